From an optimization exercise on the open Yosys and OpenROAD flow, aimed at small area, a short achievable clock period and few clock cycles; shortcuts taken in it are not production practice. At most, simulation tests tie the RTL to the original design; equivalence was not proved. Order is by start time. A run may have started before the one above it ended, and the first run may already hold edits. Some runs may be left out. An edit can pass the tests and still lose a function that they never use. Only the layout flow was run in runs 5 to 9, 13, 16, 17 and 22; the RTL was not checked for function there. Power and IR drop assume default switching activity. The flow treats the clock pin as an ideal source, which a real chip does not have.

`flow/config.mk`:
```
export PLATFORM = sky130hd
export DESIGN_NAME = fdrd_stream
export DESIGN_NICKNAME = fdrd_stream
export VERILOG_FILES = /design/flow/design.v
export SDC_FILE = /design/flow/constraint.sdc
export NUM_CORES = 4
export LEC_CHECK = 0
export CAP_MARGIN = 20
export CORE_MARGIN = 2
export CORE_UTILIZATION = 40
export SLEW_MARGIN = 20
```
`flow/constraint.sdc`:
```
create_clock -name core_clock -period 11.0 [get_ports {clk}]
set_input_delay 2.2000 -clock core_clock [delete_from_list [all_inputs] [get_ports {clk}]]
set_output_delay 2.2000 -clock core_clock [all_outputs]
set_load 0.01 [all_outputs]
```
`flow/design.v`:
```
module fdrd_stream (
    input  wire        clk,
    input  wire        rst,             
    input  wire        start,
    input  wire [11:0] frame_len,
    output wire        start_ready,
    input  wire        in_valid,
    input  wire [7:0]  in_data,
    output wire        in_ready,
    output reg         rec_valid,
    output reg  [63:0] rec_ts,
    output reg  [7:0]  rec_prio,
    output reg  [31:0] rec_lon,
    output reg  [31:0] rec_lat,
    output reg  [15:0] rec_alt,
    output reg  [15:0] rec_angle,
    output reg  [7:0]  rec_sats,
    output reg  [15:0] rec_speed,
    output reg  [15:0] rec_event_io,
    output reg  [15:0] rec_total_io,
    output reg  [15:0] rec_cnt_1b,
    output reg  [15:0] rec_cnt_2b,
    output reg  [15:0] rec_cnt_4b,
    output reg  [15:0] rec_cnt_8b,
    output reg  [15:0] rec_cnt_nx,
    output reg  [9:0]  rec_elem_first,
    output reg  [10:0] rec_off,
    output reg  [10:0] rec_len,
    output reg         elem_valid,
    output reg  [15:0] elem_id,
    output reg  [2:0]  elem_kind,
    output reg  [7:0]  elem_rec,
    output reg  [15:0] elem_vlen,
    output reg  [10:0] elem_voff,
    output reg  [63:0] elem_val,
    output reg         done,
    output reg  [2:0]  result,
    output reg  [7:0]  anomaly,
    output reg  [15:0] crc_calc,
    output reg  [7:0]  ack,
    output reg  [7:0]  rec_count,
    output reg  [9:0]  elem_count,
    output reg  [10:0] err_pos
);
    localparam [2:0] R_OK        = 3'd1;
    localparam [2:0] R_FRAME_LEN = 3'd2;
    localparam [2:0] R_SHORT     = 3'd3;
    localparam [2:0] R_CODEC     = 3'd4;
    localparam [2:0] R_CRC       = 3'd5;
    localparam [2:0] R_MALFORMED = 3'd6;
    localparam [11:0] C8_STRIDE = 12'd26;
    localparam [3:0] F_NONE  = 4'd0,  F_TS   = 4'd1,  F_PRIO = 4'd2,  F_LON  = 4'd3,
                     F_LAT   = 4'd4,  F_ALT  = 4'd5,  F_ANG  = 4'd6,  F_SATS = 4'd7,
                     F_SPD   = 4'd8,  F_PAD  = 4'd9,  F_EV   = 4'd10, F_TOT  = 4'd11,
                     F_GCNT  = 4'd12, F_ID   = 4'd13, F_VAL  = 4'd14, F_NXLEN = 4'd15;
    reg        busy;
    reg [11:0] len;
    reg [11:0] pos;           
    reg [7:0]  codec;
    reg [7:0]  n1;
    reg [7:0]  n2;
    reg [31:0] dfl;
    reg        pre_nz;
    reg [31:0] recv;
    reg [15:0] crc;
    assign start_ready = !busy;
    assign in_ready    = busy;
    wire        fire     = busy && in_valid;
    wire [11:0] body_end = len - 12'd5;
    wire        last     = (pos == len - 12'd1);
    wire codec8  = (codec == 8'h08);
    wire codec8e = (codec == 8'h8E);
    function [15:0] crc_byte(input [15:0] c, input [7:0] d);
        integer i;
        reg [15:0] x;
        begin
            x = c ^ {8'h00, d};
            for (i = 0; i < 8; i = i + 1)
                x = x[0] ? ((x >> 1) ^ 16'hA001) : (x >> 1);
            crc_byte = x;
        end
    endfunction
    reg [3:0]  fld;           
    reg [11:0] fcnt;          
    reg [2:0]  grp;           
    reg [15:0] grem;          
    reg [63:0] acc;           
    reg [7:0]  rec_idx;       
    reg [9:0]  elem_idx;      
    reg [10:0] cur_off;       
    reg [9:0]  cur_first;     
    reg [15:0] cur_id;        
    reg [15:0] cur_vlen;      
    reg [10:0] cur_voff;      
    reg        p_end;         
    reg        p_trunc;
    reg        p_mal;
    reg [10:0] p_errpos;
    reg [11:0] p_cur;         
    reg [63:0] w_ts;
    reg [7:0]  w_prio;
    reg [31:0] w_lon, w_lat;
    reg [15:0] w_alt, w_angle, w_speed, w_event_io, w_total_io;
    reg [7:0]  w_sats;
    reg [15:0] w_cnt_1b, w_cnt_2b, w_cnt_4b, w_cnt_8b, w_cnt_nx;
    reg [63:0] v;             
    reg [11:0] c;             
    reg        fdone;         
    reg        nx_set;        
    reg [3:0]  nx_fld;
    reg [15:0] nx_n;          
    reg [2:0]  nx_grp;
    reg [15:0] nx_grem;
    reg        do_elem;       
    reg        do_elem_val;   
    reg        do_rec;        
    reg        do_begin;      
    reg [7:0]  nx_rec_idx;
    reg [9:0]  nx_elem_idx;
    reg        nx_end, nx_trunc, nx_mal;
    reg [16:0] need;
    always @(*) begin
        v           = {acc[55:0], in_data};
        c           = pos + 12'd1;
        fdone       = 1'b0;
        nx_set      = 1'b0;
        nx_fld      = F_NONE;
        nx_n        = 16'd0;
        nx_grp      = grp;
        nx_grem     = grem;
        do_elem     = 1'b0;
        do_elem_val = 1'b0;
        do_rec      = 1'b0;
        do_begin    = 1'b0;
        nx_rec_idx  = rec_idx;
        nx_elem_idx = elem_idx;
        nx_end      = 1'b0;
        nx_trunc    = 1'b0;
        nx_mal      = 1'b0;
        need        = 17'd0;
        if (fire && pos == 12'd9 && (codec8 || codec8e)) begin
            do_begin = 1'b1;
        end else if (fire && fld != F_NONE && fcnt == 12'd1) begin
            fdone = 1'b1;
            case (fld)
                F_TS:   begin nx_set = 1'b1; nx_fld = F_PRIO; nx_n = 16'd1; end
                F_PRIO: begin nx_set = 1'b1; nx_fld = F_LON;  nx_n = 16'd4; end
                F_LON:  begin nx_set = 1'b1; nx_fld = F_LAT;  nx_n = 16'd4; end
                F_LAT:  begin nx_set = 1'b1; nx_fld = F_ALT;  nx_n = 16'd2; end
                F_ALT:  begin nx_set = 1'b1; nx_fld = F_ANG;  nx_n = 16'd2; end
                F_ANG:  begin nx_set = 1'b1; nx_fld = F_SATS; nx_n = 16'd1; end
                F_SATS: begin nx_set = 1'b1; nx_fld = F_SPD;  nx_n = 16'd2; end
                F_SPD: begin
                    nx_set = 1'b1;
                    nx_n   = 16'd2;
                    nx_fld = codec8 ? F_PAD : F_EV;
                end
                F_PAD: begin do_rec = 1'b1; end
                F_EV:  begin nx_set = 1'b1; nx_fld = F_TOT;  nx_n = 16'd2; end
                F_TOT: begin
                    nx_set = 1'b1; nx_fld = F_GCNT; nx_n = 16'd2; nx_grp = 3'd0;
                end
                F_GCNT: begin
                    if (v[15:0] == 16'd0) begin
                        if (grp == 3'd4) begin
                            do_rec = 1'b1;
                        end else begin
                            nx_set = 1'b1; nx_fld = F_GCNT; nx_n = 16'd2;
                            nx_grp = grp + 3'd1;
                        end
                    end else begin
                        nx_grem = v[15:0];
                        nx_set  = 1'b1; nx_fld = F_ID; nx_n = 16'd2;
                    end
                end
                F_ID: begin
                    nx_set = 1'b1;
                    if (grp == 3'd4) begin
                        nx_fld = F_NXLEN; nx_n = 16'd2;
                    end else begin
                        nx_fld = F_VAL;   nx_n = 16'd1 << grp;
                    end
                end
                F_NXLEN: begin
                    if (v[15:0] == 16'd0) begin
                        do_elem = 1'b1;
                        nx_grem = grem - 16'd1;
                        if (grem == 16'd1) begin
                            do_rec = 1'b1;
                        end else begin
                            nx_set = 1'b1; nx_fld = F_ID; nx_n = 16'd2;
                        end
                    end else begin
                        nx_set = 1'b1; nx_fld = F_VAL; nx_n = v[15:0];
                    end
                end
                F_VAL: begin
                    do_elem     = 1'b1;
                    do_elem_val = 1'b1;
                    nx_grem     = grem - 16'd1;
                    if (grem == 16'd1) begin
                        if (grp == 3'd4) begin
                            do_rec = 1'b1;
                        end else begin
                            nx_set = 1'b1; nx_fld = F_GCNT; nx_n = 16'd2;
                            nx_grp = grp + 3'd1;
                        end
                    end else begin
                        nx_set = 1'b1; nx_fld = F_ID; nx_n = 16'd2;
                    end
                end
                default: ;
            endcase
        end
        if (do_elem)
            nx_elem_idx = elem_idx + 10'd1;
        if (do_rec) begin
            nx_rec_idx = rec_idx + 8'd1;
            do_begin   = 1'b1;
        end
        if (do_begin) begin
            if (nx_rec_idx == ((pos == 12'd9) ? in_data : n1)) begin
                nx_end = 1'b1;
            end else if (codec8 && (body_end - c) < C8_STRIDE) begin
                nx_end   = 1'b1;
                nx_trunc = 1'b1;
            end else begin
                nx_set = 1'b1; nx_fld = F_TS; nx_n = 16'd8;
            end
        end
        if (nx_set) begin
            need = {5'd0, c} + {1'b0, nx_n};
            if (need > {5'd0, body_end}) begin
                nx_set = 1'b0;
                nx_mal = 1'b1;
            end
        end
    end
    wire [7:0] rec_cnt_final  = p_end ? rec_idx : 8'd0;
    wire       crc_ok         = ({16'd0, crc} == {recv[23:0], in_data});
    always @(posedge clk) begin
        rec_valid  <= 1'b0;
        elem_valid <= 1'b0;
        done       <= 1'b0;
        if (rst) begin
            busy      <= 1'b0;
            fld       <= F_NONE;
            result    <= 3'd0;
            anomaly   <= 8'd0;
            crc_calc  <= 16'd0;
            ack       <= 8'd0;
            rec_count <= 8'd0;
            elem_count <= 10'd0;
            err_pos   <= 11'd0;
        end else if (!busy) begin
            if (start) begin
                len      <= frame_len;
                pos      <= 12'd0;
                crc      <= 16'd0;
                pre_nz   <= 1'b0;
                fld      <= F_NONE;
                fcnt     <= 12'd0;
                grp      <= 3'd0;
                grem     <= 16'd0;
                rec_idx  <= 8'd0;
                elem_idx <= 10'd0;
                p_end    <= 1'b0;
                p_trunc  <= 1'b0;
                p_mal    <= 1'b0;
                p_errpos <= 11'd0;
                p_cur    <= 12'd10;
                if (frame_len > 12'd2048 || frame_len < 12'd15) begin
                    done       <= 1'b1;
                    result     <= (frame_len > 12'd2048) ? R_FRAME_LEN : R_SHORT;
                    anomaly    <= 8'd0;
                    crc_calc   <= 16'd0;
                    ack        <= 8'd0;
                    rec_count  <= 8'd0;
                    elem_count <= 10'd0;
                    err_pos    <= 11'd0;
                end else begin
                    busy <= 1'b1;
                end
            end
        end else if (fire) begin
            pos <= pos + 12'd1;
            if (pos < 12'd4 && in_data != 8'd0) pre_nz <= 1'b1;
            if (pos >= 12'd4 && pos < 12'd8)   dfl   <= {dfl[23:0], in_data};
            if (pos == 12'd8)                  codec <= in_data;
            if (pos == 12'd9)                  n1    <= in_data;
            if (pos == len - 12'd5)            n2    <= in_data;
            if (pos >= len - 12'd4)            recv  <= {recv[23:0], in_data};
            if (pos >= 12'd8 && pos < len - 12'd4) crc <= crc_byte(crc, in_data);
            if (fld != F_NONE) begin
                acc  <= v;
                fcnt <= fcnt - 12'd1;
                case (fld)
                    F_TS:    w_ts       <= v;
                    F_PRIO:  w_prio     <= v[7:0];
                    F_LON:   w_lon      <= v[31:0];
                    F_LAT:   w_lat      <= v[31:0];
                    F_ALT:   w_alt      <= v[15:0];
                    F_ANG:   w_angle    <= v[15:0];
                    F_SATS:  w_sats     <= v[7:0];
                    F_SPD:   w_speed    <= v[15:0];
                    F_EV:    w_event_io <= v[15:0];
                    F_TOT:   w_total_io <= v[15:0];
                    F_ID:    cur_id     <= v[15:0];
                    F_NXLEN: cur_vlen   <= v[15:0];
                    F_GCNT: if (fdone) begin
                        case (grp)
                            3'd0: w_cnt_1b <= v[15:0];
                            3'd1: w_cnt_2b <= v[15:0];
                            3'd2: w_cnt_4b <= v[15:0];
                            3'd3: w_cnt_8b <= v[15:0];
                            default: w_cnt_nx <= v[15:0];
                        endcase
                    end
                    default: ;
                endcase
            end
            if (fdone || do_begin) begin
                grp      <= nx_grp;
                grem     <= nx_grem;
                rec_idx  <= nx_rec_idx;
                elem_idx <= nx_elem_idx;
                if (nx_set) begin
                    fld  <= nx_fld;
                    fcnt <= nx_n[11:0];
                    acc  <= 64'd0;
                    if (nx_fld == F_VAL) begin
                        cur_voff <= c[10:0];
                        if (grp != 3'd4) cur_vlen <= nx_n;
                    end
                end else begin
                    fld <= F_NONE;
                end
                if (nx_end) begin
                    p_end   <= 1'b1;
                    p_trunc <= nx_trunc;
                    p_cur   <= c;
                end
                if (nx_mal) begin
                    p_mal    <= 1'b1;
                    p_errpos <= c[10:0];
                end
            end
            if (do_begin) begin
                cur_off   <= c[10:0];
                cur_first <= nx_elem_idx;
            end
            if (do_elem) begin
                elem_valid <= 1'b1;
                elem_id    <= cur_id;
                elem_kind  <= grp;
                elem_rec   <= rec_idx;
                elem_vlen  <= do_elem_val ? cur_vlen : 16'd0;
                elem_voff  <= do_elem_val ? cur_voff : c[10:0];
                elem_val   <= do_elem_val ? v : 64'd0;
            end
            if (do_rec) begin
                rec_valid      <= 1'b1;
                rec_ts         <= w_ts;
                rec_prio       <= w_prio;
                rec_lon        <= w_lon;
                rec_lat        <= w_lat;
                rec_alt        <= w_alt;
                rec_angle      <= w_angle;
                rec_sats       <= w_sats;
                rec_speed      <= w_speed;
                rec_event_io   <= codec8 ? 16'd0 : w_event_io;
                rec_total_io   <= codec8 ? 16'd0 : w_total_io;
                rec_cnt_1b     <= codec8 ? 16'd0 : w_cnt_1b;
                rec_cnt_2b     <= codec8 ? 16'd0 : w_cnt_2b;
                rec_cnt_4b     <= codec8 ? 16'd0 : w_cnt_4b;
                rec_cnt_8b     <= codec8 ? 16'd0 : w_cnt_8b;
                rec_cnt_nx     <= (codec8 || fld == F_GCNT) ? 16'd0 : w_cnt_nx;
                rec_elem_first <= codec8 ? 10'd0 : cur_first;
                rec_off        <= cur_off;
                rec_len        <= c[10:0] - cur_off;
            end
            if (last) begin
                busy     <= 1'b0;
                done     <= 1'b1;
                crc_calc <= crc;
                if (!(codec8 || codec8e))
                    result <= R_CODEC;
                else if (!crc_ok)
                    result <= R_CRC;
                else if (p_mal)
                    result <= R_MALFORMED;
                else
                    result <= R_OK;
                anomaly[2] <= (n1 != n2);
                anomaly[4] <= (dfl > {20'd0, len - 12'd15});
                anomaly[5] <= pre_nz;
                anomaly[7] <= (recv[23:8] != 16'd0);
                if ((codec8 || codec8e) && crc_ok && !p_mal) begin
                    anomaly[0] <= (n1 != rec_cnt_final);
                    anomaly[1] <= (n2 != rec_cnt_final);
                    anomaly[3] <= p_trunc;
                    anomaly[6] <= (p_cur < body_end);
                    ack        <= n1;
                    rec_count  <= rec_cnt_final;
                    elem_count <= elem_idx;
                    err_pos    <= 11'd0;
                end else begin
                    anomaly[0] <= 1'b0;
                    anomaly[1] <= 1'b0;
                    anomaly[3] <= 1'b0;
                    anomaly[6] <= 1'b0;
                    ack        <= 8'd0;
                    rec_count  <= 8'd0;
                    elem_count <= 10'd0;
                    err_pos    <= ((codec8 || codec8e) && crc_ok && p_mal) ? p_errpos : 11'd0;
                end
            end
        end
    end
endmodule
```
`flow/run.sh`:
```
#!/bin/bash
# synth_recipe.tcl (not shown) runs the flow's synth.tcl, then flattens the netlist and writes it again
# the make line also repeats each setting of config.mk as NAME=value (left out here)
make -C /OpenROAD-flow-scripts/flow DESIGN_CONFIG=/design/flow/config.mk WORK_HOME=/design/flow/orfs CLKGATE_MAP_FILE= SYNTH_SCRIPT=/design/flow/synth_recipe.tcl finish
```
==> impl_metrics.yaml, run 1 <==
sta:
  max_freq_mhz: 102
  finalHoldViolCount: 0
  setup_viol: 0
  slew_viol_final: 0
  whs_ns: 0.379
  clock_skew_ns: 0.0509
  slew-limit-headroom_pct: 19.1
  worst_slew_pin_slew_ns: 1.21
  finalCritPeriodShare_pct: 89.0
  rsz0062_at_grt: "no"
  fin_ws_ns: 1.20
  min_period_ns: 9.80
synthesis:
  ys_ff_latch: 1146
  seq_area_frac_synth_pct: 74.0
  avgSynthCellArea_sq_um: 15.6
  yosysWarnings: 1
  ys.flop_type: "edfxtp_1"
  yosysTopAreaCell: "edfxtp_1"
  synth.top_cell.area_share_pct: 70.8
  netlist_top_cells_area: "edfxtp_1 71%, dfxtp_1 3.2%, ha_1 2.9%"
  syn_inst: 2927
  netlist_area_sq_um: 45500
  ys_types: 85
  ys_async_sr_fraction_pct: 0
  synth_edf_count: 1074
clocking:
  cts_tree: "done"
  cts_resized: 0
  hold_buffers: 0
  post_cts_buffers: 0
  path_clk_slew_ns: 0.06
  cts_buffers: 118
  worstSkewPairLatency_ns: 0.73
  cts_buffer_depth: 3
  htreeDepth: 3
  numClockSinks: 1146
  root_buffer: "clkbuf_16"
cells_and_area:
  drive_gt1_share_pct: 9.67
  synthToLayoutAreaGrowth_pct: 25.1
  final_cell_count_no_fill: 5148
  post-route-util_pct: 50.5
  fin_nets: 3677
worst_setup_path:
  cp.required_ns: 11.32
  cp.arrival_ns: 10.11
  cp-start-kind: "input pin"
  crit_type: "input pin to register"
  reg2reg_slack_ns: 1.87
  critPathMaxFanout: 12
  r2r-start: "len[0]"
  crit_start: "in_valid"
  crit_path_end_kind: "register"
  crit_path_end: "cur_voff[4]"
  rr_endpoint: "cur_voff[4]"
  rr_worst_depth: 32
floorplan:
  fp.dieW_um: 341
  num_rows: 123
  dieArea_sq_um: 117000
  chipHeight_um: 341
  start_util_pct: 40.4
  core_sq_um: 113000
  io_pins: 547
placement:
  dp.cells: 4924
  dp_slack_ns: 0.644
  port_buffers: 546
  place.gp.congestion: 0.895
  dpl.hpwl_um: 82700
global_routing:
  grt_pass1_vias: 25600
  antenna_found_initial: 4
  grt_pass1_wl_um: 180000
  track_usage_pct: 21.2
  overflow: 0
  grt_max_degree: 177
status:
  status: "no timing/DRC/antenna violations"
routing:
  viasPerCell: 5.11
  first_pass_iters: 5
  drt_iter0_drc: 2332
  wl_per_cell_um: 24.4
  wirelength_um: 126000
  drcViolationCount: 0
  vias: 26300
  drtAntennaViolNets: 0
power:
  ir_drop_mv: 0.152
  p_per_area_nw_per_um2: 161
  leakagePower_nw: 19.4
run:
  cap_violations: 0
worst_hold_path:
  min_path_type: "register to register"
## cell families (layout without fill, tap and decap cells)
family / count (synthesis) / in the layout / synth area share (%)
buffers and inverters: 192 / 907 / 1.81
adders and majority gates: 108 / 108 / 3.02
and+or+nand+nor: 887 / 887 / 11.0
xor gates and xnor gates: 171 / 171 / 3.35
AOI/OAI and AO/OA: 351 / 351 / 5.26
muxes: 72 / 72 / 1.60
other: 0 / 6 / 0
DFF: 1146 / 1146 / 74.0
## sequential cells by signal, indices dropped and copies added, names as in the netlist, 24 cells and up
signal and flops:
w_ts 64, rec_ts 64, elem_val 64, w_lon 32
rec_lat 32, rec_lon 32, acc 56, dfl 32
w_lat 32, recv 24
## stage by stage
stage               cell area (sq um)  setup TNS [ns]  total power (W)
global placement                53000               0          0.00523
finish                          56900               0          0.00916
global route                    56900               0          0.00946
detailed placement              53000               0          0.00523
CTS                             56900               0          0.00924
floorplan                       45600         -431.86          0.00509
## critical path, stage by stage
cell and delay, ns:
clkdlybuf4s50_1 0.77, nand2_1 0.13, a2111oi_1 0.85, a211oi_1 0.34, o2111ai_1 0.24, xnor3_1 0.33, a2111oi_4 0.40, nand4b_4 0.20
nand3_1 0.14, nand2b_1 0.18, nor2_1 0.26, ha_1 0.29, a211oi_1 0.32, o21ai_0 0.20, a2111oi_0 0.55, nor2_1 0.14
xnor2_1 0.22, ha_1 0.28, a21oi_1 0.18, nand3_1 0.08, o21ai_0 0.29, nand3b_1 0.13, a211oi_1 0.20, buf_4 0.25
and3_1 0.30, and3_1 0.62
## layout make-up
type	count	area, sq um
Fill cell	9498	55700
Clock buffer	145	3090
Clock inverter	72	840
Inverter	76	288
Tap cell	1500	1880
Timing Repair Buffer	614	5980
Multi-Input combinational cell	1589	11100
Sequential cell	1146	33700
Antenna cell	6	15.0
## worst min-delay path by stage
stage / from / end / slack, ns / depth (start not counted)
global route: w_ts[35] / rec_ts[35] / 0.39 / 0
detailed placement: w_alt[0] / rec_alt[0] / 0.40 / 0
global placement: w_ts[54] / rec_ts[54] / 0.40 / 0
floorplan: cur_id[0] / elem_id[0] / 0.40 / 0
CTS: w_ts[35] / rec_ts[35] / 0.38 / 0
finish: w_ts[35] / rec_ts[35] / 0.38 / 0
## where the power goes
part / internal [W] / switching [W]
clock network: 0.00230 / 0.00172
logic: 0.000121 / 0.000213
registers: 0.00476 / 0.0000436
## routing by layer
layer	up-vias	track usage (%)	part of all wire, %
li1	12200	-	-
met1	13000	29.2	43
met2	942	34.5	47
met3	158	4.46	7.2
met4	0	5.18	2.1
met5	-	0	0
## cell usage after synthesis, drive strengths merged (33+ instances only)
cell,n
clkbuf,101
nor3,33
o21ai,67
nor2,258
xnor2,95
xor2,74
dfxtp,72
nand3,53
a22oi,48
and2,129
nand2,127
mux2i,64
inv,73
nor2b,126
ha,105
nor4,33
a21oi,78
edfxtp,1074
## layout by cell type (no fill, tap or decap), types with 51 or more instances in the layout
cell / n
a21oi_1: 76
and2_1: 129
buf_4: 63
clkbuf_16: 118
clkdlybuf4s50_1: 537
dfxtp_1: 71
edfxtp_1: 1074
ha_1: 105
inv_1: 73
mux2i_1: 64
nand2_1: 127
nand3_1: 53
nor2_1: 199
nor2_4: 51
nor2b_1: 125
o21ai_0: 67
xnor2_1: 95
xor2_1: 74
Testbench counts, summed over its fixed seeds: cycles 91,882.
==> run 2: changes to the inputs <==
==> flow/design.v (replaced) <==
module fdrd_stream (
    input  wire        clk,
    input  wire        rst,             
    input  wire        start,
    input  wire [11:0] frame_len,
    output wire        start_ready,
    input  wire        in_valid,
    input  wire [7:0]  in_data,
    output wire        in_ready,
    output reg         rec_valid,
    output wire [63:0] rec_ts,
    output wire [7:0]  rec_prio,
    output wire [31:0] rec_lon,
    output wire [31:0] rec_lat,
    output wire [15:0] rec_alt,
    output wire [15:0] rec_angle,
    output wire [7:0]  rec_sats,
    output wire [15:0] rec_speed,
    output wire [15:0] rec_event_io,
    output wire [15:0] rec_total_io,
    output wire [15:0] rec_cnt_1b,
    output wire [15:0] rec_cnt_2b,
    output wire [15:0] rec_cnt_4b,
    output wire [15:0] rec_cnt_8b,
    output wire [15:0] rec_cnt_nx,
    output wire [9:0]  rec_elem_first,
    output wire [10:0] rec_off,
    output wire [10:0] rec_len,
    output reg         elem_valid,
    output wire [15:0] elem_id,
    output wire [2:0]  elem_kind,
    output wire [7:0]  elem_rec,
    output wire [15:0] elem_vlen,
    output wire [10:0] elem_voff,
    output wire [63:0] elem_val,
    output reg         done,
    output reg  [2:0]  result,
    output wire [7:0]  anomaly,
    output wire [15:0] crc_calc,
    output wire [7:0]  ack,
    output wire [7:0]  rec_count,
    output wire [9:0]  elem_count,
    output wire [10:0] err_pos
);
    localparam [2:0] R_OK        = 3'd1;
    localparam [2:0] R_FRAME_LEN = 3'd2;
    localparam [2:0] R_SHORT     = 3'd3;
    localparam [2:0] R_CODEC     = 3'd4;
    localparam [2:0] R_CRC       = 3'd5;
    localparam [2:0] R_MALFORMED = 3'd6;
    localparam [3:0] S_HDR  = 4'd0,    
                     S_END  = 4'd1,    
                     S_RH   = 4'd2,    
                     S_CNT0 = 4'd3,    
                     S_CNT1 = 4'd4,    
                     S_ID0  = 4'd5,
                     S_ID1  = 4'd6,
                     S_NXL0 = 4'd7,
                     S_NXL1 = 4'd8,
                     S_V0   = 4'd9,    
                     S_V    = 4'd10;   
    function [15:0] crc_byte(input [15:0] c, input [7:0] d);
        integer i;
        reg [15:0] x;
        begin
            x = c ^ {8'h00, d};
            for (i = 0; i < 8; i = i + 1)
                x = x[0] ? ((x >> 1) ^ 16'hA001) : (x >> 1);
            crc_byte = x;
        end
    endfunction
    reg        busy;          
    reg        inr;           
    reg        st_tk;         
    reg [11:0] rc;            
    reg        tk;            
    reg [7:0]  db;            
    assign start_ready = !busy;
    assign in_ready    = inr;
    wire take    = in_valid && inr;
    wire st_take = start && !busy;
    wire len_ok  = (frame_len >= 12'd15) && (frame_len <= 12'd2048);
    always @(posedge clk) begin
        db <= in_data;
        if (rst) begin
            inr <= 1'b0;
            tk  <= 1'b0;
        end else begin
            tk <= take;
            if (st_take) begin
                rc  <= frame_len;
                inr <= len_ok;
            end else if (take) begin
                rc <= rc - 12'd1;
                if (rc == 12'd1) inr <= 1'b0;
            end
        end
    end
    reg [3:0]   st;
    reg [10:0]  pos;          
    reg [10:0]  fcnt;
    reg [2:0]   grp;          
    reg [9:0]   grem;         
    reg         gbig;         
    reg [7:0]   rec_idx;      
    reg [9:0]   elem_idx;     
    reg [7:0]   n1;
    reg [15:0]  crc;
    reg         is8, is8e;
    reg         f_pre, f_dfl, f_rhi, f_n1n2, f_n2rec, f_slack, f_trunc, f_mal;
    reg         crc_ok, okf;
    reg [191:0] sr1;          
    reg [31:0]  sr2;          
    reg [49:0]  cs;           
    reg [10:0]  roff;         
    reg [9:0]   efirst;
    reg [10:0]  rlen;
    reg [15:0]  id;
    reg [10:0]  nxlen;
    reg         nxbig;
    reg [10:0]  voff;
    reg [63:0]  acc;
    wire        cdc_ok  = is8 || is8e;
    wire [11:0] brem    = rc - 12'd4;           
    wire        body    = (rc > 12'd4);
    wire [10:0] pos_inc = pos + 11'd1;
    reg [11:0] need;
    always @(*) begin
        need = 12'd0;
        case (st)
            S_RH:
                if (is8) begin
                    if (fcnt[4:0] == 5'd0) need = 12'd26;
                end else begin
                    case (fcnt[4:0])
                        5'd0:  need = 12'd8;
                        5'd8:  need = 12'd1;
                        5'd9:  need = 12'd4;
                        5'd13: need = 12'd4;
                        5'd17: need = 12'd2;
                        5'd19: need = 12'd2;
                        5'd21: need = 12'd1;
                        5'd22: need = 12'd2;
                        5'd24: need = 12'd2;
                        5'd26: need = 12'd2;
                        default: need = 12'd0;
                    endcase
                end
            S_CNT0, S_ID0, S_NXL0: need = 12'd2;
            S_V0: need = grp[2] ? (nxbig ? 12'hFFF : {1'b0, nxlen})
                                : {8'd0, grp == 3'd3, grp == 3'd2, grp == 3'd1, grp == 3'd0};
            default: need = 12'd0;
        endcase
    end
    wire fail = (brem < need);
    wire        rh_last  = is8 ? (fcnt[4:0] == 5'd25) : (fcnt[4:0] == 5'd27);
    wire        last_rec = (rec_idx == n1 - 8'd1);
    wire        cnt_zero = !gbig && grem[9:8] == 2'd0 && db == 8'd0;
    wire        last_el  = !gbig && grem == 10'd1;
    wire [15:0] nxl_full = {5'd0, nxlen[10:8], db};
    wire        nxl_zero = !nxbig && nxlen[10:8] == 3'd0 && db == 8'd0;
    wire [11:0] dfl_x    = rc - 12'd7;            
    always @(posedge clk) begin
        rec_valid  <= 1'b0;
        elem_valid <= 1'b0;
        done       <= 1'b0;
        rlen       <= pos_inc - roff;
        if (rec_valid) rec_idx <= rec_idx + 8'd1;
        if (rst) begin
            busy  <= 1'b0;
            st_tk <= 1'b0;
        end else begin
            st_tk <= st_take;
            if (st_take) busy <= 1'b1;
            if (st_tk) begin
                st       <= S_HDR;
                pos      <= 11'd0;
                crc      <= 16'd0;
                rec_idx  <= 8'd0;
                elem_idx <= 10'd0;
                f_pre    <= 1'b0;
                f_dfl    <= 1'b0;
                f_rhi    <= 1'b0;
                f_n1n2   <= 1'b0;
                f_slack  <= 1'b0;
                f_trunc  <= 1'b0;
                f_mal    <= 1'b0;
                crc_ok   <= 1'b1;
                okf      <= 1'b0;
                if (rc > 12'd2048) begin
                    result <= R_FRAME_LEN;
                    done   <= 1'b1;
                    busy   <= 1'b0;
                end else if (rc < 12'd15) begin
                    result <= R_SHORT;
                    done   <= 1'b1;
                    busy   <= 1'b0;
                end
            end
            if (tk) begin
                pos <= pos_inc;
                if (rc >= 12'd4 && !(st == S_HDR && !pos[3])) crc <= crc_byte(crc, db);
                if (rc == 12'd4) begin
                    f_n1n2  <= (db != n1);
                    f_n2rec <= (db != rec_idx + {7'd0, rec_valid});
                end
                if (rc == 12'd3 || rc == 12'd2) begin
                    if (db != 8'd0) begin
                        f_rhi  <= 1'b1;
                        crc_ok <= 1'b0;
                    end
                end
                if (rc == 12'd1 && db != crc[15:8]) crc_ok <= 1'b0;
                if (rc == 12'd0) begin
                    done <= 1'b1;
                    busy <= 1'b0;
                    if (!cdc_ok)
                        result <= R_CODEC;
                    else if (!crc_ok || db != crc[7:0])
                        result <= R_CRC;
                    else if (f_mal)
                        result <= R_MALFORMED;
                    else
                        result <= R_OK;
                    okf <= cdc_ok && crc_ok && (db == crc[7:0]) && !f_mal;
                end
                case (st)
                    S_HDR: begin
                        if (pos[3:2] == 2'd0 && db != 8'd0) f_pre <= 1'b1;
                        if ((pos[3:0] == 4'd4 || pos[3:0] == 4'd5) && db != 8'd0) f_dfl <= 1'b1;
                        if (pos[3:0] == 4'd6) id[15:8] <= db;
                        if (pos[3:0] == 4'd7 && {id[15:8], db} > {4'd0, dfl_x}) f_dfl <= 1'b1;
                        if (pos[3:0] == 4'd8) begin
                            is8  <= (db == 8'h08);
                            is8e <= (db == 8'h8E);
                        end
                        if (pos[3:0] == 4'd9) begin
                            n1   <= db;
                            fcnt <= 11'd0;
                            st   <= (cdc_ok && db != 8'd0) ? S_RH : S_END;
                        end
                    end
                    S_END: begin
                        if (body) f_slack <= 1'b1;
                    end
                    default: ;
                endcase
                if (st != S_HDR && st != S_END && fail) begin
                    st <= S_END;
                    if (is8) begin
                        f_trunc <= 1'b1;
                        if (body) f_slack <= 1'b1;
                    end else begin
                        f_mal <= 1'b1;
                        roff  <= pos;
                    end
                end else begin
                    case (st)
                        S_RH: begin
                            fcnt <= fcnt + 11'd1;
                            if (fcnt[4:0] == 5'd0) begin
                                roff   <= pos;
                                efirst <= elem_idx;
                            end
                            if (rh_last) begin
                                if (is8) begin
                                    rec_valid <= 1'b1;
                                    fcnt      <= 11'd0;
                                    if (last_rec) st <= S_END;
                                end else begin
                                    st  <= S_CNT0;
                                    grp <= 3'd7;
                                end
                            end
                        end
                        S_CNT0: begin
                            grp       <= grp + 3'd1;
                            grem[9:8] <= db[1:0];
                            gbig      <= (db[7:2] != 6'd0);
                            st        <= S_CNT1;
                        end
                        S_CNT1: begin
                            grem[7:0] <= db;
                            if (cnt_zero) begin
                                if (grp[2]) begin
                                    rec_valid <= 1'b1;
                                    fcnt      <= 11'd0;
                                    st        <= last_rec ? S_END : S_RH;
                                end else begin
                                    st <= S_CNT0;
                                end
                            end else begin
                                st <= S_ID0;
                            end
                        end
                        S_ID0: begin
                            id[15:8] <= db;
                            st       <= S_ID1;
                        end
                        S_ID1: begin
                            id[7:0] <= db;
                            voff    <= pos_inc;
                            if (grp[2]) begin
                                st <= S_NXL0;
                            end else begin
                                st   <= S_V0;
                                fcnt <= {7'd0, grp == 3'd3, grp == 3'd2, grp == 3'd1, grp == 3'd0};
                            end
                        end
                        S_NXL0: begin
                            nxlen[10:8] <= db[2:0];
                            nxbig       <= (db[7:3] != 5'd0);
                            st          <= S_NXL1;
                        end
                        S_NXL1: begin
                            nxlen[7:0] <= db;
                            voff       <= pos_inc;
                            fcnt       <= nxl_full[10:0];
                            if (nxl_zero) begin
                                elem_valid <= 1'b1;
                                elem_idx   <= elem_idx + 10'd1;
                                grem       <= grem - 10'd1;
                                if (last_el) begin
                                    rec_valid <= 1'b1;
                                    fcnt      <= 11'd0;
                                    st        <= last_rec ? S_END : S_RH;
                                end else begin
                                    st <= S_ID0;
                                end
                            end else begin
                                st <= S_V0;
                            end
                        end
                        S_V0, S_V: begin
                            fcnt <= fcnt - 11'd1;
                            st   <= S_V;
                            if (fcnt == 11'd1) begin
                                elem_valid <= 1'b1;
                                elem_idx   <= elem_idx + 10'd1;
                                grem       <= grem - 10'd1;
                                if (last_el) begin
                                    if (grp[2]) begin
                                        rec_valid <= 1'b1;
                                        fcnt      <= 11'd0;
                                        st        <= last_rec ? S_END : S_RH;
                                    end else begin
                                        st <= S_CNT0;
                                    end
                                end else begin
                                    st <= S_ID0;
                                end
                            end
                        end
                        default: ;
                    endcase
                end
            end
        end
    end
    wire rh     = tk && st == S_RH;
    wire sr1_en = rh && !(fcnt[4] && fcnt[3]);
    wire sr2_en = rh && (is8 || (fcnt[4] && fcnt[3]));
    wire cs_en  = (rh && is8) || (tk && st == S_CNT1);
    wire isv    = (st == S_V0) || (st == S_V);
    wire acc_en = tk && (isv || st == S_ID0);
    always @(posedge clk) begin
        if (sr1_en) sr1 <= {sr1[183:0], db};
        if (sr2_en) sr2 <= {sr2[23:0], db & {8{!is8}}};
        if (cs_en)  cs  <= {cs[39:0], {grem[9:8], db} & {10{!is8}}};
        if (acc_en) acc <= {acc[55:0], db} & {64{isv}};
    end
    assign rec_ts         = sr1[191:128];
    assign rec_prio       = sr1[127:120];
    assign rec_lon        = sr1[119:88];
    assign rec_lat        = sr1[87:56];
    assign rec_alt        = sr1[55:40];
    assign rec_angle      = sr1[39:24];
    assign rec_sats       = sr1[23:16];
    assign rec_speed      = sr1[15:0];
    assign rec_event_io   = sr2[31:16];
    assign rec_total_io   = sr2[15:0];
    assign rec_cnt_1b     = {6'd0, cs[49:40]};
    assign rec_cnt_2b     = {6'd0, cs[39:30]};
    assign rec_cnt_4b     = {6'd0, cs[29:20]};
    assign rec_cnt_8b     = {6'd0, cs[19:10]};
    assign rec_cnt_nx     = {6'd0, cs[9:0]};
    assign rec_elem_first = efirst;
    assign rec_off        = roff;
    assign rec_len        = rlen;
    assign elem_id   = id;
    assign elem_kind = grp;
    assign elem_rec  = rec_idx;
    assign elem_vlen = grp[2] ? {5'd0, nxlen}
                              : {12'd0, grp == 3'd3, grp == 3'd2, grp == 3'd1, grp == 3'd0};
    assign elem_voff = voff;
    assign elem_val  = acc;
    assign anomaly    = {f_rhi, f_slack & okf, f_pre, f_dfl, f_trunc & okf, f_n1n2,
                         f_n2rec & okf, f_trunc & okf};
    assign crc_calc   = crc;
    assign ack        = n1 & {8{okf}};
    assign rec_count  = rec_idx & {8{okf}};
    assign elem_count = elem_idx & {10{okf}};
    assign err_pos    = roff & {11{result == R_MALFORMED}};
endmodule
==> impl_metrics.yaml, run 2 <==
status:
  status: "no timing/DRC/antenna violations"
cells_and_area:
  n_antenna_cell: 0
  largest_register_ffs: 192
  final_cell_count_no_fill: 3035
  drive_gt1_share_pct: 6.83
  layout_common_cells: "511 x clkdlybuf4s50_1, 499 x edfxtp_1, 120 x nand2_1"
  reg_top3: "sr1 x192, acc x64, cs x50"
  synthToLayoutAreaGrowth_pct: 33.3
  fin_nets: 2312
  regMostFlops: "sr1"
  post-route-util_pct: 53.8
  mostFrequentLayoutCell: "clkdlybuf4s50_1"
synthesis:
  ys_async_sr_fraction_pct: 0
  netlist_top_cells_area: "edfxtp_1 65%, ha_1 3.5%, dfxtp_1 3.3%"
  yosysWarnings: 1
  ys.flop_type: "edfxtp_1"
  avgSynthCellArea_sq_um: 13.5
  synth_edf_count: 499
  ys_types: 86
  netlist_area_sq_um: 23200
  syn_inst: 1719
  seq_area_frac_synth_pct: 67.9
  synthTopCellsByCount: "499 x edfxtp_1, 120 x nand2_1, 100 x nor2_1, 82 x o21ai_0, 73 x and3_1"
  ys_ff_latch: 537
  synth.top_cell.area_share_pct: 64.6
  yosysMostFrequentCell: "edfxtp_1"
  yosysTopAreaCell: "edfxtp_1"
sta:
  setup_viol: 0
  slew_viol_final: 0
  rsz0062_at_grt: "no"
  finalHoldViolCount: 0
  worst_slew_pin_slew_ns: 1.04
  slew-limit-headroom_pct: 30.9
  clock_skew_ns: 0.0269
  fin_ws_ns: 5.60
  min_period_ns: 5.40
  finalCritPeriodShare_pct: 49.1
  max_freq_mhz: 185
  tns_ns: 0
clocking:
  cts_tree: "done"
  cts_resized: 0
  worstSkewPairLatency_ns: 0.62
  htreeDepth: 2
  cts_buffers: 57
  root_buffer: "clkbuf_16"
  hold_buffers: 0
  path_clk_slew_ns: 0.06
  post_cts_buffers: 0
  numClockSinks: 537
  cts_buffer_depth: 3
floorplan:
  num_rows: 88
  dieArea_sq_um: 59900
  start_util_pct: 40.4
  core_sq_um: 57500
  fp.dieW_um: 245
  chipHeight_um: 245
  io_pins: 547
placement:
  place.gp.congestion: 0.863
  dpl.hpwl_um: 45200
  dp_slack_ns: 4.99
  dp.cells: 2929
  port_buffers: 511
global_routing:
  gr-usage-met2_pct: 35.6
  antenna_found_initial: 0
  grt_busiest_layer: "met2"
  overflow: 0
  use_met3_pct: 3.24
  track_usage_pct: 20.5
  grt_max_degree: 193
  grt_pass1_wl_um: 94500
  grt_pass1_vias: 15200
  grtUsageMet1_pct: 26.2
worst_setup_path:
  cp-start-kind: "input pin"
  cp.arrival_ns: 5.90
  cp.required_ns: 11.50
  crit_path_end_kind: "register"
  crit_type: "input pin to register"
  critPathMaxFanout: 25
power:
  p_per_area_nw_per_um2: 146
  swShare_pct: 22.5
  ir_drop_mv: 0.120
  comb_power_share_pct: 6.8
  leakagePower_nw: 10.8
  pwr-share-clk_pct: 42.7
  p_switching_w: 0.00101
  p_int_w: 0.00350
  p_seq_share_pct: 50.4
routing:
  wirelength_um: 63400
  first_pass_iters: 6
  drt_iter0_drc: 1141
  viasPerCell: 5.16
  drtAntennaViolNets: 0
  drcViolationCount: 0
  wl_per_cell_um: 20.9
  vias: 15700
worst_hold_path:
  min_path_type: "register to register"
run:
  cap_violations: 0
## run 2: changes by cell type in the layout (fill, tap and decap cells not counted), sizes merged, moves of 41 or more
cell    delta
a22oi     -42
and2      -65
and3      +53
buf       -51
clkbuf    -77
edfxtp   -575
ha        -41
mux2i     -62
nor2     -157
nor2b    -101
## run 2: critical path: stages
cell and delay [ns]:
clkdlybuf4s50_1 0.66, inv_1 0.10, nand2_1 0.36, clkinv_1 0.90, nand2_1 0.83, a2bb2oi_1 0.42, a21oi_1 0.12, a311oi_1 0.30
## run 2: path summary, 6_finish.rpt
path              slack [ns]  startpoint  cells after the start     endpoint
setup / recovery        5.60         rst                      8     register
hold / removal          0.44     sr2[14]                      0      sr2[22]
setup reg to reg        5.85       st[0]                     13  elem_idx[5]
hold reg to reg         0.44     sr2[14]                      0      sr2[22]
## run 2: power groups by stage
| stage | logic (W) | registers, W | clock network [W] |
|---|---|---|---|
| finish | 0.000309 | 0.00228 | 0.00193 |
| global route | 0.000339 | 0.00228 | 0.00205 |
| global placement | 0.000304 | 0.00232 | 0 |
| floorplan | 0.000206 | 0.00231 | 0 |
| CTS | 0.000309 | 0.00228 | 0.00198 |
| detailed placement | 0.000307 | 0.00232 | 0 |
## run 2: metrics by stage
| step | instance area (sq um) | hold WS [ns] | power, W |
|---|---|---|---|
| global route | 30900 | 0.446 | 0.00467 |
| CTS | 30900 | 0.444 | 0.00457 |
| floorplan | 23300 | 0.424 | 0.00252 |
| finish | 30900 | 0.441 | 0.00451 |
| global placement | 29000 | 0.428 | 0.00262 |
| detailed placement | 29000 | 0.431 | 0.00263 |
## run 2: kinds of logic (layout without fill, tap and decap cells)
| family | Yosys count | count (layout) | share of synthesized area, % |
|---|---|---|---|
| AO/OA/AOI/OAI | 267 | 267 | 7.75 |
| XOR/XNOR | 116 | 116 | 4.38 |
| adder cells (fa/ha/maj) | 65 | 65 | 3.54 |
| buffers and inverters | 176 | 693 | 3.63 |
| flip-flops | 537 | 537 | 67.9 |
| multiplexers | 8 | 8 | 0.378 |
| other | 1 | 35 | 0.0162 |
| AND/OR/NAND/NOR | 549 | 549 | 12.4 |
## run 2: area by class of cell
class	count	area, sq um
Clock buffer	68	1520
Clock inverter	38	369
Fill cell	4814	26500
Inverter	50	188
Multi-Input combinational cell	1040	6830
Sequential cell	537	15700
Tap cell	765	957
Timing Repair Buffer	537	5320
## run 2: layer usage
metal,routed length [um],part of all wire (%)
met5,0,0
met2,31900,50
met1,26300,41
met3,3580,5.6
met4,1700,2.7
Testbench counts for the RTL of run 2, summed over its fixed seeds: cycles 92,202.
==> run 3: changes to the inputs <==
==> flow/flow/run.sh (new file) <==
#!/bin/bash
# Standard ORFS layout, with timing repair aimed at a slack of 8 ns below the
# 11 ns clock (the SDC and clock are unchanged).
set -euo pipefail
bash standard.sh SETUP_SLACK_MARGIN=8 finish > make_finish.log 2>&1
==> flow/standard.sh (new file) <==
#!/bin/bash
# synth_recipe.tcl (not shown) runs the flow's synth.tcl, then flattens the netlist and writes it again
# the make line also repeats each setting of config.mk as NAME=value (left out here)
make -C /OpenROAD-flow-scripts/flow DESIGN_CONFIG=/design/flow/config.mk WORK_HOME=/design/flow/orfs CLKGATE_MAP_FILE= SYNTH_SCRIPT=/design/flow/synth_recipe.tcl "${@:-finish}"
removed: flow/run.sh
==> impl_metrics.yaml, run 3 <==
status:
  status: "no timing/DRC/antenna violations"
worst_setup_path:
  cp-start-kind: "register"
  critPathMaxFanout: 4
  crit_type: "register to primary output"
  crit_top_cell: "buf_6"
  crit_path_end_kind: "primary output"
  cp.required_ns: 8.80
  slowest_stage: "edfxtp_1"
  max_stage_delay_ns: 0.52
  r2r-start: "grp[0]"
  cp.arrival_ns: 1.88
  crit_chain: "and3b_4, buf_6, buf_6, and2_4, buf_6"
  crit_start: "result[2]"
cells_and_area:
  fin_nets: 2675
  synthToLayoutAreaGrowth_pct: 43.7
  mostFrequentLayoutCell: "edfxtp_1"
  largest_register_ffs: 192
  final_cell_area_sq_um: 33300
  n_antenna_cell: 0
  layout_common_cells: "499 x edfxtp_1, 347 x buf_2, 295 x buf_4"
  regMostFlops: "sr1"
  reg_top3: "sr1 x192, acc x64, cs x50"
  drive_gt1_share_pct: 43.2
floorplan:
  chipHeight_um: 245
  dieArea_sq_um: 59900
  io_pins: 547
  start_util_pct: 40.4
  core_sq_um: 57500
  num_rows: 88
  fp.dieW_um: 245
clocking:
  path_clk_slew_ns: 0.06
  worstSkewPairLatency_ns: 0.60
  numClockSinks: 537
  cts_buffer_depth: 3
  root_buffer: "clkbuf_16"
  cts_buffers: 57
  htreeDepth: 2
  hold_buffers: 0
  cts_tree: "done"
run:
  cap_violations: 0
global_routing:
  track_usage_pct: 22.1
  grt_busiest_layer: "met2"
  grtUsageMet1_pct: 28.5
  overflow: 0
  grt_pass1_vias: 16300
  gr-usage-met2_pct: 38.7
  grt_pass1_wl_um: 102000
  grt_max_degree: 92
  use_met3_pct: 3.59
  antenna_found_initial: 0
sta:
  tns_ns: 0
  slew-limit-headroom_pct: 42.4
  rsz0062_at_grt: "yes"
  clock_skew_ns: 0.0204
  finalHoldViolCount: 0
  worst_slew_pin_slew_ns: 0.863
  max_freq_mhz: 245
  whs_ns: 0.439
  setup_viol: 0
  finalCritPeriodShare_pct: 37.1
  min_period_ns: 4.08
  slew_viol_final: 0
synthesis:
  synthTopCellsByCount: "499 x edfxtp_1, 120 x nand2_1, 100 x nor2_1, 82 x o21ai_0, 73 x and3_1"
  ys_ff_latch: 537
  synth.top_cell.area_share_pct: 64.6
  yosysWarnings: 1
  synth_edf_count: 499
  syn_inst: 1719
  ys_types: 86
  avgSynthCellArea_sq_um: 13.5
  yosysTopAreaCell: "edfxtp_1"
  ys_async_sr_fraction_pct: 0
  netlist_area_sq_um: 23200
  seq_area_frac_synth_pct: 67.9
  netlist_top_cells_area: "edfxtp_1 65%, ha_1 3.5%, dfxtp_1 3.3%"
  yosysMostFrequentCell: "edfxtp_1"
  ys.flop_type: "edfxtp_1"
placement:
  port_buffers: 511
  dpl_cell_area_sq_um: 29300
  place.gp.congestion: 0.912
  dpl.hpwl_um: 45500
routing:
  drcViolationCount: 0
  drtAntennaViolNets: 0
  drt_iter0_drc: 1293
  wirelength_um: 70600
  vias: 17400
  viasPerCell: 5.12
  first_pass_iters: 7
  wl_per_cell_um: 20.8
worst_hold_path:
  min_path_type: "register to register"
  hp-start: "cs[13]"
power:
  ir_drop_mv: 0.120
  leakagePower_nw: 13.3
  p_per_area_nw_per_um2: 136
-- run 3: logic make-up after synthesis --
| logic type | after synthesis | share of synthesized area (%) |
|---|---|---|
| adder cells (fa/ha/maj) | 65 | 3.54 |
| AND/OR/NAND/NOR | 549 | 12.4 |
| AO/OA/AOI/OAI | 267 | 7.75 |
| buffers and inverters | 176 | 3.63 |
| XOR/XNOR | 116 | 4.38 |
| multiplexers | 8 | 0.378 |
| flip-flops | 537 | 67.9 |
| other | 1 | 0.0162 |
-- run 3: final timing paths --
kind           endpoint  slack (ns)  depth (start not counted)
min reg2reg      cs[23]        0.44                          0
max reg2reg    register        7.03                         22
max          err_pos[9]        6.92                          5
min              cs[23]        0.44                          0
-- run 3: metrics by stage --
stage                     utilization, %  cells  worst slack (ns)  power, W
after floorplan                        -   1753              6.32   0.00253
after global placement              51.0   2926              6.20   0.00263
after detailed placement            51.0   2926              6.08   0.00263
after CTS                           55.2   3278              6.87   0.00452
after global routing                58.0   3398              6.85   0.00468
final                               58.0   3398              6.92   0.00452
-- run 3: routing by layer --
metal | vias up | wire length (um)
met3 | 123 | 4470
met4 | 0 | 1850
met5 | - | 0
met1 | 8562 | 28400
li1 | 8046 | -
met2 | 674 | 35900
-- run 3: critical path: cells and delay by family (launching register included) --
family	cells	cell delay, ns
and+or+nand+nor	2	0.42
buffers and inverters	3	0.33
DFF	1	0.52
-- run 3: final cells by class --
type                            instances  area [sq um]
Fill cell                            4830         24100
Sequential cell                       537         15800
Multi-Input combinational cell       1046          7680
Timing Repair Buffer                  894          6920
Clock buffer                           74          1540
Tap cell                              765           957
Clock inverter                         32           225
Inverter                               50           215
-- run 3: report_power, final --
group	switching (W)	internal, W
logic	0.000226	0.000191
clock network	0.000797	0.00104
registers	0.0000280	0.00224
total	0.00105	0.00347
-- run 3: what timing repair did --
action / in CTS / in global routing
setup buffers: 240 / 117
setup endpoints to repair: 902 / 882
resized for setup: 2146 / 190
pin swaps: 34 / 45
cloned: 6 / 3
==> run 4: changes to the inputs <==
==> flow/flow/run.sh (replaced) <==
#!/bin/bash
# Standard ORFS layout, with timing repair aimed at a slack of 7 ns below the
# 11 ns clock (the SDC and clock are unchanged).
set -euo pipefail
bash standard.sh SETUP_SLACK_MARGIN=7 finish > make_finish.log 2>&1
==> impl_metrics.yaml, run 4 <==
sta:
  slew_viol_final: 0
  whs_ns: 0.441
  tns_ns: 0
  finalHoldViolCount: 0
  finalCritPeriodShare_pct: 36.6
  setup_viol: 0
  clock_skew_ns: 0.0149
  min_period_ns: 4.03
  worst_slew_pin_slew_ns: 1.05
  max_freq_mhz: 248
  rsz0062_at_grt: "yes"
  fin_ws_ns: 6.97
  slew-limit-headroom_pct: 30.3
routing:
  vias: 16000
  viasPerCell: 5.18
  wl_per_cell_um: 21.4
  first_pass_iters: 8
  drt_iter0_drc: 1191
  drcViolationCount: 0
  drtAntennaViolNets: 0
  wirelength_um: 66200
floorplan:
  fp.dieW_um: 245
  core_sq_um: 57500
  dieArea_sq_um: 59900
  io_pins: 547
  chipHeight_um: 245
  start_util_pct: 40.4
  num_rows: 88
worst_hold_path:
  min_path_type: "register to register"
synthesis:
  yosysWarnings: 1
  syn_inst: 1719
  yosysMostFrequentCell: "edfxtp_1"
  synth_edf_count: 499
  ys_ff_latch: 537
  seq_area_frac_synth_pct: 67.9
  netlist_area_sq_um: 23200
  ys_types: 86
  ys_async_sr_fraction_pct: 0
  ys.flop_type: "edfxtp_1"
  synth.top_cell.area_share_pct: 64.6
  avgSynthCellArea_sq_um: 13.5
  synthTopCellsByCount: "499 x edfxtp_1, 120 x nand2_1, 100 x nor2_1, 82 x o21ai_0, 73 x and3_1"
  yosysTopAreaCell: "edfxtp_1"
  netlist_top_cells_area: "edfxtp_1 65%, ha_1 3.5%, dfxtp_1 3.3%"
placement:
  dpl.hpwl_um: 45900
  place.gp.congestion: 0.911
  port_buffers: 511
  dp.cells: 2929
  dp_slack_ns: 5.83
clocking:
  worstSkewPairLatency_ns: 0.61
  cts_tree: "done"
  cts_buffer_depth: 3
  cts_buffers: 57
  hold_buffers: 0
  root_buffer: "clkbuf_16"
  htreeDepth: 2
  numClockSinks: 537
  path_clk_slew_ns: 0.06
run:
  cap_violations: 0
cells_and_area:
  regMostFlops: "sr1"
  fin_nets: 2369
  largest_register_ffs: 192
  drive_gt1_share_pct: 11.3
  mostFrequentLayoutCell: "edfxtp_1"
  fillCellCount: 4894
  final_cell_count_no_fill: 3090
  reg_top3: "sr1 x192, acc x64, cs x50"
  layout_common_cells: "499 x edfxtp_1, 455 x clkdlybuf4s50_1, 117 x nand2_1"
  synthToLayoutAreaGrowth_pct: 36.2
power:
  finalPower_w: 0.00445
  ir_drop_mv: 0.117
  p_per_area_nw_per_um2: 141
  leakagePower_nw: 11.4
worst_setup_path:
  critPathMaxFanout: 3
  cp-start-kind: "register"
  crit_path_end_kind: "primary output"
  cp.arrival_ns: 1.83
  cp.required_ns: 8.80
  crit_type: "register to primary output"
global_routing:
  overflow: 0
  grt_max_degree: 193
  grt_pass1_wl_um: 95400
  antenna_found_initial: 1
  grt_pass1_vias: 15400
  track_usage_pct: 20.9
status:
  status: "no timing/DRC/antenna violations"
-- run 4: layer usage --
metal | GRT usage [%] | vias up | wire length (um)
li1 | - | 7446 | -
met1 | 25.6 | 7856 | 26500
met2 | 36.2 | 595 | 33200
met3 | 4.34 | 120 | 4260
met4 | 8.09 | 2 | 2210
met5 | 0 | - | 13
-- run 4: cells by family (layout without fill, tap and decap cells) --
logic type	after synthesis	count (layout)	synth area share (%)
simple gates	549	550	12.4
flops	537	537	67.9
compound gates	267	268	7.75
buf+inv	176	745	3.63
xor+xnor	116	116	4.38
fa+ha+maj	65	65	3.54
mux	8	8	0.378
other cells	1	36	0.0162
-- run 4: layout make-up --
class | instances | area (sq um) | share of cell area (%)
Multi-Input combinational cell | 1042 | 7030 | 22.3
Timing Repair Buffer | 592 | 5850 | 18.5
Tap cell | 765 | 957 | 3.03
Clock inverter | 35 | 287 | 0.907
Inverter | 50 | 204 | 0.646
Sequential cell | 537 | 15800 | 49.9
Antenna cell | 1 | 2.50 | 0.00792
Clock buffer | 68 | 1500 | 4.75
-- run 4: worst paths after layout --
path / from / to / slack (ns) / depth (start not counted)
setup / recovery: result[0] / err_pos[7] / 6.97 / 5
hold / removal: sr2[1] / sr2[9] / 0.44 / 0
setup reg to reg: st[2] / register / 7.13 / 15
hold reg to reg: sr2[1] / sr2[9] / 0.44 / 0
-- run 4: power breakdown --
part	switching (W)	total [W]	internal (W)
sequential	0.0000308	0.00228	0.00224
clock	0.000795	0.00184	0.00104
combinational	0.000193	0.000338	0.000145
total	0.00102	0.00445	0.00343
-- run 4: what timing repair did --
action / CTS / global route
endpoints found under the setup margin: 158 / 97
setup buffers: 27 / 24
resized for setup: 138 / 47
pin swaps: 6 / 4
cloned: 2 / 2
-- run 4: metrics by stage --
step / util [%] / cell area, sq um
after global routing: 55.0 / 31600
final: 55.0 / 31600
after global placement: 50.6 / 29100
after CTS: 54.3 / 31200
after detailed placement: 50.6 / 29100
after floorplan: - / 23400
-- run 4: worst max-delay path, cell delays in order, from the launching register on --
cell	delay, ns
edfxtp_1	0.43
buf_6	0.16
and3b_2	0.28
buf_6	0.12
and2_4	0.13
buf_6	0.09
==> run 5: changes to the inputs <==
==> flow/design.v (replaced) <==
module fdrd_stream (
    input  wire        clk,
    input  wire        rst,             
    input  wire        start,
    input  wire [11:0] frame_len,
    output wire        start_ready,
    input  wire        in_valid,
    input  wire [7:0]  in_data,
    output wire        in_ready,
    output reg         rec_valid,
    output wire [63:0] rec_ts,
    output wire [7:0]  rec_prio,
    output wire [31:0] rec_lon,
    output wire [31:0] rec_lat,
    output wire [15:0] rec_alt,
    output wire [15:0] rec_angle,
    output wire [7:0]  rec_sats,
    output wire [15:0] rec_speed,
    output wire [15:0] rec_event_io,
    output wire [15:0] rec_total_io,
    output wire [15:0] rec_cnt_1b,
    output wire [15:0] rec_cnt_2b,
    output wire [15:0] rec_cnt_4b,
    output wire [15:0] rec_cnt_8b,
    output wire [15:0] rec_cnt_nx,
    output wire [9:0]  rec_elem_first,
    output wire [10:0] rec_off,
    output wire [10:0] rec_len,
    output reg         elem_valid,
    output wire [15:0] elem_id,
    output wire [2:0]  elem_kind,
    output wire [7:0]  elem_rec,
    output wire [15:0] elem_vlen,
    output wire [10:0] elem_voff,
    output wire [63:0] elem_val,
    output reg         done,
    output reg  [2:0]  result,
    output wire [7:0]  anomaly,
    output wire [15:0] crc_calc,
    output wire [7:0]  ack,
    output wire [7:0]  rec_count,
    output wire [9:0]  elem_count,
    output wire [10:0] err_pos
);
    localparam [2:0] R_OK        = 3'd1;
    localparam [2:0] R_FRAME_LEN = 3'd2;
    localparam [2:0] R_SHORT     = 3'd3;
    localparam [2:0] R_CODEC     = 3'd4;
    localparam [2:0] R_CRC       = 3'd5;
    localparam [2:0] R_MALFORMED = 3'd6;
    localparam [3:0] S_HDR  = 4'd0,    
                     S_END  = 4'd1,    
                     S_RH   = 4'd2,    
                     S_CNT0 = 4'd3,    
                     S_CNT1 = 4'd4,    
                     S_ID0  = 4'd5,
                     S_ID1  = 4'd6,
                     S_NXL0 = 4'd7,
                     S_NXL1 = 4'd8,
                     S_V0   = 4'd9,    
                     S_V    = 4'd10;   
    function [15:0] crc_byte(input [15:0] c, input [7:0] d);
        integer i;
        reg [15:0] x;
        begin
            x = c ^ {8'h00, d};
            for (i = 0; i < 8; i = i + 1)
                x = x[0] ? ((x >> 1) ^ 16'hA001) : (x >> 1);
            crc_byte = x;
        end
    endfunction
    reg        idle;          
    reg        inr;           
    reg        st_tk;         
    reg [11:0] rc;            
    reg        tk;            
    reg [7:0]  db;            
    assign start_ready = idle;
    assign in_ready    = inr;
    wire take    = in_valid && inr;
    wire st_take = start && idle;
    wire len_ok  = (frame_len >= 12'd15) && (frame_len <= 12'd2048);
    always @(posedge clk) begin
        db <= in_data;
        if (rst) begin
            inr <= 1'b0;
            tk  <= 1'b0;
        end else begin
            tk <= take;
            if (st_take) begin
                rc  <= frame_len;
                inr <= len_ok;
            end else if (take) begin
                rc <= rc - 12'd1;
                if (rc == 12'd1) inr <= 1'b0;
            end
        end
    end
    reg [3:0]   st;
    reg [10:0]  pos;          
    reg [10:0]  fcnt;
    reg [2:0]   grp;          
    reg [9:0]   grem;         
    reg         gbig;         
    reg [7:0]   rec_idx;      
    reg [9:0]   elem_idx;     
    reg [7:0]   n1;
    reg [15:0]  crc;
    reg         is8, is8e;
    reg         f_pre, f_dfl, f_rhi, f_n1n2, f_n2rec, f_slack, f_trunc, f_mal;
    reg         crc_ok;
    reg [191:0] sr1;          
    reg [31:0]  sr2;          
    reg [49:0]  cs;           
    reg [10:0]  roff;         
    reg [9:0]   efirst;
    reg [10:0]  rlen;
    reg [15:0]  id;
    reg [10:0]  nxlen;
    reg         nxbig;
    reg [10:0]  voff;
    reg [63:0]  acc;
    wire        cdc_ok  = is8 || is8e;
    wire [11:0] brem    = rc - 12'd4;           
    wire        body    = (rc > 12'd4);
    wire [10:0] pos_inc = pos + 11'd1;
    reg [11:0] need;
    always @(*) begin
        need = 12'd0;
        case (st)
            S_RH:
                if (is8) begin
                    if (fcnt[4:0] == 5'd0) need = 12'd26;
                end else begin
                    case (fcnt[4:0])
                        5'd0:  need = 12'd8;
                        5'd8:  need = 12'd1;
                        5'd9:  need = 12'd4;
                        5'd13: need = 12'd4;
                        5'd17: need = 12'd2;
                        5'd19: need = 12'd2;
                        5'd21: need = 12'd1;
                        5'd22: need = 12'd2;
                        5'd24: need = 12'd2;
                        5'd26: need = 12'd2;
                        default: need = 12'd0;
                    endcase
                end
            S_CNT0, S_ID0, S_NXL0: need = 12'd2;
            S_V0: need = nxbig ? 12'hFFF : {1'b0, nxlen};
            default: need = 12'd0;
        endcase
    end
    wire fail = (brem < need);
    wire        rh_last  = is8 ? (fcnt[4:0] == 5'd25) : (fcnt[4:0] == 5'd27);
    wire        last_rec = (rec_idx == n1 - 8'd1);
    wire        cnt_zero = !gbig && grem[9:8] == 2'd0 && db == 8'd0;
    wire        last_el  = !gbig && grem == 10'd1;
    wire        nxl_zero = !nxbig && nxlen[10:8] == 3'd0 && db == 8'd0;
    wire [11:0] dfl_x    = rc - 12'd7;            
    wire [7:0]  rec_idx_n = rec_idx + {7'd0, rec_valid};
    wire [3:0]  hp       = pos[3:0];              
    wire        ok_now   = cdc_ok && crc_ok && (db == crc[7:0]) && !f_mal;
    reg  [3:0]  st_n;
    reg  [10:0] fcnt_n;
    reg         do_elem, do_rec, do_fail, rec_start, grp_adv;
    always @(*) begin
        st_n      = st;
        fcnt_n    = fcnt;
        do_elem   = 1'b0;
        do_rec    = 1'b0;
        do_fail   = 1'b0;
        rec_start = 1'b0;
        grp_adv   = 1'b0;
        if (st != S_HDR && st != S_END && fail) begin
            do_fail = 1'b1;
            st_n    = S_END;
        end else begin
            case (st)
                S_HDR:
                    if (hp == 4'd9) begin
                        fcnt_n = 11'd0;
                        st_n   = (cdc_ok && db != 8'd0) ? S_RH : S_END;
                    end
                S_RH: begin
                    fcnt_n    = fcnt + 11'd1;
                    rec_start = (fcnt[4:0] == 5'd0);
                    if (rh_last) begin
                        if (is8) do_rec = 1'b1;
                        else     st_n   = S_CNT0;
                    end
                end
                S_CNT0: begin
                    grp_adv = 1'b1;
                    st_n    = S_CNT1;
                end
                S_CNT1:
                    if (cnt_zero) begin
                        if (grp[2]) do_rec = 1'b1;
                        else        st_n   = S_CNT0;
                    end else begin
                        st_n = S_ID0;
                    end
                S_ID0: st_n = S_ID1;
                S_ID1:
                    if (grp[2]) begin
                        st_n = S_NXL0;
                    end else begin
                        st_n   = S_V0;
                        fcnt_n = {7'd0, grp == 3'd3, grp == 3'd2, grp == 3'd1, grp == 3'd0};
                    end
                S_NXL0: st_n = S_NXL1;
                S_NXL1: begin
                    fcnt_n = {nxlen[10:8], db};
                    if (nxl_zero) do_elem = 1'b1;
                    else          st_n    = S_V0;
                end
                S_V0, S_V: begin
                    fcnt_n = fcnt - 11'd1;
                    st_n   = S_V;
                    if (fcnt == 11'd1) do_elem = 1'b1;
                end
                default: ;
            endcase
            if (do_elem) begin
                if (!last_el)     st_n = S_ID0;
                else if (grp[2])  do_rec = 1'b1;
                else              st_n = S_CNT0;
            end
            if (do_rec) begin
                fcnt_n = 11'd0;
                st_n   = last_rec ? S_END : S_RH;
            end
        end
    end
    always @(posedge clk) begin
        rec_valid  <= 1'b0;
        elem_valid <= 1'b0;
        done       <= 1'b0;
        rlen       <= pos_inc - roff;
        rec_idx    <= rec_idx_n;
        st_tk      <= st_take;
        if (st_take) idle <= 1'b0;
        if (st_tk) begin
            st       <= S_HDR;
            pos      <= 11'd0;
            crc      <= 16'd0;
            rec_idx  <= 8'd0;
            elem_idx <= 10'd0;
            f_pre    <= 1'b0;
            f_dfl    <= 1'b0;
            f_rhi    <= 1'b0;
            f_n1n2   <= 1'b0;
            f_slack  <= 1'b0;
            f_trunc  <= 1'b0;
            f_n2rec  <= 1'b0;
            f_mal    <= 1'b0;
            crc_ok   <= 1'b1;
            n1       <= 8'd0;
            roff     <= 11'd0;
            if (rc > 12'd2048) begin
                result <= R_FRAME_LEN;
                done   <= 1'b1;
                idle   <= 1'b1;
            end else if (rc < 12'd15) begin
                result <= R_SHORT;
                done   <= 1'b1;
                idle   <= 1'b1;
            end
        end
        if (tk) begin
            pos  <= pos_inc;
            st   <= st_n;
            fcnt <= fcnt_n;
            if (st == S_HDR) begin
                if (hp[3:2] == 2'd0 && db != 8'd0) f_pre <= 1'b1;
                if ((hp == 4'd4 || hp == 4'd5) && db != 8'd0) f_dfl <= 1'b1;
                if (hp == 4'd6) id[15:8] <= db;
                if (hp == 4'd7 && {id[15:8], db} > {4'd0, dfl_x}) f_dfl <= 1'b1;
                if (hp == 4'd8) begin
                    is8  <= (db == 8'h08);
                    is8e <= (db == 8'h8E);
                end
                if (hp == 4'd9) n1 <= db;
            end
            if (rc >= 12'd4 && !(st == S_HDR && !hp[3])) crc <= crc_byte(crc, db);
            if (rc == 12'd4) begin
                f_n1n2  <= (db != n1);
                f_n2rec <= (db != rec_idx_n);
            end
            if ((rc == 12'd3 || rc == 12'd2) && db != 8'd0) begin
                f_rhi  <= 1'b1;
                crc_ok <= 1'b0;
            end
            if (rc == 12'd1 && db != crc[15:8]) crc_ok <= 1'b0;
            if (rc == 12'd0) begin
                done <= 1'b1;
                idle <= 1'b1;
                if (!cdc_ok)
                    result <= R_CODEC;
                else if (!crc_ok || db != crc[7:0])
                    result <= R_CRC;
                else if (f_mal)
                    result <= R_MALFORMED;
                else
                    result <= R_OK;
                if (!ok_now) begin
                    n1       <= 8'd0;
                    rec_idx  <= 8'd0;
                    elem_idx <= 10'd0;
                    f_trunc  <= 1'b0;
                    f_n2rec  <= 1'b0;
                    f_slack  <= 1'b0;
                end
                if (!(cdc_ok && crc_ok && db == crc[7:0] && f_mal)) roff <= 11'd0;
            end
            if (body && (st == S_END || (do_fail && is8))) f_slack <= 1'b1;
            if (do_fail) begin
                if (is8) f_trunc <= 1'b1;
                else     f_mal   <= 1'b1;
            end
            if (rec_start || (do_fail && !is8)) roff <= pos;
            if (rec_start) efirst <= elem_idx;
            if (grp_adv) begin
                grp       <= grp + 3'd1;
                grem[9:8] <= db[1:0];
                gbig      <= (db[7:2] != 6'd0);
            end
            if (st == S_RH && rh_last) grp <= 3'd7;
            if (st == S_CNT1) grem[7:0] <= db;
            if (st == S_ID0) id[15:8] <= db;
            if (st == S_ID1) id[7:0] <= db;
            if (st == S_ID1 || st == S_NXL1) voff <= pos_inc;
            if (st == S_ID1 && !grp[2]) begin
                nxlen <= {7'd0, grp == 3'd3, grp == 3'd2, grp == 3'd1, grp == 3'd0};
                nxbig <= 1'b0;
            end
            if (st == S_NXL0) begin
                nxlen[10:8] <= db[2:0];
                nxbig       <= (db[7:3] != 5'd0);
            end
            if (st == S_NXL1) nxlen[7:0] <= db;
            if (do_elem) begin
                elem_valid <= 1'b1;
                elem_idx   <= elem_idx + 10'd1;
                grem       <= grem - 10'd1;
            end
            if (do_rec) rec_valid <= 1'b1;
        end
        if (rst) begin
            idle  <= 1'b1;
            st_tk <= 1'b0;
        end
    end
    wire rh     = tk && st == S_RH;
    wire sr1_en = rh && !(fcnt[4] && fcnt[3]);
    wire sr2_en = rh && (is8 || (fcnt[4] && fcnt[3]));
    wire cs_en  = (rh && is8) || (tk && st == S_CNT1);
    wire isv    = (st == S_V0) || (st == S_V);
    wire acc_en = tk && (isv || st == S_ID0);
    always @(posedge clk) begin
        if (sr1_en) sr1 <= {sr1[183:0], db};
        if (sr2_en) sr2 <= {sr2[23:0], db & {8{!is8}}};
        if (cs_en)  cs  <= {cs[39:0], {grem[9:8], db} & {10{!is8}}};
        if (acc_en) acc <= {acc[55:0], db} & {64{isv}};
    end
    assign rec_ts         = sr1[191:128];
    assign rec_prio       = sr1[127:120];
    assign rec_lon        = sr1[119:88];
    assign rec_lat        = sr1[87:56];
    assign rec_alt        = sr1[55:40];
    assign rec_angle      = sr1[39:24];
    assign rec_sats       = sr1[23:16];
    assign rec_speed      = sr1[15:0];
    assign rec_event_io   = sr2[31:16];
    assign rec_total_io   = sr2[15:0];
    assign rec_cnt_1b     = {6'd0, cs[49:40]};
    assign rec_cnt_2b     = {6'd0, cs[39:30]};
    assign rec_cnt_4b     = {6'd0, cs[29:20]};
    assign rec_cnt_8b     = {6'd0, cs[19:10]};
    assign rec_cnt_nx     = {6'd0, cs[9:0]};
    assign rec_elem_first = efirst;
    assign rec_off        = roff;
    assign rec_len        = rlen;
    assign elem_id   = id;
    assign elem_kind = grp;
    assign elem_rec  = rec_idx;
    assign elem_vlen = {5'd0, nxlen};
    assign elem_voff = voff;
    assign elem_val  = acc;
    assign anomaly    = {f_rhi, f_slack, f_pre, f_dfl, f_trunc, f_n1n2, f_n2rec, f_trunc};
    assign crc_calc   = crc;
    assign ack        = n1;
    assign rec_count  = rec_idx;
    assign elem_count = elem_idx;
    assign err_pos    = roff;
endmodule
==> flow/flow/run.sh (replaced) <==
#!/bin/bash
# Standard ORFS layout (unchanged synthesis, SDC and clock). Timing repair aims
# at a larger setup slack margin so it keeps working below the 11 ns clock, and
# the port buffers use the smallest buffer cell.
set -euo pipefail
bash standard.sh SETUP_SLACK_MARGIN=7.7 "BUFFER_PORTS_ARGS=-buffer_cell sky130_fd_sc_hd__buf_1" finish > make_finish.log 2>&1
--- a/flow/config.mk
+++ b/flow/config.mk
@@ -8,4 +8,4 @@
 export CAP_MARGIN = 20
 export CORE_MARGIN = 2
-export CORE_UTILIZATION = 40
+export CORE_UTILIZATION = 60
 export SLEW_MARGIN = 20
==> impl_metrics.yaml, run 5 <==
sta:
  finalHoldViolCount: 0
  rsz0062_at_grt: "yes"
  finalCritPeriodShare_pct: 33.6
  worst_slew_pin_slew_ns: 1.10
  slew_viol_final: 0
  setup_viol: 0
  min_period_ns: 3.69
  whs_ns: 0.435
  fin_ws_ns: 7.31
  max_freq_mhz: 271
  tns_ns: 0
  clock_skew_ns: 0.0314
  slew-limit-headroom_pct: 26.8
placement:
  port_buffers: 511
  dp_slack_ns: 6.06
  place.gp.congestion: 0.918
  dpl.hpwl_um: 41500
synthesis:
  seq_area_frac_synth_pct: 67.5
  ys.flop_type: "edfxtp_1"
  netlist_area_sq_um: 22400
  ys_types: 83
  synth_edf_count: 441
  netlist_top_cells_area: "edfxtp_1 59%, dfxtp_1 8.5%, ha_1 3.6%"
  avgSynthCellArea_sq_um: 13.4
  synthTopCellsByCount: "441 x edfxtp_1, 107 x nor2_1, 105 x nand2_1, 95 x dfxtp_1, 81 x and2_1"
  syn_inst: 1670
  yosysMostFrequentCell: "edfxtp_1"
  ys_async_sr_fraction_pct: 0
  yosysTopAreaCell: "edfxtp_1"
  synth.top_cell.area_share_pct: 59.0
  ys_ff_latch: 536
  yosysWarnings: 1
clocking:
  htreeDepth: 2
  cts_tree: "done"
  path_clk_slew_ns: 0.07
  root_buffer: "clkbuf_16"
  worstSkewPairLatency_ns: 0.62
  cts_buffers: 52
  cts_buffer_depth: 3
  numClockSinks: 536
worst_setup_path:
  r2r-start: "rc[4]"
  cp.arrival_ns: 4.20
  rr_worst_depth: 15
  critPathMaxFanout: 6
  crit_type: "register to register"
  crit_start: "rc[4]"
  cp-start-kind: "register"
  cp.required_ns: 11.50
  reg2reg_slack_ns: 7.31
  crit_path_end_kind: "register"
cells_and_area:
  regMostFlops: "sr1"
  multi_input_area_sq_um: 6820
  synthToLayoutAreaGrowth_pct: 34.5
  mostFrequentLayoutCell: "edfxtp_1"
  reg_top3: "sr1 x192, acc x64, cs x50"
  layout_common_cells: "441 x edfxtp_1, 286 x buf_4, 214 x clkbuf_2"
  largest_register_ffs: 192
  regArea_sq_um: 15300
  fillCellCount: 1980
  fin_nets: 2510
  drive_gt1_share_pct: 39.2
power:
  p_per_area_nw_per_um2: 142
  pwr-share-clk_pct: 42.3
  leakagePower_nw: 12.1
  p_int_w: 0.00332
  ir_drop_mv: 0.166
  comb_power_share_pct: 5.9
  p_switching_w: 0.000949
  finalPower_w: 0.00427
  swShare_pct: 22.2
  p_seq_share_pct: 51.8
routing:
  drt_iter0_drc: 1376
  drcViolationCount: 0
  viasPerCell: 5.74
  wirelength_um: 67700
  drtAntennaViolNets: 0
  first_pass_iters: 5
  vias: 16800
  wl_per_cell_um: 23.1
global_routing:
  track_usage_pct: 32.1
  grt_max_degree: 193
  antenna_found_initial: 0
  overflow: 0
  grt_pass1_wl_um: 92800
  grt_pass1_vias: 15500
floorplan:
  start_util_pct: 61.1
  dieArea_sq_um: 39000
  num_rows: 70
  io_pins: 547
  core_sq_um: 36700
  fp.dieW_um: 197
  chipHeight_um: 197
status:
  status: "no timing/DRC/antenna violations"
worst_hold_path:
  min_path_type: "register to register"
run:
  cap_violations: 0
==> run 5: worst min-delay path by stage <==
stage / depth (start not counted) / end / startpoint / slack, ns
finish: 0 / sr1[49] / sr1[41] / 0.43
global route: 0 / cs[15] / cs[5] / 0.45
CTS: 0 / sr1[49] / sr1[41] / 0.44
detailed placement: 0 / cs[17] / cs[7] / 0.43
global placement: 0 / cs[41] / cs[31] / 0.43
floorplan: 2 / f_pre / f_pre / 0.43
==> run 5: cell families after synthesis <==
group / synth area share, %
other: 0.0167
xor gates and xnor gates: 4.72
AOI/OAI and AO/OA: 7.37
buffers and inverters: 4.41
adders and majority gates: 3.66
muxes: 0.563
and+or+nand+nor: 11.8
DFF: 67.5
==> run 5: cell type report <==
class,instances,area share [%]
clock buffers,67,4.67
well taps,468,1.94
repair buffers,802,18.3
flip-flops and latches,536,50.8
multi-input cells,979,22.6
diodes,1,0.00830
clock inverters,30,1.05
inverters,50,0.622
==> run 5: layer usage <==
| layer | GRT usage [%] | vias to the layer above | share of wire, % |
|---|---|---|---|
| met5 | 0 | - | 0 |
| met2 | 53.9 | 885 | 49 |
| met1 | 41.3 | 8288 | 38 |
| met3 | 7.34 | 165 | 8.8 |
| met4 | 11.1 | 0 | 3.9 |
| li1 | - | 7484 | - |
==> run 5: critical path: stages (launching register included) <==
cell	delay, ns
edfxtp_1	0.41
buf_4	0.18
nor2_1	0.17
nand2_1	0.12
nor3_4	0.24
nand2_1	0.12
xnor2_2	0.15
ha_1	0.31
and4_1	0.20
and3_4	0.19
a2111oi_4	0.36
nand3_4	0.15
o211a_4	0.21
or3b_1	0.36
a21o_1	0.18
a221oi_2	0.25
==> run 5: power groups by stage <==
stage          combinational, W  clock, W  sequential [W]
2_1_floorplan          0.000149         0         0.00226
3_3_place_gp           0.000187         0         0.00227
3_5_place_dp           0.000190         0         0.00227
4_1_cts                0.000235   0.00181         0.00221
5_1_grt                0.000270   0.00189         0.00221
6_report               0.000252   0.00181         0.00221
==> run 5: repair_timing <==
action	CTS	global route
pin swaps	12	8
setup buffers	182	93
gates cloned	3	0
hold buffers	0	0
endpoints found under the setup margin	556	528
gates resized for setup	497	294
==> run 5: stage by stage <==
step	util (%)	std cells	area, sq um
floorplan	-	1704	22800
global placement	66.9	2557	24500
detailed placement	66.9	2557	24500
CTS	78.7	2839	28900
global route	82.2	2932	30200
finish	82.2	2933	30200
==> run 6: changes to the inputs <==
==> flow/flow/run.sh (replaced) <==
#!/bin/bash
# Standard ORFS layout (unchanged synthesis, SDC and clock). Timing repair aims
# at a larger setup slack margin so it keeps working below the 11 ns clock.
set -euo pipefail
bash standard.sh SETUP_SLACK_MARGIN=7.7 finish > make_finish.log 2>&1
==> impl_metrics.yaml, run 6 <==
status:
  status: "no timing/DRC/antenna violations"
worst_setup_path:
  crit_type: "register to register"
  crit_path_end_kind: "register"
  max_stage_delay_ns: 0.73
  critPathTopFamily: "compound AO/OA/AOI/OAI gates"
  critPathMaxFanout: 15
  crit_chain: "or4_4, nor3_2, a32oi_1, o21bai_1, o211a_4, mux2_2, a311o_1, o2111a_1"
  cp.required_ns: 11.49
  cp-start-kind: "register"
  worst-path-buf-inv: 0
  cp.arrival_ns: 4.22
  slowest_stage: "or4_4"
global_routing:
  antenna_found_initial: 1
  overflow: 0
  grt_max_degree: 193
  grt_pass1_vias: 16500
  track_usage_pct: 35.6
  grt_pass1_wl_um: 103000
synthesis:
  yosysTopAreaCell: "edfxtp_1"
  syn_inst: 1670
  ys_ff_latch: 536
  ys_async_sr_fraction_pct: 0
  avgSynthCellArea_sq_um: 13.4
  netlist_top_cells_area: "edfxtp_1 59%, dfxtp_1 8.5%, ha_1 3.6%"
  seq_area_frac_synth_pct: 67.5
  synth_edf_count: 441
  synth.top_cell.area_share_pct: 59.0
  ys.flop_type: "edfxtp_1"
  ys_types: 83
  yosysMostFrequentCell: "edfxtp_1"
  netlist_area_sq_um: 22400
  synthTopCellsByCount: "441 x edfxtp_1, 107 x nor2_1, 105 x nand2_1, 95 x dfxtp_1, 81 x and2_1"
  yosysWarnings: 1
cells_and_area:
  fin_nets: 2567
  regMostFlops: "sr1"
  n_antenna_cell: 0
  synthToLayoutAreaGrowth_pct: 39.6
  drive_gt1_share_pct: 42.3
  largest_register_ffs: 192
  reg_top3: "sr1 x192, acc x64, cs x50"
  layout_common_cells: "441 x edfxtp_1, 328 x buf_4, 291 x buf_2"
  mostFrequentLayoutCell: "edfxtp_1"
clocking:
  cts_buffers: 51
  cts_tree: "done"
  root_buffer: "clkbuf_16"
  path_clk_slew_ns: 0.06
  numClockSinks: 536
  hold_buffers: 0
  htreeDepth: 2
  cts_buffer_depth: 3
  worstSkewPairLatency_ns: 0.62
power:
  p_per_area_nw_per_um2: 135
  leakagePower_nw: 12.6
  ir_drop_mv: 0.132
sta:
  slew_viol_final: 0
  max_freq_mhz: 268
  worst_slew_pin_slew_ns: 1.08
  tns_ns: 0
  finalCritPeriodShare_pct: 33.9
  clock_skew_ns: 0.0221
  setup_viol: 0
  finalHoldViolCount: 0
  slew-limit-headroom_pct: 27.7
  min_period_ns: 3.73
  whs_ns: 0.443
  rsz0062_at_grt: "yes"
floorplan:
  start_util_pct: 61.1
  num_rows: 70
  fp.dieW_um: 197
  core_sq_um: 36700
  chipHeight_um: 197
  dieArea_sq_um: 39000
  io_pins: 547
placement:
  place.gp.congestion: 0.903
  dpl.hpwl_um: 44300
  port_buffers: 511
routing:
  drcViolationCount: 0
  drt_iter0_drc: 1776
  first_pass_iters: 5
  drtAntennaViolNets: 0
  viasPerCell: 5.85
  wl_per_cell_um: 24.5
  wirelength_um: 73300
  vias: 17500
run:
  cap_violations: 0
worst_hold_path:
  min_path_type: "register to register"
-- run 6: report_power, final --
part	internal, W	leakage (nW)	total [W]	switching, W
logic	0.000116	6.95	0.000271	0.000155
clock network	0.000978	0.796	0.00175	0.000769
registers	0.00219	4.83	0.00221	0.0000209
-- run 6: repair_timing --
action / 4_1_cts / 5_1_grt
pin swaps: 20 / 25
endpoints found under the setup margin: 568 / 522
gates resized for setup: 2316 / 140
cloned: 5 / 1
setup buffers: 222 / 108
-- run 6: layout make-up --
class / count / area (sq um)
Sequential cell: 536 / 15300
Clock buffer: 67 / 1340
Inverter: 50 / 188
Clock inverter: 25 / 288
Multi-Input combinational cell: 982 / 6980
Fill cell: 1801 / 5390
Timing Repair Buffer: 857 / 6590
Tap cell: 468 / 586
-- run 6: worst paths after layout --
check	startpoint	slack (ns)	depth (start not counted)	endpoint
setup / recovery	db[4]	7.27	8	register
setup reg to reg	db[4]	7.27	8	register
hold / removal	cs[24]	0.44	0	cs[34]
hold reg to reg	cs[24]	0.44	0	cs[34]
-- run 6: layer usage --
layer,track usage (%),wire [um]
met5,0,0
met1,43.1,25600
met4,16.3,3940
met2,59.7,36000
met3,9.70,7760
-- run 6: worst register-to-register path, delay by kind of cell, from the launching register on --
kind / cells / cell delay (ns)
compound gates: 5 / 1.47
simple gates: 2 / 1.11
flops: 1 / 0.67
mux: 1 / 0.37
-- run 6: kinds of logic after synthesis --
family	after synthesis	share of synthesized area, %
xor gates and xnor gates	121	4.72
other	1	0.0167
buffers and inverters	192	4.41
DFF	536	67.5
AOI/OAI and AO/OA	247	7.37
and+or+nand+nor	496	11.8
adders and majority gates	65	3.66
muxes	12	0.563
-- run 6: through the flow --
step                instance area (sq um)  total power (W)  utilization [%]  worst slack, ns  instances
finish                              31300          0.00423             85.3             7.27       2985
global placement                    27700          0.00248             75.6             6.27       2557
floorplan                           22800          0.00241                -             6.31       1704
detailed placement                  27700          0.00248             75.6             6.12       2557
global route                        31300          0.00433             85.3             7.24       2985
CTS                                 29900          0.00420             81.4             7.38       2876
==> run 7: changes to the inputs <==
--- a/flow/design.v
+++ b/flow/design.v
@@ -89,9 +89,9 @@
             tk <= take;
             if (st_take) begin
-                rc  <= frame_len;
+                rc  <= frame_len - 12'd4;
                 inr <= len_ok;
             end else if (take) begin
                 rc <= rc - 12'd1;
-                if (rc == 12'd1) inr <= 1'b0;
+                if (rc == 12'hFFD) inr <= 1'b0;
             end
         end
@@ -122,6 +122,5 @@
     reg [63:0]  acc;
     wire        cdc_ok  = is8 || is8e;
-    wire [11:0] brem    = rc - 12'd4;           
-    wire        body    = (rc > 12'd4);
+    wire        body    = !rc[11] && rc != 12'd0;
     wire [10:0] pos_inc = pos + 11'd1;
     reg [11:0] need;
@@ -131,17 +130,17 @@
             S_RH:
                 if (is8) begin
-                    if (fcnt[4:0] == 5'd0) need = 12'd26;
+                    if (fcnt[4:0] == 5'd28) need = 12'd26;
                 end else begin
                     case (fcnt[4:0])
-                        5'd0:  need = 12'd8;
-                        5'd8:  need = 12'd1;
-                        5'd9:  need = 12'd4;
-                        5'd13: need = 12'd4;
-                        5'd17: need = 12'd2;
-                        5'd19: need = 12'd2;
-                        5'd21: need = 12'd1;
-                        5'd22: need = 12'd2;
-                        5'd24: need = 12'd2;
-                        5'd26: need = 12'd2;
+                        5'd28: need = 12'd8;
+                        5'd20: need = 12'd1;
+                        5'd19: need = 12'd4;
+                        5'd15: need = 12'd4;
+                        5'd11: need = 12'd2;
+                        5'd9:  need = 12'd2;
+                        5'd7:  need = 12'd1;
+                        5'd6:  need = 12'd2;
+                        5'd4:  need = 12'd2;
+                        5'd2:  need = 12'd2;
                         default: need = 12'd0;
                     endcase
@@ -152,11 +151,10 @@
         endcase
     end
-    wire fail = (brem < need);
-    wire        rh_last  = is8 ? (fcnt[4:0] == 5'd25) : (fcnt[4:0] == 5'd27);
+    wire fail = (rc < need);
+    wire        rh_last  = is8 ? (fcnt[4:0] == 5'd3) : (fcnt[4:0] == 5'd1);
     wire        last_rec = (rec_idx == n1 - 8'd1);
     wire        cnt_zero = !gbig && grem[9:8] == 2'd0 && db == 8'd0;
     wire        last_el  = !gbig && grem == 10'd1;
     wire        nxl_zero = !nxbig && nxlen[10:8] == 3'd0 && db == 8'd0;
-    wire [11:0] dfl_x    = rc - 12'd7;            
     wire [7:0]  rec_idx_n = rec_idx + {7'd0, rec_valid};
     wire [3:0]  hp       = pos[3:0];              
@@ -180,10 +178,9 @@
                 S_HDR:
                     if (hp == 4'd9) begin
-                        fcnt_n = 11'd0;
+                        fcnt_n = 11'd28;
                         st_n   = (cdc_ok && db != 8'd0) ? S_RH : S_END;
                     end
                 S_RH: begin
-                    fcnt_n    = fcnt + 11'd1;
-                    rec_start = (fcnt[4:0] == 5'd0);
+                    rec_start = (fcnt[4:0] == 5'd28);
                     if (rh_last) begin
                         if (is8) do_rec = 1'b1;
@@ -217,5 +214,4 @@
                 end
                 S_V0, S_V: begin
-                    fcnt_n = fcnt - 11'd1;
                     st_n   = S_V;
                     if (fcnt == 11'd1) do_elem = 1'b1;
@@ -228,6 +224,7 @@
                 else              st_n = S_CNT0;
             end
+            if (st == S_RH || st == S_V0 || st == S_V) fcnt_n = fcnt - 11'd1;
             if (do_rec) begin
-                fcnt_n = 11'd0;
+                fcnt_n = 11'd28;
                 st_n   = last_rec ? S_END : S_RH;
             end
@@ -241,5 +238,8 @@
         rec_idx    <= rec_idx_n;
         st_tk      <= st_take;
-        if (st_take) idle <= 1'b0;
+        if (st_take) begin
+            idle   <= 1'b0;
+            result <= (frame_len > 12'd2048) ? R_FRAME_LEN : R_SHORT;
+        end
         if (st_tk) begin
             st       <= S_HDR;
@@ -259,12 +259,7 @@
             n1       <= 8'd0;
             roff     <= 11'd0;
-            if (rc > 12'd2048) begin
-                result <= R_FRAME_LEN;
-                done   <= 1'b1;
-                idle   <= 1'b1;
-            end else if (rc < 12'd15) begin
-                result <= R_SHORT;
-                done   <= 1'b1;
-                idle   <= 1'b1;
+            if (!inr) begin
+                done <= 1'b1;
+                idle <= 1'b1;
             end
         end
@@ -277,5 +272,6 @@
                 if ((hp == 4'd4 || hp == 4'd5) && db != 8'd0) f_dfl <= 1'b1;
                 if (hp == 4'd6) id[15:8] <= db;
-                if (hp == 4'd7 && {id[15:8], db} > {4'd0, dfl_x}) f_dfl <= 1'b1;
+                if (hp == 4'd7) id[7:0] <= db;
+                if (hp == 4'd9 && id >= {4'd0, rc}) f_dfl <= 1'b1;
                 if (hp == 4'd8) begin
                     is8  <= (db == 8'h08);
@@ -284,15 +280,15 @@
                 if (hp == 4'd9) n1 <= db;
             end
-            if (rc >= 12'd4 && !(st == S_HDR && !hp[3])) crc <= crc_byte(crc, db);
-            if (rc == 12'd4) begin
+            if (!rc[11] && !(st == S_HDR && !hp[3])) crc <= crc_byte(crc, db);
+            if (rc == 12'd0) begin
                 f_n1n2  <= (db != n1);
                 f_n2rec <= (db != rec_idx_n);
             end
-            if ((rc == 12'd3 || rc == 12'd2) && db != 8'd0) begin
+            if ((rc == 12'hFFF || rc == 12'hFFE) && db != 8'd0) begin
                 f_rhi  <= 1'b1;
                 crc_ok <= 1'b0;
             end
-            if (rc == 12'd1 && db != crc[15:8]) crc_ok <= 1'b0;
-            if (rc == 12'd0) begin
+            if (rc == 12'hFFD && db != crc[15:8]) crc_ok <= 1'b0;
+            if (rc == 12'hFFC) begin
                 done <= 1'b1;
                 idle <= 1'b1;
@@ -354,6 +350,6 @@
     end
     wire rh     = tk && st == S_RH;
-    wire sr1_en = rh && !(fcnt[4] && fcnt[3]);
-    wire sr2_en = rh && (is8 || (fcnt[4] && fcnt[3]));
+    wire sr1_en = rh && fcnt[4:0] > 5'd4;
+    wire sr2_en = rh && (is8 || fcnt[4:0] <= 5'd4);
     wire cs_en  = (rh && is8) || (tk && st == S_CNT1);
     wire isv    = (st == S_V0) || (st == S_V);
==> flow/flow/run.sh (replaced) <==
#!/bin/bash
# Standard ORFS layout (unchanged synthesis, SDC and clock) with timing repair
# aimed at a larger setup slack margin and port buffers of the smallest cell.
set -euo pipefail
bash standard.sh SETUP_SLACK_MARGIN=7.3 \
  "BUFFER_PORTS_ARGS=-buffer_cell sky130_fd_sc_hd__buf_1" finish > make_finish.log 2>&1
--- a/flow/config.mk
+++ b/flow/config.mk
@@ -8,4 +8,4 @@
 export CAP_MARGIN = 20
 export CORE_MARGIN = 2
-export CORE_UTILIZATION = 60
+export CORE_UTILIZATION = 55
 export SLEW_MARGIN = 20
==> impl_metrics.yaml, run 7 <==
clocking:
  htreeDepth: 2
  path_clk_slew_ns: 0.06
  cts_tree: "done"
  cts_buffer_depth: 3
  root_buffer: "clkbuf_16"
  numClockSinks: 536
  cts_buffers: 54
  worstSkewPairLatency_ns: 0.60
worst_setup_path:
  cp.arrival_ns: 4.22
  critPathTopFamily: "simple AND/OR/NAND/NOR gates"
  worst-path-buf-inv: 3
  max_stage_delay_ns: 0.51
  crit_path_end_kind: "register"
  cp-start-kind: "register"
  crit_chain: "buf_6, or4b_4, o21ai_2, o21ai_1, and2_4, ha_4, nand3_2, or3_4, a311oi_4, buf_6, o21ai_4, nor4b_4, buf_4, mux2_4, nand4_1, o21ai_1"
  crit_type: "register to register"
  slowest_stage: "or4b_4"
  cp.required_ns: 11.47
  critPathMaxFanout: 8
  reg2reg_slack_ns: 7.24
global_routing:
  antenna_found_initial: 1
  grt_pass1_vias: 13800
  grt_pass1_wl_um: 83200
  track_usage_pct: 26.5
  overflow: 0
  grt_max_degree: 193
synthesis:
  seq_area_frac_synth_pct: 68.8
  ys_types: 87
  yosysWarnings: 1
  synth.top_cell.area_share_pct: 60.1
  netlist_top_cells_area: "edfxtp_1 60%, dfxtp_1 8.6%, ha_1 3.5%"
  yosysTopAreaCell: "edfxtp_1"
  yosysMostFrequentCell: "edfxtp_1"
  avgSynthCellArea_sq_um: 13.6
  synth_edf_count: 441
  ys_async_sr_fraction_pct: 0
  syn_inst: 1614
  synthTopCellsByCount: "441 x edfxtp_1, 107 x nor2_1, 95 x dfxtp_1, 92 x nand2_1, 83 x and3_1"
  ys_ff_latch: 536
  netlist_area_sq_um: 22000
  ys.flop_type: "edfxtp_1"
routing:
  wirelength_um: 56900
  drtAntennaViolNets: 0
  drcViolationCount: 0
  first_pass_iters: 5
  vias: 14900
  drt_iter0_drc: 1202
  wl_met3_um: 4160
  m1WireLength_um: 23400
  wl_per_cell_um: 20.9
  highest_layer: "met4"
  viasPerCell: 5.47
  routed-wl-met2_um: 27900
floorplan:
  io_pins: 547
  num_rows: 73
  start_util_pct: 55.5
  dieArea_sq_um: 41600
  chipHeight_um: 204
  fp.dieW_um: 204
  core_sq_um: 39600
sta:
  finalHoldViolCount: 0
  worst_slew_pin_slew_ns: 1.08
  slew-limit-headroom_pct: 28.3
  max_freq_mhz: 266
  min_period_ns: 3.76
  finalCritPeriodShare_pct: 34.1
  slew_viol_final: 0
  setup_viol: 0
  rsz0062_at_grt: "yes"
  tns_ns: 0
  clock_skew_ns: 0.0266
cells_and_area:
  regArea_sq_um: 15100
  post-route-util_pct: 67.2
  drive_gt1_share_pct: 9.17
  fillCellCount: 3096
  reg_top3: "sr1 x192, acc x64, cs x50"
  fin_nets: 2246
  regMostFlops: "sr1"
  n_antenna_cell: 0
  synthToLayoutAreaGrowth_pct: 21.0
  largest_register_ffs: 192
  layout_common_cells: "511 x buf_1, 441 x edfxtp_1, 101 x nor2_1"
  mostFrequentLayoutCell: "buf_1"
  multi_input_area_sq_um: 6300
power:
  leakagePower_nw: 9.51
  ir_drop_mv: 0.141
  p_per_area_nw_per_um2: 160
placement:
  dpl.hpwl_um: 39500
  port_buffers: 511
  place.gp.congestion: 0.890
status:
  status: "no timing/DRC/antenna violations"
run:
  cap_violations: 0
worst_hold_path:
  min_path_type: "register to register"
## run 7: changes by cell type in the layout (fill, tap and decap cells not counted), moves of 10 or more
cell | before | now
nand3b_1 | 20 | 10
dfxtp_1 | 28 | 95
clkdlybuf4s50_1 | 20 | 0
and3_1 | 14 | 83
inv_1 | 48 | 59
buf_2 | 291 | 2
buf_4 | 328 | 59
dfxtp_4 | 45 | 0
nand2_1 | 103 | 92
dfxtp_2 | 22 | 0
xnor2_1 | 79 | 69
buf_6 | 212 | 3
buf_1 | 0 | 511
and2_1 | 79 | 22
## run 7: what timing repair did
action,4_1_cts,5_1_grt
gates resized for setup,15,27
endpoints found under the setup margin,74,55
hold buffers,0,0
gates cloned,2,2
setup buffers,30,14
pin swaps,6,8
## run 7: layer usage
metal	up-vias	track usage [%]
li1	6923	-
met1	7254	36.1
met2	645	43.8
met3	95	4.97
met4	0	7.58
met5	-	0
## run 7: layout make-up
cell class	instances	area share, %
sequential	536	56.8
multi-input combinational	928	23.7
timing repair buffer	580	9.42
clock buffer	86	6.08
tap	525	2.46
inverter	59	0.831
clock inverter	15	0.732
## run 7: cell families (layout without fill, tap and decap cells)
logic type / count (synthesis) / count (layout) / synth area share [%]
and+or+nand+nor: 478 / 479 / 11.5
AOI/OAI and AO/OA: 237 / 238 / 7.19
other: 1 / 35 / 0.0170
muxes: 4 / 4 / 0.188
adders and majority gates: 63 / 63 / 3.61
DFF: 536 / 536 / 68.8
buffers and inverters: 186 / 740 / 4.36
xor gates and xnor gates: 109 / 109 / 4.34
## run 7: through the flow
stage	worst slack (ns)	cell area (sq um)	total power (W)	instances	hold slack, ns
3_5_place_dp	6.29	24300	0.00244	2580	0.430
5_1_grt	7.12	26700	0.00441	2729	0.443
4_1_cts	7.31	26400	0.00430	2713	0.441
2_1_floorplan	6.56	22200	0.00239	1648	0.421
6_report	7.24	26700	0.00428	2729	0.440
3_3_place_gp	6.42	24300	0.00244	2580	0.425
## run 7: path summary, 6_finish.rpt
| kind | depth (start not counted) | endpoint | startpoint |
|---|---|---|---|
| max | 16 | register | st[2] |
| max reg2reg | 16 | register | st[2] |
| min reg2reg | 0 | sr1[20] | sr1[12] |
| min | 0 | sr1[20] | sr1[12] |
## run 7: power by group
part	internal, W	switching [W]	total (W)	leakage, nW
clock network	0.00112	0.000740	0.00186	0.888
logic	0.0000729	0.000122	0.000195	3.83
registers	0.00220	0.0000222	0.00222	4.80
total	0.00339	0.000884	0.00428	9.51
==> run 8: changes to the inputs <==
--- a/flow/design.v
+++ b/flow/design.v
@@ -76,4 +76,6 @@
     reg        tk;            
     reg [7:0]  db;            
+    reg        dbz;           
+    reg        lt1, lt2, lt4, lt8, lt26;
     assign start_ready = idle;
     assign in_ready    = inr;
@@ -82,5 +84,19 @@
     wire len_ok  = (frame_len >= 12'd15) && (frame_len <= 12'd2048);
     always @(posedge clk) begin
-        db <= in_data;
+        db  <= in_data;
+        dbz <= (in_data == 8'd0);
+        if (take) begin
+            lt1  <= (rc < 12'd2);
+            lt2  <= (rc < 12'd3);
+            lt4  <= (rc < 12'd5);
+            lt8  <= (rc < 12'd9);
+            lt26 <= (rc < 12'd27);
+        end else begin
+            lt1  <= (rc < 12'd1);
+            lt2  <= (rc < 12'd2);
+            lt4  <= (rc < 12'd4);
+            lt8  <= (rc < 12'd8);
+            lt26 <= (rc < 12'd26);
+        end
         if (rst) begin
             inr <= 1'b0;
@@ -124,37 +140,36 @@
     wire        body    = !rc[11] && rc != 12'd0;
     wire [10:0] pos_inc = pos + 11'd1;
-    reg [11:0] need;
+    reg fail;
     always @(*) begin
-        need = 12'd0;
+        fail = 1'b0;
         case (st)
             S_RH:
                 if (is8) begin
-                    if (fcnt[4:0] == 5'd28) need = 12'd26;
+                    if (fcnt[4:0] == 5'd28) fail = lt26;
                 end else begin
                     case (fcnt[4:0])
-                        5'd28: need = 12'd8;
-                        5'd20: need = 12'd1;
-                        5'd19: need = 12'd4;
-                        5'd15: need = 12'd4;
-                        5'd11: need = 12'd2;
-                        5'd9:  need = 12'd2;
-                        5'd7:  need = 12'd1;
-                        5'd6:  need = 12'd2;
-                        5'd4:  need = 12'd2;
-                        5'd2:  need = 12'd2;
-                        default: need = 12'd0;
+                        5'd28: fail = lt8;
+                        5'd20: fail = lt1;
+                        5'd19: fail = lt4;
+                        5'd15: fail = lt4;
+                        5'd11: fail = lt2;
+                        5'd9:  fail = lt2;
+                        5'd7:  fail = lt1;
+                        5'd6:  fail = lt2;
+                        5'd4:  fail = lt2;
+                        5'd2:  fail = lt2;
+                        default: fail = 1'b0;
                     endcase
                 end
-            S_CNT0, S_ID0, S_NXL0: need = 12'd2;
-            S_V0: need = nxbig ? 12'hFFF : {1'b0, nxlen};
-            default: need = 12'd0;
+            S_CNT0, S_ID0, S_NXL0: fail = lt2;
+            S_V0: fail = nxbig || (rc < {1'b0, nxlen});
+            default: fail = 1'b0;
         endcase
     end
-    wire fail = (rc < need);
     wire        rh_last  = is8 ? (fcnt[4:0] == 5'd3) : (fcnt[4:0] == 5'd1);
     wire        last_rec = (rec_idx == n1 - 8'd1);
-    wire        cnt_zero = !gbig && grem[9:8] == 2'd0 && db == 8'd0;
+    wire        cnt_zero = !gbig && grem[9:8] == 2'd0 && dbz;
     wire        last_el  = !gbig && grem == 10'd1;
-    wire        nxl_zero = !nxbig && nxlen[10:8] == 3'd0 && db == 8'd0;
+    wire        nxl_zero = !nxbig && nxlen[10:8] == 3'd0 && dbz;
     wire [7:0]  rec_idx_n = rec_idx + {7'd0, rec_valid};
     wire [3:0]  hp       = pos[3:0];              
@@ -179,5 +194,5 @@
                     if (hp == 4'd9) begin
                         fcnt_n = 11'd28;
-                        st_n   = (cdc_ok && db != 8'd0) ? S_RH : S_END;
+                        st_n   = (cdc_ok && !dbz) ? S_RH : S_END;
                     end
                 S_RH: begin
@@ -269,6 +284,6 @@
             fcnt <= fcnt_n;
             if (st == S_HDR) begin
-                if (hp[3:2] == 2'd0 && db != 8'd0) f_pre <= 1'b1;
-                if ((hp == 4'd4 || hp == 4'd5) && db != 8'd0) f_dfl <= 1'b1;
+                if (hp[3:2] == 2'd0 && !dbz) f_pre <= 1'b1;
+                if ((hp == 4'd4 || hp == 4'd5) && !dbz) f_dfl <= 1'b1;
                 if (hp == 4'd6) id[15:8] <= db;
                 if (hp == 4'd7) id[7:0] <= db;
@@ -285,5 +300,5 @@
                 f_n2rec <= (db != rec_idx_n);
             end
-            if ((rc == 12'hFFF || rc == 12'hFFE) && db != 8'd0) begin
+            if ((rc == 12'hFFF || rc == 12'hFFE) && !dbz) begin
                 f_rhi  <= 1'b1;
                 crc_ok <= 1'b0;
@@ -316,6 +331,6 @@
                 else     f_mal   <= 1'b1;
             end
-            if (rec_start || (do_fail && !is8)) roff <= pos;
-            if (rec_start) efirst <= elem_idx;
+            if ((st == S_RH && fcnt[4:0] == 5'd28) || (do_fail && !is8)) roff <= pos;
+            if (st == S_RH && fcnt[4:0] == 5'd28) efirst <= elem_idx;
             if (grp_adv) begin
                 grp       <= grp + 3'd1;
==> flow/flow/run.sh (replaced) <==
#!/bin/bash
# Standard ORFS layout (unchanged synthesis, SDC and clock) with:
#  - timing repair aimed at a larger setup slack margin, so it keeps working
#    below the 11 ns clock;
#  - port buffers of the smallest buffer cell (every port is still buffered);
#  - a clock tree of clkbuf_16 with larger sink clusters and no dummy loads.
set -euo pipefail
CTS="-sink_clustering_enable -repair_clock_nets -sink_clustering_size 32 -sink_clustering_max_diameter 120 -buf_list sky130_fd_sc_hd__clkbuf_16 -dont_use_dummy_load"
bash standard.sh SETUP_SLACK_MARGIN=7.4 \
  "BUFFER_PORTS_ARGS=-buffer_cell sky130_fd_sc_hd__buf_1" \
  "CTS_ARGS=$CTS" finish > make_finish.log 2>&1
==> impl_metrics.yaml, run 8 <==
clocking:
  worstSkewPairLatency_ns: 0.57
  numClockSinks: 538
  cts_buffer_depth: 3
  cts_tree: "done"
  hold_buffers: 0
  htreeDepth: 1
  root_buffer: "clkbuf_16"
  path_clk_slew_ns: 0.12
  cts_buffers: 20
cells_and_area:
  fin_nets: 2143
  reg_top3: "sr1 x192, acc x64, cs x50"
  largest_register_ffs: 192
  layout_common_cells: "511 x buf_1, 441 x edfxtp_1, 96 x dfxtp_1"
  synthToLayoutAreaGrowth_pct: 13.0
  regMostFlops: "sr1"
  multi_input_area_sq_um: 5860
  regArea_sq_um: 15200
  mostFrequentLayoutCell: "buf_1"
  n_antenna_cell: 0
  drive_gt1_share_pct: 4.14
  fillCellCount: 3128
routing:
  first_pass_iters: 5
  wl_per_cell_um: 21.1
  viasPerCell: 5.43
  drcViolationCount: 0
  drt_iter0_drc: 1292
  wirelength_um: 54400
  vias: 14000
  drtAntennaViolNets: 0
synthesis:
  synth.top_cell.area_share_pct: 60.9
  yosysTopAreaCell: "edfxtp_1"
  seq_area_frac_synth_pct: 69.8
  ys_async_sr_fraction_pct: 0
  netlist_top_cells_area: "edfxtp_1 61%, dfxtp_1 8.9%, ha_1 3.6%"
  ys_ff_latch: 538
  ys.flop_type: "edfxtp_1"
  yosysMostFrequentCell: "edfxtp_1"
  syn_inst: 1579
  avgSynthCellArea_sq_um: 13.8
  synth_edf_count: 441
  yosysWarnings: 1
  netlist_area_sq_um: 21700
  synthTopCellsByCount: "441 x edfxtp_1, 97 x dfxtp_1, 97 x nor2_1, 95 x nand2_1, 88 x and2_1"
  ys_types: 76
worst_setup_path:
  cp.required_ns: 8.80
  cp-start-kind: "register"
  worst-path-buf-inv: 1
  r2r-start: "st[2]"
  critPathMaxFanout: 6
  crit_chain: "buf_1"
  reg2reg_slack_ns: 7.66
  crit_path_end_kind: "primary output"
  crit_type: "register to primary output"
  slowest_stage: "dfxtp_1"
  cp.arrival_ns: 1.33
  critPathTopFamily: "flip-flops"
  max_stage_delay_ns: 0.56
  rr_endpoint: "fcnt[5]"
  rr_worst_depth: 8
worst_hold_path:
  min_path_cells: 0
  min_path_type: "register to register"
  hp-start: "sr1[54]"
  min_to: "sr1[62]"
power:
  swShare_pct: 20.9
  pwr-share-clk_pct: 27.4
  leakagePower_nw: 8.41
  p_switching_w: 0.000683
  ir_drop_mv: 0.114
  comb_power_share_pct: 4.7
  p_int_w: 0.00258
  p_per_area_nw_per_um2: 133
  p_seq_share_pct: 67.9
sta:
  setup_viol: 0
  tns_ns: 0
  slew-limit-headroom_pct: 30.9
  min_period_ns: 3.53
  clock_skew_ns: 0.0331
  whs_ns: 0.438
  finalCritPeriodShare_pct: 32.0
  max_freq_mhz: 284
  rsz0062_at_grt: "no"
  finalHoldViolCount: 0
  slew_viol_final: 0
  worst_slew_pin_slew_ns: 1.03
global_routing:
  grt_pass1_wl_um: 78500
  overflow: 0
  track_usage_pct: 25.4
  grt_pass1_vias: 12800
  antenna_found_initial: 1
  grt_max_degree: 93
run:
  cap_violations: 0
placement:
  dpl.hpwl_um: 39900
  place.gp.congestion: 0.945
  port_buffers: 511
floorplan:
  start_util_pct: 56.0
  core_sq_um: 38800
  fp.dieW_um: 203
  chipHeight_um: 203
  dieArea_sq_um: 41100
  num_rows: 72
  io_pins: 547
status:
  status: "no timing/DRC/antenna violations"
==> run 8: metrics by stage <==
stage / util [%] / power (W) / worst slack (ns) / cells / cell area (sq um)
3_3_place_gp: 61.7 / 0.00241 / 6.79 / 2547 / 24000
6_report: 63.3 / 0.00327 / 7.47 / 2571 / 24600
4_1_cts: 63.1 / 0.00329 / 7.41 / 2569 / 24500
2_1_floorplan: - / 0.00237 / 6.76 / 1613 / 21900
5_1_grt: 63.3 / 0.00337 / 7.43 / 2571 / 24600
3_5_place_dp: 61.7 / 0.00241 / 6.69 / 2547 / 24000
==> run 8: layout make-up <==
| class | count | share of cell area, % |
|---|---|---|
| flip-flops and latches | 538 | 61.8 |
| multi-input cells | 891 | 23.9 |
| repair buffers | 534 | 8.56 |
| well taps | 518 | 2.64 |
| clock buffers | 20 | 2.04 |
| inverters | 70 | 1.07 |
==> run 8: cell families (layout without fill, tap and decap cells) <==
| group | count (synthesis) | after routing | synth area share [%] |
|---|---|---|---|
| simple gates | 476 | 476 | 11.2 |
| mux | 6 | 6 | 0.282 |
| fa+ha+maj | 64 | 64 | 3.72 |
| flops | 538 | 538 | 69.8 |
| buf+inv | 184 | 624 | 4.37 |
| xor+xnor | 110 | 110 | 4.43 |
| other cells | 1 | 35 | 0.0172 |
| compound gates | 200 | 200 | 6.10 |
==> run 8: routing by layer <==
| metal | part of all wire, % | vias to the layer above | global-route usage (%) |
|---|---|---|---|
| li1 | - | 6509 | - |
| met1 | 40 | 6811 | 33.4 |
| met2 | 48 | 563 | 42.4 |
| met3 | 8.3 | 67 | 5.97 |
| met4 | 2.9 | 0 | 6.99 |
| met5 | 0 | - | 0 |
==> run 8: what timing repair did <==
item                                    CTS  global route
resized for setup                         6             5
gates cloned                              0             0
endpoints found under the setup margin   31            83
pin swaps                                 0             0
setup buffers                             2             2
==> run 8: how the worst max path moves through the flow <==
stage               start  endpoint  slack, ns  cells past startpoint
floorplan           st[0]    sr1[0]       6.76                      5
global placement    start     rc[8]       6.79                      3
detailed placement  start     rc[6]       6.69                      3
CTS                 st[1]   sr1[22]       7.41                      5
global route        n1[2]    ack[2]       7.43                      1
finish              n1[4]    ack[4]       7.47                      1
==> run 8: power by group through the flow <==
stage	clock network (W)	logic, W	registers (W)
4_1_cts	0.000926	0.000151	0.00222
3_5_place_dp	0	0.000148	0.00226
6_report	0.000896	0.000153	0.00222
3_3_place_gp	0	0.000146	0.00226
5_1_grt	0.000979	0.000169	0.00222
2_1_floorplan	0	0.000108	0.00226
==> run 9: changes to the inputs <==
--- a/flow/design.v
+++ b/flow/design.v
@@ -49,15 +49,15 @@
     localparam [2:0] R_CRC       = 3'd5;
     localparam [2:0] R_MALFORMED = 3'd6;
-    localparam [3:0] S_HDR  = 4'd0,    
-                     S_END  = 4'd1,    
-                     S_RH   = 4'd2,    
-                     S_CNT0 = 4'd3,    
-                     S_CNT1 = 4'd4,    
-                     S_ID0  = 4'd5,
-                     S_ID1  = 4'd6,
-                     S_NXL0 = 4'd7,
-                     S_NXL1 = 4'd8,
-                     S_V0   = 4'd9,    
-                     S_V    = 4'd10;   
+    localparam S_HDR  = 0,     
+               S_END  = 1,     
+               S_RH   = 2,     
+               S_CNT0 = 3,     
+               S_CNT1 = 4,     
+               S_ID0  = 5,
+               S_ID1  = 6,
+               S_NXL0 = 7,
+               S_NXL1 = 8,
+               S_V0   = 9,     
+               S_V    = 10;    
     function [15:0] crc_byte(input [15:0] c, input [7:0] d);
         integer i;
@@ -113,5 +113,5 @@
         end
     end
-    reg [3:0]   st;
+    reg [10:0]  st;
     reg [10:0]  pos;          
     reg [10:0]  fcnt;
@@ -143,27 +143,25 @@
     always @(*) begin
         fail = 1'b0;
-        case (st)
-            S_RH:
-                if (is8) begin
-                    if (fcnt[4:0] == 5'd28) fail = lt26;
-                end else begin
-                    case (fcnt[4:0])
-                        5'd28: fail = lt8;
-                        5'd20: fail = lt1;
-                        5'd19: fail = lt4;
-                        5'd15: fail = lt4;
-                        5'd11: fail = lt2;
-                        5'd9:  fail = lt2;
-                        5'd7:  fail = lt1;
-                        5'd6:  fail = lt2;
-                        5'd4:  fail = lt2;
-                        5'd2:  fail = lt2;
-                        default: fail = 1'b0;
-                    endcase
-                end
-            S_CNT0, S_ID0, S_NXL0: fail = lt2;
-            S_V0: fail = nxbig || (rc < {1'b0, nxlen});
-            default: fail = 1'b0;
-        endcase
+        if (st[S_RH]) begin
+            if (is8) begin
+                if (fcnt[4:0] == 5'd28) fail = lt26;
+            end else begin
+                case (fcnt[4:0])
+                    5'd28: fail = lt8;
+                    5'd20: fail = lt1;
+                    5'd19: fail = lt4;
+                    5'd15: fail = lt4;
+                    5'd11: fail = lt2;
+                    5'd9:  fail = lt2;
+                    5'd7:  fail = lt1;
+                    5'd6:  fail = lt2;
+                    5'd4:  fail = lt2;
+                    5'd2:  fail = lt2;
+                    default: fail = 1'b0;
+                endcase
+            end
+        end
+        if (st[S_CNT0] || st[S_ID0] || st[S_NXL0]) fail = lt2;
+        if (st[S_V0]) fail = nxbig || (rc < {1'b0, nxlen});
     end
     wire        rh_last  = is8 ? (fcnt[4:0] == 5'd3) : (fcnt[4:0] == 5'd1);
@@ -175,74 +173,36 @@
     wire [3:0]  hp       = pos[3:0];              
     wire        ok_now   = cdc_ok && crc_ok && (db == crc[7:0]) && !f_mal;
-    reg  [3:0]  st_n;
-    reg  [10:0] fcnt_n;
-    reg         do_elem, do_rec, do_fail, rec_start, grp_adv;
+    wire        hdr_end = st[S_HDR] && hp == 4'd9;
+    wire        isv     = st[S_V0] || st[S_V];
+    wire        v_last  = (fcnt == 11'd1);
+    wire        do_fail = fail;
+    wire        do_elem = !fail && ((st[S_NXL1] && nxl_zero) || (isv && v_last));
+    wire        do_rec  = !fail && ((st[S_RH] && rh_last && is8)
+                                 || (st[S_CNT1] && cnt_zero && grp[2])
+                                 || (do_elem && last_el && grp[2]));
+    wire        grp_adv = st[S_CNT0];
+    wire [10:0] st_n;
+    assign st_n[S_HDR]  = st[S_HDR] && !hdr_end;
+    assign st_n[S_END]  = st[S_END] || fail || (hdr_end && !(cdc_ok && !dbz))
+                          || (do_rec && last_rec);
+    assign st_n[S_RH]   = !fail && ((hdr_end && cdc_ok && !dbz) || (st[S_RH] && !rh_last))
+                          || (do_rec && !last_rec);
+    assign st_n[S_CNT0] = !fail && ((st[S_RH] && rh_last && !is8)
+                                 || (st[S_CNT1] && cnt_zero && !grp[2])
+                                 || (do_elem && last_el && !grp[2]));
+    assign st_n[S_CNT1] = !fail && st[S_CNT0];
+    assign st_n[S_ID0]  = !fail && ((st[S_CNT1] && !cnt_zero) || (do_elem && !last_el));
+    assign st_n[S_ID1]  = !fail && st[S_ID0];
+    assign st_n[S_NXL0] = st[S_ID1] && grp[2];
+    assign st_n[S_NXL1] = !fail && st[S_NXL0];
+    assign st_n[S_V0]   = (st[S_ID1] && !grp[2]) || (st[S_NXL1] && !nxl_zero);
+    assign st_n[S_V]    = !fail && isv && !v_last;
+    reg [10:0] fcnt_n;
     always @(*) begin
-        st_n      = st;
-        fcnt_n    = fcnt;
-        do_elem   = 1'b0;
-        do_rec    = 1'b0;
-        do_fail   = 1'b0;
-        rec_start = 1'b0;
-        grp_adv   = 1'b0;
-        if (st != S_HDR && st != S_END && fail) begin
-            do_fail = 1'b1;
-            st_n    = S_END;
-        end else begin
-            case (st)
-                S_HDR:
-                    if (hp == 4'd9) begin
-                        fcnt_n = 11'd28;
-                        st_n   = (cdc_ok && !dbz) ? S_RH : S_END;
-                    end
-                S_RH: begin
-                    rec_start = (fcnt[4:0] == 5'd28);
-                    if (rh_last) begin
-                        if (is8) do_rec = 1'b1;
-                        else     st_n   = S_CNT0;
-                    end
-                end
-                S_CNT0: begin
-                    grp_adv = 1'b1;
-                    st_n    = S_CNT1;
-                end
-                S_CNT1:
-                    if (cnt_zero) begin
-                        if (grp[2]) do_rec = 1'b1;
-                        else        st_n   = S_CNT0;
-                    end else begin
-                        st_n = S_ID0;
-                    end
-                S_ID0: st_n = S_ID1;
-                S_ID1:
-                    if (grp[2]) begin
-                        st_n = S_NXL0;
-                    end else begin
-                        st_n   = S_V0;
-                        fcnt_n = {7'd0, grp == 3'd3, grp == 3'd2, grp == 3'd1, grp == 3'd0};
-                    end
-                S_NXL0: st_n = S_NXL1;
-                S_NXL1: begin
-                    fcnt_n = {nxlen[10:8], db};
-                    if (nxl_zero) do_elem = 1'b1;
-                    else          st_n    = S_V0;
-                end
-                S_V0, S_V: begin
-                    st_n   = S_V;
-                    if (fcnt == 11'd1) do_elem = 1'b1;
-                end
-                default: ;
-            endcase
-            if (do_elem) begin
-                if (!last_el)     st_n = S_ID0;
-                else if (grp[2])  do_rec = 1'b1;
-                else              st_n = S_CNT0;
-            end
-            if (st == S_RH || st == S_V0 || st == S_V) fcnt_n = fcnt - 11'd1;
-            if (do_rec) begin
-                fcnt_n = 11'd28;
-                st_n   = last_rec ? S_END : S_RH;
-            end
-        end
+        fcnt_n = fcnt;
+        if (st[S_RH] || isv) fcnt_n = fcnt - 11'd1;
+        if (st[S_ID1])       fcnt_n = {7'd0, grp == 3'd3, grp == 3'd2, grp == 3'd1, grp == 3'd0};
+        if (st[S_NXL1])      fcnt_n = {nxlen[10:8], db};
+        if (hdr_end || do_rec) fcnt_n = 11'd28;
     end
     always @(posedge clk) begin
@@ -258,5 +218,5 @@
         end
         if (st_tk) begin
-            st       <= S_HDR;
+            st       <= 11'd1 << S_HDR;
             pos      <= 11'd0;
             crc      <= 16'd0;
@@ -283,5 +243,5 @@
             st   <= st_n;
             fcnt <= fcnt_n;
-            if (st == S_HDR) begin
+            if (st[S_HDR]) begin
                 if (hp[3:2] == 2'd0 && !dbz) f_pre <= 1'b1;
                 if ((hp == 4'd4 || hp == 4'd5) && !dbz) f_dfl <= 1'b1;
@@ -295,5 +255,5 @@
                 if (hp == 4'd9) n1 <= db;
             end
-            if (!rc[11] && !(st == S_HDR && !hp[3])) crc <= crc_byte(crc, db);
+            if (!rc[11] && !(st[S_HDR] && !hp[3])) crc <= crc_byte(crc, db);
             if (rc == 12'd0) begin
                 f_n1n2  <= (db != n1);
@@ -326,11 +286,11 @@
                 if (!(cdc_ok && crc_ok && db == crc[7:0] && f_mal)) roff <= 11'd0;
             end
-            if (body && (st == S_END || (do_fail && is8))) f_slack <= 1'b1;
+            if (body && (st[S_END] || (do_fail && is8))) f_slack <= 1'b1;
             if (do_fail) begin
                 if (is8) f_trunc <= 1'b1;
                 else     f_mal   <= 1'b1;
             end
-            if ((st == S_RH && fcnt[4:0] == 5'd28) || (do_fail && !is8)) roff <= pos;
-            if (st == S_RH && fcnt[4:0] == 5'd28) efirst <= elem_idx;
+            if ((st[S_RH] && fcnt[4:0] == 5'd28) || (do_fail && !is8)) roff <= pos;
+            if (st[S_RH] && fcnt[4:0] == 5'd28) efirst <= elem_idx;
             if (grp_adv) begin
                 grp       <= grp + 3'd1;
@@ -338,18 +298,18 @@
                 gbig      <= (db[7:2] != 6'd0);
             end
-            if (st == S_RH && rh_last) grp <= 3'd7;
-            if (st == S_CNT1) grem[7:0] <= db;
-            if (st == S_ID0) id[15:8] <= db;
-            if (st == S_ID1) id[7:0] <= db;
-            if (st == S_ID1 || st == S_NXL1) voff <= pos_inc;
-            if (st == S_ID1 && !grp[2]) begin
+            if (st[S_RH] && rh_last) grp <= 3'd7;
+            if (st[S_CNT1]) grem[7:0] <= db;
+            if (st[S_ID0]) id[15:8] <= db;
+            if (st[S_ID1]) id[7:0] <= db;
+            if (st[S_ID1] || st[S_NXL1]) voff <= pos_inc;
+            if (st[S_ID1] && !grp[2]) begin
                 nxlen <= {7'd0, grp == 3'd3, grp == 3'd2, grp == 3'd1, grp == 3'd0};
                 nxbig <= 1'b0;
             end
-            if (st == S_NXL0) begin
+            if (st[S_NXL0]) begin
                 nxlen[10:8] <= db[2:0];
                 nxbig       <= (db[7:3] != 5'd0);
             end
-            if (st == S_NXL1) nxlen[7:0] <= db;
+            if (st[S_NXL1]) nxlen[7:0] <= db;
             if (do_elem) begin
                 elem_valid <= 1'b1;
@@ -364,10 +324,9 @@
         end
     end
-    wire rh     = tk && st == S_RH;
+    wire rh     = tk && st[S_RH];
     wire sr1_en = rh && fcnt[4:0] > 5'd4;
     wire sr2_en = rh && (is8 || fcnt[4:0] <= 5'd4);
-    wire cs_en  = (rh && is8) || (tk && st == S_CNT1);
-    wire isv    = (st == S_V0) || (st == S_V);
-    wire acc_en = tk && (isv || st == S_ID0);
+    wire cs_en  = (rh && is8) || (tk && st[S_CNT1]);
+    wire acc_en = tk && (isv || st[S_ID0]);
     always @(posedge clk) begin
         if (sr1_en) sr1 <= {sr1[183:0], db};
==> impl_metrics.yaml, run 9 <==
clocking:
  numClockSinks: 545
  cts_buffer_depth: 3
  post_cts_buffers: 0
  htreeDepth: 1
  root_buffer: "clkbuf_16"
  path_clk_slew_ns: 0.12
  hold_buffers: 0
  worstSkewPairLatency_ns: 0.58
  cts_buffers: 21
  cts_resized: 3
  cts_tree: "done"
routing:
  vias: 13800
  wl_per_cell_um: 22.2
  drtAntennaViolNets: 0
  drt_iter0_drc: 1022
  first_pass_iters: 5
  wirelength_um: 57000
  viasPerCell: 5.36
  drcViolationCount: 0
floorplan:
  start_util_pct: 55.3
  core_sq_um: 39500
  fp.dieW_um: 204
  num_rows: 73
  dieArea_sq_um: 41400
  chipHeight_um: 204
  io_pins: 547
cells_and_area:
  largest_register_ffs: 192
  regMostFlops: "sr1"
  fillCellCount: 3200
  fin_nets: 2132
  layout_common_cells: "510 x buf_1, 448 x edfxtp_1, 95 x nor2_1, 95 x dfxtp_1, 91 x nand2_1"
  synthToLayoutAreaGrowth_pct: 12.5
  mostFrequentLayoutCell: "buf_1"
  final_cell_area_sq_um: 24600
  drive_gt1_share_pct: 3.48
  reg_top3: "sr1 x192, acc x64, cs x50"
  n_antenna_cell: 0
  final_cell_count_no_fill: 2567
synthesis:
  seq_area_frac_synth_pct: 70.3
  yosysMostFrequentCell: "edfxtp_1"
  synthTopCellsByCount: "448 x edfxtp_1, 98 x nor2_1, 97 x dfxtp_1, 91 x nand2_1, 90 x inv_1"
  ys_async_sr_fraction_pct: 0
  ys_types: 70
  ys.flop_type: "edfxtp_1"
  yosysWarnings: 1
  netlist_top_cells_area: "edfxtp_1 61%, dfxtp_1 8.9%, ha_1 3.6%"
  syn_inst: 1571
  synth_edf_count: 448
  synth.top_cell.area_share_pct: 61.5
  avgSynthCellArea_sq_um: 13.9
  ys_ff_latch: 545
  yosysTopAreaCell: "edfxtp_1"
  netlist_area_sq_um: 21900
power:
  ir_drop_mv: 0.116
  leakagePower_nw: 8.44
  p_per_area_nw_per_um2: 137
placement:
  dp_slack_ns: 6.73
  dpl.hpwl_um: 42800
  dp.cells: 2546
  port_buffers: 511
  dpl_cell_area_sq_um: 24100
  place.gp.congestion: 0.907
worst_setup_path:
  critPathMaxFanout: 2
  crit_chain: "buf_1"
  cp-start-kind: "register"
  slowest_stage: "edfxtp_1"
  crit_type: "register to primary output"
  critPathTopFamily: "flip-flops"
  crit_path_end_kind: "primary output"
  worst-path-buf-inv: 1
  max_stage_delay_ns: 0.48
  cp.arrival_ns: 1.37
  cp.required_ns: 8.80
sta:
  rsz0062_at_grt: "no"
  slew-limit-headroom_pct: 31.5
  tns_ns: 0
  min_period_ns: 3.57
  worst_slew_pin_slew_ns: 1.03
  fin_ws_ns: 7.43
  max_freq_mhz: 280
  finalHoldViolCount: 0
  finalCritPeriodShare_pct: 32.5
  slew_viol_final: 0
  clock_skew_ns: 0.107
  setup_viol: 0
global_routing:
  overflow: 0
  antenna_found_initial: 3
  track_usage_pct: 26.6
  grt_max_degree: 193
  grt_pass1_vias: 12800
  grt_pass1_wl_um: 81200
worst_hold_path:
  min_path_type: "register to register"
status:
  status: "no timing/DRC/antenna violations"
run:
  cap_violations: 0
run 9: kinds of logic (layout without fill, tap and decap cells):
logic type | Yosys count | count (layout) | synth area share (%)
DFF | 545 | 545 | 70.3
and+or+nand+nor | 448 | 448 | 10.5
buffers and inverters | 204 | 641 | 4.78
AOI/OAI and AO/OA | 183 | 183 | 5.52
xor gates and xnor gates | 110 | 110 | 4.40
adders and majority gates | 64 | 64 | 3.69
muxes | 16 | 16 | 0.737
other | 1 | 35 | 0.0171
run 9: worst paths after layout:
check | start | to | slack, ns | cells past startpoint
worst max-delay path | nxlen[5] | elem_vlen[5] | 7.43 | 1
worst min register to register | sr1[19] | sr1[27] | 0.43 | 0
worst max register to register | rc[9] | fcnt[8] | 7.80 | 7
worst min-delay path | sr1[19] | sr1[27] | 0.43 | 0
run 9: power breakdown:
part / leakage, nW / internal [W] / switching (W)
combinational: 3.33 / 0.0000576 / 0.000114
clock: 0.259 / 0.000346 / 0.000579
sequential: 4.86 / 0.00224 / 0.0000246
total: 8.44 / 0.00265 / 0.000717
run 9: final cells by class:
| class | instances | area, sq um | area share [%] |
|---|---|---|---|
| tap | 525 | 657 | 2.67 |
| inverter | 90 | 338 | 1.37 |
| multi-input combinational | 856 | 5640 | 22.9 |
| timing repair buffer | 530 | 2070 | 8.42 |
| sequential | 545 | 15400 | 62.5 |
| clock buffer | 21 | 526 | 2.13 |
run 9: routing by layer:
layer	track usage (%)	vias to the layer above	part of all wire (%)
met1	34.2	6715	40
met5	0	-	0
met4	8.32	0	3.2
met3	5.99	85	7.7
met2	45.2	525	49
li1	-	6427	-
run 9: metrics by stage:
| stage | util [%] | total power [W] | hold slack, ns |
|---|---|---|---|
| 6_report | 62.3 | 0.00336 | 0.433 |
| 5_1_grt | 62.3 | 0.00346 | 0.431 |
| 4_1_cts | 62.3 | 0.00339 | 0.424 |
| 3_5_place_dp | 60.9 | 0.00248 | 0.431 |
| 3_3_place_gp | 60.9 | 0.00248 | 0.427 |
| 2_1_floorplan | - | 0.00243 | 0.424 |
==> run 10: changes to the inputs <==
--- a/flow/design.v
+++ b/flow/design.v
@@ -86,5 +86,5 @@
         db  <= in_data;
         dbz <= (in_data == 8'd0);
-        if (take) begin
+        if (tk) begin
             lt1  <= (rc < 12'd2);
             lt2  <= (rc < 12'd3);
@@ -105,9 +105,10 @@
             tk <= take;
             if (st_take) begin
-                rc  <= frame_len - 12'd4;
+                rc  <= frame_len;
                 inr <= len_ok;
-            end else if (take) begin
-                rc <= rc - 12'd1;
-                if (rc == 12'hFFD) inr <= 1'b0;
+            end else begin
+                if (st_tk)   rc <= rc - 12'd5;
+                else if (tk) rc <= rc - 12'd1;
+                if (take && (tk ? rc == 12'hFFD : rc == 12'hFFC)) inr <= 1'b0;
             end
         end
@@ -119,4 +120,7 @@
     reg [9:0]   grem;         
     reg         gbig;         
+    reg         gl1;          
+    reg         lr;           
+    reg         vfail;        
     reg [7:0]   rec_idx;      
     reg [9:0]   elem_idx;     
@@ -163,10 +167,10 @@
         end
         if (st[S_CNT0] || st[S_ID0] || st[S_NXL0]) fail = lt2;
-        if (st[S_V0]) fail = nxbig || (rc < {1'b0, nxlen});
+        if (st[S_V0]) fail = vfail;
     end
     wire        rh_last  = is8 ? (fcnt[4:0] == 5'd3) : (fcnt[4:0] == 5'd1);
-    wire        last_rec = (rec_idx == n1 - 8'd1);
+    wire        last_rec = lr;
     wire        cnt_zero = !gbig && grem[9:8] == 2'd0 && dbz;
-    wire        last_el  = !gbig && grem == 10'd1;
+    wire        last_el  = gl1;
     wire        nxl_zero = !nxbig && nxlen[10:8] == 3'd0 && dbz;
     wire [7:0]  rec_idx_n = rec_idx + {7'd0, rec_valid};
@@ -212,9 +216,7 @@
         rlen       <= pos_inc - roff;
         rec_idx    <= rec_idx_n;
+        lr         <= (rec_idx_n == n1 - 8'd1);
         st_tk      <= st_take;
-        if (st_take) begin
-            idle   <= 1'b0;
-            result <= (frame_len > 12'd2048) ? R_FRAME_LEN : R_SHORT;
-        end
+        if (st_take) idle <= 1'b0;
         if (st_tk) begin
             st       <= 11'd1 << S_HDR;
@@ -234,4 +236,5 @@
             n1       <= 8'd0;
             roff     <= 11'd0;
+            result <= (rc > 12'd2048) ? R_FRAME_LEN : R_SHORT;
             if (!inr) begin
                 done <= 1'b1;
@@ -299,5 +302,10 @@
             end
             if (st[S_RH] && rh_last) grp <= 3'd7;
-            if (st[S_CNT1]) grem[7:0] <= db;
+            if (st[S_CNT1]) begin
+                grem[7:0] <= db;
+                gl1       <= !gbig && grem[9:8] == 2'd0 && db == 8'd1;
+            end
+            if (st[S_ID1]) vfail <= (rc <= {8'd0, grp == 3'd3, grp == 3'd2, grp == 3'd1, grp == 3'd0});
+            if (st[S_NXL1]) vfail <= nxbig || ({1'b0, nxlen[10:8], db} >= rc);
             if (st[S_ID0]) id[15:8] <= db;
             if (st[S_ID1]) id[7:0] <= db;
@@ -316,4 +324,5 @@
                 elem_idx   <= elem_idx + 10'd1;
                 grem       <= grem - 10'd1;
+                gl1        <= !gbig && grem == 10'd2;
             end
             if (do_rec) rec_valid <= 1'b1;
==> flow/flow/run.sh (replaced) <==
#!/bin/bash
# Standard ORFS layout (unchanged synthesis, SDC and clock) with:
#  - timing repair aimed at a larger setup slack margin, so it keeps working
#    below the 11 ns clock;
#  - port buffers of the smallest buffer cell (every port is still buffered);
#  - a clock tree of clkbuf_16 with larger sink clusters and no dummy loads.
set -euo pipefail
CTS="-sink_clustering_enable -repair_clock_nets -sink_clustering_size 26 -sink_clustering_max_diameter 100 -buf_list sky130_fd_sc_hd__clkbuf_16 -dont_use_dummy_load"
bash standard.sh SETUP_SLACK_MARGIN=7.7 \
  "BUFFER_PORTS_ARGS=-buffer_cell sky130_fd_sc_hd__buf_1" \
  "CTS_ARGS=$CTS" finish > make_finish.log 2>&1
==> impl_metrics.yaml, run 10 <==
status:
  status: "no timing/DRC/antenna violations"
clocking:
  cts_buffer_depth: 3
  hold_buffers: 0
  cts_tree: "done"
  numClockSinks: 548
  htreeDepth: 1
  root_buffer: "clkbuf_16"
  path_clk_slew_ns: 0.10
  cts_buffers: 25
  worstSkewPairLatency_ns: 0.58
synthesis:
  netlist_top_cells_area: "edfxtp_1 62%, dfxtp_1 9.0%, ha_1 3.7%"
  yosysMostFrequentCell: "edfxtp_1"
  ys_ff_latch: 548
  netlist_area_sq_um: 21800
  synth_edf_count: 450
  seq_area_frac_synth_pct: 70.9
  ys_async_sr_fraction_pct: 0
  synthAdderAreaFrac_pct: 3.82
  synth-xor-area-share_pct: 4.69
  synth_simple_gate_area_share_pct: 10.4
  synth_comb_area_leader: "simple AND/OR/NAND/NOR gates"
  yosysWarnings: 1
  avgSynthCellArea_sq_um: 14.2
  ys.flop_type: "edfxtp_1"
  synthTopCellsByCount: "450 x edfxtp_1, 98 x dfxtp_1, 94 x nor2_1, 90 x nand2_1, 86 x and2_1"
  synth_compound_area_share_pct: 5.71
  yosysTopAreaCell: "edfxtp_1"
  synth.top_cell.area_share_pct: 61.9
  ys_types: 79
  syn_inst: 1539
  synthMuxAreaShare_pct: 0.201
floorplan:
  io_pins: 547
  num_rows: 72
  fp.dieW_um: 203
  core_sq_um: 38900
  start_util_pct: 56.1
  dieArea_sq_um: 41300
  chipHeight_um: 203
routing:
  drcViolationCount: 0
  drtAntennaViolNets: 0
  wirelength_um: 59800
  first_pass_iters: 5
  viasPerCell: 5.31
  drt_iter0_drc: 1038
  wl_per_cell_um: 21.8
  vias: 14600
worst_setup_path:
  crit_type: "register to primary output"
  worst-path-buf-inv: 1
  slowest_stage: "edfxtp_1"
  reg2reg_slack_ns: 7.98
  critPathTopFamily: "flip-flops"
  cp.required_ns: 8.80
  r2r-start: "pos[0]"
  crit_path_end_kind: "primary output"
  crit_chain: "buf_1"
  rr_worst_depth: 10
  rr_endpoint: "rlen[9]"
  cp-start-kind: "register"
  critPathMaxFanout: 1
  cp.arrival_ns: 1.48
  max_stage_delay_ns: 0.69
cells_and_area:
  synthToLayoutAreaGrowth_pct: 26.3
  regArea_sq_um: 15600
  regMostFlops: "sr1"
  multi_input_area_sq_um: 5620
  final_cell_count_no_fill: 2744
  layout_common_cells: "450 x edfxtp_1, 235 x buf_4, 203 x clkbuf_2"
  fin_nets: 2318
  n_antenna_cell: 0
  drive_gt1_share_pct: 36.0
  fillCellCount: 2732
  reg_top3: "sr1 x192, acc x64, cs x50"
  mostFrequentLayoutCell: "edfxtp_1"
  largest_register_ffs: 192
global_routing:
  grt_max_degree: 193
  grt_pass1_wl_um: 84100
  track_usage_pct: 27.5
  overflow: 0
  grt_pass1_vias: 13600
  antenna_found_initial: 4
sta:
  finalHoldViolCount: 0
  max_freq_mhz: 272
  tns_ns: 0
  worst_slew_pin_slew_ns: 1.12
  finalCritPeriodShare_pct: 33.4
  slew_viol_final: 0
  setup_viol: 0
  slew-limit-headroom_pct: 24.7
  clock_skew_ns: 0.0729
  min_period_ns: 3.68
  whs_ns: 0.384
  rsz0062_at_grt: "yes"
power:
  p_per_area_nw_per_um2: 128
  ir_drop_mv: 0.127
  finalPower_w: 0.00354
  leakagePower_nw: 11.0
worst_hold_path:
  hp-start: "sr1[17]"
  min_path_type: "register to register"
  min_path_cells: 0
  min_to: "sr1[25]"
placement:
  port_buffers: 511
  dpl.hpwl_um: 42100
  place.gp.congestion: 0.899
  dp.cells: 2503
run:
  cap_violations: 0
==> run 10: cell types whose count changed after synthesis, moves of 7 or more <==
cell,before,now
nand3_1,36,44
clkbuf_1,38,31
and3_1,24,12
mux2i_1,15,1
o21ai_1,3,23
nor2b_1,81,18
and2_1,20,86
a21oi_1,45,38
a22o_1,5,12
o211ai_1,8,1
inv_1,90,63
==> run 10: what timing repair did <==
| action | CTS | global route |
|---|---|---|
| setup endpoints to repair | 466 | 435 |
| resized for setup | 446 | 253 |
| setup buffers | 137 | 79 |
| pin swaps | 0 | 0 |
| cloned | 0 | 0 |
==> run 10: through the flow <==
step / worst slack (ns) / area, sq um / utilization [%]
floorplan: 6.92 / 22000 / -
global placement: 7.49 / 24000 / 61.7
detailed placement: 7.48 / 24000 / 61.7
CTS: 7.27 / 26500 / 68.2
global route: 7.25 / 27600 / 70.9
finish: 7.32 / 27600 / 70.9
==> run 10: where the power goes <==
group | internal (W) | switching, W
sequential | 0.00226 | 0.0000306
clock | 0.000408 | 0.000599
combinational | 0.0000926 | 0.000145
total | 0.00276 | 0.000775
==> run 10: cell type report <==
class                      instances  area share [%]
tap                              518            2.35
sequential                       548            56.7
clock buffer                      25            2.27
inverter                          65           0.885
multi-input combinational        848            20.4
timing repair buffer             740            17.4
==> run 10: per-layer routing <==
layer,share of wire (%),GRT usage [%]
met1,40,35.7
met2,49,45.6
met3,7.4,6.70
met4,3.8,9.62
met5,0.052,0
==> run 10: kinds of logic (layout without fill, tap and decap cells) <==
group,Yosys count,after routing
AND/OR/NAND/NOR,440,440
flip-flops,548,548
adder cells (fa/ha/maj),66,66
XOR/XNOR,116,116
multiplexers,4,4
buffers and inverters,177,830
AO/OA/AOI/OAI,187,187
other,1,35
==> run 10: worst max-delay path by stage <==
stage	depth (start not counted)	from	endpoint
2_1_floorplan	5	fcnt[0]	sr1[0]
3_3_place_gp	6	frame_len[7]	inr
3_5_place_dp	6	frame_len[7]	inr
4_1_cts	1	sr1[188]	rec_ts[60]
5_1_grt	1	sr1[188]	rec_ts[60]
6_report	1	sr1[188]	rec_ts[60]
Testbench counts for the RTL of run 10, summed over its fixed seeds: cycles 92,202.
==> run 11: changes to the inputs <==
--- a/flow/flow/run.sh
+++ b/flow/flow/run.sh
@@ -7,5 +7,5 @@
 set -euo pipefail
 CTS="-sink_clustering_enable -repair_clock_nets -sink_clustering_size 26 -sink_clustering_max_diameter 100 -buf_list sky130_fd_sc_hd__clkbuf_16 -dont_use_dummy_load"
-bash standard.sh SETUP_SLACK_MARGIN=7.7 \
+bash standard.sh SETUP_SLACK_MARGIN=7.5 \
   "BUFFER_PORTS_ARGS=-buffer_cell sky130_fd_sc_hd__buf_1" \
   "CTS_ARGS=$CTS" finish > make_finish.log 2>&1
==> impl_metrics.yaml, run 11 <==
status:
  status: "no timing/DRC/antenna violations"
placement:
  place.gp.congestion: 0.876
  dp_slack_ns: 7.34
  port_buffers: 511
  dpl.hpwl_um: 41100
  dpl_cell_area_sq_um: 24000
worst_setup_path:
  crit_cells: 1
  cp.required_ns: 8.80
  cp-start-kind: "register"
  critPathMaxFanout: 2
  crit_path_end: "rec_ts[44]"
  rr_worst_depth: 9
  rr_endpoint: "fcnt[6]"
  critPathTopFamily: "flip-flops"
  crit_chain: "buf_1"
  crit_path_end_kind: "primary output"
  max_stage_delay_ns: 0.52
  slowest_stage: "edfxtp_1"
  reg2reg_slack_ns: 7.79
  cp.arrival_ns: 1.29
  crit_type: "register to primary output"
  r2r-start: "nxlen[10]"
  crit_start: "sr1[172]"
  worst-path-buf-inv: 1
sta:
  whs_ns: 0.393
  finalCritPeriodShare_pct: 31.7
  worst_slew_pin_slew_ns: 1.07
  slew-limit-headroom_pct: 28.6
  min_period_ns: 3.49
  finalHoldViolCount: 0
  rsz0062_at_grt: "yes"
  slew_viol_final: 0
  tns_ns: 0
  setup_viol: 0
  max_freq_mhz: 287
  clock_skew_ns: 0.0628
  fin_ws_ns: 7.51
cells_and_area:
  synthToLayoutAreaGrowth_pct: 13.1
  final_cell_area_sq_um: 24700
  fillCellCount: 3138
  mostFrequentLayoutCell: "buf_1"
  regMostFlops: "sr1"
  drive_gt1_share_pct: 4.86
  largest_register_ffs: 192
  layout_common_cells: "500 x buf_1, 450 x edfxtp_1, 93 x dfxtp_1"
  reg_top3: "sr1 x192, acc x64, cs x50"
  fin_nets: 2109
synthesis:
  ys.flop_type: "edfxtp_1"
  syn_inst: 1539
  synth.top_cell.area_share_pct: 61.9
  synth_edf_count: 450
  avgSynthCellArea_sq_um: 14.2
  ys_async_sr_fraction_pct: 0
  ys_ff_latch: 548
  netlist_area_sq_um: 21800
  netlist_top_cells_area: "edfxtp_1 62%, dfxtp_1 9.0%, ha_1 3.7%"
  synthTopCellsByCount: "450 x edfxtp_1, 98 x dfxtp_1, 94 x nor2_1, 90 x nand2_1, 86 x and2_1"
  ys_types: 79
  seq_area_frac_synth_pct: 70.9
  yosysMostFrequentCell: "edfxtp_1"
  yosysTopAreaCell: "edfxtp_1"
  yosysWarnings: 1
floorplan:
  io_pins: 547
  num_rows: 72
  dieArea_sq_um: 41300
  start_util_pct: 56.1
  core_sq_um: 38900
  fp.dieW_um: 203
  chipHeight_um: 203
power:
  ir_drop_mv: 0.168
  p_int_w: 0.00275
  comb_power_share_pct: 6.0
  finalPower_w: 0.00351
  leakagePower_nw: 8.39
  p_seq_share_pct: 65.5
  pwr-share-clk_pct: 28.5
  swShare_pct: 21.7
  p_per_area_nw_per_um2: 142
  p_switching_w: 0.000762
global_routing:
  grt_pass1_vias: 12500
  antenna_found_initial: 0
  grt_pass1_wl_um: 79300
  track_usage_pct: 26.0
  overflow: 0
  grt_max_degree: 91
routing:
  drt_iter0_drc: 933
  wl_per_cell_um: 21.9
  viasPerCell: 5.32
  first_pass_iters: 5
  vias: 13500
  wirelength_um: 55600
  drtAntennaViolNets: 0
  drcViolationCount: 0
clocking:
  cts_buffer_depth: 3
  htreeDepth: 1
  worstSkewPairLatency_ns: 0.60
  cts_buffers: 25
  numClockSinks: 548
  path_clk_slew_ns: 0.10
  hold_buffers: 0
  cts_tree: "done"
  root_buffer: "clkbuf_16"
worst_hold_path:
  min_path_cells: 0
  min_path_type: "register to register"
run:
  cap_violations: 0
[run 11: cell count changes in the layout (fill, tap and decap cells not counted), moves of 2 or more]
cell      previous run  this run
buf_1               66       500
buf_2              142         9
buf_4              235        19
buf_6               93         2
clkbuf_2           203         1
dfxtp_1             35        93
dfxtp_2             28         5
dfxtp_4             35         0
diode_2              0         2
[run 11: routing by layer]
| layer | share of wire, % | GRT usage (%) | vias up |
|---|---|---|---|
| met1 | 41 | 34.6 | 6555 |
| met4 | 2.7 | 7.14 | 0 |
| met5 | 0 | 0 | - |
| met3 | 8.2 | 6.54 | 71 |
| met2 | 48 | 42.6 | 495 |
| li1 | - | - | 6371 |
[run 11: kinds of logic (layout without fill, tap and decap cells)]
family,count (synthesis),after routing,synth area share (%)
DFF,548,548,70.9
and+or+nand+nor,440,440,10.4
other,1,37,0.0172
buffers and inverters,177,621,4.27
adders and majority gates,66,66,3.82
xor gates and xnor gates,116,116,4.69
AOI/OAI and AO/OA,187,187,5.71
muxes,4,4,0.201
[run 11: cell type report]
| cell class | count | area, sq um | share of cell area (%) |
|---|---|---|---|
| repair buffers | 531 | 2090 | 8.47 |
| multi-input cells | 848 | 5600 | 22.7 |
| well taps | 518 | 648 | 2.62 |
| inverters | 65 | 244 | 0.988 |
| clock buffers | 25 | 626 | 2.53 |
| flip-flops and latches | 548 | 15500 | 62.7 |
| diodes | 2 | 5.00 | 0.0203 |
[run 11: power by group through the flow]
stage               Combinational [W]  Clock (W)  Sequential (W)
floorplan                    0.000143          0         0.00235
global placement             0.000205          0         0.00235
detailed placement           0.000208          0         0.00235
CTS                          0.000210    0.00103         0.00230
global route                 0.000233    0.00108         0.00230
finish                       0.000209    0.00100         0.00230
[run 11: worst min path at each step]
| stage | startpoint | end | slack (ns) |
|---|---|---|---|
| after floorplan | f_pre | f_pre | 0.42 |
| after global placement | sr1[85] | sr1[93] | 0.43 |
| after detailed placement | sr1[95] | sr1[103] | 0.43 |
| after CTS | sr1[24] | sr1[32] | 0.39 |
| after global routing | sr1[24] | sr1[32] | 0.39 |
| final | sr1[24] | sr1[32] | 0.39 |
[run 11: what timing repair did]
item	in CTS	in global routing
setup buffers	4	3
setup endpoints to repair	18	6
hold endpoints to repair	0	0
resized for setup	13	5
[run 11: per-stage QoR]
stage,instances,util (%)
final,2537,63.5
after detailed placement,2503,61.6
after floorplan,1573,-
after CTS,2532,63.3
after global placement,2503,61.6
after global routing,2535,63.5
==> run 12: changes to the inputs <==
--- a/flow/flow/run.sh
+++ b/flow/flow/run.sh
@@ -7,5 +7,5 @@
 set -euo pipefail
 CTS="-sink_clustering_enable -repair_clock_nets -sink_clustering_size 26 -sink_clustering_max_diameter 100 -buf_list sky130_fd_sc_hd__clkbuf_16 -dont_use_dummy_load"
-bash standard.sh SETUP_SLACK_MARGIN=7.5 \
+bash standard.sh SETUP_SLACK_MARGIN=7.55 \
   "BUFFER_PORTS_ARGS=-buffer_cell sky130_fd_sc_hd__buf_1" \
   "CTS_ARGS=$CTS" finish > make_finish.log 2>&1
--- a/flow/config.mk
+++ b/flow/config.mk
@@ -8,4 +8,5 @@
 export CAP_MARGIN = 20
 export CORE_MARGIN = 2
-export CORE_UTILIZATION = 55
+export CORE_UTILIZATION = 70
+export PLACE_DENSITY = 0.8
 export SLEW_MARGIN = 20
==> impl_metrics.yaml, run 12 <==
status:
  status: "no timing/DRC/antenna violations"
floorplan:
  io_pins: 547
  chipHeight_um: 181
  fp.dieW_um: 181
  core_sq_um: 30700
  num_rows: 64
  start_util_pct: 71.2
  dieArea_sq_um: 32600
sta:
  slew-limit-headroom_pct: 24.9
  tns_ns: 0
  min_period_ns: 3.55
  whs_ns: 0.389
  slew_viol_final: 0
  finalCritPeriodShare_pct: 32.2
  max_freq_mhz: 282
  setup_viol: 0
  clock_skew_ns: 0.0627
  rsz0062_at_grt: "yes"
  finalHoldViolCount: 0
  worst_slew_pin_slew_ns: 1.12
synthesis:
  syn_inst: 1539
  netlist_top_cells_area: "edfxtp_1 62%, dfxtp_1 9.0%, ha_1 3.7%"
  yosysWarnings: 1
  synth.top_cell.area_share_pct: 61.9
  netlist_area_sq_um: 21800
  synth_edf_count: 450
  yosysTopAreaCell: "edfxtp_1"
  ys_async_sr_fraction_pct: 0
  ys_types: 79
  synthTopCellsByCount: "450 x edfxtp_1, 98 x dfxtp_1, 94 x nor2_1, 90 x nand2_1, 86 x and2_1"
  avgSynthCellArea_sq_um: 14.2
  ys_ff_latch: 548
  ys.flop_type: "edfxtp_1"
  seq_area_frac_synth_pct: 70.9
  yosysMostFrequentCell: "edfxtp_1"
power:
  p_int_w: 0.00275
  p_per_area_nw_per_um2: 142
  ir_drop_mv: 0.231
  pwr-share-clk_pct: 28.2
  p_switching_w: 0.000753
  leakagePower_nw: 8.46
  comb_power_share_pct: 6.1
  finalPower_w: 0.00350
  p_seq_share_pct: 65.7
  swShare_pct: 21.5
clocking:
  worstSkewPairLatency_ns: 0.58
  numClockSinks: 548
  cts_buffers: 25
  cts_buffer_depth: 3
  hold_buffers: 0
  path_clk_slew_ns: 0.10
  root_buffer: "clkbuf_16"
  cts_tree: "done"
  htreeDepth: 1
routing:
  drcViolationCount: 0
  first_pass_iters: 6
  wl_per_cell_um: 22.4
  viasPerCell: 5.84
  drt_iter0_drc: 1279
  wirelength_um: 54200
  drtAntennaViolNets: 0
  vias: 14100
cells_and_area:
  regMostFlops: "sr1"
  fin_nets: 2119
  multi_input_area_sq_um: 5600
  reg_top3: "sr1 x192, acc x64, cs x50"
  layout_common_cells: "492 x buf_1, 450 x edfxtp_1, 90 x nand2_1, 90 x nor2_1, 89 x dfxtp_1"
  largest_register_ffs: 192
  regArea_sq_um: 15500
  drive_gt1_share_pct: 5.87
  mostFrequentLayoutCell: "buf_1"
  fillCellCount: 1830
  synthToLayoutAreaGrowth_pct: 12.8
  n_antenna_cell: 0
  final_cell_area_sq_um: 24600
  post-route-util_pct: 80.3
placement:
  port_buffers: 511
  dpl_cell_area_sq_um: 23800
  dpl.hpwl_um: 39900
  place.gp.congestion: 0.972
global_routing:
  overflow: 0
  grt_max_degree: 100
  grt_pass1_vias: 13200
  track_usage_pct: 32.1
  grt_pass1_wl_um: 79500
  antenna_found_initial: 3
worst_setup_path:
  crit_type: "register to primary output"
  cp.arrival_ns: 1.35
  worst-path-buf-inv: 1
  critPathTopFamily: "flip-flops"
  cp-start-kind: "register"
  slowest_stage: "edfxtp_1"
  critPathMaxFanout: 2
  cp.required_ns: 8.80
  max_stage_delay_ns: 0.56
  crit_chain: "clkbuf_2"
  crit_path_end_kind: "primary output"
worst_hold_path:
  min_path_type: "register to register"
run:
  cap_violations: 0
==> run 12: routing by layer <==
metal | wire [um] | vias up | GRT usage, %
li1 | - | 6384 | -
met1 | 20800 | 6873 | 44.0
met2 | 26100 | 772 | 52.9
met3 | 5680 | 116 | 7.19
met4 | 1580 | 2 | 8.29
met5 | 14 | - | 0
==> run 12: path summary, 6_finish.rpt <==
check	start	endpoint	slack [ns]	depth (start not counted)
worst max-delay path	sr1[180]	rec_ts[52]	7.45	1
worst min-delay path	sr1[14]	sr1[22]	0.39	0
worst min register to register	sr1[14]	sr1[22]	0.39	0
worst max register to register	pos[0]	rlen[10]	7.93	10
==> run 12: final cells by class <==
| class | count | area share [%] |
|---|---|---|
| multi-input combinational | 848 | 22.7 |
| tap | 396 | 2.01 |
| sequential | 548 | 62.9 |
| inverter | 65 | 0.991 |
| timing repair buffer | 541 | 8.84 |
| clock buffer | 25 | 2.54 |
==> run 12: cells by family after synthesis <==
group                    Yosys count  share of synthesized area [%]
flip-flops                       548                           70.9
AND/OR/NAND/NOR                  440                           10.4
AO/OA/AOI/OAI                    187                           5.71
buffers and inverters            177                           4.27
XOR/XNOR                         116                           4.69
adder cells (fa/ha/maj)           66                           3.82
multiplexers                       4                          0.201
other                              1                         0.0172
==> run 12: repair_timing <==
action,CTS,global route
gates cloned,0,0
gates resized for setup,18,13
setup buffers,9,7
setup endpoints to repair,29,19
==> run 12: power groups by stage <==
| stage | clock [W] | combinational, W | sequential, W |
|---|---|---|---|
| after floorplan | 0 | 0.000143 | 0.00235 |
| after global placement | 0 | 0.000199 | 0.00234 |
| after detailed placement | 0 | 0.000206 | 0.00235 |
| after CTS | 0.000993 | 0.000210 | 0.00230 |
| after global routing | 0.00105 | 0.000232 | 0.00230 |
| final | 0.000988 | 0.000212 | 0.00230 |
==> run 12: metrics by stage <==
| stage | setup slack [ns] | std cells |
|---|---|---|
| floorplan | 6.92 | 1573 |
| detailed placement | 7.33 | 2382 |
| global route | 7.45 | 2423 |
| CTS | 7.45 | 2416 |
| global placement | 7.39 | 2382 |
| finish | 7.45 | 2423 |
==> run 13: changes to the inputs <==
--- a/flow/design.v
+++ b/flow/design.v
@@ -77,5 +77,4 @@
     reg [7:0]  db;            
     reg        dbz;           
-    reg        lt1, lt2, lt4, lt8, lt26;
     assign start_ready = idle;
     assign in_ready    = inr;
@@ -86,17 +85,4 @@
         db  <= in_data;
         dbz <= (in_data == 8'd0);
-        if (tk) begin
-            lt1  <= (rc < 12'd2);
-            lt2  <= (rc < 12'd3);
-            lt4  <= (rc < 12'd5);
-            lt8  <= (rc < 12'd9);
-            lt26 <= (rc < 12'd27);
-        end else begin
-            lt1  <= (rc < 12'd1);
-            lt2  <= (rc < 12'd2);
-            lt4  <= (rc < 12'd4);
-            lt8  <= (rc < 12'd8);
-            lt26 <= (rc < 12'd26);
-        end
         if (rst) begin
             inr <= 1'b0;
@@ -144,4 +130,11 @@
     wire        body    = !rc[11] && rc != 12'd0;
     wire [10:0] pos_inc = pos + 11'd1;
+    wire hz5  = (rc[11:5] == 7'd0);
+    wire hz3  = hz5 && rc[4:3] == 2'd0;
+    wire lt1  = hz3 && rc[2:0] == 3'd0;
+    wire lt2  = hz3 && rc[2:1] == 2'd0;
+    wire lt4  = hz3 && !rc[2];
+    wire lt8  = hz3;
+    wire lt26 = hz5 && !(rc[4] && rc[3] && (rc[2] || rc[1]));
     reg fail;
     always @(*) begin
--- a/flow/flow/run.sh
+++ b/flow/flow/run.sh
@@ -7,5 +7,5 @@
 set -euo pipefail
 CTS="-sink_clustering_enable -repair_clock_nets -sink_clustering_size 26 -sink_clustering_max_diameter 100 -buf_list sky130_fd_sc_hd__clkbuf_16 -dont_use_dummy_load"
-bash standard.sh SETUP_SLACK_MARGIN=7.55 \
+bash standard.sh SETUP_SLACK_MARGIN=7.5 \
   "BUFFER_PORTS_ARGS=-buffer_cell sky130_fd_sc_hd__buf_1" \
   "CTS_ARGS=$CTS" finish > make_finish.log 2>&1
--- a/flow/config.mk
+++ b/flow/config.mk
@@ -8,5 +8,4 @@
 export CAP_MARGIN = 20
 export CORE_MARGIN = 2
-export CORE_UTILIZATION = 70
-export PLACE_DENSITY = 0.8
+export CORE_UTILIZATION = 55
 export SLEW_MARGIN = 20
==> impl_metrics.yaml, run 13 <==
status:
  status: "no timing/DRC/antenna violations"
floorplan:
  start_util_pct: 55.9
  dieArea_sq_um: 41100
  fp.dieW_um: 203
  core_sq_um: 38800
  io_pins: 547
  chipHeight_um: 203
  num_rows: 72
cells_and_area:
  reg_top3: "sr1 x192, acc x64, cs x50"
  synthToLayoutAreaGrowth_pct: 13.6
  post-route-util_pct: 63.5
  drive_gt1_share_pct: 5.24
  regMostFlops: "sr1"
  final_cell_count_no_fill: 2521
  layout_common_cells: "490 x buf_1, 450 x edfxtp_1, 91 x dfxtp_1"
  fillCellCount: 3069
  largest_register_ffs: 192
  mostFrequentLayoutCell: "buf_1"
  fin_nets: 2096
run:
  cap_violations: 0
power:
  leakagePower_nw: 8.36
  finalPower_w: 0.00352
  p_per_area_nw_per_um2: 143
  ir_drop_mv: 0.119
synthesis:
  avgSynthCellArea_sq_um: 14.3
  ys_ff_latch: 543
  ys_async_sr_fraction_pct: 0
  ys_types: 70
  synth_edf_count: 450
  ys.flop_type: "edfxtp_1"
  netlist_top_cells_area: "edfxtp_1 62%, dfxtp_1 8.6%, ha_1 3.9%"
  seq_area_frac_synth_pct: 70.8
  yosysTopAreaCell: "edfxtp_1"
  synth.top_cell.area_share_pct: 62.3
  synthTopCellsByCount: "450 x edfxtp_1, 93 x dfxtp_1, 85 x nor2b_1, 84 x nor2_1, 74 x nand2_1"
  syn_inst: 1522
  yosysMostFrequentCell: "edfxtp_1"
  netlist_area_sq_um: 21700
  yosysWarnings: 1
worst_setup_path:
  crit_path_end_kind: "primary output"
  slowest_stage: "edfxtp_1"
  max_stage_delay_ns: 0.55
  rr_worst_depth: 9
  cp-start-kind: "register"
  rr_endpoint: "fcnt[1]"
  crit_type: "register to primary output"
  cp.arrival_ns: 1.35
  crit_chain: "clkbuf_2"
  cp.required_ns: 8.80
  reg2reg_slack_ns: 7.77
  worst-path-buf-inv: 1
  critPathTopFamily: "flip-flops"
  r2r-start: "rc[0]"
  crit_start: "sr1[165]"
  critPathMaxFanout: 2
routing:
  wirelength_um: 56400
  first_pass_iters: 6
  drt_iter0_drc: 1138
  vias: 13800
  drtAntennaViolNets: 0
  wl_per_cell_um: 22.4
  drcViolationCount: 0
  viasPerCell: 5.48
placement:
  port_buffers: 511
  place.gp.congestion: 0.933
  dpl.hpwl_um: 41500
  dp.cells: 2490
sta:
  rsz0062_at_grt: "yes"
  finalCritPeriodShare_pct: 32.2
  tns_ns: 0
  clock_skew_ns: 0.0909
  min_period_ns: 3.55
  max_freq_mhz: 282
  worst_slew_pin_slew_ns: 1.01
  slew_viol_final: 0
  finalHoldViolCount: 0
  slew-limit-headroom_pct: 32.5
  setup_viol: 0
clocking:
  cts_buffer_depth: 3
  worstSkewPairLatency_ns: 0.61
  cts_tree: "done"
  htreeDepth: 1
  cts_buffers: 24
  path_clk_slew_ns: 0.10
  root_buffer: "clkbuf_16"
  numClockSinks: 543
global_routing:
  grt_pass1_vias: 12800
  track_usage_pct: 26.5
  overflow: 0
  grt_pass1_wl_um: 81300
  grt_max_degree: 193
  antenna_found_initial: 2
worst_hold_path:
  min_to: "sr2[26]"
  min_path_type: "register to register"
  min_path_cells: 0
  hp-start: "sr2[18]"
run 13: cell families (layout without fill, tap and decap cells):
family	count (synthesis)	after routing	synth area share, %
flops	543	543	70.8
other cells	1	36	0.0173
buf+inv	170	616	4.08
simple gates	423	423	10.2
xor+xnor	113	113	4.56
compound gates	201	201	6.16
fa+ha+maj	68	68	3.96
mux	3	3	0.150
run 13: where the power goes:
| group | internal (W) | leakage (nW) | total, W | switching (W) |
|---|---|---|---|---|
| combinational | 0.0000881 | 3.22 | 0.000246 | 0.000158 |
| clock | 0.000392 | 0.296 | 0.000978 | 0.000586 |
| sequential | 0.00226 | 4.84 | 0.00229 | 0.0000375 |
| total | 0.00274 | 8.36 | 0.00352 | 0.000781 |
run 13: layout make-up:
| class | count | area (sq um) | share of cell area (%) |
|---|---|---|---|
| inverters | 53 | 199 | 0.807 |
| flip-flops and latches | 543 | 15400 | 62.4 |
| well taps | 518 | 648 | 2.63 |
| clock buffers | 24 | 601 | 2.44 |
| repair buffers | 539 | 2200 | 8.92 |
| multi-input cells | 843 | 5630 | 22.8 |
| diodes | 1 | 2.50 | 0.0102 |
run 13: worst max-delay path by stage:
stage / endpoint / cells after the start / slack [ns]
floorplan: sr1[0] / 5 / 6.92
global placement: rc[6] / 3 / 7.29
global route: rec_ts[36] / 1 / 7.43
detailed placement: rc[9] / 3 / 7.25
finish: rec_ts[37] / 1 / 7.45
CTS: rec_ts[37] / 1 / 7.45
run 13: metal layers:
layer	track usage [%]	share of wire, %	vias to the layer above
li1	-	-	6344
met1	36.2	41	6804
met5	0	0	-
met2	43.3	48	582
met4	7.61	2.6	0
met3	5.47	8.4	82
run 13: per-stage QoR:
stage / instance area (sq um) / hold slack [ns] / setup slack [ns]
2_1_floorplan: 21900 / 0.424 / 6.92
3_5_place_dp: 24000 / 0.430 / 7.25
5_1_grt: 24700 / 0.439 / 7.43
3_3_place_gp: 23900 / 0.428 / 7.29
4_1_cts: 24600 / 0.427 / 7.45
6_report: 24700 / 0.425 / 7.45
run 13: timing repair:
item,4_1_cts,5_1_grt
gates resized for setup,14,15
endpoints found under the setup margin,20,16
setup buffers,4,2
gates cloned,0,0
hold buffers,0,0
==> run 14: changes to the inputs <==
--- a/flow/design.v
+++ b/flow/design.v
@@ -77,4 +77,5 @@
     reg [7:0]  db;            
     reg        dbz;           
+    reg        lt1, lt2, lt4, lt8, lt26;
     assign start_ready = idle;
     assign in_ready    = inr;
@@ -85,4 +86,17 @@
         db  <= in_data;
         dbz <= (in_data == 8'd0);
+        if (tk) begin
+            lt1  <= (rc < 12'd2);
+            lt2  <= (rc < 12'd3);
+            lt4  <= (rc < 12'd5);
+            lt8  <= (rc < 12'd9);
+            lt26 <= (rc < 12'd27);
+        end else begin
+            lt1  <= (rc < 12'd1);
+            lt2  <= (rc < 12'd2);
+            lt4  <= (rc < 12'd4);
+            lt8  <= (rc < 12'd8);
+            lt26 <= (rc < 12'd26);
+        end
         if (rst) begin
             inr <= 1'b0;
@@ -130,11 +144,4 @@
     wire        body    = !rc[11] && rc != 12'd0;
     wire [10:0] pos_inc = pos + 11'd1;
-    wire hz5  = (rc[11:5] == 7'd0);
-    wire hz3  = hz5 && rc[4:3] == 2'd0;
-    wire lt1  = hz3 && rc[2:0] == 3'd0;
-    wire lt2  = hz3 && rc[2:1] == 2'd0;
-    wire lt4  = hz3 && !rc[2];
-    wire lt8  = hz3;
-    wire lt26 = hz5 && !(rc[4] && rc[3] && (rc[2] || rc[1]));
     reg fail;
     always @(*) begin
--- a/flow/flow/run.sh
+++ b/flow/flow/run.sh
@@ -7,5 +7,5 @@
 set -euo pipefail
 CTS="-sink_clustering_enable -repair_clock_nets -sink_clustering_size 26 -sink_clustering_max_diameter 100 -buf_list sky130_fd_sc_hd__clkbuf_16 -dont_use_dummy_load"
-bash standard.sh SETUP_SLACK_MARGIN=7.5 \
+bash standard.sh SETUP_SLACK_MARGIN=7.6 \
   "BUFFER_PORTS_ARGS=-buffer_cell sky130_fd_sc_hd__buf_1" \
   "CTS_ARGS=$CTS" finish > make_finish.log 2>&1
--- a/flow/config.mk
+++ b/flow/config.mk
@@ -9,3 +9,4 @@
 export CORE_MARGIN = 2
 export CORE_UTILIZATION = 55
+export GPL_TIMING_DRIVEN = 1
 export SLEW_MARGIN = 20
==> impl_metrics.yaml, run 14 <==
status:
  status: "no timing/DRC/antenna violations"
routing:
  first_pass_iters: 5
  viasPerCell: 5.33
  drcViolationCount: 0
  drtAntennaViolNets: 0
  vias: 13800
  wl_per_cell_um: 22.1
  drt_iter0_drc: 1034
  wirelength_um: 57400
floorplan:
  fp.dieW_um: 203
  num_rows: 72
  start_util_pct: 56.1
  dieArea_sq_um: 41300
  core_sq_um: 38900
  chipHeight_um: 203
  io_pins: 547
synthesis:
  synth_edf_count: 450
  syn_inst: 1539
  yosysTopAreaCell: "edfxtp_1"
  ys_async_sr_fraction_pct: 0
  yosysWarnings: 1
  avgSynthCellArea_sq_um: 14.2
  ys.flop_type: "edfxtp_1"
  netlist_top_cells_area: "edfxtp_1 62%, dfxtp_1 9.0%, ha_1 3.7%"
  seq_area_frac_synth_pct: 70.9
  synthTopCellsByCount: "450 x edfxtp_1, 98 x dfxtp_1, 94 x nor2_1, 90 x nand2_1, 86 x and2_1"
  yosysMostFrequentCell: "edfxtp_1"
  ys_types: 79
  netlist_area_sq_um: 21800
  ys_ff_latch: 548
  synth.top_cell.area_share_pct: 61.9
global_routing:
  grtUsageMet1_pct: 34.9
  antenna_found_initial: 2
  grt_max_degree: 193
  gr-usage-met2_pct: 45.6
  grt_busiest_layer: "met2"
  overflow: 0
  grt_pass1_wl_um: 81700
  grt_pass1_vias: 13000
  use_met3_pct: 6.54
  track_usage_pct: 26.8
worst_setup_path:
  r2r-start: "nxlen[9]"
  crit_path_end: "rec_ts[60]"
  crit_path_end_kind: "primary output"
  rr_endpoint: "fcnt[4]"
  cp.arrival_ns: 1.51
  max_stage_delay_ns: 0.68
  crit_chain: "buf_1"
  rr_worst_depth: 9
  cp-start-kind: "register"
  crit_cells: 1
  critPathMaxFanout: 1
  crit_type: "register to primary output"
  cp.required_ns: 8.80
  critPathTopFamily: "flip-flops"
  reg2reg_slack_ns: 7.71
  slowest_stage: "edfxtp_1"
  crit_start: "sr1[188]"
  worst-path-buf-inv: 1
cells_and_area:
  final_cell_area_sq_um: 25500
  fin_nets: 2168
  layout_common_cells: "450 x edfxtp_1, 390 x buf_1, 91 x nor2_1"
  mostFrequentLayoutCell: "edfxtp_1"
  multi_input_area_sq_um: 5600
  n_antenna_cell: 0
  regArea_sq_um: 15500
  fillCellCount: 3034
  reg_top3: "sr1 x192, acc x64, cs x50"
  drive_gt1_share_pct: 14.2
  synthToLayoutAreaGrowth_pct: 16.7
  regMostFlops: "sr1"
  largest_register_ffs: 192
clocking:
  cts_buffers: 25
  worstSkewPairLatency_ns: 0.59
  numClockSinks: 548
  cts_tree: "done"
  root_buffer: "clkbuf_16"
  path_clk_slew_ns: 0.10
  htreeDepth: 1
  cts_buffer_depth: 3
  hold_buffers: 0
sta:
  worst_slew_pin_slew_ns: 1.16
  max_freq_mhz: 270
  finalCritPeriodShare_pct: 33.7
  fin_ws_ns: 7.29
  finalHoldViolCount: 0
  setup_viol: 0
  slew-limit-headroom_pct: 22.7
  clock_skew_ns: 0.0670
  min_period_ns: 3.71
  slew_viol_final: 0
  rsz0062_at_grt: "yes"
  tns_ns: 0
  whs_ns: 0.380
placement:
  dp_slack_ns: 7.34
  dpl_cell_area_sq_um: 24000
  place.gp.congestion: 0.868
  dpl.hpwl_um: 42200
  port_buffers: 511
worst_hold_path:
  min_path_type: "register to register"
  min_path_cells: 0
power:
  leakagePower_nw: 9.07
  p_per_area_nw_per_um2: 138
  ir_drop_mv: 0.128
run:
  cap_violations: 0
[run 14: cell count changes after synthesis, moves of 12 or more]
cell / previous run / this run
nand2_1: 74 / 90
nor2b_1: 85 / 18
inv_1: 51 / 63
and2_1: 22 / 86
a21oi_1: 53 / 38
o21ai_1: 2 / 23
clkbuf_1: 48 / 31
[run 14: layout make-up]
type | instances | share of cell area, %
multi-input combinational | 848 | 22.0
sequential | 548 | 61.0
inverter | 65 | 0.957
clock buffer | 25 | 2.45
tap | 518 | 2.54
timing repair buffer | 590 | 11.1
[run 14: cells by family (layout without fill, tap and decap cells)]
family | Yosys count | in the layout | share of synthesized area (%)
AO/OA/AOI/OAI | 187 | 187 | 5.71
XOR/XNOR | 116 | 116 | 4.69
buffers and inverters | 177 | 680 | 4.27
adder cells (fa/ha/maj) | 66 | 66 | 3.82
flip-flops | 548 | 548 | 70.9
multiplexers | 4 | 4 | 0.201
AND/OR/NAND/NOR | 440 | 440 | 10.4
other | 1 | 35 | 0.0172
[run 14: layer usage]
layer  share of wire, %  vias up
li1                   -     6478
met1                 40     6761
met2                 49      520
met3                8.4       60
met4                2.1        0
met5                  0        -
[run 14: per-stage QoR]
stage,utilization (%),cells,total power (W)
final,65.5,2594,0.00352
after floorplan,-,1573,0.00249
after global routing,65.5,2594,0.00363
after detailed placement,61.7,2504,0.00256
after CTS,64.5,2564,0.00354
after global placement,61.7,2503,0.00255
[run 14: worst min-delay path by stage]
stage                     slack, ns     start       end
final                          0.38   sr1[19]   sr1[27]
after global routing           0.38   sr1[19]   sr1[27]
after CTS                      0.39   sr1[19]   sr1[27]
after detailed placement       0.43   sr1[97]  sr1[105]
after global placement         0.43  sr1[139]  sr1[147]
after floorplan                0.42     f_pre     f_pre
[run 14: worst register-to-register path, stage by stage, from the launching register on]
cell and delay (ns):
edfxtp_1 0.45, buf_4 0.16, buf_4 0.13, or4b_1 0.54, nor2_1 0.23, a21oi_2 0.12, o21ai_1 0.30, nand2_1 0.19
nand2_2 0.23, o31a_1 0.53
[run 14: what timing repair did]
| item | CTS | global route |
|---|---|---|
| resized for setup | 111 | 103 |
| setup buffers | 35 | 30 |
| setup endpoints to repair | 121 | 127 |
[run 14: report_power, final]
| part | leakage [nW] | switching (W) | internal (W) |
|---|---|---|---|
| combinational | 3.87 | 0.000139 | 0.0000771 |
| sequential | 4.89 | 0.0000336 | 0.00227 |
| clock | 0.308 | 0.000595 | 0.000408 |
| total | 9.07 | 0.000768 | 0.00275 |
Testbench counts for the RTL of run 14, summed over its fixed seeds: cycles 92,202.
==> run 15: changes to the inputs <==
--- a/flow/flow/run.sh
+++ b/flow/flow/run.sh
@@ -7,5 +7,5 @@
 set -euo pipefail
 CTS="-sink_clustering_enable -repair_clock_nets -sink_clustering_size 26 -sink_clustering_max_diameter 100 -buf_list sky130_fd_sc_hd__clkbuf_16 -dont_use_dummy_load"
-bash standard.sh SETUP_SLACK_MARGIN=7.6 \
+bash standard.sh SETUP_SLACK_MARGIN=7.5 \
   "BUFFER_PORTS_ARGS=-buffer_cell sky130_fd_sc_hd__buf_1" \
   "CTS_ARGS=$CTS" finish > make_finish.log 2>&1
--- a/flow/config.mk
+++ b/flow/config.mk
@@ -7,6 +7,6 @@
 export LEC_CHECK = 0
 export CAP_MARGIN = 20
+export CORE_ASPECT_RATIO = 3
 export CORE_MARGIN = 2
 export CORE_UTILIZATION = 55
-export GPL_TIMING_DRIVEN = 1
 export SLEW_MARGIN = 20
==> impl_metrics.yaml, run 15 <==
status:
  status: "no timing/DRC/antenna violations"
cells_and_area:
  reg_top3: "sr1 x192, acc x64, cs x50"
  fin_nets: 2108
  largest_register_ffs: 192
  layout_common_cells: "500 x buf_1, 450 x edfxtp_1, 94 x dfxtp_1"
  regMostFlops: "sr1"
  mostFrequentLayoutCell: "buf_1"
  synthToLayoutAreaGrowth_pct: 13.1
  drive_gt1_share_pct: 4.81
synthesis:
  ys_ff_latch: 548
  yosysMostFrequentCell: "edfxtp_1"
  synth_edf_count: 450
  yosysTopAreaCell: "edfxtp_1"
  syn_inst: 1539
  ys_types: 79
  seq_area_frac_synth_pct: 70.9
  synth.top_cell.area_share_pct: 61.9
  ys_async_sr_fraction_pct: 0
  netlist_top_cells_area: "edfxtp_1 62%, dfxtp_1 9.0%, ha_1 3.7%"
  yosysWarnings: 1
  netlist_area_sq_um: 21800
  ys.flop_type: "edfxtp_1"
  avgSynthCellArea_sq_um: 14.2
  synthTopCellsByCount: "450 x edfxtp_1, 98 x dfxtp_1, 94 x nor2_1, 90 x nand2_1, 86 x and2_1"
global_routing:
  grt_pass1_wl_um: 82700
  antenna_found_initial: 2
  grt_pass1_vias: 13500
  track_usage_pct: 26.5
  grt_max_degree: 97
  overflow: 0
power:
  ir_drop_mv: 0.189
  swShare_pct: 21.8
  p_switching_w: 0.000765
  leakagePower_nw: 8.38
  p_int_w: 0.00275
  p_per_area_nw_per_um2: 142
  comb_power_share_pct: 6.1
  pwr-share-clk_pct: 28.6
  p_seq_share_pct: 65.4
worst_setup_path:
  crit_type: "register to primary output"
  crit_path_end_kind: "primary output"
  slowest_stage: "dfxtp_1"
  worst-path-buf-inv: 1
  cp-start-kind: "register"
  max_stage_delay_ns: 0.48
  critPathMaxFanout: 6
  crit_chain: "buf_1"
  critPathTopFamily: "flip-flops"
  cp.required_ns: 8.80
  cp.arrival_ns: 1.26
  reg2reg_slack_ns: 7.79
run:
  cap_violations: 0
sta:
  setup_viol: 0
  fin_ws_ns: 7.54
  finalCritPeriodShare_pct: 31.4
  finalHoldViolCount: 0
  min_period_ns: 3.46
  rsz0062_at_grt: "no"
  worst_slew_pin_slew_ns: 1.08
  slew-limit-headroom_pct: 28.0
  max_freq_mhz: 289
  slew_viol_final: 0
  clock_skew_ns: 0.0577
  tns_ns: 0
clocking:
  root_buffer: "clkbuf_16"
  path_clk_slew_ns: 0.11
  worstSkewPairLatency_ns: 0.59
  cts_tree: "done"
  htreeDepth: 1
  cts_buffer_depth: 3
  cts_buffers: 25
  numClockSinks: 548
  hold_buffers: 0
routing:
  drt_iter0_drc: 1020
  wirelength_um: 56000
  drcViolationCount: 0
  wl_per_cell_um: 22.2
  first_pass_iters: 5
  vias: 13700
  drtAntennaViolNets: 0
  viasPerCell: 5.42
placement:
  place.gp.congestion: 0.912
  dpl.hpwl_um: 42200
  dp_slack_ns: 7.06
  port_buffers: 511
floorplan:
  io_pins: 547
  fp.dieW_um: 119
  chipHeight_um: 349
  core_sq_um: 39300
  dieArea_sq_um: 41500
  num_rows: 126
  start_util_pct: 55.6
worst_hold_path:
  min_path_type: "register to register"
run 15: changes by cell type in the layout (fill, tap and decap cells not counted), moves of 2 or more:
cell	change
dfxtp_2	-23
a21oi_1	-2
clkbuf_2	-64
a21oi_2	+2
buf_1	+110
dfxtp_1	+30
buf_2	-19
buf_4	-64
dfxtp_4	-7
buf_6	-23
run 15: layout make-up:
class                      instances  area, sq um
antenna                            1         2.50
multi-input combinational        848         5610
clock buffer                      25          626
timing repair buffer             530         2090
inverter                          65          244
fill                            3126        14600
sequential                       548        15500
tap                              512          641
run 15: path summary, 6_finish.rpt:
check	from	end	cells past startpoint
setup / recovery	n1[5]	ack[5]	1
hold / removal	sr1[37]	sr1[45]	0
setup reg to reg	fcnt[0]	sr1[25]	7
hold reg to reg	sr1[37]	sr1[45]	0
run 15: power by group through the flow:
stage          Clock, W  Sequential (W)  Combinational (W)
3_3_place_gp          0         0.00234           0.000208
6_report        0.00100         0.00230           0.000213
2_1_floorplan         0         0.00235           0.000143
3_5_place_dp          0         0.00234           0.000212
4_1_cts         0.00104         0.00230           0.000213
5_1_grt         0.00109         0.00230           0.000234
run 15: stage by stage:
step	power, W	utilization [%]	std cells	instance area (sq um)	hold slack [ns]
2_1_floorplan	0.00249	-	1573	22000	0.424
3_3_place_gp	0.00255	61.1	2500	24000	0.427
3_5_place_dp	0.00256	61.2	2500	24000	0.431
4_1_cts	0.00355	62.8	2526	24700	0.401
5_1_grt	0.00363	62.9	2528	24700	0.421
6_report	0.00351	62.9	2529	24700	0.413
run 15: routing by layer:
| metal | GRT usage [%] | part of all wire (%) |
|---|---|---|
| met5 | 0 | 0.018 |
| met4 | 11.7 | 4.5 |
| met2 | 49.2 | 55 |
| met3 | 3.88 | 5.4 |
| met1 | 29.5 | 35 |
run 15: cell families (layout without fill, tap and decap cells):
family          after synthesis  after routing  share of synthesized area, %
other cells                   1             36                        0.0172
mux                           4              4                         0.201
fa+ha+maj                    66             66                          3.82
compound gates              187            187                          5.71
buf+inv                     177            620                          4.27
flops                       548            548                          70.9
simple gates                440            440                          10.4
xor+xnor                    116            116                          4.69
run 15: worst reg2reg max path, delay by kind of cell (launching register included):
| family | cells | cell delay (ns) |
|---|---|---|
| buf+inv | 4 | 1.48 |
| fa+ha+maj | 1 | 0.18 |
| simple gates | 1 | 0.58 |
| flops | 1 | 0.48 |
| compound gates | 1 | 0.07 |
run 15: what timing repair did:
item	4_1_cts	5_1_grt
setup buffers	1	2
endpoints found under the setup margin	109	27
gates resized for setup	14	5
pin swaps	0	0
==> run 16: changes to the inputs <==
--- a/flow/design.v
+++ b/flow/design.v
@@ -83,4 +83,5 @@
     wire st_take = start && idle;
     wire len_ok  = (frame_len >= 12'd15) && (frame_len <= 12'd2048);
+    wire last_take = take && (tk ? rc == 12'hFFD : rc == 12'hFFC);
     always @(posedge clk) begin
         db  <= in_data;
@@ -110,5 +111,5 @@
                 if (st_tk)   rc <= rc - 12'd5;
                 else if (tk) rc <= rc - 12'd1;
-                if (take && (tk ? rc == 12'hFFD : rc == 12'hFFC)) inr <= 1'b0;
+                if (last_take) inr <= 1'b0;
             end
         end
@@ -176,5 +177,7 @@
     wire [7:0]  rec_idx_n = rec_idx + {7'd0, rec_valid};
     wire [3:0]  hp       = pos[3:0];              
-    wire        ok_now   = cdc_ok && crc_ok && (db == crc[7:0]) && !f_mal;
+    wire        crc_fin  = crc_ok && !(tk && rc == 12'hFFD && db != crc[15:8])
+                           && (in_data == crc[7:0]);
+    wire        ok_now   = cdc_ok && crc_fin && !f_mal;
     wire        hdr_end = st[S_HDR] && hp == 4'd9;
     wire        isv     = st[S_V0] || st[S_V];
@@ -268,25 +271,4 @@
             end
             if (rc == 12'hFFD && db != crc[15:8]) crc_ok <= 1'b0;
-            if (rc == 12'hFFC) begin
-                done <= 1'b1;
-                idle <= 1'b1;
-                if (!cdc_ok)
-                    result <= R_CODEC;
-                else if (!crc_ok || db != crc[7:0])
-                    result <= R_CRC;
-                else if (f_mal)
-                    result <= R_MALFORMED;
-                else
-                    result <= R_OK;
-                if (!ok_now) begin
-                    n1       <= 8'd0;
-                    rec_idx  <= 8'd0;
-                    elem_idx <= 10'd0;
-                    f_trunc  <= 1'b0;
-                    f_n2rec  <= 1'b0;
-                    f_slack  <= 1'b0;
-                end
-                if (!(cdc_ok && crc_ok && db == crc[7:0] && f_mal)) roff <= 11'd0;
-            end
             if (body && (st[S_END] || (do_fail && is8))) f_slack <= 1'b1;
             if (do_fail) begin
@@ -328,4 +310,25 @@
             if (do_rec) rec_valid <= 1'b1;
         end
+        if (last_take) begin
+            done <= 1'b1;
+            idle <= 1'b1;
+            if (!cdc_ok)
+                result <= R_CODEC;
+            else if (!crc_fin)
+                result <= R_CRC;
+            else if (f_mal)
+                result <= R_MALFORMED;
+            else
+                result <= R_OK;
+            if (!ok_now) begin
+                n1       <= 8'd0;
+                rec_idx  <= 8'd0;
+                elem_idx <= 10'd0;
+                f_trunc  <= 1'b0;
+                f_n2rec  <= 1'b0;
+                f_slack  <= 1'b0;
+            end
+            if (!(cdc_ok && crc_fin && f_mal)) roff <= 11'd0;
+        end
         if (rst) begin
             idle  <= 1'b1;
--- a/flow/config.mk
+++ b/flow/config.mk
@@ -7,5 +7,5 @@
 export LEC_CHECK = 0
 export CAP_MARGIN = 20
-export CORE_ASPECT_RATIO = 3
+export CORE_ASPECT_RATIO = 0.25
 export CORE_MARGIN = 2
 export CORE_UTILIZATION = 55
==> impl_metrics.yaml, run 16 <==
worst_setup_path:
  cp.arrival_ns: 1.24
  cp.required_ns: 8.80
  critPathMaxFanout: 4
  crit_path_end_kind: "primary output"
  worst-path-buf-inv: 1
  slowest_stage: "edfxtp_1"
  cp-start-kind: "register"
  rr_worst_depth: 9
  rr_endpoint: "elem_idx[5]"
  crit_chain: "buf_1"
  reg2reg_slack_ns: 7.71
  max_stage_delay_ns: 0.51
  r2r-start: "fcnt[1]"
  critPathTopFamily: "flip-flops"
  crit_type: "register to primary output"
cells_and_area:
  n_antenna_cell: 0
  synthToLayoutAreaGrowth_pct: 13.1
  final_cell_area_sq_um: 24900
  regMostFlops: "sr1"
  post-route-util_pct: 63.7
  layout_common_cells: "511 x buf_1, 453 x edfxtp_1, 127 x nor2_1"
  reg_top3: "sr1 x192, acc x64, cs x50"
  fin_nets: 2142
  largest_register_ffs: 192
  mostFrequentLayoutCell: "buf_1"
  drive_gt1_share_pct: 4.53
  fillCellCount: 3100
floorplan:
  fp.dieW_um: 405
  io_pins: 547
  start_util_pct: 56.3
  chipHeight_um: 104
  dieArea_sq_um: 42100
  core_sq_um: 39200
  num_rows: 36
synthesis:
  yosysTopAreaCell: "edfxtp_1"
  synth.top_cell.area_share_pct: 61.7
  netlist_top_cells_area: "edfxtp_1 62%, dfxtp_1 8.6%, ha_1 3.5%"
  yosysMostFrequentCell: "edfxtp_1"
  yosysWarnings: 1
  seq_area_frac_synth_pct: 70.3
  ys.flop_type: "edfxtp_1"
  avgSynthCellArea_sq_um: 14.0
  synthTopCellsByCount: "453 x edfxtp_1, 131 x nor2_1, 97 x nand2_1, 95 x dfxtp_1, 80 x xnor2_1"
  ys_async_sr_fraction_pct: 0
  ys_types: 75
  netlist_area_sq_um: 22100
  synth_edf_count: 453
  ys_ff_latch: 548
  syn_inst: 1579
sta:
  slew-limit-headroom_pct: 27.6
  max_freq_mhz: 290
  slew_viol_final: 0
  worst_slew_pin_slew_ns: 1.09
  setup_viol: 0
  tns_ns: 0
  finalCritPeriodShare_pct: 31.3
  clock_skew_ns: 0.0689
  fin_ws_ns: 7.56
  finalHoldViolCount: 0
  rsz0062_at_grt: "yes"
  min_period_ns: 3.44
global_routing:
  overflow: 0
  grt_pass1_wl_um: 77200
  grt_max_degree: 192
  antenna_found_initial: 0
  track_usage_pct: 24.0
  grt_pass1_vias: 12800
placement:
  port_buffers: 511
  place.gp.congestion: 0.896
  dpl.hpwl_um: 37400
  dp_slack_ns: 6.92
  dpl_cell_area_sq_um: 24300
clocking:
  htreeDepth: 1
  hold_buffers: 0
  root_buffer: "clkbuf_16"
  cts_buffer_depth: 3
  path_clk_slew_ns: 0.11
  cts_buffers: 25
  cts_tree: "done"
  worstSkewPairLatency_ns: 0.56
  numClockSinks: 548
worst_hold_path:
  min_path_cells: 0
  min_to: "sr1[26]"
  min_path_type: "register to register"
  hp-start: "sr1[18]"
run:
  cap_violations: 0
routing:
  drtAntennaViolNets: 0
  wl_per_cell_um: 20.0
  wirelength_um: 51700
  viasPerCell: 5.28
  drt_iter0_drc: 1144
  first_pass_iters: 4
  drcViolationCount: 0
  vias: 13600
power:
  comb_power_share_pct: 5.3
  swShare_pct: 21.5
  finalPower_w: 0.00348
  ir_drop_mv: 0.117
  leakagePower_nw: 8.53
  p_per_area_nw_per_um2: 139
  p_int_w: 0.00273
  pwr-share-clk_pct: 29.0
  p_switching_w: 0.000747
  p_seq_share_pct: 65.6
status:
  status: "no timing/DRC/antenna violations"
==> run 16: cell types whose count changed after synthesis, moves of 9 or more <==
cell / change
mux2i_1: +12
o21ai_1: -21
nand3_1: -9
a21oi_1: +9
xor2_1: +11
nor2_1: +37
a22o_1: -10
o21ai_0: +9
==> run 16: timing repair <==
action                                  in CTS  in global routing
pin swaps                                    0                  1
endpoints found under the setup margin      13                 32
setup buffers                                1                  0
gates resized for setup                      2                  7
==> run 16: per-layer routing <==
| metal | track usage, % | share of wire [%] | vias up |
|---|---|---|---|
| met1 | 33.4 | 44 | 6730 |
| met4 | 4.29 | 1.7 | 0 |
| met2 | 39.7 | 48 | 391 |
| met3 | 5.03 | 6.2 | 60 |
| met5 | 0 | 0 | - |
| li1 | - | - | 6468 |
==> run 16: worst max-delay path by stage <==
stage	startpoint	endpoint	slack (ns)	cells after the start
finish	nxlen[9]	elem_vlen[9]	7.56	1
floorplan	fcnt[0]	sr1[0]	6.97	5
global placement	in_data[2]	result[2]	6.91	7
detailed placement	in_data[2]	result[2]	6.92	7
CTS	n1[2]	ack[2]	7.52	1
global route	in_data[4]	rec_idx[1]	7.49	8
==> run 16: area by class of cell <==
type | instances | area [sq um] | share of cell area, %
Timing Repair Buffer | 530 | 2080 | 8.33
Inverter | 57 | 214 | 0.858
Tap cell | 532 | 666 | 2.67
Clock buffer | 25 | 626 | 2.51
Sequential cell | 548 | 15500 | 62.2
Multi-Input combinational cell | 893 | 5850 | 23.5
==> run 16: power by group through the flow <==
| stage | Sequential [W] | Clock (W) | Combinational [W] |
|---|---|---|---|
| 2_1_floorplan | 0.00233 | 0 | 0.000128 |
| 3_3_place_gp | 0.00233 | 0 | 0.000179 |
| 3_5_place_dp | 0.00233 | 0 | 0.000182 |
| 4_1_cts | 0.00228 | 0.00103 | 0.000183 |
| 5_1_grt | 0.00229 | 0.00110 | 0.000206 |
| 6_report | 0.00228 | 0.00101 | 0.000184 |
==> run 16: logic make-up after synthesis <==
logic type                 Yosys count  share of synthesized area (%)
adders and majority gates           63                           3.61
muxes                               14                          0.641
DFF                                548                           70.3
buffers and inverters              172                           4.28
other                                1                         0.0170
xor gates and xnor gates           127                           5.04
and+or+nand+nor                    476                           10.9
AOI/OAI and AO/OA                  178                           5.26
==> run 16: through the flow <==
step | hold slack (ns) | cells
after detailed placement | 0.430 | 2558
after floorplan | 0.424 | 1613
final | 0.435 | 2585
after CTS | 0.425 | 2584
after global routing | 0.448 | 2585
after global placement | 0.426 | 2557
==> run 17: changes to the inputs <==
--- a/flow/config.mk
+++ b/flow/config.mk
@@ -7,5 +7,5 @@
 export LEC_CHECK = 0
 export CAP_MARGIN = 20
-export CORE_ASPECT_RATIO = 0.25
+export CORE_ASPECT_RATIO = 0.35
 export CORE_MARGIN = 2
 export CORE_UTILIZATION = 55
==> impl_metrics.yaml, run 17 <==
global_routing:
  antenna_found_initial: 0
  overflow: 0
  grt_pass1_vias: 12100
  grt_max_degree: 85
  grt_pass1_wl_um: 76100
  track_usage_pct: 24.4
clocking:
  numClockSinks: 548
  cts_tree: "done"
  worstSkewPairLatency_ns: 0.59
  path_clk_slew_ns: 0.11
  cts_buffer_depth: 3
  htreeDepth: 1
  cts_buffers: 25
  root_buffer: "clkbuf_16"
sta:
  fin_ws_ns: 7.56
  slew-limit-headroom_pct: 31.2
  setup_viol: 0
  tns_ns: 0
  clock_skew_ns: 0.0987
  finalHoldViolCount: 0
  worst_slew_pin_slew_ns: 1.03
  min_period_ns: 3.44
  rsz0062_at_grt: "no"
  slew_viol_final: 0
  finalCritPeriodShare_pct: 31.2
  max_freq_mhz: 291
cells_and_area:
  mostFrequentLayoutCell: "buf_1"
  layout_common_cells: "510 x buf_1, 453 x edfxtp_1, 127 x nor2_1"
  n_antenna_cell: 0
  reg_top3: "sr1 x192, acc x64, cs x50"
  regMostFlops: "sr1"
  fillCellCount: 3165
  largest_register_ffs: 192
  synthToLayoutAreaGrowth_pct: 13.2
  drive_gt1_share_pct: 4.72
  fin_nets: 2144
synthesis:
  yosysMostFrequentCell: "edfxtp_1"
  synth.top_cell.area_share_pct: 61.7
  seq_area_frac_synth_pct: 70.3
  syn_inst: 1579
  ys_ff_latch: 548
  yosysTopAreaCell: "edfxtp_1"
  synth_edf_count: 453
  netlist_top_cells_area: "edfxtp_1 62%, dfxtp_1 8.6%, ha_1 3.5%"
  avgSynthCellArea_sq_um: 14.0
  ys_async_sr_fraction_pct: 0
  ys.flop_type: "edfxtp_1"
  yosysWarnings: 1
  netlist_area_sq_um: 22100
  synthTopCellsByCount: "453 x edfxtp_1, 131 x nor2_1, 97 x nand2_1, 95 x dfxtp_1, 80 x xnor2_1"
  ys_types: 75
worst_hold_path:
  hp-start: "cs[1]"
  min_path_type: "register to register"
floorplan:
  core_sq_um: 39500
  chipHeight_um: 122
  num_rows: 43
  fp.dieW_um: 343
  io_pins: 547
  start_util_pct: 55.8
  dieArea_sq_um: 41900
worst_setup_path:
  crit_cells: 1
  crit_type: "register to primary output"
  worst-path-buf-inv: 1
  crit_path_end: "err_pos[10]"
  critPathMaxFanout: 4
  crit_chain: "buf_1"
  cp-start-kind: "register"
  max_stage_delay_ns: 0.49
  r2r-start: "fcnt[1]"
  cp.arrival_ns: 1.24
  crit_path_end_kind: "primary output"
  slowest_stage: "dfxtp_1"
  cp.required_ns: 8.80
  critPathTopFamily: "flip-flops"
  rr_endpoint: "elem_idx[2]"
  crit_start: "roff[10]"
  rr_worst_depth: 9
  reg2reg_slack_ns: 7.72
placement:
  dpl.hpwl_um: 38300
  port_buffers: 511
  place.gp.congestion: 0.872
  dp_slack_ns: 6.91
routing:
  first_pass_iters: 8
  drtAntennaViolNets: 0
  drt_iter0_drc: 1131
  wirelength_um: 52600
  wl_per_cell_um: 20.3
  vias: 13700
  viasPerCell: 5.27
  drcViolationCount: 0
power:
  leakagePower_nw: 8.54
  ir_drop_mv: 0.0838
  finalPower_w: 0.00348
  p_per_area_nw_per_um2: 139
status:
  status: "no timing/DRC/antenna violations"
run:
  cap_violations: 0
-- run 17: changes by cell type in the layout (fill, tap and decap cells not counted), sizes merged --
| cell | delta |
|---|---|
| buf | +1 |
| clkbuf | +1 |
| clkinv | -1 |
| inv | +1 |
-- run 17: report_power, final --
group | switching, W | internal (W) | leakage (nW)
Combinational | 0.000120 | 0.0000647 | 3.35
Clock | 0.000607 | 0.000408 | 0.308
Sequential | 0.0000261 | 0.00226 | 4.89
-- run 17: worst min path at each step --
| stage | endpoint | slack [ns] | depth (start not counted) |
|---|---|---|---|
| after floorplan | f_pre | 0.42 | 2 |
| after global placement | sr1[34] | 0.43 | 0 |
| after detailed placement | sr1[41] | 0.43 | 0 |
| after CTS | sr2[11] | 0.42 | 0 |
| after global routing | sr2[9] | 0.44 | 0 |
| final | cs[11] | 0.43 | 0 |
-- run 17: cell families (layout without fill, tap and decap cells) --
kind of cell | Yosys count | after routing | share of synthesized area (%)
DFF | 548 | 548 | 70.3
and+or+nand+nor | 476 | 476 | 10.9
AOI/OAI and AO/OA | 178 | 178 | 5.26
buffers and inverters | 172 | 614 | 4.28
xor gates and xnor gates | 127 | 127 | 5.04
adders and majority gates | 63 | 63 | 3.61
muxes | 14 | 14 | 0.641
other | 1 | 35 | 0.0170
-- run 17: routing by layer --
layer / global-route usage (%) / routed length (um)
met1: 35.6 / 23600
met2: 39.2 / 25000
met3: 4.06 / 3140
met4: 4.44 / 877
met5: 0 / 0
-- run 17: worst register-to-register path, stage by stage, from the launching register on --
cell       delay [ns]
edfxtp_1         0.48
inv_2            0.14
ha_1             0.19
or3b_2           0.49
nor4_4           0.32
a21boi_2         0.14
a2111oi_4        0.87
nor2_2           0.24
a22oi_1          0.25
nor2_1           0.05
-- run 17: cell type report --
| type | instances | area [sq um] | share of cell area [%] |
|---|---|---|---|
| Multi-Input combinational cell | 893 | 5860 | 23.5 |
| Clock buffer | 25 | 626 | 2.50 |
| Timing Repair Buffer | 532 | 2090 | 8.36 |
| Sequential cell | 548 | 15500 | 62.1 |
| Inverter | 57 | 214 | 0.857 |
| Tap cell | 540 | 676 | 2.71 |
-- run 17: repair_timing --
| item | CTS | global route |
|---|---|---|
| gates resized for setup | 6 | 9 |
| setup buffers | 2 | 1 |
| pin swaps | 0 | 1 |
| endpoints found under the setup margin | 99 | 107 |
| gates cloned | 0 | 0 |
| hold buffers | 0 | 0 |
-- run 17: metrics by stage --
stage	area [sq um]	cells	utilization, %	hold slack (ns)
detailed placement	24300	2567	61.4	0.430
global route	25000	2595	63.2	0.438
CTS	24900	2594	63.1	0.421
global placement	24300	2567	61.4	0.427
finish	25000	2595	63.2	0.425
floorplan	22300	1613	-	0.424
==> run 18: changes to the inputs <==
==> flow/design.v: back to that of run 10 <==
==> impl_metrics.yaml, run 18 <==
power:
  finalPower_w: 0.00352
  comb_power_share_pct: 6.1
  p_seq_share_pct: 65.1
  swShare_pct: 22.0
  ir_drop_mv: 0.108
  leakagePower_nw: 8.32
  p_per_area_nw_per_um2: 143
  pwr-share-clk_pct: 28.8
  p_int_w: 0.00275
  p_switching_w: 0.000776
status:
  status: "no timing/DRC/antenna violations"
routing:
  wl_per_cell_um: 20.3
  first_pass_iters: 5
  wirelength_um: 51900
  viasPerCell: 5.30
  drcViolationCount: 0
  drt_iter0_drc: 1186
  vias: 13500
  drtAntennaViolNets: 0
worst_setup_path:
  max_stage_delay_ns: 0.48
  rr_worst_depth: 7
  critPathMaxFanout: 4
  critPathTopFamily: "flip-flops"
  crit_start: "nxlen[8]"
  worst-path-buf-inv: 1
  slowest_stage: "edfxtp_1"
  r2r-start: "fcnt[4]"
  crit_path_end_kind: "primary output"
  cp-start-kind: "register"
  crit_chain: "buf_1"
  crit_type: "register to primary output"
  cp.arrival_ns: 1.24
  crit_cells: 1
  cp.required_ns: 8.80
sta:
  min_period_ns: 3.44
  setup_viol: 0
  slew-limit-headroom_pct: 28.1
  finalHoldViolCount: 0
  worst_slew_pin_slew_ns: 1.08
  whs_ns: 0.449
  finalCritPeriodShare_pct: 31.3
  clock_skew_ns: 0.0752
  slew_viol_final: 0
  max_freq_mhz: 291
  tns_ns: 0
  rsz0062_at_grt: "no"
floorplan:
  num_rows: 43
  fp.dieW_um: 341
  io_pins: 547
  chipHeight_um: 122
  start_util_pct: 55.5
  core_sq_um: 39300
  dieArea_sq_um: 41500
cells_and_area:
  fin_nets: 2103
  post-route-util_pct: 62.7
  mostFrequentLayoutCell: "buf_1"
  synthToLayoutAreaGrowth_pct: 13.0
  drive_gt1_share_pct: 4.08
  regMostFlops: "sr1"
  layout_common_cells: "510 x buf_1, 450 x edfxtp_1, 96 x dfxtp_1"
  final_cell_area_sq_um: 24700
  largest_register_ffs: 192
  fillCellCount: 3157
  reg_top3: "sr1 x192, acc x64, cs x50"
global_routing:
  grt_busiest_layer: "met2"
  antenna_found_initial: 1
  grt_max_degree: 101
  gr-usage-met2_pct: 39.8
  grt_pass1_vias: 12500
  track_usage_pct: 24.1
  use_met3_pct: 5.95
  grt_pass1_wl_um: 75400
  grtUsageMet1_pct: 33.5
  overflow: 0
synthesis:
  ys.flop_type: "edfxtp_1"
  synthTopCellsByCount: "450 x edfxtp_1, 98 x dfxtp_1, 94 x nor2_1, 90 x nand2_1, 86 x and2_1"
  netlist_area_sq_um: 21800
  ys_ff_latch: 548
  yosysWarnings: 1
  ys_types: 79
  netlist_top_cells_area: "edfxtp_1 62%, dfxtp_1 9.0%, ha_1 3.7%"
  synth.top_cell.area_share_pct: 61.9
  yosysTopAreaCell: "edfxtp_1"
  seq_area_frac_synth_pct: 70.9
  yosysMostFrequentCell: "edfxtp_1"
  ys_async_sr_fraction_pct: 0
  synth_edf_count: 450
  avgSynthCellArea_sq_um: 14.2
  syn_inst: 1539
clocking:
  cts_buffer_depth: 3
  cts_buffers: 25
  htreeDepth: 1
  path_clk_slew_ns: 0.11
  numClockSinks: 548
  worstSkewPairLatency_ns: 0.58
  root_buffer: "clkbuf_16"
  cts_tree: "done"
  hold_buffers: 0
run:
  cap_violations: 0
placement:
  port_buffers: 511
  dpl_cell_area_sq_um: 24000
  place.gp.congestion: 0.974
  dpl.hpwl_um: 38300
worst_hold_path:
  hp-start: "sr1[99]"
  min_path_cells: 0
  min_path_type: "register to register"
run 18: changes by cell type in the layout (fill, tap and decap cells not counted), sizes merged, moves of 6 or more:
cell / previous run / this run
a21oi: 48 / 42
a22o: 2 / 12
a22oi: 10 / 4
and2: 79 / 86
buf: 531 / 524
inv: 57 / 65
mux2i: 13 / 1
nand3: 35 / 44
nor2: 132 / 95
nor3: 27 / 34
o21ai: 57 / 69
xor2: 47 / 36
run 18: cell type report:
cell class	instances	area [sq um]	area share (%)
sequential	548	15500	62.7
multi-input combinational	848	5620	22.8
timing repair buffer	525	2030	8.23
tap	540	676	2.74
clock buffer	25	626	2.54
inverter	65	244	0.989
antenna	2	5.00	0.0203
run 18: cells by family after synthesis:
logic type	after synthesis	synth area share, %
flip-flops	548	70.9
AND/OR/NAND/NOR	440	10.4
AO/OA/AOI/OAI	187	5.71
buffers and inverters	177	4.27
XOR/XNOR	116	4.69
adder cells (fa/ha/maj)	66	3.82
multiplexers	4	0.201
other	1	0.0172
run 18: power groups by stage:
stage	Combinational [W]	Clock [W]	Sequential (W)
after floorplan	0.000143	0	0.00235
after global placement	0.000206	0	0.00234
after detailed placement	0.000211	0	0.00234
after CTS	0.000212	0.00104	0.00229
after global routing	0.000236	0.00111	0.00230
final	0.000214	0.00101	0.00229
run 18: repair_timing:
item | in CTS | in global routing
setup buffers | 1 | 0
endpoints found under the setup margin | 1 | 3
gates resized for setup | 0 | 3
pin swaps | 0 | 0
run 18: metrics by stage:
| stage | worst slack, ns | instances |
|---|---|---|
| after floorplan | 6.92 | 1573 |
| after global placement | 7.24 | 2525 |
| after detailed placement | 7.17 | 2525 |
| after CTS | 7.51 | 2551 |
| after global routing | 7.50 | 2551 |
| final | 7.56 | 2553 |
run 18: metal layers:
layer / part of all wire [%] / vias to the layer above
li1: - / 6335
met1: 43 / 6686
met2: 48 / 466
met3: 8.0 / 48
met4: 1.2 / 0
met5: 0 / -
run 18: final timing paths:
check	slack (ns)	end
hold / removal	0.45	sr1[107]
hold reg to reg	0.45	sr1[107]
setup reg to reg	7.78	fcnt[7]
setup / recovery	7.56	elem_vlen[8]
Testbench counts for the RTL of run 18, summed over its fixed seeds: cycles 92,202.
==> run 19: changes to the inputs <==
--- a/flow/flow/run.sh
+++ b/flow/flow/run.sh
@@ -7,5 +7,5 @@
 set -euo pipefail
 CTS="-sink_clustering_enable -repair_clock_nets -sink_clustering_size 26 -sink_clustering_max_diameter 100 -buf_list sky130_fd_sc_hd__clkbuf_16 -dont_use_dummy_load"
-bash standard.sh SETUP_SLACK_MARGIN=7.5 \
+bash standard.sh SETUP_SLACK_MARGIN=7.65 \
   "BUFFER_PORTS_ARGS=-buffer_cell sky130_fd_sc_hd__buf_1" \
   "CTS_ARGS=$CTS" finish > make_finish.log 2>&1
==> impl_metrics.yaml, run 19 <==
worst_setup_path:
  max_stage_delay_ns: 0.44
  rr_worst_depth: 9
  reg2reg_slack_ns: 7.85
  worst-path-buf-inv: 1
  critPathTopFamily: "flip-flops"
  slowest_stage: "edfxtp_1"
  crit_path_end_kind: "primary output"
  cp-start-kind: "register"
  cp.arrival_ns: 1.17
  crit_chain: "buf_1"
  crit_cells: 1
  rr_endpoint: "fcnt[9]"
  crit_type: "register to primary output"
  cp.required_ns: 8.80
  r2r-start: "nxlen[8]"
  critPathMaxFanout: 2
clocking:
  path_clk_slew_ns: 0.10
  htreeDepth: 1
  worstSkewPairLatency_ns: 0.58
  cts_buffer_depth: 3
  root_buffer: "clkbuf_16"
  numClockSinks: 548
  cts_tree: "done"
  hold_buffers: 0
  cts_buffers: 25
power:
  pwr-share-clk_pct: 28.7
  comb_power_share_pct: 6.4
  p_per_area_nw_per_um2: 134
  p_int_w: 0.00275
  p_seq_share_pct: 65.0
  swShare_pct: 22.0
  leakagePower_nw: 9.99
  ir_drop_mv: 0.106
  p_switching_w: 0.000775
status:
  status: "no timing/DRC/antenna violations"
routing:
  viasPerCell: 5.21
  drcViolationCount: 0
  vias: 14000
  drtAntennaViolNets: 0
  drt_iter0_drc: 1159
  wirelength_um: 53100
  first_pass_iters: 5
  wl_per_cell_um: 19.8
global_routing:
  overflow: 0
  track_usage_pct: 24.0
  grt_pass1_wl_um: 75800
  grt_max_degree: 193
  grt_pass1_vias: 12900
  antenna_found_initial: 2
sta:
  setup_viol: 0
  finalHoldViolCount: 0
  finalCritPeriodShare_pct: 30.7
  max_freq_mhz: 297
  tns_ns: 0
  min_period_ns: 3.37
  slew-limit-headroom_pct: 28.8
  clock_skew_ns: 0.0891
  whs_ns: 0.435
  worst_slew_pin_slew_ns: 1.06
  slew_viol_final: 0
  rsz0062_at_grt: "yes"
cells_and_area:
  reg_top3: "sr1 x192, acc x64, cs x50"
  largest_register_ffs: 192
  regMostFlops: "sr1"
  fin_nets: 2235
  drive_gt1_share_pct: 26.8
  layout_common_cells: "450 x edfxtp_1, 198 x buf_1, 197 x clkbuf_2"
  synthToLayoutAreaGrowth_pct: 20.8
  mostFrequentLayoutCell: "edfxtp_1"
floorplan:
  start_util_pct: 55.5
  core_sq_um: 39300
  chipHeight_um: 122
  dieArea_sq_um: 41500
  fp.dieW_um: 341
  num_rows: 43
  io_pins: 547
synthesis:
  yosysTopAreaCell: "edfxtp_1"
  synth.top_cell.area_share_pct: 61.9
  ys.flop_type: "edfxtp_1"
  netlist_top_cells_area: "edfxtp_1 62%, dfxtp_1 9.0%, ha_1 3.7%"
  seq_area_frac_synth_pct: 70.9
  ys_ff_latch: 548
  ys_async_sr_fraction_pct: 0
  syn_inst: 1539
  synth_edf_count: 450
  yosysMostFrequentCell: "edfxtp_1"
  avgSynthCellArea_sq_um: 14.2
  synthTopCellsByCount: "450 x edfxtp_1, 98 x dfxtp_1, 94 x nor2_1, 90 x nand2_1, 86 x and2_1"
  netlist_area_sq_um: 21800
  ys_types: 79
  yosysWarnings: 1
run:
  cap_violations: 0
worst_hold_path:
  min_path_cells: 0
  hp-start: "sr1[50]"
  min_to: "sr1[58]"
  min_path_type: "register to register"
placement:
  port_buffers: 511
  dpl.hpwl_um: 37900
  place.gp.congestion: 0.937
==> run 19: cell counts after synthesis <==
Identical to the previous run, type by type.
==> run 19: worst max-delay path by stage <==
stage / start / end / slack [ns]
floorplan: fcnt[0] / sr1[0] / 6.92
global placement: frame_len[7] / inr / 7.25
detailed placement: frame_len[7] / inr / 7.12
CTS: sr1[140] / rec_ts[12] / 7.60
global route: sr1[140] / rec_ts[12] / 7.57
finish: sr1[140] / rec_ts[12] / 7.63
==> run 19: timing repair <==
action / in CTS / in global routing
resized for setup: 194 / 244
setup buffers: 69 / 64
setup endpoints to repair: 260 / 355
==> run 19: cell families after synthesis <==
logic type | count (synthesis) | share of synthesized area (%)
other | 1 | 0.0172
flip-flops | 548 | 70.9
AO/OA/AOI/OAI | 187 | 5.71
buffers and inverters | 177 | 4.27
XOR/XNOR | 116 | 4.69
multiplexers | 4 | 0.201
AND/OR/NAND/NOR | 440 | 10.4
adder cells (fa/ha/maj) | 66 | 3.82
==> run 19: per-layer routing <==
layer / up-vias / track usage [%] / wire (um)
li1: 6608 / - / -
met1: 6896 / 33.4 / 22800
met2: 447 / 40.4 / 26000
met3: 46 / 5.06 / 3610
met4: 0 / 3.30 / 615
met5: - / 0 / 0
==> run 19: metrics by stage <==
stage	cells	setup WS (ns)	power, W	instance area [sq um]	util [%]
after floorplan	1573	6.92	0.00249	22000	-
after global placement	2524	7.25	0.00255	24000	61.1
after detailed placement	2525	7.12	0.00255	24000	61.1
after CTS	2619	7.60	0.00355	25500	64.8
after global routing	2683	7.57	0.00365	26400	67.0
final	2684	7.63	0.00353	26400	67.0
==> run 19: layout make-up <==
type,instances,area (sq um)
sequential,548,15600
fill,3003,13000
multi-input combinational,848,5620
timing repair buffer,657,3620
tap,540,676
clock buffer,25,626
inverter,65,244
antenna,1,2.50
==> run 19: power by group through the flow <==
stage / clock network [W] / logic (W) / registers (W)
global placement: 0 / 0.000205 / 0.00234
CTS: 0.00103 / 0.000217 / 0.00230
floorplan: 0 / 0.000143 / 0.00235
global route: 0.00110 / 0.000247 / 0.00230
finish: 0.00101 / 0.000224 / 0.00229
detailed placement: 0 / 0.000210 / 0.00234
==> run 20: changes to the inputs <==
--- a/flow/flow/run.sh
+++ b/flow/flow/run.sh
@@ -7,5 +7,5 @@
 set -euo pipefail
 CTS="-sink_clustering_enable -repair_clock_nets -sink_clustering_size 26 -sink_clustering_max_diameter 100 -buf_list sky130_fd_sc_hd__clkbuf_16 -dont_use_dummy_load"
-bash standard.sh SETUP_SLACK_MARGIN=7.65 \
+bash standard.sh SETUP_SLACK_MARGIN=7.58 \
   "BUFFER_PORTS_ARGS=-buffer_cell sky130_fd_sc_hd__buf_1" \
   "CTS_ARGS=$CTS" finish > make_finish.log 2>&1
==> impl_metrics.yaml, run 20 <==
cells_and_area:
  multi_input_area_sq_um: 5620
  fillCellCount: 3125
  final_cell_count_no_fill: 2557
  largest_register_ffs: 192
  regArea_sq_um: 15500
  drive_gt1_share_pct: 5.95
  regMostFlops: "sr1"
  post-route-util_pct: 63.0
  synthToLayoutAreaGrowth_pct: 13.6
  layout_common_cells: "494 x buf_1, 450 x edfxtp_1, 90 x nand2_1"
  reg_top3: "sr1 x192, acc x64, cs x50"
  fin_nets: 2108
  mostFrequentLayoutCell: "buf_1"
clocking:
  cts_buffers: 25
  numClockSinks: 548
  cts_tree: "done"
  root_buffer: "clkbuf_16"
  htreeDepth: 1
  worstSkewPairLatency_ns: 0.57
  hold_buffers: 0
  path_clk_slew_ns: 0.12
  cts_buffer_depth: 3
placement:
  port_buffers: 511
  dp.cells: 2524
  place.gp.congestion: 0.938
  dpl.hpwl_um: 38000
floorplan:
  core_sq_um: 39300
  start_util_pct: 55.5
  chipHeight_um: 122
  dieArea_sq_um: 41500
  io_pins: 547
  num_rows: 43
  fp.dieW_um: 341
routing:
  wirelength_um: 51800
  first_pass_iters: 5
  vias: 13600
  drt_iter0_drc: 1133
  drtAntennaViolNets: 0
  drcViolationCount: 0
  viasPerCell: 5.32
  wl_per_cell_um: 20.2
synthesis:
  synthTopCellsByCount: "450 x edfxtp_1, 98 x dfxtp_1, 94 x nor2_1, 90 x nand2_1, 86 x and2_1"
  synth_edf_count: 450
  synth.top_cell.area_share_pct: 61.9
  ys_async_sr_fraction_pct: 0
  yosysWarnings: 1
  netlist_area_sq_um: 21800
  syn_inst: 1539
  seq_area_frac_synth_pct: 70.9
  netlist_top_cells_area: "edfxtp_1 62%, dfxtp_1 9.0%, ha_1 3.7%"
  avgSynthCellArea_sq_um: 14.2
  yosysTopAreaCell: "edfxtp_1"
  ys.flop_type: "edfxtp_1"
  ys_types: 79
  ys_ff_latch: 548
  yosysMostFrequentCell: "edfxtp_1"
sta:
  min_period_ns: 3.40
  setup_viol: 0
  max_freq_mhz: 294
  tns_ns: 0
  rsz0062_at_grt: "yes"
  slew-limit-headroom_pct: 27.3
  whs_ns: 0.445
  finalCritPeriodShare_pct: 30.9
  worst_slew_pin_slew_ns: 1.09
  slew_viol_final: 0
  finalHoldViolCount: 0
  clock_skew_ns: 0.0800
worst_setup_path:
  cp-start-kind: "register"
  critPathMaxFanout: 4
  max_stage_delay_ns: 0.44
  critPathTopFamily: "flip-flops"
  crit_path_end_kind: "primary output"
  worst-path-buf-inv: 1
  cp.arrival_ns: 1.20
  crit_type: "register to primary output"
  crit_chain: "buf_1"
  cp.required_ns: 8.80
  slowest_stage: "dfxtp_1"
power:
  ir_drop_mv: 0.100
  p_per_area_nw_per_um2: 142
  finalPower_w: 0.00352
  leakagePower_nw: 8.40
global_routing:
  grt_max_degree: 193
  overflow: 0
  grt_pass1_wl_um: 76200
  track_usage_pct: 24.1
  antenna_found_initial: 0
  grt_pass1_vias: 12800
status:
  status: "no timing/DRC/antenna violations"
run:
  cap_violations: 0
worst_hold_path:
  min_path_type: "register to register"
## run 20: per-layer routing
metal | wire length (um) | GRT usage (%) | vias to the layer above | share of wire (%)
met3 | 3520 | 4.31 | 51 | 6.8
met2 | 25100 | 40.4 | 453 | 49
li1 | - | - | 6351 | -
met5 | 0 | 0 | - | 0
met4 | 656 | 3.41 | 0 | 1.3
met1 | 22500 | 34.2 | 6738 | 43
## run 20: power by group
group | switching [W] | internal (W) | total [W]
sequential | 0.0000295 | 0.00227 | 0.00230
clock | 0.000604 | 0.000408 | 0.00101
combinational | 0.000141 | 0.0000749 | 0.000216
## run 20: path summary, 6_finish.rpt
path                            endpoint     from  depth (start not counted)  slack (ns)
worst max-delay path              ack[7]    n1[7]                          1        7.60
worst min-delay path             sr1[44]  sr1[36]                          0        0.45
worst max register to register   fcnt[9]  fcnt[1]                          9        7.82
worst min register to register   sr1[44]  sr1[36]                          0        0.45
## run 20: timing repair
action	4_1_cts	5_1_grt
setup endpoints to repair	22	22
setup buffers	6	0
resized for setup	17	24
cloned	0	0
endpoints found under the hold margin	0	0
## run 20: layout make-up
class	instances	area share (%)
tap	540	2.73
inverter	65	0.984
timing repair buffer	530	8.57
clock buffer	25	2.52
sequential	548	62.5
antenna	1	0.0101
multi-input combinational	848	22.7
## run 20: metrics by stage
step	setup WS, ns	area [sq um]
3_3_place_gp	7.24	24000
4_1_cts	7.58	24700
6_report	7.60	24800
5_1_grt	7.58	24800
3_5_place_dp	7.19	24000
2_1_floorplan	6.92	22000
## run 20: cell families after synthesis
family / count (synthesis) / share of synthesized area [%]
adder cells (fa/ha/maj): 66 / 3.82
XOR/XNOR: 116 / 4.69
multiplexers: 4 / 0.201
flip-flops: 548 / 70.9
AO/OA/AOI/OAI: 187 / 5.71
other: 1 / 0.0172
buffers and inverters: 177 / 4.27
AND/OR/NAND/NOR: 440 / 10.4
==> run 21: changes to the inputs <==
--- a/flow/flow/run.sh
+++ b/flow/flow/run.sh
@@ -6,5 +6,5 @@
 #  - a clock tree of clkbuf_16 with larger sink clusters and no dummy loads.
 set -euo pipefail
-CTS="-sink_clustering_enable -repair_clock_nets -sink_clustering_size 26 -sink_clustering_max_diameter 100 -buf_list sky130_fd_sc_hd__clkbuf_16 -dont_use_dummy_load"
+CTS="-sink_clustering_enable -repair_clock_nets -sink_clustering_size 22 -sink_clustering_max_diameter 90 -buf_list sky130_fd_sc_hd__clkbuf_16 -dont_use_dummy_load"
 bash standard.sh SETUP_SLACK_MARGIN=7.58 \
   "BUFFER_PORTS_ARGS=-buffer_cell sky130_fd_sc_hd__buf_1" \
==> impl_metrics.yaml, run 21 <==
cells_and_area:
  final_cell_count_no_fill: 2570
  regMostFlops: "sr1"
  n_antenna_cell: 0
  mostFrequentLayoutCell: "buf_1"
  layout_common_cells: "472 x buf_1, 450 x edfxtp_1, 90 x nand2_1"
  reg_top3: "sr1 x192, acc x64, cs x50"
  fin_nets: 2122
  final_cell_area_sq_um: 25100
  largest_register_ffs: 192
  synthToLayoutAreaGrowth_pct: 14.9
  drive_gt1_share_pct: 8.18
worst_setup_path:
  crit_path_end_kind: "primary output"
  cp.arrival_ns: 1.20
  crit_start: "acc[25]"
  cp.required_ns: 8.80
  max_stage_delay_ns: 0.45
  reg2reg_slack_ns: 7.82
  crit_path_end: "elem_val[25]"
  r2r-start: "nxlen[10]"
  rr_worst_depth: 9
  crit_cells: 1
  critPathTopFamily: "flip-flops"
  crit_type: "register to primary output"
  rr_endpoint: "fcnt[6]"
  cp-start-kind: "register"
  critPathMaxFanout: 2
  crit_chain: "buf_6"
  worst-path-buf-inv: 1
  slowest_stage: "edfxtp_1"
power:
  ir_drop_mv: 0.129
  leakagePower_nw: 8.59
  p_per_area_nw_per_um2: 143
  p_int_w: 0.00280
  p_switching_w: 0.000788
  comb_power_share_pct: 6.1
  p_seq_share_pct: 64.0
  pwr-share-clk_pct: 29.9
  swShare_pct: 22.0
placement:
  port_buffers: 511
  dpl_cell_area_sq_um: 24000
  dp.cells: 2524
  place.gp.congestion: 0.938
  dpl.hpwl_um: 38000
clocking:
  cts_buffer_depth: 3
  cts_buffers: 28
  numClockSinks: 548
  worstSkewPairLatency_ns: 0.60
  path_clk_slew_ns: 0.09
  root_buffer: "clkbuf_16"
  cts_tree: "done"
  htreeDepth: 1
routing:
  wirelength_um: 52200
  vias: 13600
  drtAntennaViolNets: 0
  viasPerCell: 5.30
  wl_per_cell_um: 20.3
  first_pass_iters: 5
  drcViolationCount: 0
  drt_iter0_drc: 1224
global_routing:
  overflow: 0
  grt_max_degree: 193
  grt_pass1_vias: 12800
  antenna_found_initial: 0
  grt_pass1_wl_um: 76600
  track_usage_pct: 24.4
synthesis:
  netlist_top_cells_area: "edfxtp_1 62%, dfxtp_1 9.0%, ha_1 3.7%"
  yosysWarnings: 1
  ys.flop_type: "edfxtp_1"
  synthTopCellsByCount: "450 x edfxtp_1, 98 x dfxtp_1, 94 x nor2_1, 90 x nand2_1, 86 x and2_1"
  netlist_area_sq_um: 21800
  ys_ff_latch: 548
  ys_types: 79
  yosysMostFrequentCell: "edfxtp_1"
  syn_inst: 1539
  ys_async_sr_fraction_pct: 0
  synth.top_cell.area_share_pct: 61.9
  seq_area_frac_synth_pct: 70.9
  yosysTopAreaCell: "edfxtp_1"
  synth_edf_count: 450
  avgSynthCellArea_sq_um: 14.2
sta:
  worst_slew_pin_slew_ns: 1.07
  slew_viol_final: 0
  finalHoldViolCount: 0
  max_freq_mhz: 294
  tns_ns: 0
  slew-limit-headroom_pct: 28.5
  finalCritPeriodShare_pct: 30.9
  setup_viol: 0
  rsz0062_at_grt: "yes"
  min_period_ns: 3.40
  clock_skew_ns: 0.0337
worst_hold_path:
  min_path_type: "register to register"
floorplan:
  num_rows: 43
  io_pins: 547
  fp.dieW_um: 341
  chipHeight_um: 122
  dieArea_sq_um: 41500
  core_sq_um: 39300
  start_util_pct: 55.5
run:
  cap_violations: 0
status:
  status: "no timing/DRC/antenna violations"
-- run 21: cell types whose count changed in the layout (fill, tap and decap cells not counted), sizes merged --
cell	delta
clkbuf	+16
buf	-2
diode	-1
-- run 21: cell families (layout without fill, tap and decap cells) --
kind of cell	after synthesis	after routing	share of synthesized area [%]
flops	548	548	70.9
simple gates	440	440	10.4
compound gates	187	187	5.71
buf+inv	177	634	4.27
xor+xnor	116	116	4.69
fa+ha+maj	66	66	3.82
mux	4	4	0.201
other cells	1	35	0.0172
-- run 21: worst min-delay path by stage --
stage / startpoint / to / cells past startpoint / slack [ns]
after CTS: sr1[12] / sr1[20] / 0 / 0.43
after global routing: sr1[40] / sr1[48] / 0 / 0.44
final: sr1[12] / sr1[20] / 0 / 0.43
after global placement: sr1[27] / sr1[35] / 0 / 0.43
after detailed placement: sr1[121] / sr1[129] / 0 / 0.43
after floorplan: f_pre / f_pre / 2 / 0.42
-- run 21: final cells by class --
type	instances	area (sq um)
Fill cell	3093	14300
Inverter	65	244
Sequential cell	548	15500
Timing Repair Buffer	541	2320
Tap cell	540	676
Multi-Input combinational cell	848	5620
Clock buffer	28	701
-- run 21: power by group through the flow --
stage	Combinational [W]	Clock, W	Sequential (W)
after global routing	0.000241	0.00116	0.00230
after CTS	0.000213	0.00109	0.00230
final	0.000217	0.00107	0.00230
after detailed placement	0.000210	0	0.00234
after floorplan	0.000143	0	0.00235
after global placement	0.000206	0	0.00234
-- run 21: repair_timing --
action,in CTS,in global routing
setup endpoints to repair,35,64
gates resized for setup,36,68
setup buffers,7,10
hold buffers,0,0
-- run 21: layer usage --
layer	wire, um	global-route usage (%)	vias to the layer above
met5	0	0	-
met3	3750	5.35	43
met4	638	3.50	0
met2	25400	40.7	428
li1	-	-	6380
met1	22400	33.9	6779
-- run 21: through the flow --
step,total power (W),hold slack (ns),utilization [%],setup WS (ns)
2_1_floorplan,0.00249,0.424,-,6.92
5_1_grt,0.00370,0.439,63.7,7.54
3_5_place_dp,0.00255,0.429,61.1,7.19
4_1_cts,0.00360,0.429,63.2,7.57
6_report,0.00358,0.427,63.7,7.60
3_3_place_gp,0.00255,0.427,61.1,7.24
==> run 22: changes to the inputs <==
==> flow/design.v: back to that of run 16 <==
--- a/flow/flow/run.sh
+++ b/flow/flow/run.sh
@@ -6,5 +6,5 @@
 #  - a clock tree of clkbuf_16 with larger sink clusters and no dummy loads.
 set -euo pipefail
-CTS="-sink_clustering_enable -repair_clock_nets -sink_clustering_size 22 -sink_clustering_max_diameter 90 -buf_list sky130_fd_sc_hd__clkbuf_16 -dont_use_dummy_load"
+CTS="-sink_clustering_enable -repair_clock_nets -sink_clustering_size 26 -sink_clustering_max_diameter 100 -buf_list sky130_fd_sc_hd__clkbuf_16 -dont_use_dummy_load"
 bash standard.sh SETUP_SLACK_MARGIN=7.58 \
   "BUFFER_PORTS_ARGS=-buffer_cell sky130_fd_sc_hd__buf_1" \
==> impl_metrics.yaml, run 22 <==
status:
  status: "no timing/DRC/antenna violations"
placement:
  dpl.hpwl_um: 37300
  port_buffers: 511
  place.gp.congestion: 0.887
  dpl_cell_area_sq_um: 24300
floorplan:
  core_sq_um: 39500
  fp.dieW_um: 343
  dieArea_sq_um: 41900
  io_pins: 547
  num_rows: 43
  chipHeight_um: 122
  start_util_pct: 55.8
worst_setup_path:
  crit_chain: "clkbuf_2"
  critPathMaxFanout: 1
  slowest_stage: "edfxtp_1"
  max_stage_delay_ns: 0.50
  critPathTopFamily: "flip-flops"
  reg2reg_slack_ns: 7.79
  cp.arrival_ns: 1.24
  worst-path-buf-inv: 1
  crit_path_end_kind: "primary output"
  cp.required_ns: 8.80
  cp-start-kind: "register"
  crit_type: "register to primary output"
cells_and_area:
  drive_gt1_share_pct: 10.3
  layout_common_cells: "459 x buf_1, 453 x edfxtp_1, 127 x nor2_1"
  post-route-util_pct: 64.2
  mostFrequentLayoutCell: "buf_1"
  fillCellCount: 3143
  fin_nets: 2177
  multi_input_area_sq_um: 5870
  regArea_sq_um: 15600
  synthToLayoutAreaGrowth_pct: 15.2
  largest_register_ffs: 192
  regMostFlops: "sr1"
  n_antenna_cell: 0
  final_cell_area_sq_um: 25400
  reg_top3: "sr1 x192, acc x64, cs x50"
routing:
  drtAntennaViolNets: 0
  drcViolationCount: 0
  drt_iter0_drc: 972
  first_pass_iters: 5
  vias: 13600
  wirelength_um: 52200
  wl_per_cell_um: 19.9
  viasPerCell: 5.19
clocking:
  cts_buffer_depth: 3
  hold_buffers: 0
  htreeDepth: 1
  root_buffer: "clkbuf_16"
  cts_tree: "done"
  cts_buffers: 25
  path_clk_slew_ns: 0.11
  numClockSinks: 548
  worstSkewPairLatency_ns: 0.57
global_routing:
  grt_pass1_vias: 12100
  antenna_found_initial: 0
  track_usage_pct: 24.1
  grt_max_degree: 193
  grt_pass1_wl_um: 75900
  overflow: 0
synthesis:
  avgSynthCellArea_sq_um: 14.0
  ys_ff_latch: 548
  synth-xor-area-share_pct: 5.04
  ys_types: 75
  syn_inst: 1579
  netlist_top_cells_area: "edfxtp_1 62%, dfxtp_1 8.6%, ha_1 3.5%"
  ys.flop_type: "edfxtp_1"
  synth_comb_area_leader: "simple AND/OR/NAND/NOR gates"
  netlist_area_sq_um: 22100
  synth_edf_count: 453
  synth.top_cell.area_share_pct: 61.7
  synthTopCellsByCount: "453 x edfxtp_1, 131 x nor2_1, 97 x nand2_1, 95 x dfxtp_1, 80 x xnor2_1"
  ys_async_sr_fraction_pct: 0
  yosysMostFrequentCell: "edfxtp_1"
  synth_simple_gate_area_share_pct: 10.9
  seq_area_frac_synth_pct: 70.3
  synthAdderAreaFrac_pct: 3.61
  yosysTopAreaCell: "edfxtp_1"
  yosysWarnings: 1
  synth_compound_area_share_pct: 5.26
  synthMuxAreaShare_pct: 0.641
run:
  cap_violations: 0
power:
  finalPower_w: 0.00348
  p_per_area_nw_per_um2: 137
  ir_drop_mv: 0.139
  leakagePower_nw: 8.89
sta:
  min_period_ns: 3.44
  finalHoldViolCount: 0
  max_freq_mhz: 290
  whs_ns: 0.434
  worst_slew_pin_slew_ns: 1.11
  slew_viol_final: 0
  rsz0062_at_grt: "yes"
  finalCritPeriodShare_pct: 31.3
  tns_ns: 0
  setup_viol: 0
  clock_skew_ns: 0.0696
  slew-limit-headroom_pct: 26.2
worst_hold_path:
  min_path_type: "register to register"
[run 22: cell count changes after synthesis, sizes merged, moves of 6 or more]
cell	before	now
inv	65	57
a22o	12	2
nand3	44	35
xor2	36	47
a22oi	4	10
nor3	34	27
nor2	95	132
a21oi	42	48
and2	86	79
mux2i	1	13
o21ai	69	57
[run 22: routing by layer]
metal	track usage (%)	routed length [um]
met2	39.8	25300
met5	0	0
met4	2.93	557
met1	34.3	23000
met3	5.17	3450
[run 22: layout make-up]
| class | count | area share, % |
|---|---|---|
| Timing Repair Buffer | 565 | 9.67 |
| Clock buffer | 25 | 2.46 |
| Inverter | 57 | 0.842 |
| Tap cell | 540 | 2.66 |
| Sequential cell | 548 | 61.3 |
| Multi-Input combinational cell | 893 | 23.1 |
[run 22: repair_timing]
action | in CTS | in global routing
resized for setup | 40 | 79
gates cloned | 0 | 0
pin swaps | 0 | 2
endpoints found under the setup margin | 63 | 118
setup buffers | 11 | 25
[run 22: metrics by stage]
step                      setup WS, ns  cells
after global routing              7.53   2628
after CTS                         7.54   2603
after floorplan                   6.97   1613
final                             7.56   2628
after detailed placement          6.94   2567
after global placement            6.91   2567
[run 22: path summary, 6_finish.rpt]
kind | startpoint | end | cells past startpoint
min | sr2[9] | sr2[17] | 0
min reg2reg | sr2[9] | sr2[17] | 0
max | result[2] | result[2] | 1
max reg2reg | is8 | gl1 | 7
[run 22: logic make-up (layout without fill, tap and decap cells)]
logic type	Yosys count	in the layout
multiplexers	14	14
AND/OR/NAND/NOR	476	476
other	1	35
adder cells (fa/ha/maj)	63	63
AO/OA/AOI/OAI	178	178
XOR/XNOR	127	127
flip-flops	548	548
buffers and inverters	172	647
[run 22: report_power, final]
group | switching (W) | total (W) | internal [W]
Clock | 0.000607 | 0.00101 | 0.000408
Sequential | 0.0000239 | 0.00228 | 0.00226
Combinational | 0.000120 | 0.000187 | 0.0000665
==> run 23: changes to the inputs <==
==> flow/design.v: back to that of run 10 <==
--- a/flow/config.mk
+++ b/flow/config.mk
@@ -9,4 +9,4 @@
 export CORE_ASPECT_RATIO = 0.35
 export CORE_MARGIN = 2
-export CORE_UTILIZATION = 55
+export CORE_UTILIZATION = 48
 export SLEW_MARGIN = 20
==> impl_metrics.yaml, run 23 <==
worst_setup_path:
  cp.arrival_ns: 1.18
  slowest_stage: "edfxtp_1"
  rr_worst_depth: 9
  max_stage_delay_ns: 0.44
  crit_cells: 1
  crit_chain: "clkbuf_2"
  cp-start-kind: "register"
  reg2reg_slack_ns: 7.83
  critPathMaxFanout: 2
  crit_path_end_kind: "primary output"
  crit_type: "register to primary output"
  cp.required_ns: 8.80
  worst-path-buf-inv: 1
  critPathTopFamily: "flip-flops"
cells_and_area:
  mostFrequentLayoutCell: "buf_1"
  synthToLayoutAreaGrowth_pct: 14.8
  final_cell_area_sq_um: 25100
  fillCellCount: 3882
  layout_common_cells: "478 x buf_1, 450 x edfxtp_1, 91 x nor2_1"
  fin_nets: 2122
  drive_gt1_share_pct: 8.08
  reg_top3: "sr1 x192, acc x64, cs x50"
  regMostFlops: "sr1"
  largest_register_ffs: 192
clocking:
  path_clk_slew_ns: 0.10
  cts_tree: "done"
  numClockSinks: 548
  htreeDepth: 1
  hold_buffers: 0
  root_buffer: "clkbuf_16"
  cts_buffer_depth: 3
  cts_buffers: 25
  worstSkewPairLatency_ns: 0.58
routing:
  first_pass_iters: 6
  drtAntennaViolNets: 0
  wirelength_um: 51200
  viasPerCell: 4.98
  drt_iter0_drc: 1191
  vias: 13200
  drcViolationCount: 0
  wl_per_cell_um: 19.3
sta:
  min_period_ns: 3.38
  setup_viol: 0
  slew-limit-headroom_pct: 22.6
  tns_ns: 0
  clock_skew_ns: 0.0660
  finalHoldViolCount: 0
  rsz0062_at_grt: "yes"
  max_freq_mhz: 296
  slew_viol_final: 0
  worst_slew_pin_slew_ns: 1.16
  finalCritPeriodShare_pct: 30.7
placement:
  port_buffers: 511
  place.gp.congestion: 0.856
  dpl.hpwl_um: 37100
  dpl_cell_area_sq_um: 24100
synthesis:
  avgSynthCellArea_sq_um: 14.2
  synthMuxAreaShare_pct: 0.201
  ys.flop_type: "edfxtp_1"
  synth-xor-area-share_pct: 4.69
  synth_simple_gate_area_share_pct: 10.4
  synth.top_cell.area_share_pct: 61.9
  netlist_top_cells_area: "edfxtp_1 62%, dfxtp_1 9.0%, ha_1 3.7%"
  ys_ff_latch: 548
  ys_types: 79
  synth_compound_area_share_pct: 5.71
  yosysWarnings: 1
  synthTopCellsByCount: "450 x edfxtp_1, 98 x dfxtp_1, 94 x nor2_1, 90 x nand2_1, 86 x and2_1"
  seq_area_frac_synth_pct: 70.9
  yosysMostFrequentCell: "edfxtp_1"
  ys_async_sr_fraction_pct: 0
  synth_comb_area_leader: "simple AND/OR/NAND/NOR gates"
  synthAdderAreaFrac_pct: 3.82
  yosysTopAreaCell: "edfxtp_1"
  syn_inst: 1539
  netlist_area_sq_um: 21800
  synth_edf_count: 450
global_routing:
  overflow: 0
  grt_pass1_vias: 12200
  grt_pass1_wl_um: 74600
  antenna_found_initial: 1
  grt_max_degree: 193
  track_usage_pct: 20.7
floorplan:
  dieArea_sq_um: 47400
  io_pins: 547
  core_sq_um: 45000
  start_util_pct: 48.5
  fp.dieW_um: 364
  num_rows: 46
  chipHeight_um: 130
power:
  ir_drop_mv: 0.0933
  leakagePower_nw: 8.53
  p_per_area_nw_per_um2: 141
run:
  cap_violations: 0
worst_hold_path:
  min_path_type: "register to register"
  min_path_cells: 0
status:
  status: "no timing/DRC/antenna violations"
==> run 23: changes by cell type after synthesis, sizes merged, moves of 5 or more <==
cell / before / now
a21oi: 48 / 42
a22o: 2 / 12
a22oi: 10 / 4
and2: 79 / 86
inv: 57 / 65
mux2i: 13 / 1
nand2: 97 / 92
nand3: 35 / 44
nor2: 132 / 95
nor3: 27 / 34
o21ai: 57 / 69
or2: 7 / 2
xor2: 47 / 36
==> run 23: area by class of cell <==
| type | count | area (sq um) | area share, % |
|---|---|---|---|
| tap | 624 | 781 | 3.12 |
| inverter | 65 | 244 | 0.974 |
| sequential | 548 | 15500 | 62.0 |
| antenna | 2 | 5.00 | 0.0200 |
| multi-input combinational | 848 | 5620 | 22.4 |
| timing repair buffer | 544 | 2250 | 8.99 |
| clock buffer | 25 | 626 | 2.50 |
==> run 23: metal layers <==
layer  routed length, um  GRT usage (%)  up-vias
li1                    -              -     6388
met1               23100           29.1     6424
met2               24100           33.7      370
met3                3190           4.42       45
met4                 742           3.55        0
met5                   0              0        -
==> run 23: timing repair <==
action | 4_1_cts | 5_1_grt
setup endpoints to repair | 36 | 57
setup buffers | 10 | 8
pin swaps | 0 | 0
resized for setup | 30 | 54
endpoints found under the hold margin | 0 | 0
==> run 23: worst register-to-register path, stage by stage (launching register included) <==
cell and delay, ns:
edfxtp_1 0.51, inv_2 0.16, ha_1 0.24, nor2b_1 0.14, and4b_1 0.32, a21oi_2 0.14
o21ai_1 0.29, nand2_1 0.20, nand2_2 0.27, o31a_1 0.54
==> run 23: where the power goes <==
group | switching, W | internal [W] | total (W)
Combinational | 0.000139 | 0.0000754 | 0.000214
Clock | 0.000614 | 0.000408 | 0.00102
Sequential | 0.0000288 | 0.00227 | 0.00229
Total | 0.000781 | 0.00275 | 0.00353
==> run 23: worst paths after layout <==
kind / end / startpoint
worst max-delay path: elem_val[13] / acc[13]
worst min-delay path: sr1[24] / sr1[16]
worst min register to register: sr1[24] / sr1[16]
worst max register to register: fcnt[5] / fcnt[1]
==> run 23: logic make-up after synthesis <==
| kind of cell | after synthesis |
|---|---|
| buffers and inverters | 177 |
| adder cells (fa/ha/maj) | 66 |
| AND/OR/NAND/NOR | 440 |
| other | 1 |
| XOR/XNOR | 116 |
| AO/OA/AOI/OAI | 187 |
| multiplexers | 4 |
| flip-flops | 548 |
==> run 23: stage by stage <==
stage	std cells	hold slack, ns	util, %	total power, W	setup WS (ns)
after CTS	2645	0.435	55.3	0.00356	7.57
after floorplan	1573	0.424	-	0.00249	6.92
final	2656	0.438	55.7	0.00353	7.62
after global routing	2654	0.441	55.7	0.00365	7.56
after detailed placement	2610	0.430	53.6	0.00255	7.20
after global placement	2610	0.426	53.6	0.00255	7.26
Testbench counts for the RTL of run 23, summed over its fixed seeds: cycles 92,202.
==> run 24: changes to the inputs <==
--- a/flow/flow/run.sh
+++ b/flow/flow/run.sh
@@ -7,5 +7,5 @@
 set -euo pipefail
 CTS="-sink_clustering_enable -repair_clock_nets -sink_clustering_size 26 -sink_clustering_max_diameter 100 -buf_list sky130_fd_sc_hd__clkbuf_16 -dont_use_dummy_load"
-bash standard.sh SETUP_SLACK_MARGIN=7.58 \
+bash standard.sh SETUP_SLACK_MARGIN=7.62 \
   "BUFFER_PORTS_ARGS=-buffer_cell sky130_fd_sc_hd__buf_1" \
   "CTS_ARGS=$CTS" finish > make_finish.log 2>&1
==> impl_metrics.yaml, run 24 <==
sta:
  clock_skew_ns: 0.0661
  min_period_ns: 3.38
  finalHoldViolCount: 0
  tns_ns: 0
  fin_ws_ns: 7.62
  slew_viol_final: 0
  worst_slew_pin_slew_ns: 1.18
  setup_viol: 0
  rsz0062_at_grt: "yes"
  slew-limit-headroom_pct: 21.4
  finalCritPeriodShare_pct: 30.7
  max_freq_mhz: 296
worst_hold_path:
  hp-start: "sr1[16]"
  min_path_type: "register to register"
  min_to: "sr1[24]"
  min_path_cells: 0
worst_setup_path:
  reg2reg_slack_ns: 7.95
  rr_worst_depth: 7
  rr_endpoint: "grem[6]"
  crit_type: "register to primary output"
  worst-path-buf-inv: 1
  cp.arrival_ns: 1.18
  cp.required_ns: 8.80
  critPathMaxFanout: 2
  cp-start-kind: "register"
  crit_path_end_kind: "primary output"
  max_stage_delay_ns: 0.44
  crit_chain: "clkbuf_2"
  critPathTopFamily: "flip-flops"
  slowest_stage: "edfxtp_1"
  r2r-start: "fcnt[0]"
clocking:
  cts_buffer_depth: 3
  htreeDepth: 1
  cts_buffers: 25
  worstSkewPairLatency_ns: 0.58
  path_clk_slew_ns: 0.10
  hold_buffers: 0
  cts_tree: "done"
  numClockSinks: 548
  root_buffer: "clkbuf_16"
synthesis:
  ys_ff_latch: 548
  yosysMostFrequentCell: "edfxtp_1"
  ys.flop_type: "edfxtp_1"
  seq_area_frac_synth_pct: 70.9
  synth.top_cell.area_share_pct: 61.9
  synthTopCellsByCount: "450 x edfxtp_1, 98 x dfxtp_1, 94 x nor2_1, 90 x nand2_1, 86 x and2_1"
  avgSynthCellArea_sq_um: 14.2
  netlist_area_sq_um: 21800
  ys_async_sr_fraction_pct: 0
  synth_edf_count: 450
  ys_types: 79
  syn_inst: 1539
  yosysWarnings: 1
  netlist_top_cells_area: "edfxtp_1 62%, dfxtp_1 9.0%, ha_1 3.7%"
  yosysTopAreaCell: "edfxtp_1"
cells_and_area:
  largest_register_ffs: 192
  fillCellCount: 3785
  fin_nets: 2186
  regMostFlops: "sr1"
  regArea_sq_um: 15600
  synthToLayoutAreaGrowth_pct: 18.7
  multi_input_area_sq_um: 5620
  mostFrequentLayoutCell: "edfxtp_1"
  reg_top3: "sr1 x192, acc x64, cs x50"
  drive_gt1_share_pct: 21.6
  layout_common_cells: "450 x edfxtp_1, 272 x buf_1, 180 x clkbuf_2"
power:
  p_switching_w: 0.000781
  pwr-share-clk_pct: 28.9
  p_int_w: 0.00275
  comb_power_share_pct: 6.2
  ir_drop_mv: 0.0937
  p_per_area_nw_per_um2: 136
  swShare_pct: 22.1
  leakagePower_nw: 9.50
  p_seq_share_pct: 64.9
global_routing:
  antenna_found_initial: 1
  grt_max_degree: 193
  overflow: 0
  track_usage_pct: 20.7
  grt_pass1_wl_um: 74900
  grt_pass1_vias: 12300
routing:
  wirelength_um: 51700
  first_pass_iters: 7
  wl_per_cell_um: 19.0
  drcViolationCount: 0
  vias: 13500
  drtAntennaViolNets: 0
  drt_iter0_drc: 1156
  viasPerCell: 4.97
status:
  status: "no timing/DRC/antenna violations"
run:
  cap_violations: 0
placement:
  port_buffers: 511
  dpl.hpwl_um: 37100
  place.gp.congestion: 0.856
  dp_slack_ns: 7.20
floorplan:
  start_util_pct: 48.5
  chipHeight_um: 130
  core_sq_um: 45000
  io_pins: 547
  num_rows: 46
  dieArea_sq_um: 47400
  fp.dieW_um: 364
==> run 24: cell counts after synthesis <==
Identical to the previous run, type by type.
==> run 24: logic make-up after synthesis <==
group                    after synthesis  share of synthesized area, %
multiplexers                           4                         0.201
other                                  1                        0.0172
buffers and inverters                177                          4.27
AND/OR/NAND/NOR                      440                          10.4
flip-flops                           548                          70.9
XOR/XNOR                             116                          4.69
adder cells (fa/ha/maj)               66                          3.82
AO/OA/AOI/OAI                        187                          5.71
==> run 24: timing repair <==
action	4_1_cts	5_1_grt
setup endpoints to repair	146	280
setup buffers	30	52
resized for setup	114	213
==> run 24: worst max path at each step <==
stage	start	to	slack (ns)	cells past startpoint
after floorplan	fcnt[0]	sr1[0]	6.92	5
after global placement	frame_len[7]	inr	7.26	6
after detailed placement	frame_len[7]	inr	7.20	6
after CTS	acc[46]	elem_val[46]	7.57	1
after global routing	cs[30]	rec_cnt_2b[0]	7.56	1
final	acc[46]	elem_val[46]	7.62	1
==> run 24: through the flow <==
step,total power (W),hold slack (ns),util [%],instance area (sq um),instances
global placement,0.00255,0.426,53.6,24100,2610
detailed placement,0.00255,0.430,53.6,24100,2610
CTS,0.00356,0.435,55.9,25200,2665
finish,0.00354,0.437,57.5,25900,2720
global route,0.00366,0.440,57.5,25900,2718
floorplan,0.00249,0.424,-,22000,1573
==> run 24: per-layer routing <==
metal  GRT usage, %  vias up  share of wire, %
met5              0        -                 0
met4           3.62        0               1.4
met3           4.51       45               6.2
met2           33.8      387                48
met1           29.2     6567                45
li1               -     6511                 -
==> run 24: final cells by class <==
class,count,share of cell area [%]
sequential,548,60.1
multi-input combinational,848,21.7
timing repair buffer,608,11.9
tap,624,3.01
clock buffer,25,2.42
inverter,65,0.942
antenna,2,0.0193
==> run 24: power groups by stage <==
stage	combinational, W	clock, W	sequential [W]
finish	0.000220	0.00102	0.00229
floorplan	0.000143	0	0.00235
global route	0.000244	0.00112	0.00230
global placement	0.000208	0	0.00234
detailed placement	0.000210	0	0.00234
CTS	0.000215	0.00105	0.00229
==> run 25: changes to the inputs <==
--- a/flow/flow/run.sh
+++ b/flow/flow/run.sh
@@ -7,5 +7,5 @@
 set -euo pipefail
 CTS="-sink_clustering_enable -repair_clock_nets -sink_clustering_size 26 -sink_clustering_max_diameter 100 -buf_list sky130_fd_sc_hd__clkbuf_16 -dont_use_dummy_load"
-bash standard.sh SETUP_SLACK_MARGIN=7.62 \
+bash standard.sh SETUP_SLACK_MARGIN=7.58 \
   "BUFFER_PORTS_ARGS=-buffer_cell sky130_fd_sc_hd__buf_1" \
   "CTS_ARGS=$CTS" finish > make_finish.log 2>&1
--- a/flow/config.mk
+++ b/flow/config.mk
@@ -7,5 +7,5 @@
 export LEC_CHECK = 0
 export CAP_MARGIN = 20
-export CORE_ASPECT_RATIO = 0.35
+export CORE_ASPECT_RATIO = 0.25
 export CORE_MARGIN = 2
 export CORE_UTILIZATION = 48
==> impl_metrics.yaml, run 25 <==
status:
  status: "no timing/DRC/antenna violations"
worst_hold_path:
  min_path_type: "register to register"
  min_path_cells: 0
  hp-start: "sr1[2]"
  min_to: "sr1[10]"
cells_and_area:
  largest_register_ffs: 192
  mostFrequentLayoutCell: "edfxtp_1"
  n_antenna_cell: 0
  fillCellCount: 3692
  layout_common_cells: "450 x edfxtp_1, 377 x buf_1, 109 x clkbuf_2"
  synthToLayoutAreaGrowth_pct: 17.8
  final_cell_count_no_fill: 2698
  drive_gt1_share_pct: 16.1
  reg_top3: "sr1 x192, acc x64, cs x50"
  regMostFlops: "sr1"
  fin_nets: 2190
sta:
  fin_ws_ns: 7.57
  finalCritPeriodShare_pct: 31.2
  max_freq_mhz: 292
  min_period_ns: 3.43
  rsz0062_at_grt: "yes"
  finalHoldViolCount: 0
  setup_viol: 0
  slew_viol_final: 0
  clock_skew_ns: 0.0833
  tns_ns: 0
  slew-limit-headroom_pct: 33.2
  worst_slew_pin_slew_ns: 0.999
global_routing:
  track_usage_pct: 22.1
  grt_pass1_wl_um: 80200
  antenna_found_initial: 0
  grt_max_degree: 88
  grt_pass1_vias: 12800
  overflow: 0
synthesis:
  synthTopCellsByCount: "450 x edfxtp_1, 98 x dfxtp_1, 94 x nor2_1, 90 x nand2_1, 86 x and2_1"
  yosysWarnings: 1
  synth.top_cell.area_share_pct: 61.9
  ys.flop_type: "edfxtp_1"
  synth_edf_count: 450
  syn_inst: 1539
  ys_async_sr_fraction_pct: 0
  ys_ff_latch: 548
  seq_area_frac_synth_pct: 70.9
  yosysTopAreaCell: "edfxtp_1"
  yosysMostFrequentCell: "edfxtp_1"
  avgSynthCellArea_sq_um: 14.2
  netlist_top_cells_area: "edfxtp_1 62%, dfxtp_1 9.0%, ha_1 3.7%"
  netlist_area_sq_um: 21800
  ys_types: 79
placement:
  dpl.hpwl_um: 39100
  place.gp.congestion: 0.931
  dp.cells: 2586
  dp_slack_ns: 7.01
  port_buffers: 511
worst_setup_path:
  crit_start: "id[1]"
  critPathMaxFanout: 2
  crit_type: "register to primary output"
  cp-start-kind: "register"
  critPathTopFamily: "flip-flops"
  crit_chain: "clkbuf_2"
  slowest_stage: "edfxtp_1"
  max_stage_delay_ns: 0.47
  worst-path-buf-inv: 1
  cp.required_ns: 8.80
  cp.arrival_ns: 1.23
  r2r-start: "fcnt[0]"
  rr_endpoint: "sr1[134]"
  crit_path_end_kind: "primary output"
  rr_worst_depth: 7
  reg2reg_slack_ns: 7.84
power:
  ir_drop_mv: 0.105
  leakagePower_nw: 9.18
  p_per_area_nw_per_um2: 138
clocking:
  worstSkewPairLatency_ns: 0.60
  cts_buffers: 25
  numClockSinks: 548
  path_clk_slew_ns: 0.10
  cts_tree: "done"
  htreeDepth: 1
  cts_buffer_depth: 3
  hold_buffers: 0
  root_buffer: "clkbuf_16"
floorplan:
  num_rows: 38
  fp.dieW_um: 431
  core_sq_um: 44000
  start_util_pct: 49.6
  chipHeight_um: 111
  dieArea_sq_um: 47600
  io_pins: 547
routing:
  wirelength_um: 54400
  vias: 13700
  drt_iter0_drc: 1032
  drtAntennaViolNets: 0
  viasPerCell: 5.09
  first_pass_iters: 5
  wl_per_cell_um: 20.2
  drcViolationCount: 0
run:
  cap_violations: 0
[run 25: cell count changes in the layout (fill, tap and decap cells not counted), moves of 3 or more]
cell	before	now
dfxtp_1	44	58
buf_1	272	377
buf_6	17	14
buf_2	42	13
dfxtp_2	48	35
clkbuf_2	180	109
[run 25: cell families after synthesis]
| group | synth area share [%] |
|---|---|
| flip-flops | 70.9 |
| AND/OR/NAND/NOR | 10.4 |
| AO/OA/AOI/OAI | 5.71 |
| buffers and inverters | 4.27 |
| XOR/XNOR | 4.69 |
| adder cells (fa/ha/maj) | 3.82 |
| multiplexers | 0.201 |
| other | 0.0172 |
[run 25: area by class of cell]
| cell class | instances | area [sq um] | area share, % |
|---|---|---|---|
| Clock buffer | 25 | 626 | 2.43 |
| Inverter | 65 | 244 | 0.949 |
| Multi-Input combinational cell | 849 | 5620 | 21.9 |
| Sequential cell | 548 | 15500 | 60.4 |
| Tap cell | 600 | 751 | 2.92 |
| Timing Repair Buffer | 611 | 2940 | 11.4 |
[run 25: worst max-delay path by stage]
stage,to,slack [ns],depth (start not counted)
2_1_floorplan,sr1[0],6.92,5
3_3_place_gp,sr1[189],7.14,7
3_5_place_dp,sr1[181],7.01,7
4_1_cts,elem_val[40],7.54,1
5_1_grt,elem_val[40],7.52,1
6_report,elem_id[1],7.57,1
[run 25: per-stage QoR]
stage	hold slack [ns]	power, W	util (%)	cell area (sq um)
floorplan	0.424	0.00249	-	22000
global placement	0.428	0.00255	54.7	24100
detailed placement	0.430	0.00255	54.7	24100
CTS	0.430	0.00356	56.8	25000
global route	0.450	0.00367	58.4	25700
finish	0.429	0.00355	58.4	25700
[run 25: power by group]
part	leakage, nW	internal [W]	total [W]	switching, W
Clock	0.308	0.000409	0.00103	0.000624
Combinational	3.97	0.0000788	0.000220	0.000141
Sequential	4.90	0.00227	0.00229	0.0000293
Total	9.18	0.00275	0.00355	0.000795
[run 25: metal layers]
metal | share of wire (%) | vias up | global-route usage (%)
met5 | 0 | - | 0
met2 | 49 | 338 | 36.5
met3 | 5.5 | 51 | 4.70
li1 | - | 6523 | -
met1 | 45 | 6819 | 30.7
met4 | 1.2 | 0 | 3.16
[run 25: what timing repair did]
item | 4_1_cts | 5_1_grt
setup buffers | 20 | 65
pin swaps | 1 | 0
setup endpoints to repair | 163 | 194
cloned | 1 | 0
gates resized for setup | 60 | 144
==> run 26: changes to the inputs <==
--- a/flow/config.mk
+++ b/flow/config.mk
@@ -7,6 +7,6 @@
 export LEC_CHECK = 0
 export CAP_MARGIN = 20
-export CORE_ASPECT_RATIO = 0.25
+export CORE_ASPECT_RATIO = 0.35
 export CORE_MARGIN = 2
-export CORE_UTILIZATION = 48
+export CORE_UTILIZATION = 42
 export SLEW_MARGIN = 20
==> impl_metrics.yaml, run 26 <==
clocking:
  hold_buffers: 0
  numClockSinks: 548
  cts_buffers: 25
  htreeDepth: 1
  path_clk_slew_ns: 0.10
  worstSkewPairLatency_ns: 0.57
  cts_tree: "done"
  cts_buffer_depth: 3
  root_buffer: "clkbuf_16"
placement:
  place.gp.congestion: 0.880
  dpl.hpwl_um: 39200
  port_buffers: 511
  dpl_cell_area_sq_um: 24200
cells_and_area:
  regMostFlops: "sr1"
  synthToLayoutAreaGrowth_pct: 16.4
  fin_nets: 2148
  final_cell_area_sq_um: 25400
  drive_gt1_share_pct: 11.2
  largest_register_ffs: 192
  fillCellCount: 4568
  reg_top3: "sr1 x192, acc x64, cs x50"
  layout_common_cells: "450 x edfxtp_1, 438 x buf_1, 91 x nor2_1"
  mostFrequentLayoutCell: "edfxtp_1"
floorplan:
  io_pins: 547
  fp.dieW_um: 389
  chipHeight_um: 139
  num_rows: 49
  core_sq_um: 51300
  start_util_pct: 42.5
  dieArea_sq_um: 54100
run:
  cap_violations: 0
sta:
  tns_ns: 0
  finalCritPeriodShare_pct: 31.2
  rsz0062_at_grt: "yes"
  worst_slew_pin_slew_ns: 1.09
  min_period_ns: 3.43
  setup_viol: 0
  slew-limit-headroom_pct: 27.2
  finalHoldViolCount: 0
  max_freq_mhz: 292
  slew_viol_final: 0
  clock_skew_ns: 0.0667
routing:
  wirelength_um: 53900
  vias: 13500
  wl_per_cell_um: 19.6
  drtAntennaViolNets: 0
  drcViolationCount: 0
  viasPerCell: 4.92
  first_pass_iters: 5
  drt_iter0_drc: 1013
worst_setup_path:
  cp.required_ns: 8.80
  reg2reg_slack_ns: 7.83
  worst-path-buf-inv: 1
  crit_chain: "buf_6"
  r2r-start: "fcnt[1]"
  crit_path_end: "elem_val[3]"
  crit_type: "register to primary output"
  slowest_stage: "edfxtp_1"
  critPathTopFamily: "flip-flops"
  crit_cells: 1
  crit_path_end_kind: "primary output"
  rr_worst_depth: 7
  rr_endpoint: "sr1[191]"
  cp-start-kind: "register"
  max_stage_delay_ns: 0.47
  critPathMaxFanout: 2
  crit_start: "acc[3]"
  cp.arrival_ns: 1.23
synthesis:
  yosysWarnings: 1
  ys_ff_latch: 548
  netlist_area_sq_um: 21800
  ys.flop_type: "edfxtp_1"
  seq_area_frac_synth_pct: 70.9
  ys_async_sr_fraction_pct: 0
  yosysTopAreaCell: "edfxtp_1"
  yosysMostFrequentCell: "edfxtp_1"
  synth.top_cell.area_share_pct: 61.9
  netlist_top_cells_area: "edfxtp_1 62%, dfxtp_1 9.0%, ha_1 3.7%"
  avgSynthCellArea_sq_um: 14.2
  synthTopCellsByCount: "450 x edfxtp_1, 98 x dfxtp_1, 94 x nor2_1, 90 x nand2_1, 86 x and2_1"
  ys_types: 79
  synth_edf_count: 450
  syn_inst: 1539
power:
  p_seq_share_pct: 64.9
  p_per_area_nw_per_um2: 139
  comb_power_share_pct: 6.2
  pwr-share-clk_pct: 28.9
  finalPower_w: 0.00354
  ir_drop_mv: 0.0931
  leakagePower_nw: 8.79
  p_int_w: 0.00275
  p_switching_w: 0.000785
  swShare_pct: 22.2
worst_hold_path:
  min_path_type: "register to register"
status:
  status: "no timing/DRC/antenna violations"
global_routing:
  grt_pass1_vias: 12300
  overflow: 0
  track_usage_pct: 19.2
  grt_pass1_wl_um: 79600
  grt_max_degree: 81
  antenna_found_initial: 2
[run 26: logic make-up (layout without fill, tap and decap cells)]
kind of cell    count (synthesis)  in the layout  share of synthesized area (%)
mux                             4              4                          0.201
fa+ha+maj                      66             66                           3.82
xor+xnor                      116            116                           4.69
flops                         548            548                           70.9
simple gates                  440            441                           10.4
compound gates                187            187                           5.71
buf+inv                       177            659                           4.27
other cells                     1             37                         0.0172
[run 26: worst min-delay path by stage]
stage              from        to  slack (ns)  cells after the start
6_report        sr1[32]   sr1[40]        0.43                      0
4_1_cts         sr1[32]   sr1[40]        0.41                      0
5_1_grt         sr1[32]   sr1[40]        0.42                      0
3_5_place_dp    sr1[24]   sr1[32]        0.43                      0
3_3_place_gp   sr1[130]  sr1[138]        0.43                      0
2_1_floorplan     f_pre     f_pre        0.42                      2
[run 26: layout make-up]
| type | count | area, sq um | share of cell area (%) |
|---|---|---|---|
| diodes | 2 | 5.00 | 0.0197 |
| clock buffers | 25 | 626 | 2.46 |
| inverters | 65 | 244 | 0.960 |
| multi-input cells | 849 | 5620 | 22.1 |
| flip-flops and latches | 548 | 15500 | 61.1 |
| well taps | 688 | 861 | 3.39 |
| repair buffers | 569 | 2530 | 9.97 |
[run 26: per-layer routing]
metal	vias up	global-route usage, %	wire length, um
met2	362	31.4	25900
met1	6642	27.5	24500
met4	0	3.00	696
li1	6447	-	-
met5	-	0	0
met3	48	3.49	2870
[run 26: repair_timing]
item                       4_1_cts  5_1_grt
setup buffers                   11       28
pin swaps                        1        0
setup endpoints to repair      118      208
hold endpoints to repair         0        0
resized for setup               49       90
cloned                           1        0
[run 26: power by group through the flow]
stage | Sequential (W) | Combinational, W | Clock (W)
final | 0.00229 | 0.000218 | 0.00102
after global routing | 0.00230 | 0.000242 | 0.00112
after CTS | 0.00229 | 0.000218 | 0.00105
after detailed placement | 0.00234 | 0.000215 | 0
after global placement | 0.00234 | 0.000213 | 0
after floorplan | 0.00235 | 0.000143 | 0
[run 26: per-stage QoR]
| stage | setup WS, ns | util, % | hold slack (ns) | std cells |
|---|---|---|---|---|
| 5_1_grt | 7.53 | 49.5 | 0.422 | 2746 |
| 3_3_place_gp | 7.07 | 47.2 | 0.427 | 2679 |
| 4_1_cts | 7.55 | 48.8 | 0.414 | 2716 |
| 6_report | 7.57 | 49.5 | 0.428 | 2746 |
| 2_1_floorplan | 6.92 | - | 0.424 | 1573 |
| 3_5_place_dp | 7.03 | 47.2 | 0.430 | 2679 |
==> run 27: changes to the inputs <==
--- a/flow/flow/run.sh
+++ b/flow/flow/run.sh
@@ -7,5 +7,5 @@
 set -euo pipefail
 CTS="-sink_clustering_enable -repair_clock_nets -sink_clustering_size 26 -sink_clustering_max_diameter 100 -buf_list sky130_fd_sc_hd__clkbuf_16 -dont_use_dummy_load"
-bash standard.sh SETUP_SLACK_MARGIN=7.58 \
+bash standard.sh SETUP_SLACK_MARGIN=7.54 \
   "BUFFER_PORTS_ARGS=-buffer_cell sky130_fd_sc_hd__buf_1" \
   "CTS_ARGS=$CTS" finish > make_finish.log 2>&1
--- a/flow/config.mk
+++ b/flow/config.mk
@@ -9,4 +9,4 @@
 export CORE_ASPECT_RATIO = 0.35
 export CORE_MARGIN = 2
-export CORE_UTILIZATION = 42
+export CORE_UTILIZATION = 48
 export SLEW_MARGIN = 20
==> impl_metrics.yaml, run 27 <==
global_routing:
  antenna_found_initial: 2
  grt_max_degree: 91
  overflow: 0
  track_usage_pct: 20.5
  grt_pass1_vias: 11900
  grt_pass1_wl_um: 73700
synthesis:
  synth_comb_area_leader: "simple AND/OR/NAND/NOR gates"
  synthMuxAreaShare_pct: 0.201
  ys_async_sr_fraction_pct: 0
  yosysWarnings: 1
  synth.top_cell.area_share_pct: 61.9
  seq_area_frac_synth_pct: 70.9
  synth_simple_gate_area_share_pct: 10.4
  synth_compound_area_share_pct: 5.71
  yosysTopAreaCell: "edfxtp_1"
  ys.flop_type: "edfxtp_1"
  synth_edf_count: 450
  synth-xor-area-share_pct: 4.69
  synthAdderAreaFrac_pct: 3.82
  ys_types: 79
  yosysMostFrequentCell: "edfxtp_1"
  synthTopCellsByCount: "450 x edfxtp_1, 98 x dfxtp_1, 94 x nor2_1, 90 x nand2_1, 86 x and2_1"
  netlist_area_sq_um: 21800
  syn_inst: 1539
  avgSynthCellArea_sq_um: 14.2
  netlist_top_cells_area: "edfxtp_1 62%, dfxtp_1 9.0%, ha_1 3.7%"
  ys_ff_latch: 548
worst_setup_path:
  r2r-start: "tk"
  worst-path-buf-inv: 1
  crit_chain: "buf_1"
  rr_endpoint: "sr1[180]"
  critPathMaxFanout: 4
  slowest_stage: "dfxtp_1"
  max_stage_delay_ns: 0.43
  rr_worst_depth: 5
  cp-start-kind: "register"
  crit_type: "register to primary output"
  cp.required_ns: 8.80
  reg2reg_slack_ns: 7.80
  critPathTopFamily: "flip-flops"
  crit_path_end_kind: "primary output"
  cp.arrival_ns: 1.21
routing:
  drtAntennaViolNets: 0
  wl_per_cell_um: 19.4
  wirelength_um: 51300
  drcViolationCount: 0
  first_pass_iters: 5
  viasPerCell: 5.02
  vias: 13300
  drt_iter0_drc: 1168
sta:
  finalHoldViolCount: 0
  min_period_ns: 3.41
  slew-limit-headroom_pct: 26.6
  setup_viol: 0
  tns_ns: 0
  finalCritPeriodShare_pct: 31.0
  rsz0062_at_grt: "yes"
  slew_viol_final: 0
  worst_slew_pin_slew_ns: 1.10
  whs_ns: 0.430
  max_freq_mhz: 294
  clock_skew_ns: 0.0726
cells_and_area:
  synthToLayoutAreaGrowth_pct: 14.1
  reg_top3: "sr1 x192, acc x64, cs x50"
  final_cell_count_no_fill: 2648
  fillCellCount: 3912
  layout_common_cells: "502 x buf_1, 450 x edfxtp_1, 91 x nor2_1"
  mostFrequentLayoutCell: "buf_1"
  post-route-util_pct: 55.3
  n_antenna_cell: 0
  fin_nets: 2116
  largest_register_ffs: 192
  regMostFlops: "sr1"
  drive_gt1_share_pct: 5.83
worst_hold_path:
  min_to: "sr1[33]"
  hp-start: "sr1[25]"
  min_path_type: "register to register"
  min_path_cells: 0
clocking:
  path_clk_slew_ns: 0.11
  cts_buffer_depth: 3
  cts_buffers: 25
  worstSkewPairLatency_ns: 0.58
  htreeDepth: 1
  numClockSinks: 548
  hold_buffers: 0
  root_buffer: "clkbuf_16"
  cts_tree: "done"
power:
  finalPower_w: 0.00353
  ir_drop_mv: 0.0942
  leakagePower_nw: 8.41
  p_per_area_nw_per_um2: 142
run:
  cap_violations: 0
floorplan:
  start_util_pct: 48.5
  fp.dieW_um: 364
  dieArea_sq_um: 47400
  chipHeight_um: 130
  io_pins: 547
  core_sq_um: 45000
  num_rows: 46
placement:
  dp.cells: 2611
  port_buffers: 511
  dpl.hpwl_um: 37200
  place.gp.congestion: 0.879
status:
  status: "no timing/DRC/antenna violations"
run 27: cell counts after synthesis:
No cell type changed its count.
run 27: cells by family (layout without fill, tap and decap cells):
kind of cell / Yosys count / count (layout)
compound gates: 187 / 187
xor+xnor: 116 / 116
flops: 548 / 548
buf+inv: 177 / 627
fa+ha+maj: 66 / 66
simple gates: 440 / 441
other cells: 1 / 35
mux: 4 / 4
run 27: worst register-to-register path: cells and delay by family (launching register included):
family	cells	cell delay, ns
buf+inv	3	1.67
flops	1	0.32
simple gates	2	0.80
run 27: worst max-delay path by stage:
| stage | end | depth (start not counted) | from |
|---|---|---|---|
| global placement | rc[4] | 3 | start |
| global route | elem_val[33] | 1 | acc[33] |
| CTS | crc_calc[14] | 1 | crc[14] |
| detailed placement | sr1[172] | 7 | fcnt[0] |
| floorplan | sr1[0] | 5 | fcnt[0] |
| finish | err_pos[0] | 1 | roff[0] |
run 27: final cells by class:
class / instances / area [sq um] / area share [%]
multi-input combinational: 849 / 5620 / 22.6
inverter: 65 / 244 / 0.979
timing repair buffer: 537 / 2140 / 8.59
sequential: 548 / 15500 / 62.2
tap: 624 / 781 / 3.13
clock buffer: 25 / 626 / 2.51
run 27: stage by stage:
step / instance area (sq um) / setup WS [ns]
6_report: 24900 / 7.59
5_1_grt: 24900 / 7.54
4_1_cts: 24800 / 7.54
3_5_place_dp: 24100 / 7.12
3_3_place_gp: 24100 / 7.15
2_1_floorplan: 22000 / 6.92
run 27: report_power, final:
part           total, W  switching, W  internal, W
logic          0.000211      0.000137    0.0000740
registers       0.00230     0.0000301      0.00227
clock network   0.00102      0.000617     0.000408
total           0.00353      0.000784      0.00275
run 27: repair_timing:
item / CTS / global route
setup buffers: 7 / 3
cloned: 0 / 1
setup endpoints to repair: 105 / 114
gates resized for setup: 14 / 18
pin swaps: 0 / 1
run 27: per-layer routing:
| layer | GRT usage (%) | vias up | routed length (um) |
|---|---|---|---|
| met5 | 0 | - | 0 |
| met4 | 2.87 | 0 | 606 |
| met3 | 4.22 | 48 | 3460 |
| met2 | 32.9 | 369 | 24200 |
| met1 | 29.7 | 6508 | 23000 |
| li1 | - | 6380 | - |

[separate check: timing with driven ports]
Ports are ideal in the flow. The routed layouts listed here were re-timed in OpenROAD.
Step 1 (the two cells are an assumption about what drives the block):
set clk [get_ports {clk}]
set_driving_cell -lib_cell sky130_fd_sc_hd__clkbuf_16 $clk
set_driving_cell -lib_cell sky130_fd_sc_hd__buf_2 [delete_from_list [all_inputs] $clk]
Step 2 adds t to the input delays and takes it off the output delays; t is the mean of the earliest and latest rising clock arrival at the registers after step 1. Input paths then give back, and output paths get back, about the clock's delay inside the block.
Three values: no drivers, after step 1, after step 2; two values: the first two.
run	t (ns)	setup slack, ns	hold slack, ns
run 1	0.781	1.205 / 1.255 / 0.474	0.379 / 0.379 / 0.379
run 2	0.669	5.595 / 5.635 / 4.966	0.441 / 0.441 / 0.441
run 3	0.657	6.917 / 6.853 / 6.662	0.439 / 0.439 / 0.439
run 4	0.669	6.970 / 6.906 / 6.668	0.441 / 0.441 / 0.441
run 5	0.658	7.306 / 7.306 / 7.235	0.435 / 0.435 / 0.435
run 6	0.664	7.275 / 7.275 / 7.122	0.443 / 0.443 / 0.443
run 7	0.645	7.244 / 7.244 / 7.011	0.440 / 0.440 / 0.440
run 8	0.608	7.475 / 7.416 / 6.989	0.438 / 0.438 / 0.438
run 9	0.589	7.426 / 7.369 / 7.073	0.433 / 0.433 / 0.433
run 10	0.597	7.321 / 7.265 / 7.506	0.384 / 0.384 / 0.384
run 11	0.623	7.513 / 7.455 / 7.324	0.393 / 0.393 / 0.393
run 12	0.603	7.454 / 7.400 / 7.318	0.389 / 0.389 / 0.389
run 13	0.621	7.453 / 7.397 / 7.216	0.425 / 0.425 / 0.425
run 14	0.623	7.293 / 7.232 / 7.319	0.380 / 0.380 / 0.380
run 15	0.632	7.543 / 7.477 / 6.981	0.413 / 0.413 / 0.413
run 16	0.608	7.556 / 7.489 / 7.065	0.435 / 0.435 / 0.435
run 17	0.608	7.564 / 7.501 / 7.064	0.425 / 0.425 / 0.425
run 18	0.603	7.560 / 7.501 / 7.207	0.449 / 0.449 / 0.449
run 19	0.599	7.628 / 7.569 / 7.097	0.435 / 0.435 / 0.435
run 20	0.593	7.601 / 7.543 / 7.236	0.445 / 0.445 / 0.445
run 21	0.639	7.601 / 7.541 / 7.209	0.427 / 0.427 / 0.427
run 22	0.610	7.555 / 7.496 / 7.065	0.434 / 0.434 / 0.434
run 23	0.605	7.621 / 7.564 / 7.238	0.438 / 0.438 / 0.438
run 24	0.605	7.624 / 7.567 / 7.222	0.437 / 0.437 / 0.437
run 25	0.626	7.573 / 7.510 / 7.358	0.429 / 0.429 / 0.429
run 26	0.606	7.572 / 7.517 / 7.290	0.428 / 0.428 / 0.428
run 27	0.614	7.593 / 7.533 / 7.285	0.430 / 0.430 / 0.430
After both steps every run listed still meets setup and hold. For run 1, which loses most, drivers alone change the setup slack by +0.050 ns; drivers and shift together by -0.731 ns.
